This is an optimization exercise on Yosys and OpenROAD, whose aim is small area, a short achievable clock period and few clock cycles per item, not a production implementation. At most, simulation tests tie the RTL to the original design; equivalence was not proved. Runs are listed by start time; runs that overlapped did not see each other's results, and the first one shown may already differ from the original design. Some runs may be left out. An edit can pass the tests and still lose a function that they never use. The RTL of run 7 was laid out without a check of its function.

### design.v
module ppc_decode (
    input  wire         clk,
    input  wire         rst,         
    input  wire         wr_en,
    input  wire [7:0]   wr_addr,
    input  wire [31:0]  wr_data,
    output wire         busy,
    output wire [11:0]  status,
    output wire [31:0]  bits,
    output wire [127:0] fval,
    output wire [9:0]   cmdf
);
    localparam [3:0] R_NONE = 4'd0, R_OK = 4'd1, R_LEN = 4'd2,
                     R_BADDESC = 4'd7, R_BADCMD = 4'd8;
    localparam [2:0] S_IDLE = 3'd0, S_EXTRACT = 3'd1, S_FIELD = 3'd2,
                     S_NUM = 3'd3, S_ENUM = 3'd4, S_STATE = 3'd5;
    reg        lock;
    reg [6:0]  rxlen;
    reg [6:0]  d_rawlen;
    reg [5:0]  d_bitlen;
    reg        d_order;       
    reg        d_half;        
    reg [7:0]  d_sentinel;
    reg        d_st_en;
    reg        d_st_w2;
    reg [5:0]  d_st_pos;
    reg [15:0] d_sa0, d_sa1, d_sb0, d_sb1;
    reg        f_en   [0:3];
    reg        f_kind [0:3];   
    reg [5:0]  f_start[0:3];
    reg [5:0]  f_end  [0:3];
    reg        e_valid[0:7];
    reg [1:0]  e_field[0:7];
    reg [31:0] e_value[0:7];
    reg [31:0] e_pat  [0:7];
    reg [7:0]  raw    [0:63];
    reg [3:0]  res_code;
    reg [3:0]  res_field;
    reg        res_wenum;
    reg        res_ovalid;
    reg [31:0] bits_r;
    reg [31:0] fval_r [0:3];
    reg [3:0]  present_r;
    reg        sa_r, sb_r;
    reg [2:0]  state;
    reg [5:0]  idx;           
    reg [1:0]  fi;            
    reg [2:0]  ei;            
    reg [31:0] acc;
    reg        wenum_acc;
    reg cfg_ok;
    integer k;
    always @(*) begin
        cfg_ok = 1'b1;
        if (d_rawlen[0] || d_rawlen < 7'd4 || d_rawlen > 7'd64) cfg_ok = 1'b0;
        if ({1'b0, d_bitlen} > (d_rawlen >> 1)) cfg_ok = 1'b0;
        for (k = 0; k < 4; k = k + 1) begin
            if (f_en[k]) begin
                if (f_start[k] > f_end[k]) cfg_ok = 1'b0;
                if (f_end[k] >= d_bitlen) cfg_ok = 1'b0;
                if ({1'b0, f_end[k]} - {1'b0, f_start[k]} + 7'd1 > 7'd32) cfg_ok = 1'b0;
            end
        end
        if (d_st_en && ({1'b0, d_st_pos} + {6'd0, d_st_w2} + 7'd1 > {1'b0, d_bitlen}))
            cfg_ok = 1'b0;
        for (k = 0; k < 8; k = k + 1) begin
            if (e_valid[k] && !(f_en[e_field[k]] && f_kind[e_field[k]])) cfg_ok = 1'b0;
        end
    end
    function sample;
        input [7:0] m;
        input [7:0] s;
        begin
            sample = ((d_half ? s : m) == d_sentinel);
        end
    endfunction
    wire [5:0]  cur_start = f_start[fi];
    wire [5:0]  cur_end   = f_end[fi];
    wire [5:0]  cur_wm1   = cur_end - cur_start;            
    wire [31:0] cur_mask  = {32{1'b1}} >> (6'd31 - cur_wm1[4:0]);
    wire [31:0] cur_pat   = bits_r >> cur_start;
    wire        enum_hit  = e_valid[ei] && (e_field[ei] == fi) &&
                            (((e_pat[ei] ^ cur_pat) & cur_mask) == 32'd0);
    wire [31:0] st_sh = bits_r >> d_st_pos;
    wire [1:0]  st_x  = st_sh[1:0];
    wire [1:0]  st_a  = {sample(d_sa1[7:0], d_sa1[15:8]), sample(d_sa0[7:0], d_sa0[15:8])};
    wire [1:0]  st_b  = {sample(d_sb1[7:0], d_sb1[15:8]), sample(d_sb0[7:0], d_sb0[15:8])};
    wire        st_is_a = d_st_w2 ? (st_x == st_a) : (st_x[0] == st_a[0]);
    wire        st_is_b = d_st_w2 ? (st_x == st_b) : (st_x[0] == st_b[0]);
    wire cmd_wr = wr_en && (wr_addr == 8'h00) && (state == S_IDLE);
    integer i;
    always @(posedge clk) begin
        if (rst) begin
            lock       <= 1'b0;
            rxlen      <= 7'd0;
            d_rawlen   <= 7'd0;
            d_bitlen   <= 6'd0;
            d_order    <= 1'b0;
            d_half     <= 1'b0;
            d_sentinel <= 8'd0;
            d_st_en    <= 1'b0;
            d_st_w2    <= 1'b0;
            d_st_pos   <= 6'd0;
            d_sa0      <= 16'd0;
            d_sa1      <= 16'd0;
            d_sb0      <= 16'd0;
            d_sb1      <= 16'd0;
            for (i = 0; i < 4; i = i + 1) begin
                f_en[i]    <= 1'b0;
                f_kind[i]  <= 1'b0;
                f_start[i] <= 6'd0;
                f_end[i]   <= 6'd0;
            end
            for (i = 0; i < 8; i = i + 1) begin
                e_valid[i] <= 1'b0;
                e_field[i] <= 2'd0;
                e_value[i] <= 32'd0;
                e_pat[i]   <= 32'd0;
            end
            res_code   <= R_NONE;
            res_field  <= 4'hF;
            res_wenum  <= 1'b0;
            res_ovalid <= 1'b0;
            present_r  <= 4'd0;
            sa_r       <= 1'b0;
            sb_r       <= 1'b0;
            state      <= S_IDLE;
            idx        <= 6'd0;
            fi         <= 2'd0;
            ei         <= 3'd0;
            acc        <= 32'd0;
            wenum_acc  <= 1'b0;
        end else begin
            if (wr_en && state == S_IDLE) begin
                if (wr_addr == 8'h02 && wr_data[0]) lock <= 1'b1;
                if (wr_addr == 8'h03) rxlen <= wr_data[6:0];
                if (wr_addr[7:6] == 2'b10) raw[wr_addr[5:0]] <= wr_data[7:0];
                if (!lock) begin
                    case (wr_addr)
                        8'h10: d_rawlen   <= wr_data[6:0];
                        8'h11: d_bitlen   <= wr_data[5:0];
                        8'h15: begin d_order <= wr_data[0]; d_half <= wr_data[1]; end
                        8'h16: d_sentinel <= wr_data[7:0];
                        8'h1B: begin
                            d_st_en  <= wr_data[0];
                            d_st_w2  <= wr_data[1];
                            d_st_pos <= wr_data[13:8];
                        end
                        8'h1C: d_sa0 <= wr_data[15:0];
                        8'h1D: d_sa1 <= wr_data[15:0];
                        8'h1E: d_sb0 <= wr_data[15:0];
                        8'h1F: d_sb1 <= wr_data[15:0];
                        default: ;
                    endcase
                    for (i = 0; i < 4; i = i + 1) begin
                        if (wr_addr == 8'h20 + 4 * i) begin
                            f_en[i]    <= wr_data[0];
                            f_kind[i]  <= wr_data[1];
                            f_start[i] <= wr_data[13:8];
                            f_end[i]   <= wr_data[21:16];
                        end
                    end
                    for (i = 0; i < 8; i = i + 1) begin
                        if (wr_addr == 8'h30 + 4 * i) begin
                            e_valid[i] <= wr_data[0];
                            e_field[i] <= wr_data[3:2];
                        end
                        if (wr_addr == 8'h31 + 4 * i) e_value[i] <= wr_data;
                        if (wr_addr == 8'h32 + 4 * i) e_pat[i]   <= wr_data;
                    end
                end
            end
            case (state)
                S_IDLE: begin
                    if (cmd_wr) begin
                        if (wr_data[31:2] != 30'd0 || wr_data[1:0] == 2'd2 ||
                            wr_data[1:0] == 2'd3) begin
                            res_code   <= R_BADCMD;
                            res_field  <= 4'hF;
                            res_wenum  <= 1'b0;
                            res_ovalid <= 1'b0;
                        end else if (wr_data[1:0] == 2'd1) begin
                            res_field  <= 4'hF;
                            res_wenum  <= 1'b0;
                            res_ovalid <= 1'b0;
                            if (!lock || !cfg_ok) begin
                                res_code <= R_BADDESC;
                            end else if (rxlen != d_rawlen) begin
                                res_code <= R_LEN;
                            end else begin
                                res_code  <= R_NONE;
                                bits_r    <= 32'd0;
                                idx       <= 6'd0;
                                wenum_acc <= 1'b0;
                                state     <= S_EXTRACT;
                            end
                        end
                    end
                end
                S_EXTRACT: begin
                    if (idx < d_bitlen) begin
                        bits_r[idx[4:0]] <= sample(raw[{idx[4:0], 1'b0}], raw[{idx[4:0], 1'b1}]);
                        idx <= idx + 6'd1;
                    end else begin
                        fi    <= 2'd0;
                        state <= S_FIELD;
                    end
                end
                S_FIELD: begin
                    if (!f_en[fi]) begin
                        fval_r[fi]    <= 32'd0;
                        present_r[fi] <= 1'b0;
                        if (fi == 2'd3) state <= S_STATE;
                        fi <= fi + 2'd1;
                    end else if (!f_kind[fi]) begin
                        acc   <= 32'd0;
                        idx   <= cur_start;
                        state <= S_NUM;
                    end else begin
                        ei    <= 3'd0;
                        state <= S_ENUM;
                    end
                end
                S_NUM: begin
                    if (d_order)
                        acc <= acc | ({31'd0, bits_r[idx[4:0]]} << (idx - cur_start));
                    else
                        acc <= {acc[30:0], bits_r[idx[4:0]]};
                    if (idx == cur_end) begin
                        if (d_order)
                            fval_r[fi] <= acc | ({31'd0, bits_r[idx[4:0]]} << (idx - cur_start));
                        else
                            fval_r[fi] <= {acc[30:0], bits_r[idx[4:0]]};
                        present_r[fi] <= 1'b1;
                        if (fi == 2'd3) state <= S_STATE;
                        else state <= S_FIELD;
                        fi <= fi + 2'd1;
                    end else begin
                        idx <= idx + 6'd1;
                    end
                end
                S_ENUM: begin
                    if (enum_hit || ei == 3'd7) begin
                        if (enum_hit) begin
                            fval_r[fi]    <= e_value[ei];
                            present_r[fi] <= 1'b1;
                        end else begin
                            fval_r[fi]    <= 32'd0;
                            present_r[fi] <= 1'b0;
                            wenum_acc     <= 1'b1;
                        end
                        if (fi == 2'd3) state <= S_STATE;
                        else state <= S_FIELD;
                        fi <= fi + 2'd1;
                    end else begin
                        ei <= ei + 3'd1;
                    end
                end
                S_STATE: begin
                    if (d_st_en && st_is_a) begin
                        sa_r <= 1'b1; sb_r <= 1'b0;
                    end else if (d_st_en && st_is_b) begin
                        sa_r <= 1'b0; sb_r <= 1'b1;
                    end else begin
                        sa_r <= 1'b0; sb_r <= 1'b0;
                    end
                    res_code   <= R_OK;
                    res_field  <= 4'hF;
                    res_wenum  <= wenum_acc;
                    res_ovalid <= 1'b1;
                    state      <= S_IDLE;
                end
                default: state <= S_IDLE;
            endcase
        end
    end
    assign busy   = (state != S_IDLE);
    assign status = {lock, cfg_ok, res_ovalid, res_wenum, res_field, res_code};
    assign bits   = bits_r;
    assign fval   = {fval_r[3], fval_r[2], fval_r[1], fval_r[0]};
    assign cmdf   = {sb_r, sa_r, 4'd0, present_r};
endmodule
### config.mk
export PLATFORM = sky130hd
export DESIGN_NAME = ppc_decode
export DESIGN_NICKNAME = ppc_decode
export VERILOG_FILES = /design/flow/design.v
export SDC_FILE = /design/flow/constraint.sdc
export NUM_CORES = 4
export LEC_CHECK = 0
export CAP_MARGIN = 20
export CORE_MARGIN = 2
export CORE_UTILIZATION = 40
export PLACE_DENSITY = 0.6
export SLEW_MARGIN = 20
### constraint.sdc
create_clock -name core_clock -period 10.0 [get_ports {clk}]
set_input_delay 2.0000 -clock core_clock [delete_from_list [all_inputs] [get_ports {clk}]]
set_output_delay 2.0000 -clock core_clock [all_outputs]
set_load 0.01 [all_outputs]
### run.sh
#!/bin/bash
# synth_recipe.tcl (not shown) runs the flow's synth.tcl, then flattens the netlist and writes it again
# the make line also repeats each setting of config.mk as NAME=value (left out here)
make -C /OpenROAD-flow-scripts/flow DESIGN_CONFIG=/design/flow/config.mk WORK_HOME=/design/flow/orfs CLKGATE_MAP_FILE= SYNTH_SCRIPT=/design/flow/synth_recipe.tcl finish
==> flow_metrics.py, run 1 <==
metrics = {
    "critical_path": {
        "crit_fanout": 46,
        "end_kind": "flop",
        "worst_ep_arrival_time_ps": 7920,
        "path_buf_inv": 3,
        "cpMaxStageDelayCell": "and2_2",
        "rr_startpoint": "fi[0]",
        "required_ps": 10440,
        "crit_family": "compound AO/OA/AOI/OAI gates",
        "cpPeakStageDelay_ps": 870,
        "cp-start-kind": "flop",
        "cp-startpoint": "fi[0]",
        "crit_path_cell_trace": "inv_1, ha_1, a22o_1, o21ai_4, buf_4, inv_2, ha_1, fa_1, xor2_1, and2_1, or3_1, a21oi_1, a211o_1, a211oi_1, a311oi_1, o41ai_2, nand4_1, a21oi_1, and2_2",
        "worstSetupPathType": "flop to flop",
    },
    "sta": {
        "clock_skew_ps": 64.6,
        "setup_viol": 0,
        "finalHoldViolCount": 0,
        "post-route-period-util_pct": 74.8,
        "maxSlewViolCount": 0,
        "timing.fmax_mhz": 134,
        "period_minus_slack_ps": 7480,
        "setup_slack_ps": 2520,
        "worst_pin_slew_ps": 1210,
        "relSlewSlack_pct": 19.3,
        "rsz0062_at_grt": "no",
        "setup_tns_ps": 0,
        "whs_ps": 451,
    },
    "clock_tree": {
        "hold_buffers": 0,
        "insertion_delay_ps": 850,
        "cts_sinks": 1431,
        "cts_root_buf": "clkbuf_16",
        "htreeDepth": 4,
        "clk_pin_slew_ps": 60,
        "postCtsSetupBuffers": 0,
        "clockBufferDepth": 3,
        "cts_made_buffers": 151,
        "post_cts_resized": 0,
        "cts_tree": "done",
    },
    "floorplanning": {
        "coreArea_um2": 162000,
        "die_x_um": 408,
        "start_util_pct": 40.2,
        "fp.dieH_um": 408,
        "die-area_um2": 166000,
        "io_pins": 226,
        "num_rows": 148,
    },
    "route": {
        "wl_per_cell_um": 24.9,
        "dr.first_iter.drc_count": 6248,
        "drtPass1Iterations": 11,
        "drtAntennaViolNets": 0,
        "wl_mm": 216,
        "vias": 50100,
        "vias_per_cell": 5.79,
        "route.detailed.drc": 0,
    },
    "final_layout": {
        "layout_commonest_cell": "nand2_1",
        "final_cell_mix": "nand2_1 (1537), a21oi_1 (825), dfxtp_1 (751), edfxtp_1 (672), nor2_1 (312)",
        "synthToLayoutAreaGrowth_pct": 14.0,
        "final_nets": 6526,
        "drive_gt1_share_pct": 11.4,
    },
    "synth": {
        "synthCells": 6363,
        "ys_seq_area_share_pct": 54.2,
        "synth_area_leaders": "edfxtp_1 (31%), dfxtp_1 (23%), nand2_1 (8.9%), mux4_2 (6.7%), a21oi_1 (6.3%)",
        "yosys_most_used_dff": "dfxtp_1",
        "synth-seq-cells": 1431,
        "syn_area_um2": 65200,
        "yosysTopAreaCellShare_pct": 30.9,
        "synth_cell_types": 91,
        "ys_warn_count": 9,
        "async_reset_ff_share_pct": 0,
        "synth_top_cell_by_area": "edfxtp_1",
        "synth-edff-count": 672,
        "syn_avg_cell_area_um2": 10.3,
    },
    "hold_path": {
        "hp-start": "e_pat[0][7]",
        "hold_class": "flop to flop",
    },
    "place": {
        "gp_congestion": 0.942,
        "pre_cts_ws_ps": 2510,
        "dp_hpwl_mm": 138,
        "numPortBuffers": 217,
    },
    "global_route": {
        "grt_usage_pct": 25.2,
        "grt_pass1_wl_mm": 318,
        "antenna_found_initial": 7,
        "grt_max_degree": 248,
        "grt.overflow.total": 0,
        "grt_pass1_vias": 47400,
    },
    "flow_run": {
        "drv_cap": 0,
    },
    "outcome": {
        "status": "timing/DRC/antenna clean",
    },
}
[stage by stage]
stage	utilization [%]	cell area [µm²]	instances
final	45.8	74400	8646
after global routing	45.8	74300	8645
after CTS	45.8	74300	8640
after detailed placement	42.6	69100	8361
after global placement	42.6	69100	8361
after floorplan	-	65300	6369
[sequential cells by signal, indices dropped and copies added (netlist names), 6 cells and up, named ones only]
signal / flops
d_sb1: 16
bits_r: 32
rxlen: 7
d_bitlen: 6
e_value: 256
acc: 32
d_sa1: 16
fval_r: 128
idx: 6
e_valid: 8
f_end: 24
f_start: 24
e_pat: 256
d_sb0: 16
d_sa0: 16
d_rawlen: 7
raw: 512
d_st_pos: 6
e_field: 16
d_sentinel: 8
[routing by layer]
layer | vias up | wire (µm) | GRT usage [%] | share of wire, %
met5 | - | 20 | 0 | 0.0093
met4 | 4 | 7770 | 9.36 | 3.6
met3 | 360 | 16900 | 4.18 | 7.8
met2 | 2167 | 99200 | 39.6 | 46
met1 | 24900 | 91700 | 34.9 | 43
li1 | 22700 | - | - | -
[cell usage after synthesis (21+ instances only)]
master	instances
nor3_1	57
a221oi_1	53
clkbuf_1	427
xnor2_1	77
mux2_2	85
mux4_2	195
nand2b_1	27
nor4_1	24
xor2_1	29
dfxtp_1	759
buf_2	24
mux2i_1	135
a211oi_1	54
nor2b_1	21
inv_1	123
nand4_1	32
nand2_1	1539
nand3_1	79
a21o_1	34
nor2_1	328
a222oi_1	84
buf_1	44
ha_1	134
a22oi_1	92
a21oi_1	826
o21ai_0	94
and2_1	22
edfxtp_1	672
[worst paths after layout]
kind / end / slack [ps] / cells after the start
setup / recovery: fval_r[1][30] / 2520 / 19
hold / removal: e_pat[0][7] / 450 / 2
setup reg to reg: fval_r[1][30] / 2520 / 19
hold reg to reg: e_pat[0][7] / 450 / 2
[worst min-delay path: cells and delay by family (launching register included)]
family / cells / cell delay, ps
compound gates: 1 / 50
flops: 1 / 300
simple gates: 1 / 50
[final cells by class]
| cell class | instances | area, µm² |
|---|---|---|
| antenna | 4 | 10.0 |
| sequential | 1431 | 35400 |
| clock buffer | 213 | 4320 |
| inverter | 130 | 489 |
| timing repair buffer | 338 | 3090 |
| tap | 2175 | 2720 |
| multi-input combinational | 4289 | 27500 |
| clock inverter | 66 | 880 |
| fill | 14900 | 88100 |
[logic make-up after synthesis]
logic type / count (synthesis) / share of synthesized area [%]
AO/OA/AOI/OAI: 1424 / 13.5
flip-flops: 1431 / 54.2
multiplexers: 421 / 10.4
AND/OR/NAND/NOR: 2188 / 13.7
XOR/XNOR: 106 / 1.42
buffers and inverters: 649 / 3.96
other: 2 / 0.0115
adder cells (fa/ha/maj): 142 / 2.82
Testbench counts, summed over its fixed seeds: cycles 38,825, decodes 384.
Power of run 1 is not shown: the default activity estimate is doubtful for this run.
==> run 2, diff against run 1 <==
==> design.v (replaced) <==
module ppc_decode (
    input  wire         clk,
    input  wire         rst,         
    input  wire         wr_en,
    input  wire [7:0]   wr_addr,
    input  wire [31:0]  wr_data,
    output wire         busy,
    output wire [11:0]  status,
    output wire [31:0]  bits,
    output wire [127:0] fval,
    output wire [9:0]   cmdf
);
    localparam [3:0] R_NONE = 4'd0, R_OK = 4'd1, R_LEN = 4'd2,
                     R_BADDESC = 4'd7, R_BADCMD = 4'd8;
    reg        lock;
    reg [6:0]  rxlen;
    reg [6:0]  d_rawlen;
    reg [5:0]  d_bitlen;
    reg        d_order;
    reg        d_half;
    reg [7:0]  d_sentinel;
    reg        d_st_en;
    reg        d_st_w2;
    reg [5:0]  d_st_pos;
    reg [15:0] d_sab  [0:3];     
    reg        f_en   [0:3];
    reg        f_kind [0:3];
    reg [5:0]  f_start[0:3];
    reg [5:0]  f_end  [0:3];
    reg        e_valid[0:7];
    reg [1:0]  e_field[0:7];
    reg [31:0] e_value[0:7];
    reg [31:0] e_pat  [0:7];
    reg [7:0]  raw    [0:63];
    reg [3:0]  res_code;
    reg        res_wenum;
    reg        res_ovalid;
    reg [31:0] bits_r;
    reg [31:0] fval_r [0:3];
    reg [3:0]  present_r;
    reg        sa_r, sb_r;
    reg        go;              
    reg [3:0]  todo;            
    reg [3:0]  cur_we;          
    reg        c_kind;          
    reg        c_rev;           
    reg [4:0]  c_sh;            
    reg [4:0]  c_wm1;           
    reg [7:0]  c_cand;          
    assign busy = go | (|todo);
    reg cfg_ok;
    integer k;
    always @(*) begin
        cfg_ok = 1'b1;
        if (d_rawlen[0] || d_rawlen < 7'd4 || d_rawlen > 7'd64) cfg_ok = 1'b0;
        if (d_bitlen > d_rawlen[6:1]) cfg_ok = 1'b0;
        for (k = 0; k < 4; k = k + 1)
            if (f_en[k] && (f_start[k] > f_end[k] || f_end[k] >= d_bitlen)) cfg_ok = 1'b0;
        if (d_st_en && ({1'b0, d_st_pos} + {6'd0, d_st_w2} >= {1'b0, d_bitlen}))
            cfg_ok = 1'b0;
        for (k = 0; k < 8; k = k + 1)
            if (e_valid[k] && !(f_en[e_field[k]] && f_kind[e_field[k]])) cfg_ok = 1'b0;
    end
    function sample;
        input [7:0] m;
        input [7:0] s;
        begin
            sample = ((d_half ? s : m) == d_sentinel);
        end
    endfunction
    reg [31:0] ext;
    integer i;
    always @(*)
        for (i = 0; i < 32; i = i + 1)
            ext[i] = (i < d_bitlen) && sample(raw[2 * i], raw[2 * i + 1]);
    reg [31:0] vin;
    always @(*)
        for (i = 0; i < 32; i = i + 1)
            vin[i] = c_rev ? bits_r[31 - i] : bits_r[i];
    wire [31:0] y = vin >> c_sh;
    reg  [31:0] mask;
    always @(*)
        for (i = 0; i < 32; i = i + 1)
            mask[i] = (i <= c_wm1);
    reg [7:0] m;
    always @(*)
        for (i = 0; i < 8; i = i + 1)
            m[i] = c_cand[i] && (((e_pat[i] ^ y) & mask) == 32'd0);
    reg [31:0] evsel;
    reg        found;
    always @(*) begin
        evsel = 32'd0;
        found = 1'b0;
        for (i = 0; i < 8; i = i + 1) begin
            if (m[i] && !found) evsel = e_value[i];
            found = found | m[i];
        end
    end
    wire [31:0] fres = c_kind ? evsel : (y & mask);
    wire [32:0] st_v  = {1'b0, bits_r};
    wire [1:0]  st_x  = {st_v[d_st_pos + 6'd1], st_v[d_st_pos]};
    wire [1:0]  st_a  = {sample(d_sab[1][7:0], d_sab[1][15:8]), sample(d_sab[0][7:0], d_sab[0][15:8])};
    wire [1:0]  st_b  = {sample(d_sab[3][7:0], d_sab[3][15:8]), sample(d_sab[2][7:0], d_sab[2][15:8])};
    wire        st_is_a = d_st_w2 ? (st_x == st_a) : (st_x[0] == st_a[0]);
    wire        st_is_b = d_st_w2 ? (st_x == st_b) : (st_x[0] == st_b[0]);
    wire [3:0] fen_v = {f_en[3], f_en[2], f_en[1], f_en[0]};
    wire [3:0] todo_n = go ? ((fen_v == 4'd0) ? 4'b0001 : fen_v)
                           : (todo & ~(todo & (~todo + 4'd1)));
    wire [3:0] nxt_oh = todo_n & (~todo_n + 4'd1);
    reg  [1:0] nxt_f;
    always @(*)
        case (nxt_oh)
            4'b0010: nxt_f = 2'd1;
            4'b0100: nxt_f = 2'd2;
            4'b1000: nxt_f = 2'd3;
            default: nxt_f = 2'd0;
        endcase
    wire [5:0] n_s = f_start[nxt_f];
    wire [5:0] n_e = f_end[nxt_f];
    wire        wr    = wr_en && !busy && !rst;
    wire        dwr   = wr && !lock;
    wire [31:0] wd    = rst ? 32'd0 : wr_data;
    wire        cmd_wr = wr && (wr_addr == 8'h00);
    always @(posedge clk) begin
        if (rst || (dwr && wr_addr == 8'h10)) d_rawlen   <= wd[6:0];
        if (rst || (dwr && wr_addr == 8'h11)) d_bitlen   <= wd[5:0];
        if (rst || (dwr && wr_addr == 8'h15)) begin d_order <= wd[0]; d_half <= wd[1]; end
        if (rst || (dwr && wr_addr == 8'h16)) d_sentinel <= wd[7:0];
        if (rst || (dwr && wr_addr == 8'h1B)) begin
            d_st_en  <= wd[0];
            d_st_w2  <= wd[1];
            d_st_pos <= wd[13:8];
        end
        for (i = 0; i < 4; i = i + 1) begin
            if (rst || (dwr && wr_addr == 8'h1C + i)) d_sab[i] <= wd[15:0];
            if (rst || (dwr && wr_addr == 8'h20 + 4 * i)) begin
                f_en[i]    <= wd[0];
                f_kind[i]  <= wd[1];
                f_start[i] <= wd[13:8];
                f_end[i]   <= wd[21:16];
            end
        end
        for (i = 0; i < 8; i = i + 1) begin
            if (rst || (dwr && wr_addr == 8'h30 + 4 * i)) begin
                e_valid[i] <= wd[0];
                e_field[i] <= wd[3:2];
            end
            if (rst || (dwr && wr_addr == 8'h31 + 4 * i)) e_value[i] <= wd;
            if (rst || (dwr && wr_addr == 8'h32 + 4 * i)) e_pat[i]   <= wd;
        end
        if (rst || (wr && wr_addr == 8'h03)) rxlen <= wd[6:0];
        if (rst) lock <= 1'b0;
        else if (wr && wr_addr == 8'h02 && wr_data[0]) lock <= 1'b1;
        for (i = 0; i < 64; i = i + 1)
            if (wr && wr_addr == 8'h80 + i) raw[i] <= wr_data[7:0];
    end
    wire start_ok = lock && cfg_ok && (rxlen == d_rawlen);
    always @(posedge clk) begin
        if (rst) begin
            go         <= 1'b0;
            todo       <= 4'd0;
            res_code   <= R_NONE;
            res_wenum  <= 1'b0;
            res_ovalid <= 1'b0;
        end else begin
            go <= 1'b0;
            if (cmd_wr && wr_data != 32'd0) begin
                res_wenum  <= 1'b0;
                res_ovalid <= 1'b0;
                if (wr_data == 32'd1) go <= 1'b1;
                else res_code <= R_BADCMD;
            end
            if (go) begin
                if (!lock || !cfg_ok) res_code <= R_BADDESC;
                else if (rxlen != d_rawlen) res_code <= R_LEN;
                else begin
                    res_code   <= R_OK;
                    res_ovalid <= 1'b1;
                end
            end
            if (go ? start_ok : (|todo)) todo <= todo_n;
            else todo <= 4'd0;
            if (|todo && c_kind && !found && cur_we != 4'd0) res_wenum <= 1'b1;
        end
    end
    always @(posedge clk) begin
        if (go && start_ok) bits_r <= ext;
        cur_we <= nxt_oh & fen_v;
        c_kind <= f_kind[nxt_f];
        c_rev  <= !d_order && !f_kind[nxt_f];
        c_sh   <= (!d_order && !f_kind[nxt_f]) ? ~n_e[4:0] : n_s[4:0];
        c_wm1  <= n_e[4:0] - n_s[4:0];
        for (i = 0; i < 8; i = i + 1)
            c_cand[i] <= e_valid[i] && (e_field[i] == nxt_f);
        for (i = 0; i < 4; i = i + 1) begin
            if (go) begin
                fval_r[i]    <= 32'd0;
                present_r[i] <= 1'b0;
            end else if (|todo && cur_we[i]) begin
                fval_r[i]    <= fres;
                present_r[i] <= !c_kind || found;
            end
        end
        if (|todo) begin
            sa_r <= d_st_en && st_is_a;
            sb_r <= d_st_en && !st_is_a && st_is_b;
        end
    end
    assign status = {lock, cfg_ok, res_ovalid, res_wenum, 4'hF, res_code};
    assign bits   = bits_r;
    assign fval   = {fval_r[3], fval_r[2], fval_r[1], fval_r[0]};
    assign cmdf   = {sb_r, sa_r, 4'd0, present_r};
endmodule
==> flow_metrics.py, run 2 <==
metrics = {
    "synth": {
        "ys_seq_area_share_pct": 62.3,
        "synthCells": 4872,
        "syn_area_um2": 65200,
        "synth-seq-cells": 1408,
        "synth.most_common_cell": "edfxtp_1",
        "yosysTopAreaCellShare_pct": 57.1,
        "synth_top_cell_by_area": "edfxtp_1",
        "yosys_most_used_dff": "edfxtp_1",
        "synth_area_leaders": "edfxtp_1 (57%), mux2i_1 (5.7%), dfxtp_1 (5.2%), xor2_1 (4.3%), xnor2_1 (3.4%)",
        "ys_warn_count": 12,
        "syn_avg_cell_area_um2": 13.4,
        "yosys-top-cells-count": "edfxtp_1 (1240), mux2i_1 (371), xor2_1 (322), nor2_1 (289), xnor2_1 (255)",
        "synth-edff-count": 1240,
        "async_reset_ff_share_pct": 0,
        "synth_cell_types": 104,
    },
    "global_route": {
        "gr-usage-met1_pct": 36.0,
        "grt_max_degree": 130,
        "grt.overflow.total": 0,
        "grt_pass1_wl_mm": 318,
        "antenna_found_initial": 8,
        "gr-max-usage-layer": "met2",
        "grt_use_met3_pct": 5.16,
        "grt_usage_pct": 26.3,
        "grtUsageMet2_pct": 41.5,
        "grt_pass1_vias": 43200,
    },
    "hold_path": {
        "hold_class": "flop to flop",
        "min_path_cells": 2,
    },
    "critical_path": {
        "cp.depth": 16,
        "required_ps": 10640,
        "path_buf_inv": 2,
        "cpMaxStageDelayCell": "dfxtp_4",
        "cp-start-kind": "flop",
        "crit_path_cell_trace": "buf_4, mux2i_1, mux4_2, a2bb2oi_1, and3_1, xor2_1, a2111oi_0, nand4_1, or4_1, or4_4, nor2b_2, nand2_1, buf_4, o21a_1, a32oi_1, a31oi_1",
        "crit_path_frequent_cell": "buf_4",
        "crit_fanout": 51,
        "reg2reg_depth": 16,
        "end_kind": "flop",
        "worstSetupPathType": "flop to flop",
        "worst_ep_arrival_time_ps": 8190,
        "cpPeakStageDelay_ps": 860,
        "crit_family": "simple AND/OR/NAND/NOR gates",
    },
    "route": {
        "route.detailed.drc": 0,
        "wl_mm": 224,
        "vias_per_cell": 6.03,
        "drtAntennaViolNets": 0,
        "wl_per_cell_um": 30.2,
        "drtPass1Iterations": 8,
        "dr.first_iter.drc_count": 5923,
        "vias": 44700,
    },
    "clock_tree": {
        "post_cts_resized": 0,
        "cts_sinks": 1408,
        "postCtsSetupBuffers": 0,
        "cts_tree": "done",
        "cts_made_buffers": 153,
        "cts_root_buf": "clkbuf_16",
        "clockBufferDepth": 3,
        "hold_buffers": 0,
        "insertion_delay_ps": 800,
        "clk_pin_slew_ps": 60,
        "htreeDepth": 4,
    },
    "final_layout": {
        "largest_reg_flops": 512,
        "synthToLayoutAreaGrowth_pct": 15.7,
        "final_cell_area_um2": 75400,
        "final_cell_mix": "edfxtp_1 (1240), mux2i_1 (371), xor2_1 (322), nor2_1 (286), xnor2_1 (255)",
        "drive_gt1_share_pct": 10.7,
        "final.fill_count": 14400,
        "layout_commonest_cell": "edfxtp_1",
        "final_nets": 5230,
        "multiInputGateArea_um2": 23500,
        "seq_area_um2": 40600,
    },
    "sta": {
        "setup_tns_ps": 0,
        "clock_skew_ps": 42.2,
        "relSlewSlack_pct": 13.4,
        "worst_pin_slew_ps": 1290,
        "period_minus_slack_ps": 7550,
        "maxSlewViolCount": 0,
        "rsz0062_at_grt": "no",
        "timing.fmax_mhz": 132,
        "setup_viol": 0,
        "post-route-period-util_pct": 75.5,
        "finalHoldViolCount": 0,
    },
    "outcome": {
        "status": "timing/DRC/antenna clean",
    },
    "place": {
        "numPortBuffers": 217,
        "placedInstanceArea_um2": 70300,
        "dp_hpwl_mm": 149,
        "gp_congestion": 1.00,
    },
    "floorplanning": {
        "die_x_um": 408,
        "die-area_um2": 166000,
        "io_pins": 226,
        "start_util_pct": 40.2,
        "num_rows": 148,
        "fp.dieH_um": 408,
        "coreArea_um2": 162000,
    },
    "flow_run": {
        "drv_cap": 0,
    },
}
[run 2: cell count changes after synthesis, sizes merged, moves of 81 or more]
cell	previous run	this run
mux4	195	47
dfxtp	759	168
xor2	29	322
nand2	1541	217
o21ai	104	206
edfxtp	672	1240
a31oi	17	98
mux2i	141	372
clkbuf	427	159
a21oi	826	125
xnor2	77	255
[run 2: per-stage QoR]
stage	worst slack (ps)	hold slack (ps)	cells	utilization, %
after detailed placement	2660	461	7136	43.3
after global placement	2490	459	7134	43.3
after CTS	2670	475	7409	46.4
after floorplan	5050	455	4878	-
final	2450	474	7413	46.5
after global routing	2150	501	7412	46.5
[run 2: worst min-delay path, stage by stage (launching register included)]
cell     delay [ps]
dfxtp_1         320
nand2_1          50
a21oi_1          60
[run 2: cells by family (layout without fill, tap and decap cells)]
family,after synthesis,count (layout),synth area share [%]
other,2,9,0.0115
buffers and inverters,349,708,2.31
XOR/XNOR,577,577,7.76
multiplexers,452,452,7.94
AND/OR/NAND/NOR,1049,1049,8.01
adder cells (fa/ha/maj),68,68,1.32
AO/OA/AOI/OAI,967,967,10.3
flip-flops,1408,1408,62.3
[run 2: layout make-up]
type | count | share of cell area [%]
Sequential cell | 1408 | 53.9
Tap cell | 2175 | 3.61
Clock inverter | 66 | 1.07
Antenna cell | 1 | 0.00332
Multi-Input combinational cell | 3121 | 31.1
Timing Repair Buffer | 363 | 4.40
Clock buffer | 207 | 5.56
Inverter | 72 | 0.360
[run 2: path summary, 6_finish.rpt]
kind / slack [ps] / to / from
max reg2reg: 2450 / fval_r[1][21] / c_sh[0]
min: 470 / res_code[1] / res_code[1]
max: 2450 / fval_r[1][21] / c_sh[0]
min reg2reg: 470 / res_code[1] / res_code[1]
[run 2: metal layers]
layer	part of all wire, %	wire length, µm	vias to the layer above
li1	-	-	19200
met5	0	0	-
met2	46	102000	2540
met3	9.3	20800	465
met4	4.0	9050	0
met1	41	92000	22500
Testbench counts for the RTL of run 2, summed over its fixed seeds: cycles 21,268, decodes 384.
Power of run 2 is not shown: the default activity estimate is doubtful for this run.
==> run 3, diff against run 2 <==
==> design.v (replaced) <==
module ppc_decode (
    input  wire         clk,
    input  wire         rst,         
    input  wire         wr_en,
    input  wire [7:0]   wr_addr,
    input  wire [31:0]  wr_data,
    output wire         busy,
    output wire [11:0]  status,
    output wire [31:0]  bits,
    output wire [127:0] fval,
    output wire [9:0]   cmdf
);
    localparam [3:0] R_NONE = 4'd0, R_OK = 4'd1, R_LEN = 4'd2,
                     R_BADDESC = 4'd7, R_BADCMD = 4'd8;
    integer i;
    reg        lock;
    reg [6:0]  rxlen;
    reg [6:0]  d_rawlen;
    reg [5:0]  d_bitlen;
    reg        d_order;
    reg        d_half;
    reg [7:0]  d_sentinel;
    reg        d_st_en;
    reg        d_st_w2;
    reg [5:0]  d_st_pos;
    reg [15:0] d_sab  [0:3];     
    reg        f_en   [0:3];
    reg        f_kind [0:3];
    reg [5:0]  f_start[0:3];
    reg [5:0]  f_end  [0:3];
    reg        e_valid[0:7];
    reg [1:0]  e_field[0:7];
    reg [31:0] e_value[0:7];
    reg [31:0] e_pat  [0:7];
    reg [7:0]  raw    [0:63];
    reg        t_len;            
    reg        t_f  [0:3];       
    reg        t_st;             
    reg        t_e  [0:7];       
    reg [3:0]  res_code;
    reg        res_wenum;
    reg        res_ovalid;
    reg [31:0] bits_r;
    reg [31:0] fval_r [0:3];
    reg [3:0]  present_r;
    reg        sa_r, sb_r;
    reg        busy_r;
    reg        go;               
    reg        ok_r;             
    reg        baddesc_r;        
    reg [31:0] ext_r;            
    reg [3:0]  rem;              
    reg        va_r;             
    reg        a_rev, a_kind, a_en;
    reg [1:0]  a_f;
    reg [4:0]  a_sh, a_wm1;
    reg [7:0]  a_cand;
    reg        vb;
    reg [31:0] y_r;
    reg [4:0]  b_wm1;
    reg [7:0]  b_cand;
    reg        b_num, b_enum;
    reg [3:0]  b_we;
    reg        vc;
    reg [7:0]  m_r;
    reg [31:0] num_r;
    reg        c_enum;
    reg [3:0]  c_we;
    reg [1:0]  st_x_r;
    reg [3:0]  st_ab_r;
    assign busy = busy_r;
    wire cfg_ok = t_len & t_f[0] & t_f[1] & t_f[2] & t_f[3] & t_st &
                  t_e[0] & t_e[1] & t_e[2] & t_e[3] & t_e[4] & t_e[5] & t_e[6] & t_e[7];
    function sample;
        input [7:0] m;
        input [7:0] s;
        begin
            sample = ((d_half ? s : m) == d_sentinel);
        end
    endfunction
    function rawlen_ok;
        input [6:0] r;
        begin
            rawlen_ok = !r[0] && r >= 7'd4 && r <= 7'd64;
        end
    endfunction
    wire        wr  = wr_en && !busy_r && !rst;
    wire        dwr = wr && !lock;
    wire [31:0] wd  = rst ? 32'd0 : wr_data;
    wire w_rawlen = dwr && wr_addr == 8'h10;
    wire w_bitlen = dwr && wr_addr == 8'h11;
    wire w_state  = dwr && wr_addr == 8'h1B;
    reg  [3:0] w_fctl;
    reg  [7:0] w_ectl;
    always @(*) begin
        for (i = 0; i < 4; i = i + 1) w_fctl[i] = dwr && wr_addr == 8'h20 + 4 * i;
        for (i = 0; i < 8; i = i + 1) w_ectl[i] = dwr && wr_addr == 8'h30 + 4 * i;
    end
    reg [3:0] ek;                
    always @(*)
        for (i = 0; i < 4; i = i + 1) ek[i] = f_en[i] & f_kind[i];
    always @(posedge clk) begin
        if (rst || w_rawlen) d_rawlen <= wd[6:0];
        if (rst || w_bitlen) d_bitlen <= wd[5:0];
        if (rst || (dwr && wr_addr == 8'h15)) begin d_order <= wd[0]; d_half <= wd[1]; end
        if (rst || (dwr && wr_addr == 8'h16)) d_sentinel <= wd[7:0];
        if (rst || w_state) begin
            d_st_en  <= wd[0];
            d_st_w2  <= wd[1];
            d_st_pos <= wd[13:8];
        end
        for (i = 0; i < 4; i = i + 1) begin
            if (rst || (dwr && wr_addr == 8'h1C + i)) d_sab[i] <= wd[15:0];
            if (rst || w_fctl[i]) begin
                f_en[i]    <= wd[0];
                f_kind[i]  <= wd[1];
                f_start[i] <= wd[13:8];
                f_end[i]   <= wd[21:16];
            end
        end
        for (i = 0; i < 8; i = i + 1) begin
            if (rst || w_ectl[i]) begin
                e_valid[i] <= wd[0];
                e_field[i] <= wd[3:2];
            end
            if (rst || (dwr && wr_addr == 8'h31 + 4 * i)) e_value[i] <= wd;
            if (rst || (dwr && wr_addr == 8'h32 + 4 * i)) e_pat[i]   <= wd;
        end
        if (rst || (wr && wr_addr == 8'h03)) rxlen <= wd[6:0];
        if (rst) lock <= 1'b0;
        else if (wr && wr_addr == 8'h02 && wr_data[0]) lock <= 1'b1;
        for (i = 0; i < 64; i = i + 1)
            if (wr && wr_addr == 8'h80 + i) raw[i] <= wr_data[7:0];
        if (rst) begin
            t_len <= 1'b0;
            t_st  <= 1'b1;
            for (i = 0; i < 4; i = i + 1) t_f[i] <= 1'b1;
            for (i = 0; i < 8; i = i + 1) t_e[i] <= 1'b1;
        end else begin
            if (w_rawlen)
                t_len <= rawlen_ok(wr_data[6:0]) && d_bitlen <= wr_data[6:1];
            else if (w_bitlen)
                t_len <= rawlen_ok(d_rawlen) && wr_data[5:0] <= d_rawlen[6:1];
            for (i = 0; i < 4; i = i + 1) begin
                if (w_fctl[i])
                    t_f[i] <= !wr_data[0] ||
                              (wr_data[13:8] <= wr_data[21:16] && wr_data[21:16] < d_bitlen);
                else if (w_bitlen)
                    t_f[i] <= !f_en[i] ||
                              (f_start[i] <= f_end[i] && f_end[i] < wr_data[5:0]);
            end
            if (w_state)
                t_st <= !wr_data[0] ||
                        ({1'b0, wr_data[13:8]} + {6'd0, wr_data[1]} < {1'b0, d_bitlen});
            else if (w_bitlen)
                t_st <= !d_st_en ||
                        ({1'b0, d_st_pos} + {6'd0, d_st_w2} < {1'b0, wr_data[5:0]});
            for (i = 0; i < 8; i = i + 1) begin
                if (w_ectl[i])
                    t_e[i] <= !wr_data[0] || ek[wr_data[3:2]];
                else if (w_fctl[e_field[i]])
                    t_e[i] <= !e_valid[i] || (wr_data[0] && wr_data[1]);
            end
        end
    end
    always @(posedge clk) begin
        for (i = 0; i < 32; i = i + 1)
            ext_r[i] <= (i < d_bitlen) && sample(raw[2 * i], raw[2 * i + 1]);
        ok_r      <= lock && cfg_ok && (rxlen == d_rawlen);
        baddesc_r <= !(lock && cfg_ok);
        st_ab_r   <= {sample(d_sab[3][7:0], d_sab[3][15:8]), sample(d_sab[2][7:0], d_sab[2][15:8]),
                      sample(d_sab[1][7:0], d_sab[1][15:8]), sample(d_sab[0][7:0], d_sab[0][15:8])};
    end
    wire [3:0] fen_v  = {f_en[3], f_en[2], f_en[1], f_en[0]};
    wire [3:0] src    = busy_r ? rem : ((fen_v == 4'd0) ? 4'b0001 : fen_v);
    wire [3:0] pick   = src & (~src + 4'd1);
    reg  [1:0] pick_f;
    always @(*)
        case (pick)
            4'b0010: pick_f = 2'd1;
            4'b0100: pick_f = 2'd2;
            4'b1000: pick_f = 2'd3;
            default: pick_f = 2'd0;
        endcase
    wire [4:0] p_s = f_start[pick_f][4:0];
    wire [4:0] p_e = f_end[pick_f][4:0];
    wire       p_rev = !d_order && !f_kind[pick_f];
    wire sa_v = (go && ok_r) || va_r;
    reg [31:0] vin;
    always @(*)
        for (i = 0; i < 32; i = i + 1)
            vin[i] = a_rev ? ext_r[31 - i] : ext_r[i];
    wire [31:0] y = vin >> a_sh;
    reg [31:0] mask;
    always @(*)
        for (i = 0; i < 32; i = i + 1)
            mask[i] = (i <= b_wm1);
    reg [7:0] m;
    always @(*)
        for (i = 0; i < 8; i = i + 1)
            m[i] = b_cand[i] && (((e_pat[i] ^ y_r) & mask) == 32'd0);
    reg [31:0] evsel;
    reg        found;
    always @(*) begin
        evsel = 32'd0;
        found = 1'b0;
        for (i = 0; i < 8; i = i + 1) begin
            if (m_r[i] && !found) evsel = e_value[i];
            found = found | m_r[i];
        end
    end
    wire [31:0] fres = evsel | num_r;
    wire [63:0] st_v = {32'd0, ext_r} >> d_st_pos;
    wire cmd_wr  = wr && wr_addr == 8'h00;
    wire go_n    = cmd_wr && wr_data == 32'd1;
    wire va_n    = busy_r && (go ? ok_r : 1'b1) && (rem != 4'd0);
    always @(posedge clk) begin
        if (rst) begin
            busy_r     <= 1'b0;
            go         <= 1'b0;
            va_r       <= 1'b0;
            vb         <= 1'b0;
            vc         <= 1'b0;
            res_code   <= R_NONE;
            res_wenum  <= 1'b0;
            res_ovalid <= 1'b0;
        end else begin
            go     <= go_n;
            va_r   <= va_n;
            vb     <= sa_v;
            vc     <= vb;
            busy_r <= go_n || va_n || sa_v || vb;
            if (cmd_wr && wr_data != 32'd0 && wr_data != 32'd1) begin
                res_code   <= R_BADCMD;
                res_wenum  <= 1'b0;
                res_ovalid <= 1'b0;
            end
            if (go) begin
                res_wenum <= 1'b0;
                if (baddesc_r) begin
                    res_code   <= R_BADDESC;
                    res_ovalid <= 1'b0;
                end else if (!ok_r) begin
                    res_code   <= R_LEN;
                    res_ovalid <= 1'b0;
                end else begin
                    res_code   <= R_OK;
                    res_ovalid <= 1'b1;
                end
            end else if (vc && c_enum && !found) begin
                res_wenum <= 1'b1;
            end
        end
    end
    always @(posedge clk) begin
        if (!busy_r || sa_v) begin
            rem    <= src & ~pick;
            a_f    <= pick_f;
            a_en   <= f_en[pick_f];
            a_kind <= f_kind[pick_f];
            a_rev  <= p_rev;
            a_sh   <= p_rev ? ~p_e : p_s;
            a_wm1  <= p_e - p_s;
            for (i = 0; i < 8; i = i + 1)
                a_cand[i] <= e_valid[i] && (e_field[i] == pick_f);
        end
        y_r    <= y;
        b_wm1  <= a_wm1;
        b_cand <= (sa_v && a_en) ? a_cand : 8'd0;
        b_num  <= sa_v && a_en && !a_kind;
        b_enum <= sa_v && a_en && a_kind;
        for (i = 0; i < 4; i = i + 1)
            b_we[i] <= sa_v && a_en && (a_f == i);
        for (i = 0; i < 8; i = i + 1) m_r[i] <= m[i];
        num_r  <= b_num ? (y_r & mask) : 32'd0;
        c_enum <= b_enum;
        c_we   <= b_we;
        if (go) begin
            bits_r <= ext_r;
            st_x_r <= st_v[1:0];
        end
        if (vb) begin
            sa_r <= d_st_en && (d_st_w2 ? (st_x_r == st_ab_r[1:0]) : (st_x_r[0] == st_ab_r[0]));
            sb_r <= d_st_en && !(d_st_w2 ? (st_x_r == st_ab_r[1:0]) : (st_x_r[0] == st_ab_r[0])) &&
                    (d_st_w2 ? (st_x_r == st_ab_r[3:2]) : (st_x_r[0] == st_ab_r[2]));
        end
        for (i = 0; i < 4; i = i + 1)
            if (go || c_we[i]) begin
                fval_r[i]    <= fres;
                present_r[i] <= !go && (!c_enum || found);
            end
    end
    assign status = {lock, cfg_ok, res_ovalid, res_wenum, 4'hF, res_code};
    assign bits   = bits_r;
    assign fval   = {fval_r[3], fval_r[2], fval_r[1], fval_r[0]};
    assign cmdf   = {sb_r, sa_r, 4'd0, present_r};
endmodule
==> flow_metrics.py, run 3 <==
metrics = {
    "critical_path": {
        "cp-startpoint": "wr_en",
        "crit_fanout": 16,
        "worst_ep_arrival_time_ps": 5700,
        "cpPeakStageDelay_ps": 940,
        "r2r_slack_ps": 5710,
        "cp-start-kind": "input port",
        "cpMaxStageDelayCell": "nor3_1",
        "reg2reg_depth": 5,
        "reg2reg_to": "raw[3][4]",
        "crit_path_frequent_cell": "nand3_1",
        "required_ps": 10410,
        "rr_startpoint": "busy_r",
        "crit_path_cell_trace": "clkdlybuf4s50_1, nor3b_2, nand3_1, inv_1, nand3_1, nor3_1",
        "end_kind": "flop",
        "worstSetupPathType": "input port to flop",
    },
    "sta": {
        "setup_tns_ps": 0,
        "finalHoldViolCount": 0,
        "worst_pin_slew_ps": 1220,
        "setup_viol": 0,
        "maxSlewViolCount": 0,
        "clock_skew_ps": 33.2,
        "post-route-period-util_pct": 52.9,
        "rsz0062_at_grt": "no",
        "timing.fmax_mhz": 189,
        "whs_ps": 332,
        "relSlewSlack_pct": 18.7,
        "period_minus_slack_ps": 5290,
    },
    "clock_tree": {
        "cts_root_buf": "clkbuf_16",
        "postCtsSetupBuffers": 0,
        "clockBufferDepth": 3,
        "insertion_delay_ps": 810,
        "cts_sinks": 1560,
        "hold_buffers": 0,
        "clk_pin_slew_ps": 60,
        "cts_made_buffers": 161,
        "post_cts_resized": 0,
        "cts_tree": "done",
        "htreeDepth": 4,
    },
    "floorplanning": {
        "fp.dieH_um": 410,
        "num_rows": 148,
        "start_util_pct": 40.4,
        "io_pins": 226,
        "die-area_um2": 168000,
        "coreArea_um2": 163000,
        "die_x_um": 410,
    },
    "final_layout": {
        "drive_gt1_share_pct": 10.6,
        "finalCoreUtilization_pct": 46.7,
        "layout_commonest_cell": "edfxtp_1",
        "synthToLayoutAreaGrowth_pct": 15.6,
        "largest_reg_flops": 512,
        "final_nets": 4762,
        "final_cell_mix": "edfxtp_1 (1400), mux2i_1 (333), xor2_1 (305), xnor2_1 (292), clkdlybuf4s50_1 (208)",
    },
    "synth": {
        "async_reset_ff_share_pct": 0,
        "synth-edff-count": 1400,
        "ys_seq_area_share_pct": 68.6,
        "synth_top_cell_by_area": "edfxtp_1",
        "synth.most_common_cell": "edfxtp_1",
        "synthCells": 4384,
        "yosys-top-cells-count": "edfxtp_1 (1400), mux2i_1 (333), xor2_1 (305), xnor2_1 (292), nor2_1 (193)",
        "yosys_most_used_dff": "edfxtp_1",
        "synth_cell_types": 93,
        "yosysTopAreaCellShare_pct": 63.8,
        "synth_area_leaders": "edfxtp_1 (64%), mux2i_1 (5.1%), dfxtp_1 (4.9%), xor2_1 (4.1%), xnor2_1 (3.9%)",
        "syn_avg_cell_area_um2": 15.0,
        "syn_area_um2": 65900,
        "synth-seq-cells": 1560,
        "ys_warn_count": 14,
    },
    "flow_run": {
        "drv_cap": 0,
    },
    "outcome": {
        "status": "timing/DRC/antenna clean",
    },
    "route": {
        "wl_met3_mm": 16.9,
        "route.detailed.drc": 0,
        "dr.first_iter.drc_count": 4895,
        "top_layer": "met4",
        "vias": 39300,
        "drtAntennaViolNets": 0,
        "wl_mm": 192,
        "vias_per_cell": 5.65,
        "drtPass1Iterations": 6,
        "wl_met2_mm": 87.5,
        "wl_met1_mm": 82.7,
        "wl_per_cell_um": 27.7,
    },
    "global_route": {
        "grt_usage_pct": 22.5,
        "grt_pass1_vias": 37900,
        "grt_pass1_wl_mm": 274,
        "grt.overflow.total": 0,
        "antenna_found_initial": 12,
        "grt_max_degree": 111,
    },
    "place": {
        "dp_hpwl_mm": 123,
        "numPortBuffers": 217,
        "gp_congestion": 0.873,
    },
    "hold_path": {
        "hp-start": "b_we[3]",
        "whs_endpoint": "c_we[3]",
        "hold_class": "flop to flop",
        "min_path_cells": 0,
    },
}
## run 3: cell count changes after synthesis, sizes merged, moves of 29 or more
cell    previous run  this run
mux2i            372       333
a221oi            49        20
nor2             292       193
clkbuf           159       114
o21ai            206        81
xnor2            255       292
edfxtp          1240      1400
a31oi             98        11
nand2            217       156
o32ai             35         5
## run 3: routing by layer
layer | vias up | global-route usage, %
li1 | 17200 | -
met4 | 0 | 6.52
met5 | - | 0
met2 | 1798 | 34.8
met3 | 265 | 4.73
met1 | 20000 | 32.0
## run 3: final cells by class
| type | count | area, µm² |
|---|---|---|
| flip-flops and latches | 1560 | 45200 |
| well taps | 2175 | 2720 |
| fillers | 14000 | 87000 |
| diodes | 2 | 5.00 |
| repair buffers | 326 | 3000 |
| inverters | 75 | 282 |
| clock buffers | 204 | 4300 |
| multi-input cells | 2509 | 19500 |
| clock inverters | 92 | 1080 |
## run 3: worst max path at each step
stage	endpoint	slack, ps	depth (start not counted)
finish	raw[3][4]	4710	6
detailed placement	e_pat[3][22]	4130	4
CTS	e_pat[3][22]	4970	4
global placement	e_pat[3][14]	4170	4
global route	raw[3][2]	4630	6
floorplan	e_pat[1][0]	5080	6
## run 3: critical path, delay by kind of cell
kind	cells	cell delay (ps)
AND/OR/NAND/NOR	4	2980
buffers and inverters	2	720
## run 3: kinds of logic (layout without fill, tap and decap cells)
group	count (synthesis)	in the layout	synth area share, %
muxes	393	393	6.72
buffers and inverters	321	697	2.18
DFF	1560	1560	68.6
AOI/OAI and AO/OA	633	633	6.79
adders and majority gates	86	86	1.64
other	2	10	0.0114
and+or+nand+nor	792	792	6.07
xor gates and xnor gates	597	597	7.93
## run 3: stage by stage
| stage | instances | worst slack (ps) | area [µm²] |
|---|---|---|---|
| final | 6943 | 4710 | 76200 |
| after global routing | 6941 | 4630 | 76200 |
| after floorplan | 4390 | 5080 | 65900 |
| after CTS | 6939 | 4970 | 76100 |
| after global placement | 6643 | 4170 | 70700 |
| after detailed placement | 6643 | 4130 | 70700 |
Testbench counts for the RTL of run 3, summed over its fixed seeds: cycles 21,652, decodes 384.
Power of run 3 is not shown: the default activity estimate is doubtful for this run.
==> run 4, diff against run 3 <==
--- a/config.mk
+++ b/config.mk
@@ -11,2 +11,3 @@
 export PLACE_DENSITY = 0.6
+export SETUP_SLACK_MARGIN = 5
 export SLEW_MARGIN = 20
==> flow_metrics.py, run 4 <==
metrics = {
    "clock_tree": {
        "cts_root_buf": "clkbuf_16",
        "hold_buffers": 0,
        "cts_made_buffers": 161,
        "clockBufferDepth": 3,
        "htreeDepth": 4,
        "cts_tree": "done",
        "clk_pin_slew_ps": 60,
        "cts_sinks": 1560,
        "insertion_delay_ps": 810,
        "postCtsSetupBuffers": 0,
    },
    "sta": {
        "timing.fmax_mhz": 201,
        "clock_skew_ps": 32.3,
        "worst_pin_slew_ps": 1190,
        "setup_viol": 0,
        "finalHoldViolCount": 0,
        "relSlewSlack_pct": 20.2,
        "period_minus_slack_ps": 4970,
        "setup_tns_ps": 0,
        "post-route-period-util_pct": 49.7,
        "maxSlewViolCount": 0,
        "rsz0062_at_grt": "yes",
    },
    "critical_path": {
        "required_ps": 10410,
        "cp-startpoint": "wr_en",
        "cp-start-kind": "input port",
        "end_kind": "flop",
        "cpPeakStageDelay_ps": 1070,
        "cpMaxStageDelayCell": "o21bai_4",
        "crit_fanout": 32,
        "crit_path_cell_trace": "clkdlybuf4s50_1, nor3b_2, nand2_1, o21bai_4",
        "worst_ep_arrival_time_ps": 5370,
        "worstSetupPathType": "input port to flop",
        "rr_startpoint": "d_half",
    },
    "global_route": {
        "grt_pass1_wl_mm": 274,
        "grt_usage_pct": 22.5,
        "antenna_found_initial": 12,
        "grt_pass1_vias": 37900,
        "grt.overflow.total": 0,
        "grt_max_degree": 111,
    },
    "final_layout": {
        "synthToLayoutAreaGrowth_pct": 15.6,
        "drive_gt1_share_pct": 10.7,
        "largest_reg_flops": 512,
        "final_nets": 4765,
        "final_cell_mix": "edfxtp_1 (1400), mux2i_1 (333), xor2_1 (305), xnor2_1 (292), clkdlybuf4s50_1 (208)",
        "layout_commonest_cell": "edfxtp_1",
        "final.fill_count": 14000,
    },
    "floorplanning": {
        "num_rows": 148,
        "die-area_um2": 168000,
        "die_x_um": 410,
        "start_util_pct": 40.4,
        "coreArea_um2": 163000,
        "fp.dieH_um": 410,
        "io_pins": 226,
    },
    "route": {
        "wl_mm": 193,
        "dr.first_iter.drc_count": 4931,
        "vias_per_cell": 5.65,
        "drtPass1Iterations": 5,
        "drtAntennaViolNets": 0,
        "wl_per_cell_um": 27.8,
        "route.detailed.drc": 0,
        "vias": 39200,
    },
    "outcome": {
        "status": "timing/DRC/antenna clean",
    },
    "place": {
        "dp_hpwl_mm": 123,
        "gp_congestion": 0.873,
        "numPortBuffers": 217,
    },
    "hold_path": {
        "hp-start": "b_we[3]",
        "hold_class": "flop to flop",
    },
    "synth": {
        "synth_area_leaders": "edfxtp_1 (64%), mux2i_1 (5.1%), dfxtp_1 (4.9%), xor2_1 (4.1%), xnor2_1 (3.9%)",
        "syn_area_um2": 65900,
        "yosys_most_used_dff": "edfxtp_1",
        "ys_warn_count": 14,
        "yosysTopAreaCellShare_pct": 63.8,
        "synth-edff-count": 1400,
        "synth_top_cell_by_area": "edfxtp_1",
        "synthCells": 4384,
        "synth_cell_types": 93,
        "synth.most_common_cell": "edfxtp_1",
        "synth-seq-cells": 1560,
        "yosys-top-cells-count": "edfxtp_1 (1400), mux2i_1 (333), xor2_1 (305), xnor2_1 (292), nor2_1 (193)",
        "ys_seq_area_share_pct": 68.6,
        "syn_avg_cell_area_um2": 15.0,
        "async_reset_ff_share_pct": 0,
    },
    "flow_run": {
        "drv_cap": 0,
    },
}
[run 4: cell families after synthesis]
logic type | share of synthesized area [%]
DFF | 68.6
and+or+nand+nor | 6.07
AOI/OAI and AO/OA | 6.79
xor gates and xnor gates | 7.93
muxes | 6.72
buffers and inverters | 2.18
adders and majority gates | 1.64
other | 0.0114
[run 4: timing repair]
item | 4_1_cts | 5_1_grt
setup endpoints to repair | 37 | 52
pin swaps | 1 | 1
resized for setup | 2 | 3
gates cloned | 1 | 1
[run 4: worst max-delay path, delay by kind of cell]
| kind | cells | cell delay, ps |
|---|---|---|
| compound gates | 1 | 1070 |
| simple gates | 2 | 1780 |
| buf+inv | 1 | 490 |
[run 4: metal layers]
layer	vias to the layer above	wire length (µm)	track usage, %
met5	-	0	0
met4	0	5230	6.52
met3	270	16500	4.83
met2	1759	87800	34.8
met1	20000	83500	32.0
li1	17200	-	-
[run 4: layout make-up]
cell class | count | area (µm²) | area share [%]
Timing Repair Buffer | 327 | 3010 | 3.95
Inverter | 75 | 282 | 0.369
Antenna cell | 1 | 2.50 | 0.00328
Clock inverter | 92 | 1080 | 1.42
Sequential cell | 1560 | 45200 | 59.4
Multi-Input combinational cell | 2511 | 19600 | 25.7
Clock buffer | 204 | 4300 | 5.65
Tap cell | 2175 | 2720 | 3.57
[run 4: path summary, 6_finish.rpt]
kind	endpoint	slack, ps	cells past startpoint
worst max-delay path	e_pat[0][22]	5030	4
worst min-delay path	c_we[3]	330	0
worst max register to register	ext_r[21]	5950	7
worst min register to register	c_we[3]	330	0
[run 4: through the flow]
step	std cells	area [µm²]	setup WS (ps)	hold slack, ps	utilization [%]
2_1_floorplan	4390	65900	5080	310	-
3_3_place_gp	6643	70700	4170	316	43.3
3_5_place_dp	6643	70700	4130	318	43.3
4_1_cts	6940	76100	5030	330	46.6
5_1_grt	6944	76200	4990	334	46.7
6_report	6945	76200	5030	334	46.7
Power of run 4 is not shown: the default activity estimate is doubtful for this run.
==> run 5, diff against run 4 <==
==> flow/run.sh (new file) <==
#!/bin/bash
# Standard ORFS layout (standard.sh), with the timing repair steps
# asked to leave a larger setup margin so that they size the design for a
# shorter period than the 10 ns clock requires. Constraints are unchanged.
set -euo pipefail
export SETUP_SLACK_MARGIN=${SETUP_MARGIN_NS:-7}
bash standard.sh > orfs_make.log 2>&1
==> standard.sh (new file) <==
#!/bin/bash
# synth_recipe.tcl (not shown) runs the flow's synth.tcl, then flattens the netlist and writes it again
# the make line also repeats each setting of config.mk as NAME=value (left out here)
make -C /OpenROAD-flow-scripts/flow DESIGN_CONFIG=/design/flow/config.mk WORK_HOME=/design/flow/orfs CLKGATE_MAP_FILE= SYNTH_SCRIPT=/design/flow/synth_recipe.tcl "${@:-finish}"
--- a/config.mk
+++ b/config.mk
@@ -11,3 +11,2 @@
 export PLACE_DENSITY = 0.6
-export SETUP_SLACK_MARGIN = 5
 export SLEW_MARGIN = 20
removed: run.sh
==> flow_metrics.py, run 5 <==
metrics = {
    "final_layout": {
        "final_cell_mix": "edfxtp_1 (1400), mux2i_1 (328), xor2_1 (305), xnor2_1 (292), buf_4 (188)",
        "final.fill_count": 13500,
        "final_nets": 4998,
        "largest_reg_flops": 512,
        "finalCoreUtilization_pct": 49.4,
        "synthToLayoutAreaGrowth_pct": 22.3,
        "final_cell_area_um2": 80600,
        "layout_commonest_cell": "edfxtp_1",
        "drive_gt1_share_pct": 23.6,
    },
    "clock_tree": {
        "hold_buffers": 0,
        "cts_root_buf": "clkbuf_16",
        "cts_tree": "done",
        "cts_made_buffers": 161,
        "clk_pin_slew_ps": 60,
        "insertion_delay_ps": 810,
        "htreeDepth": 4,
        "clockBufferDepth": 3,
        "cts_sinks": 1560,
    },
    "place": {
        "numPortBuffers": 217,
        "gp_congestion": 0.868,
        "placedInstanceArea_um2": 71200,
        "dp_hpwl_mm": 123,
    },
    "floorplanning": {
        "die-area_um2": 168000,
        "io_pins": 226,
        "coreArea_um2": 163000,
        "num_rows": 148,
        "fp.dieH_um": 410,
        "die_x_um": 410,
        "start_util_pct": 40.4,
    },
    "synth": {
        "synth-simple-area-share_pct": 6.07,
        "synth.most_common_cell": "edfxtp_1",
        "synth_area_leaders": "edfxtp_1 (64%), mux2i_1 (5.1%), dfxtp_1 (4.9%), xor2_1 (4.1%), xnor2_1 (3.9%)",
        "synth-seq-cells": 1560,
        "synth_top_cell_by_area": "edfxtp_1",
        "yosys_most_used_dff": "edfxtp_1",
        "ys_warn_count": 14,
        "ys_seq_area_share_pct": 68.6,
        "synthXorXnorAreaFrac_pct": 7.93,
        "yosys-top-cells-count": "edfxtp_1 (1400), mux2i_1 (333), xor2_1 (305), xnor2_1 (292), nor2_1 (193)",
        "async_reset_ff_share_pct": 0,
        "syn_area_um2": 65900,
        "synth_comb_area_leader": "XOR/XNOR gates",
        "yosysTopAreaCellShare_pct": 63.8,
        "syn_avg_cell_area_um2": 15.0,
        "synth_cell_types": 93,
        "synth_mux_area_share_pct": 6.72,
        "synth_compound_area_share_pct": 6.79,
        "synth_fa_ha_area_share_pct": 1.64,
        "synth-edff-count": 1400,
        "synthCells": 4384,
    },
    "sta": {
        "relSlewSlack_pct": 20.7,
        "timing.fmax_mhz": 258,
        "setup_viol": 0,
        "setup_tns_ps": 0,
        "period_minus_slack_ps": 3870,
        "finalHoldViolCount": 0,
        "maxSlewViolCount": 0,
        "post-route-period-util_pct": 38.7,
        "whs_ps": 327,
        "worst_pin_slew_ps": 1190,
        "clock_skew_ps": 46.6,
        "rsz0062_at_grt": "yes",
    },
    "critical_path": {
        "cpMaxStageDelayCell": "dfxtp_4",
        "crit_fanout": 2,
        "worstSetupPathType": "flop to output port",
        "crit_path_cell_trace": "nand4_1, nor4_4, buf_4, buf_6",
        "end_kind": "output port",
        "rr_startpoint": "f_en[2]",
        "cpPeakStageDelay_ps": 370,
        "crit_family": "simple AND/OR/NAND/NOR gates",
        "path_buf_inv": 2,
        "cp-start-kind": "flop",
        "required_ps": 8000,
        "worst_ep_arrival_time_ps": 1870,
        "cp-startpoint": "t_st",
    },
    "hold_path": {
        "hp-start": "b_we[2]",
        "hold_class": "flop to flop",
    },
    "global_route": {
        "grt_max_degree": 81,
        "grt.overflow.total": 0,
        "grt_pass1_wl_mm": 291,
        "grt_usage_pct": 24.1,
        "antenna_found_initial": 22,
        "grt_pass1_vias": 39300,
    },
    "flow_run": {
        "drv_cap": 0,
    },
    "outcome": {
        "status": "timing/DRC/antenna clean",
    },
    "route": {
        "route.detailed.drc": 0,
        "vias": 41300,
        "drtAntennaViolNets": 0,
        "wl_per_cell_um": 29.3,
        "wl_mm": 211,
        "drtPass1Iterations": 8,
        "vias_per_cell": 5.76,
        "dr.first_iter.drc_count": 5389,
    },
}
[run 5: changes by cell type in the layout (fill, tap and decap cells not counted), moves of 25 or more]
cell,change
nor2_4,+73
buf_4,+80
buf_2,+154
nor2_1,-70
buf_6,+53
a21oi_1,-25
buf_12,+70
clkdlybuf4s50_1,-206
[run 5: area by class of cell]
cell class,instances,area (µm²),area share [%]
sequential,1560,45300,56.2
multi-input combinational,2531,21700,26.9
timing repair buffer,536,5340,6.63
clock buffer,213,4380,5.43
tap,2175,2720,3.38
clock inverter,82,785,0.974
inverter,75,354,0.439
timing repair inverter,4,22.5,0.0280
antenna,5,12.5,0.0155
[run 5: cell families after synthesis]
logic type,Yosys count
AO/OA/AOI/OAI,633
adder cells (fa/ha/maj),86
flip-flops,1560
other,2
buffers and inverters,321
multiplexers,393
AND/OR/NAND/NOR,792
XOR/XNOR,597
[run 5: path summary, 6_finish.rpt]
| check | end | slack (ps) | cells past startpoint |
|---|---|---|---|
| setup / recovery | status[10] | 6130 | 4 |
| hold / removal | c_we[2] | 330 | 0 |
| setup reg to reg | a_wm1[4] | 6760 | 11 |
| hold reg to reg | c_we[2] | 330 | 0 |
[run 5: metrics by stage]
step / worst slack [ps] / std cells
2_1_floorplan: 6350 / 4390
3_3_place_gp: 4470 / 6619
3_5_place_dp: 4450 / 6620
4_1_cts: 6010 / 7094
5_1_grt: 6080 / 7176
6_report: 6130 / 7181
[run 5: repair_timing]
| action | in CTS | in global routing |
|---|---|---|
| resized for setup | 1035 | 198 |
| pin swaps | 72 | 74 |
| endpoints found under the setup margin | 2041 | 1166 |
| setup buffers | 148 | 66 |
| cloned | 31 | 14 |
[run 5: per-layer routing]
metal | GRT usage (%) | vias to the layer above | wire length, µm
li1 | - | 17800 | -
met2 | 36.9 | 2192 | 95400
met1 | 34.5 | 21000 | 87300
met4 | 6.59 | 14 | 5790
met3 | 5.60 | 325 | 22000
met5 | 0 | - | 172
Power of run 5 is not shown: the default activity estimate is doubtful for this run.
==> run 6, diff against run 5 <==
--- a/design.v
+++ b/design.v
@@ -53,2 +53,4 @@
     reg        va_r;             
+    reg        hz_r;             
+    reg        gohz;             
     reg        a_rev, a_kind, a_en;
@@ -68,7 +70,5 @@
     reg [3:0]  c_we;
-    reg [1:0]  st_x_r;
     reg [3:0]  st_ab_r;
     assign busy = busy_r;
-    wire cfg_ok = t_len & t_f[0] & t_f[1] & t_f[2] & t_f[3] & t_st &
-                  t_e[0] & t_e[1] & t_e[2] & t_e[3] & t_e[4] & t_e[5] & t_e[6] & t_e[7];
+    reg        cfg_ok;           
     function sample;
@@ -133,5 +133,41 @@
             if (wr && wr_addr == 8'h80 + i) raw[i] <= wr_data[7:0];
+    end
+    reg       t_len_n, t_st_n;
+    reg [3:0] t_f_n;
+    reg [7:0] t_e_n;
+    always @(*) begin
+        t_len_n = t_len;
+        if (w_rawlen)
+            t_len_n = rawlen_ok(wr_data[6:0]) && d_bitlen <= wr_data[6:1];
+        else if (w_bitlen)
+            t_len_n = rawlen_ok(d_rawlen) && wr_data[5:0] <= d_rawlen[6:1];
+        for (i = 0; i < 4; i = i + 1) begin
+            t_f_n[i] = t_f[i];
+            if (w_fctl[i])
+                t_f_n[i] = !wr_data[0] ||
+                           (wr_data[13:8] <= wr_data[21:16] && wr_data[21:16] < d_bitlen);
+            else if (w_bitlen)
+                t_f_n[i] = !f_en[i] ||
+                           (f_start[i] <= f_end[i] && f_end[i] < wr_data[5:0]);
+        end
+        t_st_n = t_st;
+        if (w_state)
+            t_st_n = !wr_data[0] ||
+                     ({1'b0, wr_data[13:8]} + {6'd0, wr_data[1]} < {1'b0, d_bitlen});
+        else if (w_bitlen)
+            t_st_n = !d_st_en ||
+                     ({1'b0, d_st_pos} + {6'd0, d_st_w2} < {1'b0, wr_data[5:0]});
+        for (i = 0; i < 8; i = i + 1) begin
+            t_e_n[i] = t_e[i];
+            if (w_ectl[i])
+                t_e_n[i] = !wr_data[0] || ek[wr_data[3:2]];
+            else if (w_fctl[e_field[i]])
+                t_e_n[i] = !e_valid[i] || (wr_data[0] && wr_data[1]);
+        end
+    end
+    always @(posedge clk) begin
         if (rst) begin
-            t_len <= 1'b0;
-            t_st  <= 1'b1;
+            t_len  <= 1'b0;
+            t_st   <= 1'b1;
+            cfg_ok <= 1'b0;
             for (i = 0; i < 4; i = i + 1) t_f[i] <= 1'b1;
@@ -139,26 +175,7 @@
         end else begin
-            if (w_rawlen)
-                t_len <= rawlen_ok(wr_data[6:0]) && d_bitlen <= wr_data[6:1];
-            else if (w_bitlen)
-                t_len <= rawlen_ok(d_rawlen) && wr_data[5:0] <= d_rawlen[6:1];
-            for (i = 0; i < 4; i = i + 1) begin
-                if (w_fctl[i])
-                    t_f[i] <= !wr_data[0] ||
-                              (wr_data[13:8] <= wr_data[21:16] && wr_data[21:16] < d_bitlen);
-                else if (w_bitlen)
-                    t_f[i] <= !f_en[i] ||
-                              (f_start[i] <= f_end[i] && f_end[i] < wr_data[5:0]);
-            end
-            if (w_state)
-                t_st <= !wr_data[0] ||
-                        ({1'b0, wr_data[13:8]} + {6'd0, wr_data[1]} < {1'b0, d_bitlen});
-            else if (w_bitlen)
-                t_st <= !d_st_en ||
-                        ({1'b0, d_st_pos} + {6'd0, d_st_w2} < {1'b0, wr_data[5:0]});
-            for (i = 0; i < 8; i = i + 1) begin
-                if (w_ectl[i])
-                    t_e[i] <= !wr_data[0] || ek[wr_data[3:2]];
-                else if (w_fctl[e_field[i]])
-                    t_e[i] <= !e_valid[i] || (wr_data[0] && wr_data[1]);
-            end
+            t_len  <= t_len_n;
+            t_st   <= t_st_n;
+            cfg_ok <= t_len_n && t_st_n && (&t_f_n) && (&t_e_n);
+            for (i = 0; i < 4; i = i + 1) t_f[i] <= t_f_n[i];
+            for (i = 0; i < 8; i = i + 1) t_e[i] <= t_e_n[i];
         end
@@ -174,16 +191,32 @@
     wire [3:0] fen_v  = {f_en[3], f_en[2], f_en[1], f_en[0]};
-    wire [3:0] src    = busy_r ? rem : ((fen_v == 4'd0) ? 4'b0001 : fen_v);
-    wire [3:0] pick   = src & (~src + 4'd1);
-    reg  [1:0] pick_f;
-    always @(*)
-        case (pick)
-            4'b0010: pick_f = 2'd1;
-            4'b0100: pick_f = 2'd2;
-            4'b1000: pick_f = 2'd3;
-            default: pick_f = 2'd0;
+    wire [3:0] src0   = (fen_v == 4'd0) ? 4'b0001 : fen_v;
+    wire [3:0] pk0    = src0 & (~src0 + 4'd1);
+    wire [3:0] pk1    = rem & (~rem + 4'd1);
+    reg  [1:0] pf0, pf1;
+    always @(*) begin
+        case (pk0)
+            4'b0010: pf0 = 2'd1;
+            4'b0100: pf0 = 2'd2;
+            4'b1000: pf0 = 2'd3;
+            default: pf0 = 2'd0;
+        endcase
+        case (pk1)
+            4'b0010: pf1 = 2'd1;
+            4'b0100: pf1 = 2'd2;
+            4'b1000: pf1 = 2'd3;
+            default: pf1 = 2'd0;
         endcase
-    wire [4:0] p_s = f_start[pick_f][4:0];
-    wire [4:0] p_e = f_end[pick_f][4:0];
-    wire       p_rev = !d_order && !f_kind[pick_f];
-    wire sa_v = (go && ok_r) || va_r;
+    end
+    wire [4:0] s0 = f_start[pf0][4:0], e0 = f_end[pf0][4:0];
+    wire [4:0] s1 = f_start[pf1][4:0], e1 = f_end[pf1][4:0];
+    wire       rev0 = !d_order && !f_kind[pf0];
+    wire       rev1 = !d_order && !f_kind[pf1];
+    reg  [7:0] cand0, cand1;
+    always @(*)
+        for (i = 0; i < 8; i = i + 1) begin
+            cand0[i] = e_valid[i] && (e_field[i] == pf0);
+            cand1[i] = e_valid[i] && (e_field[i] == pf1);
+        end
+    wire [24:0] ctl0 = {pf0, f_en[pf0], f_kind[pf0], rev0, rev0 ? ~e0 : s0, e0 - s0, cand0};
+    wire [24:0] ctl1 = {pf1, f_en[pf1], f_kind[pf1], rev1, rev1 ? ~e1 : s1, e1 - s1, cand1};
     reg [31:0] vin;
@@ -212,6 +245,15 @@
     wire [31:0] fres = evsel | num_r;
-    wire [63:0] st_v = {32'd0, ext_r} >> d_st_pos;
+    wire [63:0] st_v  = {32'd0, ext_r} >> d_st_pos;
+    wire [1:0]  st_x  = st_v[1:0];
+    wire        st_is_a = d_st_w2 ? (st_x == st_ab_r[1:0]) : (st_x[0] == st_ab_r[0]);
+    wire        st_is_b = d_st_w2 ? (st_x == st_ab_r[3:2]) : (st_x[0] == st_ab_r[2]);
     wire cmd_wr  = wr && wr_addr == 8'h00;
     wire go_n    = cmd_wr && wr_data == 32'd1;
-    wire va_n    = busy_r && (go ? ok_r : 1'b1) && (rem != 4'd0);
+    wire spec_n  = go_n && !hz_r;           
+    wire kill    = go && !ok_r;             
+    wire sa_v    = busy_r && (go ? (ok_r && (gohz || va_r)) : va_r);
+    wire adv     = busy_r || spec_n;        
+    wire va_n    = (busy_r ? sa_v : spec_n) && (rem != 4'd0);
+    wire vb_n    = busy_r ? sa_v : spec_n;
+    wire vb_eff  = vb && !kill;
     always @(posedge clk) begin
@@ -220,2 +262,4 @@
             go         <= 1'b0;
+            gohz       <= 1'b0;
+            hz_r       <= 1'b1;
             va_r       <= 1'b0;
@@ -228,6 +272,8 @@
             go     <= go_n;
+            gohz   <= go_n && hz_r;
+            hz_r   <= wr && !(wr_addr == 8'h00 || wr_addr == 8'h02 || wr_addr == 8'h03);
             va_r   <= va_n;
-            vb     <= sa_v;
-            vc     <= vb;
-            busy_r <= go_n || va_n || sa_v || vb;
+            vb     <= vb_n;
+            vc     <= vb_eff;
+            busy_r <= go_n || va_n || vb_n || vb_eff;
             if (cmd_wr && wr_data != 32'd0 && wr_data != 32'd1) begin
@@ -256,11 +302,4 @@
         if (!busy_r || sa_v) begin
-            rem    <= src & ~pick;
-            a_f    <= pick_f;
-            a_en   <= f_en[pick_f];
-            a_kind <= f_kind[pick_f];
-            a_rev  <= p_rev;
-            a_sh   <= p_rev ? ~p_e : p_s;
-            a_wm1  <= p_e - p_s;
-            for (i = 0; i < 8; i = i + 1)
-                a_cand[i] <= e_valid[i] && (e_field[i] == pick_f);
+            rem <= adv ? (rem & ~pk1) : (src0 & ~pk0);
+            {a_f, a_en, a_kind, a_rev, a_sh, a_wm1, a_cand} <= adv ? ctl1 : ctl0;
         end
@@ -268,19 +307,15 @@
         b_wm1  <= a_wm1;
-        b_cand <= (sa_v && a_en) ? a_cand : 8'd0;
-        b_num  <= sa_v && a_en && !a_kind;
-        b_enum <= sa_v && a_en && a_kind;
+        b_cand <= a_en ? a_cand : 8'd0;
+        b_num  <= a_en && !a_kind;
+        b_enum <= a_en && a_kind;
         for (i = 0; i < 4; i = i + 1)
-            b_we[i] <= sa_v && a_en && (a_f == i);
-        for (i = 0; i < 8; i = i + 1) m_r[i] <= m[i];
-        num_r  <= b_num ? (y_r & mask) : 32'd0;
-        c_enum <= b_enum;
-        c_we   <= b_we;
+            b_we[i] <= a_en && (a_f == i);
+        for (i = 0; i < 8; i = i + 1) m_r[i] <= vb_eff && m[i];
+        num_r  <= (vb_eff && b_num) ? (y_r & mask) : 32'd0;
+        c_enum <= vb_eff && b_enum;
+        c_we   <= vb_eff ? b_we : 4'd0;
         if (go) begin
             bits_r <= ext_r;
-            st_x_r <= st_v[1:0];
-        end
-        if (vb) begin
-            sa_r <= d_st_en && (d_st_w2 ? (st_x_r == st_ab_r[1:0]) : (st_x_r[0] == st_ab_r[0]));
-            sb_r <= d_st_en && !(d_st_w2 ? (st_x_r == st_ab_r[1:0]) : (st_x_r[0] == st_ab_r[0])) &&
-                    (d_st_w2 ? (st_x_r == st_ab_r[3:2]) : (st_x_r[0] == st_ab_r[2]));
+            sa_r   <= d_st_en && st_is_a;
+            sb_r   <= d_st_en && !st_is_a && st_is_b;
         end
==> flow_metrics.py, run 6 <==
metrics = {
    "route": {
        "wl_per_cell_um": 28.6,
        "wl_mm": 209,
        "vias": 41500,
        "drtPass1Iterations": 6,
        "route.detailed.drc": 0,
        "dr.first_iter.drc_count": 5239,
        "drtAntennaViolNets": 0,
        "vias_per_cell": 5.70,
    },
    "synth": {
        "synth_area_leaders": "edfxtp_1 (64%), mux2i_1 (5.1%), dfxtp_1 (4.9%), xor2_1 (4.2%), xnor2_1 (3.8%)",
        "yosysTopAreaCellShare_pct": 63.6,
        "synth-seq-cells": 1561,
        "synthCells": 4455,
        "syn_avg_cell_area_um2": 14.8,
        "yosys_most_used_dff": "edfxtp_1",
        "synth-edff-count": 1398,
        "ys_warn_count": 14,
        "syn_area_um2": 66000,
        "synth.most_common_cell": "edfxtp_1",
        "synth_top_cell_by_area": "edfxtp_1",
        "yosys-top-cells-count": "edfxtp_1 (1398), mux2i_1 (339), xor2_1 (316), xnor2_1 (287), nand2_1 (236)",
        "async_reset_ff_share_pct": 0,
        "synth_cell_types": 74,
        "ys_seq_area_share_pct": 68.5,
    },
    "critical_path": {
        "cpMaxStageDelayCell": "or3b_4",
        "worstSetupEndpoint": "a_cand[0]",
        "cpPeakStageDelay_ps": 410,
        "worstSetupPathType": "input port to flop",
        "rr_startpoint": "rem[2]",
        "crit_family": "simple AND/OR/NAND/NOR gates",
        "reg2reg_depth": 12,
        "end_kind": "flop",
        "required_ps": 10580,
        "cp-start-kind": "input port",
        "r2r_slack_ps": 6950,
        "crit_path_cell_trace": "buf_16, or3b_4, buf_12, nor4_4, nand4_1, o21bai_4, mux2_4, xnor2_1, and3_1",
        "cp.depth": 9,
        "crit_fanout": 5,
        "worst_ep_arrival_time_ps": 4170,
        "reg2reg_to": "a_wm1[4]",
        "path_buf_inv": 2,
        "cp-startpoint": "rst",
    },
    "floorplanning": {
        "num_rows": 149,
        "start_util_pct": 40.2,
        "io_pins": 226,
        "die_x_um": 410,
        "coreArea_um2": 164000,
        "fp.dieH_um": 410,
        "die-area_um2": 168000,
    },
    "clock_tree": {
        "clockBufferDepth": 3,
        "cts_root_buf": "clkbuf_16",
        "cts_made_buffers": 162,
        "clk_pin_slew_ps": 60,
        "htreeDepth": 4,
        "cts_sinks": 1561,
        "insertion_delay_ps": 830,
        "cts_tree": "done",
    },
    "sta": {
        "relSlewSlack_pct": 22.3,
        "maxSlewViolCount": 0,
        "timing.fmax_mhz": 278,
        "post-route-period-util_pct": 35.9,
        "setup_viol": 0,
        "whs_ps": 340,
        "period_minus_slack_ps": 3590,
        "finalHoldViolCount": 0,
        "rsz0062_at_grt": "yes",
        "worst_pin_slew_ps": 1170,
        "clock_skew_ps": 49.2,
        "setup_slack_ps": 6410,
        "setup_tns_ps": 0,
    },
    "global_route": {
        "antenna_found_initial": 16,
        "grt_max_degree": 69,
        "grt.overflow.total": 0,
        "grt_usage_pct": 24.0,
        "grt_pass1_vias": 39500,
        "grt_pass1_wl_mm": 290,
    },
    "final_layout": {
        "final.fill_count": 13900,
        "final_nets": 5089,
        "layout_commonest_cell": "edfxtp_1",
        "final_cell_mix": "edfxtp_1 (1398), mux2i_1 (337), xor2_1 (316), xnor2_1 (287), nand2_1 (226)",
        "drive_gt1_share_pct": 23.4,
        "largest_reg_flops": 512,
        "synthToLayoutAreaGrowth_pct": 22.9,
        "finalCoreUtilization_pct": 49.4,
    },
    "place": {
        "gp_congestion": 0.902,
        "numPortBuffers": 217,
        "dp_hpwl_mm": 124,
        "pre_cts_ws_ps": 4130,
    },
    "hold_path": {
        "hold_class": "flop to flop",
    },
    "outcome": {
        "status": "timing/DRC/antenna clean",
    },
    "flow_run": {
        "drv_cap": 0,
    },
}
-- run 6: layout make-up --
cell class / instances / area [µm²] / area share, %
clock buffers: 219 / 4570 / 5.63
well taps: 2189 / 2740 / 3.37
clock inverters: 84 / 828 / 1.02
repair buffers: 570 / 5720 / 7.04
inverters: 83 / 334 / 0.411
flip-flops and latches: 1561 / 45300 / 55.7
multi-input cells: 2577 / 21700 / 26.8
diodes: 3 / 7.51 / 0.00925
-- run 6: cells by family (layout without fill, tap and decap cells) --
group	count (synthesis)	in the layout	synth area share (%)
buffers and inverters	338	956	2.08
and+or+nand+nor	839	844	6.26
muxes	394	395	6.83
xor gates and xnor gates	604	604	8.03
DFF	1561	1561	68.5
other	2	11	0.0114
AOI/OAI and AO/OA	626	635	6.54
adders and majority gates	91	91	1.75
-- run 6: worst reg2reg max path: cells and delay by family, from the launching register on --
| family | cells | cell delay (ps) |
|---|---|---|
| AOI/OAI and AO/OA | 6 | 930 |
| xor gates and xnor gates | 2 | 320 |
| adders and majority gates | 2 | 600 |
| buffers and inverters | 2 | 380 |
| DFF | 1 | 570 |
-- run 6: per-layer routing --
metal  global-route usage [%]  wire length, µm  share of wire (%)  vias up
met5                    0.632              189              0.091        -
met4                     7.28             6140                2.9        8
met3                     5.58            20500                9.8      402
met2                     37.5            95600                 46     2150
met1                     33.2            86300                 41    21100
li1                         -                -                  -    17900
-- run 6: worst min-delay path by stage --
stage                    end  startpoint  slack [ps]  depth (start not counted)
global route        b_wm1[1]    a_wm1[1]         350                          0
CTS                 b_wm1[0]    a_wm1[0]         340                          0
finish              b_wm1[0]    a_wm1[0]         340                          0
floorplan           b_wm1[0]    a_wm1[0]         320                          0
global placement    b_wm1[1]    a_wm1[1]         330                          0
detailed placement  b_wm1[0]    a_wm1[0]         330                          0
-- run 6: through the flow --
step / instances / area (µm²)
5_1_grt: 7283 / 81200
6_report: 7286 / 81200
3_3_place_gp: 6721 / 72000
2_1_floorplan: 4461 / 67400
3_5_place_dp: 6725 / 72000
4_1_cts: 7193 / 79800
-- run 6: repair_timing --
action	CTS	global route
resized for setup	1052	114
gates cloned	27	11
pin swaps	86	59
setup endpoints to repair	1829	1294
hold buffers	0	0
endpoints found under the hold margin	0	0
setup buffers	138	79
Testbench counts for the RTL of run 6, summed over its fixed seeds: cycles 21,268, decodes 384.
Power of run 6 is not shown: the default activity estimate is doubtful for this run.
==> run 7, diff against run 6 <==
--- a/design.v
+++ b/design.v
@@ -253,5 +253,6 @@
     wire kill    = go && !ok_r;             
-    wire sa_v    = busy_r && (go ? (ok_r && (gohz || va_r)) : va_r);
-    wire adv     = busy_r || spec_n;        
-    wire va_n    = (busy_r ? sa_v : spec_n) && (rem != 4'd0);
+    wire rld     = go && gohz;              
+    wire sa_v    = busy_r && va_r && (!go || ok_r);
+    wire adv     = (busy_r && !rld) || (wr_en && wr_addr == 8'h00);
+    wire va_n    = busy_r ? (rld ? ok_r : (sa_v && (rem != 4'd0))) : (spec_n && (rem != 4'd0));
     wire vb_n    = busy_r ? sa_v : spec_n;
@@ -273,3 +274,3 @@
             gohz   <= go_n && hz_r;
-            hz_r   <= wr && !(wr_addr == 8'h00 || wr_addr == 8'h02 || wr_addr == 8'h03);
+            hz_r   <= wr && !(wr_addr == 8'h02 || wr_addr == 8'h03);
             va_r   <= va_n;
@@ -301,3 +302,3 @@
     always @(posedge clk) begin
-        if (!busy_r || sa_v) begin
+        if (!busy_r || sa_v || rld) begin
             rem <= adv ? (rem & ~pk1) : (src0 & ~pk0);
--- a/config.mk
+++ b/config.mk
@@ -9,4 +9,4 @@
 export CORE_MARGIN = 2
-export CORE_UTILIZATION = 40
-export PLACE_DENSITY = 0.6
+export CORE_UTILIZATION = 60
+export PLACE_DENSITY = 0.72
 export SLEW_MARGIN = 20
==> flow_metrics.py, run 7 <==
metrics = {
    "sta": {
        "setup_slack_ps": 6110,
        "relSlewSlack_pct": 16.3,
        "worst_pin_slew_ps": 1250,
        "maxSlewViolCount": 0,
        "whs_ps": 354,
        "clock_skew_ps": 30.2,
        "period_minus_slack_ps": 3890,
        "post-route-period-util_pct": 38.9,
        "rsz0062_at_grt": "yes",
        "timing.fmax_mhz": 257,
        "finalHoldViolCount": 0,
        "setup_viol": 0,
        "setup_tns_ps": 0,
    },
    "place": {
        "numPortBuffers": 217,
        "gp_congestion": 0.915,
        "pre_cts_ws_ps": 4310,
        "dp_hpwl_mm": 119,
    },
    "critical_path": {
        "required_ps": 10710,
        "worst_ep_arrival_time_ps": 4590,
        "cpMaxStageDelayCell": "or3b_4",
        "cp-start-kind": "input port",
        "path_buf_inv": 3,
        "crit_path_frequent_cell": "buf_12",
        "cpPeakStageDelay_ps": 430,
        "r2r_slack_ps": 6600,
        "crit_family": "simple AND/OR/NAND/NOR gates",
        "crit_path_cell_trace": "buf_12, buf_12, bufbuf_16, or3b_4, nor4_2, mux2i_1, o2bb2ai_1, a21oi_2, or3_4, nor4_4, o311a_1",
        "crit_fanout": 11,
        "worstSetupPathType": "input port to flop",
        "end_kind": "flop",
    },
    "final_layout": {
        "drive_gt1_share_pct": 23.1,
        "layout_commonest_cell": "edfxtp_1",
        "final_nets": 5072,
        "final.fill_count": 6758,
        "synthToLayoutAreaGrowth_pct": 21.4,
        "final_cell_mix": "edfxtp_1 (1398), mux2i_1 (339), xor2_1 (330), xnor2_1 (273), nand2_1 (236)",
        "largest_reg_flops": 512,
    },
    "clock_tree": {
        "hold_buffers": 0,
        "htreeDepth": 4,
        "cts_made_buffers": 155,
        "cts_tree": "done",
        "clockBufferDepth": 3,
        "clk_pin_slew_ps": 60,
        "cts_sinks": 1561,
        "cts_root_buf": "clkbuf_16",
        "insertion_delay_ps": 780,
    },
    "route": {
        "wl_per_cell_um": 30.5,
        "drtAntennaViolNets": 0,
        "drtPass1Iterations": 6,
        "route.detailed.drc": 0,
        "vias_per_cell": 6.51,
        "dr.first_iter.drc_count": 5265,
        "wl_mm": 198,
        "vias": 42200,
    },
    "floorplanning": {
        "coreArea_um2": 109000,
        "die-area_um2": 113000,
        "num_rows": 121,
        "io_pins": 226,
        "start_util_pct": 60.5,
        "fp.dieH_um": 336,
        "die_x_um": 336,
    },
    "synth": {
        "yosys_most_used_dff": "edfxtp_1",
        "synth_top_cell_by_area": "edfxtp_1",
        "yosysTopAreaCellShare_pct": 63.6,
        "ys_seq_area_share_pct": 68.6,
        "synth_cell_types": 86,
        "synth-edff-count": 1398,
        "yosys-top-cells-count": "edfxtp_1 (1398), mux2i_1 (341), xor2_1 (330), xnor2_1 (273), nand2_1 (263)",
        "async_reset_ff_share_pct": 0,
        "syn_area_um2": 66000,
        "synthCells": 4473,
        "synth_area_leaders": "edfxtp_1 (64%), mux2i_1 (5.2%), dfxtp_1 (4.9%), xor2_1 (4.4%), xnor2_1 (3.6%)",
        "synth-seq-cells": 1561,
        "ys_warn_count": 14,
        "syn_avg_cell_area_um2": 14.7,
        "synth.most_common_cell": "edfxtp_1",
    },
    "global_route": {
        "grt_usage_pct": 34.1,
        "antenna_found_initial": 12,
        "grt_max_degree": 67,
        "grt.overflow.total": 0,
        "grt_pass1_wl_mm": 276,
        "grt_pass1_vias": 40200,
    },
    "hold_path": {
        "hold_class": "flop to flop",
    },
    "outcome": {
        "status": "timing/DRC/antenna clean",
    },
    "flow_run": {
        "drv_cap": 0,
    },
}
[run 7: cell types whose count changed after synthesis, sizes merged, moves of 8 or more]
| cell | previous run | this run |
|---|---|---|
| a222oi | 0 | 8 |
| and3 | 33 | 45 |
| nor3 | 34 | 54 |
| a211oi | 25 | 16 |
| o21ai | 93 | 127 |
| o22ai | 104 | 89 |
| nand2b | 22 | 14 |
| nand2 | 236 | 263 |
| xor2 | 316 | 330 |
| or2 | 26 | 17 |
| a21oi | 107 | 97 |
| xnor2 | 287 | 273 |
| o21bai | 30 | 2 |
[run 7: final cells by class]
type | instances | area (µm²) | share of cell area (%)
Timing Repair Buffer | 543 | 5620 | 7.02
Tap cell | 1414 | 1770 | 2.21
Antenna cell | 7 | 17.5 | 0.0219
Inverter | 83 | 349 | 0.436
Sequential cell | 1561 | 45300 | 56.5
Clock buffer | 213 | 4450 | 5.55
Clock inverter | 73 | 701 | 0.875
Multi-Input combinational cell | 2594 | 21900 | 27.4
[run 7: path summary, 6_finish.rpt]
check,start,to,cells past startpoint
worst max-delay path,wr_addr[3],cfg_ok,11
worst min-delay path,a_wm1[4],b_wm1[4],0
worst max register to register,d_bitlen[2],cfg_ok,10
worst min register to register,a_wm1[4],b_wm1[4],0
[run 7: through the flow]
step	instances	cell area, µm²	util [%]
2_1_floorplan	4479	67500	-
3_3_place_gp	5952	70900	65.1
3_5_place_dp	5954	71000	65.1
4_1_cts	6394	78300	71.9
5_1_grt	6482	80100	73.5
6_report	6488	80100	73.5
[run 7: repair_timing]
| action | 4_1_cts | 5_1_grt |
|---|---|---|
| setup buffers | 134 | 69 |
| cloned | 20 | 16 |
| resized for setup | 1050 | 169 |
| setup endpoints to repair | 1904 | 1366 |
| hold endpoints to repair | 0 | 0 |
| pin swaps | 78 | 92 |
[run 7: worst reg2reg max path: stages (launching register included)]
cell,delay (ps)
edfxtp_1,800
inv_1,400
ha_1,400
a21oi_1,170
o21ai_0,120
nand4_1,160
a31oi_4,150
o211a_1,270
or3_4,350
nor4_4,300
o311a_1,230
[run 7: cells by family (layout without fill, tap and decap cells)]
| logic type | Yosys count | after routing | synth area share [%] |
|---|---|---|---|
| flops | 1561 | 1561 | 68.6 |
| simple gates | 877 | 883 | 6.55 |
| compound gates | 610 | 616 | 6.36 |
| xor+xnor | 603 | 603 | 8.01 |
| mux | 393 | 393 | 6.71 |
| buf+inv | 336 | 912 | 2.03 |
| fa+ha+maj | 91 | 91 | 1.75 |
| other cells | 2 | 15 | 0.0114 |
[run 7: layer usage]
metal	share of wire, %	GRT usage (%)	vias to the layer above
met5	0.0035	0	-
met4	5.1	15.5	2
met3	11	6.39	567
met2	48	55.4	2693
met1	37	45.0	21000
li1	-	-	17900
Power of run 7 is not shown: the default activity estimate is doubtful for this run.
==> run 8, diff against run 7 <==
--- a/design.v
+++ b/design.v
@@ -65,7 +65,2 @@
     reg [3:0]  b_we;
-    reg        vc;
-    reg [7:0]  m_r;
-    reg [31:0] num_r;
-    reg        c_enum;
-    reg [3:0]  c_we;
     reg [3:0]  st_ab_r;
@@ -86,4 +81,5 @@
     endfunction
-    wire        wr  = wr_en && !busy_r && !rst;
-    wire        dwr = wr && !lock;
+    wire        wr_nr = wr_en && !busy_r;
+    wire        wr    = wr_nr && !rst;
+    wire        dwr   = wr_nr && !lock;
     wire [31:0] wd  = rst ? 32'd0 : wr_data;
@@ -128,5 +124,5 @@
         end
-        if (rst || (wr && wr_addr == 8'h03)) rxlen <= wd[6:0];
+        if (rst || (wr_nr && wr_addr == 8'h03)) rxlen <= wd[6:0];
         if (rst) lock <= 1'b0;
-        else if (wr && wr_addr == 8'h02 && wr_data[0]) lock <= 1'b1;
+        else if (wr_nr && wr_addr == 8'h02 && wr_data[0]) lock <= 1'b1;
         for (i = 0; i < 64; i = i + 1)
@@ -233,3 +229,3 @@
         for (i = 0; i < 8; i = i + 1)
-            m[i] = b_cand[i] && (((e_pat[i] ^ y_r) & mask) == 32'd0);
+            m[i] = vb_eff && b_cand[i] && (((e_pat[i] ^ y_r) & mask) == 32'd0);
     reg [31:0] evsel;
@@ -240,7 +236,7 @@
         for (i = 0; i < 8; i = i + 1) begin
-            if (m_r[i] && !found) evsel = e_value[i];
-            found = found | m_r[i];
+            if (m[i] && !found) evsel = e_value[i];
+            found = found | m[i];
         end
     end
-    wire [31:0] fres = evsel | num_r;
+    wire [31:0] fres = evsel | (y_r & mask & {32{vb_eff && b_num}});
     wire [63:0] st_v  = {32'd0, ext_r} >> d_st_pos;
@@ -249,4 +245,5 @@
     wire        st_is_b = d_st_w2 ? (st_x == st_ab_r[3:2]) : (st_x[0] == st_ab_r[2]);
-    wire cmd_wr  = wr && wr_addr == 8'h00;
+    wire cmd_wr  = wr_nr && wr_addr == 8'h00;
     wire go_n    = cmd_wr && wr_data == 32'd1;
+    wire badcmd_n = cmd_wr && wr_data != 32'd0 && wr_data != 32'd1;
     wire spec_n  = go_n && !hz_r;           
@@ -267,3 +264,2 @@
             vb         <= 1'b0;
-            vc         <= 1'b0;
             res_code   <= R_NONE;
@@ -274,8 +270,7 @@
             gohz   <= go_n && hz_r;
-            hz_r   <= wr && !(wr_addr == 8'h02 || wr_addr == 8'h03);
+            hz_r   <= wr_nr && !(wr_addr == 8'h02 || wr_addr == 8'h03);
             va_r   <= va_n;
             vb     <= vb_n;
-            vc     <= vb_eff;
-            busy_r <= go_n || va_n || vb_n || vb_eff;
-            if (cmd_wr && wr_data != 32'd0 && wr_data != 32'd1) begin
+            busy_r <= go_n || va_n || vb_n;
+            if (badcmd_n) begin
                 res_code   <= R_BADCMD;
@@ -285,3 +280,2 @@
             if (go) begin
-                res_wenum <= 1'b0;
                 if (baddesc_r) begin
@@ -296,5 +290,5 @@
                 end
-            end else if (vc && c_enum && !found) begin
-                res_wenum <= 1'b1;
             end
+            if (!badcmd_n)
+                res_wenum <= (res_wenum && !go) || (vb_eff && b_enum && !found);
         end
@@ -313,6 +307,2 @@
             b_we[i] <= a_en && (a_f == i);
-        for (i = 0; i < 8; i = i + 1) m_r[i] <= vb_eff && m[i];
-        num_r  <= (vb_eff && b_num) ? (y_r & mask) : 32'd0;
-        c_enum <= vb_eff && b_enum;
-        c_we   <= vb_eff ? b_we : 4'd0;
         if (go) begin
@@ -323,5 +313,5 @@
         for (i = 0; i < 4; i = i + 1)
-            if (go || c_we[i]) begin
+            if ((!busy_r && !f_en[i]) || (vb_eff && b_we[i])) begin
                 fval_r[i]    <= fres;
-                present_r[i] <= !go && (!c_enum || found);
+                present_r[i] <= vb_eff && (!b_enum || found);
             end
--- a/config.mk
+++ b/config.mk
@@ -9,4 +9,4 @@
 export CORE_MARGIN = 2
-export CORE_UTILIZATION = 60
-export PLACE_DENSITY = 0.72
+export CORE_UTILIZATION = 40
+export PLACE_DENSITY = 0.6
 export SLEW_MARGIN = 20
==> flow_metrics.py, run 8 <==
metrics = {
    "critical_path": {
        "cpPeakStageDelay_ps": 790,
        "cp-startpoint": "y_r[13]",
        "rr_startpoint": "y_r[13]",
        "crit_family": "compound AO/OA/AOI/OAI gates",
        "worst_ep_arrival_time_ps": 4200,
        "required_ps": 10560,
        "cp-start-kind": "flop",
        "worstSetupPathType": "flop to flop",
        "path_buf_inv": 3,
        "end_kind": "flop",
        "cpMaxStageDelayCell": "dfxtp_1",
        "crit_path_cell_trace": "xnor2_1, a21oi_1, a2111oi_4, nand4_1, buf_6, or3_4, nand4_4, nor2b_4, buf_12, a221oi_4, o211ai_1, buf_4",
        "reg2reg_depth": 12,
        "cp.depth": 12,
        "crit_fanout": 11,
        "r2r_slack_ps": 6360,
    },
    "global_route": {
        "antenna_found_initial": 14,
        "grt_max_degree": 68,
        "grt.overflow.total": 0,
        "grt_pass1_vias": 40700,
        "grt_usage_pct": 24.2,
        "grt_pass1_wl_mm": 295,
    },
    "floorplanning": {
        "num_rows": 149,
        "fp.dieH_um": 410,
        "coreArea_um2": 164000,
        "start_util_pct": 40.2,
        "die_x_um": 410,
        "die-area_um2": 168000,
        "io_pins": 226,
    },
    "synth": {
        "yosys_most_used_dff": "edfxtp_1",
        "synth_area_leaders": "edfxtp_1 (64%), mux2i_1 (5.3%), xor2_1 (4.7%), dfxtp_1 (3.5%), xnor2_1 (3.4%)",
        "syn_area_um2": 66000,
        "yosysTopAreaCellShare_pct": 63.6,
        "synth.most_common_cell": "edfxtp_1",
        "synth_cell_types": 90,
        "synth_top_cell_by_area": "edfxtp_1",
        "ys_warn_count": 14,
        "ys_seq_area_share_pct": 67.1,
        "synth-edff-count": 1398,
        "synthCells": 4578,
        "yosys-top-cells-count": "edfxtp_1 (1398), xor2_1 (354), mux2i_1 (350), xnor2_1 (253), nor2_1 (243)",
        "synth-seq-cells": 1515,
        "async_reset_ff_share_pct": 0,
        "syn_avg_cell_area_um2": 14.4,
    },
    "final_layout": {
        "drive_gt1_share_pct": 27.2,
        "fin_cells": 7405,
        "finalCoreUtilization_pct": 50.1,
        "final_nets": 5215,
        "final_cell_mix": "edfxtp_1 (1398), xor2_1 (353), mux2i_1 (349), xnor2_1 (247), buf_4 (237)",
        "largest_reg_flops": 512,
        "layout_commonest_cell": "edfxtp_1",
        "synthToLayoutAreaGrowth_pct": 24.7,
    },
    "clock_tree": {
        "htreeDepth": 4,
        "clockBufferDepth": 3,
        "insertion_delay_ps": 830,
        "cts_made_buffers": 161,
        "cts_sinks": 1515,
        "hold_buffers": 0,
        "cts_tree": "done",
        "clk_pin_slew_ps": 60,
        "cts_root_buf": "clkbuf_16",
    },
    "sta": {
        "maxSlewViolCount": 0,
        "setup_slack_ps": 6360,
        "relSlewSlack_pct": 19.0,
        "timing.fmax_mhz": 275,
        "post-route-period-util_pct": 36.4,
        "worst_pin_slew_ps": 1210,
        "finalHoldViolCount": 0,
        "clock_skew_ps": 54.3,
        "rsz0062_at_grt": "yes",
        "period_minus_slack_ps": 3640,
        "setup_viol": 0,
        "setup_tns_ps": 0,
    },
    "route": {
        "dr.first_iter.drc_count": 5122,
        "vias": 42900,
        "drtAntennaViolNets": 0,
        "drtPass1Iterations": 6,
        "wl_per_cell_um": 28.8,
        "wl_mm": 213,
        "route.detailed.drc": 0,
        "vias_per_cell": 5.79,
    },
    "flow_run": {
        "drv_cap": 0,
    },
    "hold_path": {
        "min_path_cells": 1,
        "hold_class": "flop to flop",
        "hp-start": "a_kind",
    },
    "place": {
        "post-place-cells": 6812,
        "pre_cts_ws_ps": 4610,
        "dp_hpwl_mm": 124,
        "gp_congestion": 0.914,
        "numPortBuffers": 217,
    },
    "outcome": {
        "status": "timing/DRC/antenna clean",
    },
}
-- run 8: changes by cell type after synthesis, moves of 25 or more --
cell       change
a211oi_1      +28
a21oi_1       +29
clkbuf_1      -28
dfxtp_1       -46
inv_1         +32
nand2_1       -44
nand2b_1      +34
nand3_1       +32
nor2_1        +46
o2111ai_1     -36
o211ai_1      +25
o21ai_0       -25
o221ai_1      +25
o22ai_1       -32
-- run 8: layout make-up --
cell class | instances | area (µm²)
Antenna cell | 2 | 5.00
Fill cell | 13700 | 82100
Timing Repair Buffer | 583 | 5780
Clock buffer | 209 | 4350
Tap cell | 2189 | 2740
Inverter | 111 | 455
Sequential cell | 1515 | 44400
Clock inverter | 87 | 801
Multi-Input combinational cell | 2709 | 23900
-- run 8: kinds of logic after synthesis --
| group | share of synthesized area (%) |
|---|---|
| flip-flops | 67.1 |
| AND/OR/NAND/NOR | 6.90 |
| AO/OA/AOI/OAI | 7.08 |
| XOR/XNOR | 8.05 |
| multiplexers | 6.70 |
| buffers and inverters | 2.40 |
| adder cells (fa/ha/maj) | 1.75 |
| other | 0.0114 |
-- run 8: worst paths after layout --
kind              endpoint
max reg2reg  fval_r[2][21]
min reg2reg          b_num
max          fval_r[2][21]
min                  b_num
-- run 8: worst reg2reg max path: stages (launching register included) --
cell       delay [ps]
dfxtp_1           790
xnor2_1           250
a21oi_1           210
a2111oi_4         360
nand4_1           200
buf_6             180
or3_4             390
nand4_4           160
nor2b_4           120
buf_12            170
a221oi_4          270
o211ai_1          150
buf_4             160
-- run 8: metal layers --
layer | GRT usage, % | routed length (µm) | vias to the layer above
met1 | 34.7 | 89600 | 21700
li1 | - | - | 18300
met4 | 7.43 | 7100 | 4
met2 | 37.0 | 95600 | 2443
met5 | 0 | 27 | -
met3 | 4.93 | 21100 | 444
-- run 8: repair_timing --
item,4_1_cts,5_1_grt
cloned,34,19
setup endpoints to repair,2121,854
gates resized for setup,1202,207
setup buffers,178,64
pin swaps,147,113
-- run 8: per-stage QoR --
stage	hold WS (ps)	area (µm²)
final	408	82400
after global placement	420	72000
after global routing	430	82400
after detailed placement	417	72100
after CTS	413	80500
after floorplan	323	68000
Testbench counts for the RTL of run 8, summed over its fixed seeds: cycles 20,884, decodes 384.
Power of run 8 is not shown: the default activity estimate is doubtful for this run.
==> run 9, diff against run 8 <==
--- a/design.v
+++ b/design.v
@@ -61,3 +61,4 @@
     reg [31:0] y_r;
-    reg [4:0]  b_wm1;
+    reg [31:0] b_mask;           
+    reg [31:0] yn_r;             
     reg [7:0]  b_cand;
@@ -130,2 +131,7 @@
     end
+    wire [5:0] bitlen_m1 = d_bitlen - 6'd1;           
+    wire [6:0] st_end    = {1'b0, d_st_pos} + {6'd0, d_st_w2};
+    reg  [3:0] f_order;                               
+    always @(*)
+        for (i = 0; i < 4; i = i + 1) f_order[i] = f_start[i] <= f_end[i];
     reg       t_len_n, t_st_n;
@@ -145,4 +151,3 @@
             else if (w_bitlen)
-                t_f_n[i] = !f_en[i] ||
-                           (f_start[i] <= f_end[i] && f_end[i] < wr_data[5:0]);
+                t_f_n[i] = !f_en[i] || (f_order[i] && f_end[i] < wr_data[5:0]);
         end
@@ -151,6 +156,5 @@
             t_st_n = !wr_data[0] ||
-                     ({1'b0, wr_data[13:8]} + {6'd0, wr_data[1]} < {1'b0, d_bitlen});
+                     (wr_data[13:8] < d_bitlen && (!wr_data[1] || wr_data[13:8] < bitlen_m1));
         else if (w_bitlen)
-            t_st_n = !d_st_en ||
-                     ({1'b0, d_st_pos} + {6'd0, d_st_w2} < {1'b0, wr_data[5:0]});
+            t_st_n = !d_st_en || st_end < {1'b0, wr_data[5:0]};
         for (i = 0; i < 8; i = i + 1) begin
@@ -222,6 +226,6 @@
     wire [31:0] y = vin >> a_sh;
-    reg [31:0] mask;
+    reg  [31:0] a_mask;
     always @(*)
         for (i = 0; i < 32; i = i + 1)
-            mask[i] = (i <= b_wm1);
+            a_mask[i] = (i <= a_wm1);
     reg [7:0] m;
@@ -229,3 +233,3 @@
         for (i = 0; i < 8; i = i + 1)
-            m[i] = vb_eff && b_cand[i] && (((e_pat[i] ^ y_r) & mask) == 32'd0);
+            m[i] = vb_eff && b_cand[i] && (((e_pat[i] ^ y_r) & b_mask) == 32'd0);
     reg [31:0] evsel;
@@ -240,3 +244,3 @@
     end
-    wire [31:0] fres = evsel | (y_r & mask & {32{vb_eff && b_num}});
+    wire [31:0] fres = evsel | (yn_r & {32{vb_eff && b_num}});
     wire [63:0] st_v  = {32'd0, ext_r} >> d_st_pos;
@@ -301,3 +305,4 @@
         y_r    <= y;
-        b_wm1  <= a_wm1;
+        b_mask <= a_mask;
+        yn_r   <= y & a_mask;
         b_cand <= a_en ? a_cand : 8'd0;
==> flow_metrics.py, run 9 <==
metrics = {
    "sta": {
        "setup_viol": 0,
        "worst_pin_slew_ps": 1210,
        "timing.fmax_mhz": 268,
        "maxSlewViolCount": 0,
        "setup_tns_ps": 0,
        "finalHoldViolCount": 0,
        "period_minus_slack_ps": 3740,
        "rsz0062_at_grt": "yes",
        "post-route-period-util_pct": 37.4,
        "clock_skew_ps": 59.9,
        "relSlewSlack_pct": 19.2,
    },
    "hold_path": {
        "whs_endpoint": "res_code[3]",
        "hold_class": "flop to flop",
        "hp-start": "res_code[3]",
        "min_path_cells": 2,
    },
    "floorplanning": {
        "fp.dieH_um": 416,
        "num_rows": 151,
        "coreArea_um2": 169000,
        "start_util_pct": 40.2,
        "die_x_um": 416,
        "io_pins": 226,
        "die-area_um2": 173000,
    },
    "global_route": {
        "grt_usage_pct": 25.4,
        "antenna_found_initial": 28,
        "grt_pass1_wl_mm": 314,
        "grt_max_degree": 65,
        "grt.overflow.total": 0,
        "grt_pass1_vias": 41500,
    },
    "critical_path": {
        "crit_fanout": 6,
        "cp-start-kind": "input port",
        "path_buf_inv": 3,
        "worst_ep_arrival_time_ps": 4460,
        "required_ps": 10730,
        "reg2reg_depth": 10,
        "reg2reg_to": "fval_r[1][18]",
        "crit_path_cell_trace": "buf_12, nor4b_4, buf_6, nand4_1, buf_4, mux4_2, mux2i_1, mux2i_1, nand3_2, a211o_1, nor4b_2",
        "r2r_slack_ps": 6390,
        "crit_family": "simple AND/OR/NAND/NOR gates",
        "worstSetupPathType": "input port to flop",
        "cp.depth": 11,
        "cpMaxStageDelayCell": "mux4_2",
        "crit_path_frequent_cell": "mux2i_1",
        "cpPeakStageDelay_ps": 460,
        "end_kind": "flop",
        "rr_startpoint": "y_r[27]",
    },
    "clock_tree": {
        "clk_pin_slew_ps": 60,
        "cts_root_buf": "clkbuf_16",
        "insertion_delay_ps": 840,
        "clockBufferDepth": 3,
        "cts_made_buffers": 167,
        "cts_tree": "done",
        "hold_buffers": 0,
        "cts_sinks": 1574,
        "htreeDepth": 4,
    },
    "final_layout": {
        "final.fill_count": 14300,
        "finalCoreUtilization_pct": 49.8,
        "largest_reg_flops": 512,
        "drive_gt1_share_pct": 26.5,
        "final_cell_mix": "edfxtp_1 (1398), xor2_1 (461), mux2i_1 (359), buf_4 (217), clkbuf_16 (174)",
        "synthToLayoutAreaGrowth_pct": 23.8,
        "layout_commonest_cell": "edfxtp_1",
        "final_nets": 5322,
    },
    "synth": {
        "ys_warn_count": 14,
        "synth_cell_types": 82,
        "synth-simple-area-share_pct": 7.66,
        "synth_mux_area_share_pct": 7.18,
        "synth_fa_ha_area_share_pct": 1.81,
        "synth_comb_area_leader": "XOR/XNOR gates",
        "synth.most_common_cell": "edfxtp_1",
        "yosys_most_used_dff": "edfxtp_1",
        "synth-seq-cells": 1574,
        "synth_compound_area_share_pct": 6.17,
        "synth-edff-count": 1398,
        "yosysTopAreaCellShare_pct": 61.8,
        "syn_avg_cell_area_um2": 14.4,
        "yosys-top-cells-count": "edfxtp_1 (1398), xor2_1 (462), mux2i_1 (360), nor2_1 (273), nand2_1 (223)",
        "synthXorXnorAreaFrac_pct": 7.72,
        "synth_top_cell_by_area": "edfxtp_1",
        "async_reset_ff_share_pct": 0,
        "ys_seq_area_share_pct": 67.0,
        "syn_area_um2": 67900,
        "synth_area_leaders": "edfxtp_1 (62%), xor2_1 (6.0%), mux2i_1 (5.3%), dfxtp_1 (5.2%), xnor2_1 (1.8%)",
        "synthCells": 4716,
    },
    "route": {
        "route.detailed.drc": 0,
        "vias_per_cell": 5.76,
        "wl_mm": 228,
        "drtPass1Iterations": 6,
        "drtAntennaViolNets": 0,
        "dr.first_iter.drc_count": 5468,
        "wl_per_cell_um": 30.2,
        "vias": 43400,
    },
    "outcome": {
        "status": "timing/DRC/antenna clean",
    },
    "place": {
        "gp_congestion": 0.919,
        "dp_hpwl_mm": 134,
        "numPortBuffers": 217,
    },
    "flow_run": {
        "drv_cap": 0,
    },
}
-- run 9: how the worst max path moves through the flow --
stage | from | end | slack (ps)
after floorplan | wr_addr[4] | cfg_ok | 5820
after global placement | wr_addr[2] | cfg_ok | 4290
after detailed placement | wr_addr[2] | cfg_ok | 4230
after CTS | y_r[14] | fval_r[0][7] | 6470
after global routing | wr_addr[7] | cfg_ok | 6240
final | wr_addr[7] | cfg_ok | 6260
-- run 9: cells by family after synthesis --
family,Yosys count
AOI/OAI and AO/OA,600
xor gates and xnor gates,598
adders and majority gates,97
buffers and inverters,381
DFF,1574
muxes,424
other,2
and+or+nand+nor,1040
-- run 9: worst reg2reg max path, cell delays in order, from the launching register on --
cell and delay (ps):
dfxtp_4 380, xor2_1 170, a222oi_1 770, nand4_1 370
or4_4 570, buf_6 170, nand4_4 110, nor2_4 110
buf_4 160, a2111oi_4 350, a21o_1 280
-- run 9: layer usage --
layer | track usage [%] | up-vias | part of all wire, %
met5 | 0 | - | 0.021
met4 | 9.24 | 8 | 3.6
met3 | 4.57 | 393 | 9.2
met2 | 41.0 | 2219 | 48
met1 | 34.5 | 22200 | 40
li1 | - | 18600 | -
-- run 9: stage by stage --
step / worst slack, ps / instance area [µm²] / instances / hold WS, ps
after detailed placement: 4230 / 73500 / 6945 / 453
after global routing: 6240 / 84000 / 7542 / 497
after floorplan: 5820 / 69300 / 4723 / 387
after global placement: 4290 / 73500 / 6943 / 454
final: 6260 / 84000 / 7546 / 476
after CTS: 6470 / 82400 / 7471 / 477
-- run 9: what timing repair did --
| item | 4_1_cts | 5_1_grt |
|---|---|---|
| setup buffers | 175 | 58 |
| hold endpoints to repair | 0 | 0 |
| pin swaps | 123 | 123 |
| endpoints found under the setup margin | 1954 | 1020 |
| gates resized for setup | 1291 | 224 |
| cloned | 40 | 13 |
-- run 9: area by class of cell --
| type | instances | area, µm² | area share [%] |
|---|---|---|---|
| Antenna cell | 4 | 10.0 | 0.0119 |
| Clock buffer | 224 | 4550 | 5.42 |
| Clock inverter | 87 | 862 | 1.03 |
| Inverter | 83 | 368 | 0.438 |
| Multi-Input combinational cell | 2786 | 24100 | 28.7 |
| Sequential cell | 1574 | 45600 | 54.3 |
| Tap cell | 2218 | 2780 | 3.30 |
| Timing Repair Buffer | 567 | 5700 | 6.78 |
| Timing Repair inverter | 3 | 22.5 | 0.0268 |
Testbench counts for the RTL of run 9, summed over its fixed seeds: cycles 20,884, decodes 384.
Power of run 9 is not shown: the default activity estimate is doubtful for this run.
==> run 10, diff against run 9 <==
--- a/design.v
+++ b/design.v
@@ -61,4 +61,3 @@
     reg [31:0] y_r;
-    reg [31:0] b_mask;           
-    reg [31:0] yn_r;             
+    reg [4:0]  b_wm1;
     reg [7:0]  b_cand;
@@ -66,2 +65,7 @@
     reg [3:0]  b_we;
+    reg        vc;
+    reg [7:0]  m_r;
+    reg [31:0] num_r;
+    reg        c_enum;
+    reg [3:0]  c_we;
     reg [3:0]  st_ab_r;
@@ -226,6 +230,6 @@
     wire [31:0] y = vin >> a_sh;
-    reg  [31:0] a_mask;
+    reg [31:0] mask;
     always @(*)
         for (i = 0; i < 32; i = i + 1)
-            a_mask[i] = (i <= a_wm1);
+            mask[i] = (i <= b_wm1);
     reg [7:0] m;
@@ -233,3 +237,3 @@
         for (i = 0; i < 8; i = i + 1)
-            m[i] = vb_eff && b_cand[i] && (((e_pat[i] ^ y_r) & b_mask) == 32'd0);
+            m[i] = b_cand[i] && (((e_pat[i] ^ y_r) & mask) == 32'd0);
     reg [31:0] evsel;
@@ -240,7 +244,7 @@
         for (i = 0; i < 8; i = i + 1) begin
-            if (m[i] && !found) evsel = e_value[i];
-            found = found | m[i];
+            if (m_r[i] && !found) evsel = e_value[i];
+            found = found | m_r[i];
         end
     end
-    wire [31:0] fres = evsel | (yn_r & {32{vb_eff && b_num}});
+    wire [31:0] fres = evsel | num_r;
     wire [63:0] st_v  = {32'd0, ext_r} >> d_st_pos;
@@ -251,3 +255,2 @@
     wire go_n    = cmd_wr && wr_data == 32'd1;
-    wire badcmd_n = cmd_wr && wr_data != 32'd0 && wr_data != 32'd1;
     wire spec_n  = go_n && !hz_r;           
@@ -268,2 +271,3 @@
             vb         <= 1'b0;
+            vc         <= 1'b0;
             res_code   <= R_NONE;
@@ -277,4 +281,5 @@
             vb     <= vb_n;
-            busy_r <= go_n || va_n || vb_n;
-            if (badcmd_n) begin
+            vc     <= vb_eff;
+            busy_r <= go_n || va_n || vb_n || vb_eff;
+            if (cmd_wr && wr_data != 32'd0 && wr_data != 32'd1) begin
                 res_code   <= R_BADCMD;
@@ -284,2 +289,3 @@
             if (go) begin
+                res_wenum <= 1'b0;
                 if (baddesc_r) begin
@@ -294,5 +300,5 @@
                 end
+            end else if (vc && c_enum && !found) begin
+                res_wenum <= 1'b1;
             end
-            if (!badcmd_n)
-                res_wenum <= (res_wenum && !go) || (vb_eff && b_enum && !found);
         end
@@ -305,4 +311,3 @@
         y_r    <= y;
-        b_mask <= a_mask;
-        yn_r   <= y & a_mask;
+        b_wm1  <= a_wm1;
         b_cand <= a_en ? a_cand : 8'd0;
@@ -312,2 +317,6 @@
             b_we[i] <= a_en && (a_f == i);
+        for (i = 0; i < 8; i = i + 1) m_r[i] <= vb_eff && m[i];
+        num_r  <= (vb_eff && b_num) ? (y_r & mask) : 32'd0;
+        c_enum <= vb_eff && b_enum;
+        c_we   <= vb_eff ? b_we : 4'd0;
         if (go) begin
@@ -318,5 +327,5 @@
         for (i = 0; i < 4; i = i + 1)
-            if ((!busy_r && !f_en[i]) || (vb_eff && b_we[i])) begin
+            if (go || c_we[i]) begin
                 fval_r[i]    <= fres;
-                present_r[i] <= vb_eff && (!b_enum || found);
+                present_r[i] <= !go && (!c_enum || found);
             end
==> flow_metrics.py, run 10 <==
metrics = {
    "route": {
        "drtAntennaViolNets": 0,
        "route.detailed.drc": 0,
        "vias_per_cell": 5.64,
        "vias": 40500,
        "wl_mm": 202,
        "drtPass1Iterations": 6,
        "wl_per_cell_um": 28.1,
        "dr.first_iter.drc_count": 4285,
    },
    "global_route": {
        "grt_pass1_wl_mm": 284,
        "antenna_found_initial": 10,
        "grt_pass1_vias": 39400,
        "grt_max_degree": 72,
        "grt.overflow.total": 0,
        "grt_usage_pct": 23.2,
    },
    "critical_path": {
        "required_ps": 10700,
        "crit_path_cell_trace": "buf_12, or4b_4, nor3_4, buf_6, a311oi_2, a211o_1, a2111oi_4, nand4_1, nor4_2",
        "cp-start-kind": "input port",
        "r2r_slack_ps": 6460,
        "cpMaxStageDelayCell": "or4b_4",
        "crit_fanout": 8,
        "worst_ep_arrival_time_ps": 4260,
        "crit_family": "simple AND/OR/NAND/NOR gates",
        "path_buf_inv": 2,
        "end_kind": "flop",
        "worstSetupPathType": "input port to flop",
        "cpPeakStageDelay_ps": 630,
    },
    "place": {
        "dp_hpwl_mm": 122,
        "pre_cts_ws_ps": 4280,
        "gp_congestion": 0.893,
        "numPortBuffers": 217,
    },
    "clock_tree": {
        "clockBufferDepth": 3,
        "cts_sinks": 1561,
        "insertion_delay_ps": 830,
        "cts_made_buffers": 163,
        "cts_root_buf": "clkbuf_16",
        "hold_buffers": 0,
        "clk_pin_slew_ps": 60,
        "htreeDepth": 4,
        "cts_tree": "done",
    },
    "synth": {
        "synthCells": 4447,
        "synth_comb_area_leader": "XOR/XNOR gates",
        "syn_area_um2": 66200,
        "synth-edff-count": 1398,
        "synth-seq-cells": 1561,
        "synth.most_common_cell": "edfxtp_1",
        "synth_mux_area_share_pct": 6.83,
        "synth-simple-area-share_pct": 6.54,
        "synth_top_cell_by_area": "edfxtp_1",
        "yosys-top-cells-count": "edfxtp_1 (1398), xnor2_1 (346), mux2i_1 (338), xor2_1 (258), nand2_1 (248)",
        "ys_warn_count": 14,
        "yosysTopAreaCellShare_pct": 63.4,
        "synth_cell_types": 83,
        "synthXorXnorAreaFrac_pct": 7.99,
        "yosys_most_used_dff": "edfxtp_1",
        "async_reset_ff_share_pct": 0,
        "synth_area_leaders": "edfxtp_1 (63%), mux2i_1 (5.1%), dfxtp_1 (4.9%), xnor2_1 (4.6%), xor2_1 (3.4%)",
        "syn_avg_cell_area_um2": 14.9,
        "synth_fa_ha_area_share_pct": 1.86,
        "synth_compound_area_share_pct": 6.33,
        "ys_seq_area_share_pct": 68.4,
    },
    "sta": {
        "timing.fmax_mhz": 281,
        "setup_slack_ps": 6440,
        "worst_pin_slew_ps": 1170,
        "whs_ps": 341,
        "finalHoldViolCount": 0,
        "post-route-period-util_pct": 35.6,
        "period_minus_slack_ps": 3560,
        "relSlewSlack_pct": 22.1,
        "rsz0062_at_grt": "yes",
        "maxSlewViolCount": 0,
        "clock_skew_ps": 63.4,
        "setup_viol": 0,
        "setup_tns_ps": 0,
    },
    "final_layout": {
        "final_nets": 4990,
        "finalCoreUtilization_pct": 48.8,
        "layout_commonest_cell": "edfxtp_1",
        "largest_reg_flops": 512,
        "synthToLayoutAreaGrowth_pct": 21.3,
        "drive_gt1_share_pct": 22.5,
        "final_cell_mix": "edfxtp_1 (1398), xnor2_1 (344), mux2i_1 (338), xor2_1 (258), nand2_1 (221)",
    },
    "floorplanning": {
        "coreArea_um2": 165000,
        "num_rows": 149,
        "io_pins": 226,
        "die_x_um": 411,
        "die-area_um2": 169000,
        "start_util_pct": 40.2,
        "fp.dieH_um": 411,
    },
    "hold_path": {
        "hold_class": "flop to flop",
    },
    "outcome": {
        "status": "timing/DRC/antenna clean",
    },
    "flow_run": {
        "drv_cap": 0,
    },
}
-- run 10: repair_timing --
item | CTS | global route
resized for setup | 1071 | 124
endpoints found under the hold margin | 0 | 0
gates cloned | 24 | 9
setup buffers | 110 | 37
setup endpoints to repair | 1987 | 843
pin swaps | 68 | 60
-- run 10: layer usage --
layer | up-vias | GRT usage (%) | wire (µm)
li1 | 17700 | - | -
met1 | 20700 | 31.3 | 83400
met2 | 1757 | 38.2 | 96400
met3 | 351 | 4.38 | 15700
met4 | 0 | 6.95 | 6190
met5 | - | 0 | 0
-- run 10: worst paths after layout --
kind,depth (start not counted),endpoint,startpoint
setup / recovery,9,cfg_ok,wr_addr[7]
hold / removal,0,b_wm1[2],a_wm1[2]
setup reg to reg,12,cfg_ok,d_bitlen[2]
hold reg to reg,0,b_wm1[2],a_wm1[2]
-- run 10: stage by stage --
stage,instances,area [µm²]
after floorplan,4453,67500
after detailed placement,6691,71900
final,7181,80300
after global routing,7178,80300
after global placement,6690,71900
after CTS,7128,79200
-- run 10: cells by family after synthesis --
kind of cell,Yosys count
DFF,1561
and+or+nand+nor,861
xor gates and xnor gates,604
AOI/OAI and AO/OA,595
muxes,394
buffers and inverters,333
adders and majority gates,97
other,2
-- run 10: worst reg2reg max path: cells and delay by family (launching register included) --
family                     cells  cell delay [ps]
adders and majority gates      1              220
buffers and inverters          1              360
xor gates and xnor gates       1              150
DFF                            1              910
and+or+nand+nor                5              990
AOI/OAI and AO/OA              4              840
-- run 10: area by class of cell --
cell class                 count  area [µm²]
fill                       13900       84400
sequential                  1561       45300
multi-input combinational   2574       21900
clock buffer                 217        4420
timing repair buffer         469        4400
tap                         2189        2740
clock inverter                86        1170
inverter                      81         328
antenna                        4        10.0
Testbench counts for the RTL of run 10, summed over its fixed seeds: cycles 21,268, decodes 384.
Power of run 10 is not shown: the default activity estimate is doubtful for this run.
==> run 11, diff against run 10 <==
--- a/config.mk
+++ b/config.mk
@@ -12 +12,2 @@
 export SLEW_MARGIN = 20
+export TNS_END_PERCENT = 10
==> flow_metrics.py, run 11 <==
metrics = {
    "outcome": {
        "status": "timing/DRC/antenna clean",
    },
    "clock_tree": {
        "clockBufferDepth": 3,
        "htreeDepth": 4,
        "cts_root_buf": "clkbuf_16",
        "insertion_delay_ps": 820,
        "cts_tree": "done",
        "cts_sinks": 1561,
        "cts_made_buffers": 164,
        "clk_pin_slew_ps": 60,
    },
    "hold_path": {
        "whs_endpoint": "b_wm1[2]",
        "hp-start": "a_wm1[2]",
        "min_path_cells": 0,
        "hold_class": "flop to flop",
    },
    "synth": {
        "ys_warn_count": 14,
        "synth-simple-area-share_pct": 6.54,
        "synth_comb_area_leader": "XOR/XNOR gates",
        "async_reset_ff_share_pct": 0,
        "synth_area_leaders": "edfxtp_1 (63%), mux2i_1 (5.1%), dfxtp_1 (4.9%), xnor2_1 (4.6%), xor2_1 (3.4%)",
        "synth_top_cell_by_area": "edfxtp_1",
        "synth.most_common_cell": "edfxtp_1",
        "synth_mux_area_share_pct": 6.83,
        "synth-edff-count": 1398,
        "synth_compound_area_share_pct": 6.33,
        "syn_area_um2": 66200,
        "syn_avg_cell_area_um2": 14.9,
        "synth-seq-cells": 1561,
        "synth_cell_types": 83,
        "synthCells": 4447,
        "yosysTopAreaCellShare_pct": 63.4,
        "synth_fa_ha_area_share_pct": 1.86,
        "yosys_most_used_dff": "edfxtp_1",
        "yosys-top-cells-count": "edfxtp_1 (1398), xnor2_1 (346), mux2i_1 (338), xor2_1 (258), nand2_1 (248)",
        "ys_seq_area_share_pct": 68.4,
        "synthXorXnorAreaFrac_pct": 7.99,
    },
    "critical_path": {
        "r2r_slack_ps": 6670,
        "reg2reg_depth": 8,
        "worst_ep_arrival_time_ps": 4270,
        "cp-start-kind": "input port",
        "rr_startpoint": "b_wm1[3]",
        "cpPeakStageDelay_ps": 580,
        "required_ps": 10690,
        "crit_fanout": 8,
        "crit_path_cell_trace": "buf_12, or4b_4, nor3_4, buf_6, a311oi_2, a211o_1, a2111oi_4, nand4_1, nor4_2",
        "worstSetupPathType": "input port to flop",
        "end_kind": "flop",
        "cpMaxStageDelayCell": "or4b_4",
        "reg2reg_to": "m_r[3]",
    },
    "final_layout": {
        "synthToLayoutAreaGrowth_pct": 18.1,
        "final_cell_mix": "edfxtp_1 (1398), xnor2_1 (346), mux2i_1 (338), xor2_1 (258), nand2_1 (238)",
        "final_nets": 4940,
        "largest_reg_flops": 512,
        "drive_gt1_share_pct": 18.0,
        "layout_commonest_cell": "edfxtp_1",
    },
    "floorplanning": {
        "num_rows": 149,
        "die-area_um2": 169000,
        "io_pins": 226,
        "die_x_um": 411,
        "coreArea_um2": 165000,
        "fp.dieH_um": 411,
        "start_util_pct": 40.2,
    },
    "route": {
        "dr.first_iter.drc_count": 4235,
        "vias": 39800,
        "route.detailed.drc": 0,
        "drtPass1Iterations": 6,
        "vias_per_cell": 5.57,
        "wl_per_cell_um": 26.8,
        "drtAntennaViolNets": 0,
        "wl_mm": 191,
    },
    "sta": {
        "clock_skew_ps": 55.2,
        "setup_tns_ps": 0,
        "setup_slack_ps": 6420,
        "maxSlewViolCount": 0,
        "post-route-period-util_pct": 35.8,
        "rsz0062_at_grt": "yes",
        "period_minus_slack_ps": 3580,
        "worst_pin_slew_ps": 1170,
        "timing.fmax_mhz": 279,
        "relSlewSlack_pct": 21.2,
        "finalHoldViolCount": 0,
        "setup_viol": 0,
    },
    "place": {
        "dp_hpwl_mm": 121,
        "numPortBuffers": 217,
        "gp_congestion": 0.879,
        "pre_cts_ws_ps": 4370,
    },
    "global_route": {
        "grt_usage_pct": 22.1,
        "grt_max_degree": 103,
        "antenna_found_initial": 11,
        "grt_pass1_vias": 38400,
        "grt_pass1_wl_mm": 271,
        "grt.overflow.total": 0,
    },
    "flow_run": {
        "drv_cap": 0,
    },
}
run 11: changes by cell type in the layout (fill, tap and decap cells not counted), moves of 11 or more:
| cell | previous run | this run |
|---|---|---|
| buf_12 | 39 | 12 |
| nand2_1 | 221 | 238 |
| nor2_2 | 6 | 57 |
| nor2_1 | 107 | 122 |
| buf_2 | 175 | 8 |
| dlygate4sd2_1 | 6 | 60 |
| buf_4 | 160 | 184 |
| nor2b_4 | 17 | 4 |
| clkbuf_2 | 0 | 107 |
| buf_6 | 49 | 25 |
| nor2_4 | 89 | 21 |
| dlymetal6s2s_1 | 0 | 16 |
| nor2b_1 | 15 | 26 |
run 11: critical path, delay by kind of cell:
kind            cells  cell delay (ps)
buf+inv             2              270
simple gates        4             1240
compound gates      3              770
run 11: final cells by class:
type | count | area, µm²
Fill cell | 14100 | 86500
Sequential cell | 1561 | 45300
Multi-Input combinational cell | 2561 | 20700
Clock buffer | 222 | 4480
Timing Repair Buffer | 431 | 3590
Tap cell | 2189 | 2740
Clock inverter | 85 | 1020
Inverter | 81 | 327
Antenna cell | 3 | 7.51
run 11: cell families (layout without fill, tap and decap cells):
group | Yosys count | count (layout)
compound gates | 595 | 595
mux | 394 | 394
buf+inv | 333 | 819
simple gates | 861 | 863
fa+ha+maj | 97 | 97
flops | 1561 | 1561
other cells | 2 | 11
xor+xnor | 604 | 604
run 11: repair_timing:
item                                   4_1_cts  5_1_grt
gates resized for setup                    389      397
endpoints found under the hold margin        0        0
hold buffers                                 0        0
gates cloned                                 3        5
pin swaps                                   15       31
setup endpoints to repair                 1804     1568
setup buffers                               48       39
run 11: worst max path at each step:
stage	cells after the start	from	endpoint	slack, ps
after floorplan	10	wr_addr[4]	cfg_ok	5970
after global placement	4	wr_addr[2]	e_value[1][24]	4400
after detailed placement	4	wr_addr[2]	e_value[1][24]	4370
after CTS	1	sa_r	cmdf[8]	6430
after global routing	9	wr_addr[6]	cfg_ok	6350
final	9	wr_addr[6]	cfg_ok	6420
run 11: per-stage QoR:
stage,hold slack (ps),util (%),std cells,area (µm²)
5_1_grt,362,47.5,7130,78200
3_5_place_dp,330,43.3,6726,71200
4_1_cts,345,47.1,7084,77500
3_3_place_gp,332,43.2,6724,71200
6_report,343,47.5,7133,78200
2_1_floorplan,323,-,4453,66300
run 11: metal layers:
layer  GRT usage [%]  up-vias  share of wire [%]
li1                -    17600                  -
met1            30.7    20200                 42
met2            35.7     1610                 47
met3            3.43      325                7.2
met4            6.77       10                2.9
met5               0        -              0.032
Power of run 11 is not shown: the default activity estimate is doubtful for this run.
==> run 12, diff against run 11 <==
--- a/config.mk
+++ b/config.mk
@@ -10,4 +10,5 @@
 export CORE_UTILIZATION = 40
+export CTS_CLUSTER_DIAMETER = 80
+export CTS_CLUSTER_SIZE = 20
 export PLACE_DENSITY = 0.6
 export SLEW_MARGIN = 20
-export TNS_END_PERCENT = 10
==> flow_metrics.py, run 12 <==
metrics = {
    "clock_tree": {
        "htreeDepth": 3,
        "clk_pin_slew_ps": 80,
        "cts_root_buf": "clkbuf_16",
        "cts_made_buffers": 97,
        "cts_tree": "done",
        "cts_sinks": 1561,
        "clockBufferDepth": 3,
        "insertion_delay_ps": 790,
    },
    "critical_path": {
        "crit_fanout": 8,
        "worst_ep_arrival_time_ps": 4260,
        "end_kind": "flop",
        "worstSetupPathType": "input port to flop",
        "cp-start-kind": "input port",
        "required_ps": 10680,
    },
    "global_route": {
        "grt_max_degree": 72,
        "grt.overflow.total": 0,
        "grt_pass1_vias": 38900,
        "grt_usage_pct": 23.2,
        "grt_pass1_wl_mm": 284,
        "antenna_found_initial": 14,
    },
    "floorplanning": {
        "die_x_um": 411,
        "start_util_pct": 40.2,
        "num_rows": 149,
        "coreArea_um2": 165000,
        "die-area_um2": 169000,
        "io_pins": 226,
        "fp.dieH_um": 411,
    },
    "route": {
        "vias_per_cell": 5.68,
        "dr.first_iter.drc_count": 4530,
        "wl_per_cell_um": 28.7,
        "drtAntennaViolNets": 0,
        "vias": 40100,
        "route.detailed.drc": 0,
        "wl_mm": 202,
        "drtPass1Iterations": 6,
    },
    "synth": {
        "syn_avg_cell_area_um2": 14.9,
        "yosys_most_used_dff": "edfxtp_1",
        "synth_cell_types": 83,
        "synthCells": 4447,
        "synth.most_common_cell": "edfxtp_1",
        "ys_warn_count": 14,
        "synth_top_cell_by_area": "edfxtp_1",
        "yosysTopAreaCellShare_pct": 63.4,
        "synth-edff-count": 1398,
        "syn_area_um2": 66200,
        "yosys-top-cells-count": "edfxtp_1 (1398), xnor2_1 (346), mux2i_1 (338), xor2_1 (258), nand2_1 (248)",
        "async_reset_ff_share_pct": 0,
        "ys_seq_area_share_pct": 68.4,
        "synth-seq-cells": 1561,
        "synth_area_leaders": "edfxtp_1 (63%), mux2i_1 (5.1%), dfxtp_1 (4.9%), xnor2_1 (4.6%), xor2_1 (3.4%)",
    },
    "place": {
        "dp_hpwl_mm": 122,
        "gp_congestion": 0.893,
        "numPortBuffers": 217,
        "post-place-cells": 6691,
        "pre_cts_ws_ps": 4280,
    },
    "sta": {
        "finalHoldViolCount": 0,
        "post-route-period-util_pct": 35.8,
        "timing.fmax_mhz": 279,
        "setup_slack_ps": 6420,
        "setup_tns_ps": 0,
        "relSlewSlack_pct": 13.9,
        "clock_skew_ps": 63.1,
        "rsz0062_at_grt": "yes",
        "worst_pin_slew_ps": 1290,
        "setup_viol": 0,
        "maxSlewViolCount": 0,
        "period_minus_slack_ps": 3580,
    },
    "final_layout": {
        "synthToLayoutAreaGrowth_pct": 18.1,
        "final.fill_count": 14100,
        "final_cell_mix": "edfxtp_1 (1398), xnor2_1 (346), mux2i_1 (338), xor2_1 (258), nand2_1 (218)",
        "drive_gt1_share_pct": 21.1,
        "final_nets": 4934,
        "fin_cells": 7060,
        "largest_reg_flops": 512,
        "finalCoreUtilization_pct": 47.5,
        "layout_commonest_cell": "edfxtp_1",
    },
    "flow_run": {
        "drv_cap": 0,
    },
    "hold_path": {
        "hold_class": "flop to flop",
    },
    "outcome": {
        "status": "timing/DRC/antenna clean",
    },
}
[run 12: cell counts after synthesis]
No cell type changed its count.
[run 12: cell type report]
type                            count  area [µm²]  share of cell area, %
Sequential cell                  1561       45300                   57.9
Multi-Input combinational cell   2578       22100                   28.3
Timing Repair Buffer              475        4530                   5.80
Tap cell                         2189        2740                   3.51
Clock buffer                      138        2680                   3.43
Clock inverter                     30         482                  0.617
Inverter                           81         324                  0.415
Antenna cell                        8        20.0                 0.0256
[run 12: cells by family after synthesis]
family | after synthesis | share of synthesized area (%)
AOI/OAI and AO/OA | 595 | 6.33
xor gates and xnor gates | 604 | 7.99
adders and majority gates | 97 | 1.86
buffers and inverters | 333 | 2.06
DFF | 1561 | 68.4
muxes | 394 | 6.83
other | 2 | 0.0113
and+or+nand+nor | 861 | 6.54
[run 12: what timing repair did]
action / 4_1_cts / 5_1_grt
hold buffers: 0 / 0
setup buffers: 107 / 44
cloned: 29 / 10
pin swaps: 71 / 57
gates resized for setup: 1074 / 147
endpoints found under the setup margin: 1989 / 981
[run 12: per-layer routing]
metal  track usage (%)  share of wire [%]  vias up
met1              31.5                 41    20500
met4              7.09                3.5        8
met5                 0              0.021        -
met2              38.4                 48     1716
li1                  -                  -    17500
met3              3.54                7.8      361
[run 12: final timing paths]
path               startpoint       end  slack [ps]  cells after the start
setup reg to reg  d_bitlen[0]    cfg_ok        6520                     12
hold reg to reg      a_wm1[2]  b_wm1[2]         350                      0
hold / removal       a_wm1[2]  b_wm1[2]         350                      0
setup / recovery   wr_addr[4]    cfg_ok        6420                      9
[run 12: worst max-delay path, cell delays in order]
cell and delay, ps:
buf_12 100, or4b_4 630, nor3_4 200, buf_6 160
a311oi_2 100, a211o_1 300, a2111oi_4 340, nand4_1 170
nor4_2 250
[run 12: through the flow]
stage,instance area (µm²),hold slack [ps]
2_1_floorplan,67500,323
3_3_place_gp,71900,333
3_5_place_dp,71900,330
4_1_cts,76900,349
5_1_grt,78100,355
6_report,78100,346
Power of run 12 is not shown: the default activity estimate is doubtful for this run.
==> run 13, diff against run 12 <==
--- a/config.mk
+++ b/config.mk
@@ -14 +14,2 @@
 export SLEW_MARGIN = 20
+export TNS_END_PERCENT = 10
==> flow_metrics.py, run 13 <==
metrics = {
    "global_route": {
        "grt_pass1_wl_mm": 271,
        "grt_max_degree": 103,
        "antenna_found_initial": 12,
        "grt_usage_pct": 22.0,
        "grt.overflow.total": 0,
        "grt_pass1_vias": 38000,
    },
    "route": {
        "dr.first_iter.drc_count": 4441,
        "drtAntennaViolNets": 0,
        "wl_per_cell_um": 27.4,
        "drtPass1Iterations": 8,
        "vias_per_cell": 5.61,
        "wl_mm": 192,
        "route.detailed.drc": 0,
        "vias": 39300,
    },
    "synth": {
        "synth_area_leaders": "edfxtp_1 (63%), mux2i_1 (5.1%), dfxtp_1 (4.9%), xnor2_1 (4.6%), xor2_1 (3.4%)",
        "yosysTopAreaCellShare_pct": 63.4,
        "synth_top_cell_by_area": "edfxtp_1",
        "ys_seq_area_share_pct": 68.4,
        "syn_avg_cell_area_um2": 14.9,
        "synth.most_common_cell": "edfxtp_1",
        "synth_cell_types": 83,
        "synthCells": 4447,
        "synth-seq-cells": 1561,
        "synth-edff-count": 1398,
        "yosys-top-cells-count": "edfxtp_1 (1398), xnor2_1 (346), mux2i_1 (338), xor2_1 (258), nand2_1 (248)",
        "syn_area_um2": 66200,
        "ys_warn_count": 14,
        "yosys_most_used_dff": "edfxtp_1",
        "async_reset_ff_share_pct": 0,
    },
    "floorplanning": {
        "die-area_um2": 169000,
        "num_rows": 149,
        "start_util_pct": 40.2,
        "io_pins": 226,
        "fp.dieH_um": 411,
        "coreArea_um2": 165000,
        "die_x_um": 411,
    },
    "sta": {
        "setup_slack_ps": 6390,
        "worst_pin_slew_ps": 1130,
        "finalHoldViolCount": 0,
        "post-route-period-util_pct": 36.1,
        "relSlewSlack_pct": 22.5,
        "setup_tns_ps": 0,
        "rsz0062_at_grt": "yes",
        "period_minus_slack_ps": 3610,
        "setup_viol": 0,
        "maxSlewViolCount": 0,
        "clock_skew_ps": 81.0,
        "timing.fmax_mhz": 277,
    },
    "critical_path": {
        "crit_fanout": 16,
        "rr_startpoint": "f_en[0]",
        "reg2reg_depth": 11,
        "crit_path_cell_trace": "buf_4, and4bb_2, and2_2, nand3_1, or2_2, a2111oi_4, nand4_1, nor4_2",
        "reg2reg_to": "a_wm1[4]",
        "end_kind": "flop",
        "r2r_slack_ps": 6530,
        "cpPeakStageDelay_ps": 380,
        "worst_ep_arrival_time_ps": 4210,
        "cp-start-kind": "input port",
        "required_ps": 10600,
        "worstSetupPathType": "input port to flop",
        "cpMaxStageDelayCell": "a2111oi_4",
    },
    "hold_path": {
        "hp-start": "a_wm1[2]",
        "hold_class": "flop to flop",
        "min_path_cells": 0,
        "whs_endpoint": "b_wm1[2]",
    },
    "final_layout": {
        "final_nets": 4875,
        "layout_commonest_cell": "edfxtp_1",
        "drive_gt1_share_pct": 15.6,
        "finalCoreUtilization_pct": 46.3,
        "fin_cells": 6999,
        "largest_reg_flops": 512,
        "final_cell_mix": "edfxtp_1 (1398), xnor2_1 (346), mux2i_1 (338), xor2_1 (258), nand2_1 (230)",
        "synthToLayoutAreaGrowth_pct": 15.3,
    },
    "clock_tree": {
        "htreeDepth": 3,
        "cts_made_buffers": 96,
        "clk_pin_slew_ps": 80,
        "insertion_delay_ps": 770,
        "clockBufferDepth": 3,
        "cts_sinks": 1561,
        "hold_buffers": 0,
        "cts_tree": "done",
        "cts_root_buf": "clkbuf_16",
    },
    "place": {
        "dp_hpwl_mm": 121,
        "gp_congestion": 0.879,
        "post-place-cells": 6726,
        "pre_cts_ws_ps": 4370,
        "numPortBuffers": 217,
    },
    "flow_run": {
        "drv_cap": 0,
    },
    "outcome": {
        "status": "timing/DRC/antenna clean",
    },
}
==> run 13: what timing repair did <==
item | CTS | global route
pin swaps | 27 | 27
gates resized for setup | 463 | 278
gates cloned | 7 | 9
setup buffers | 57 | 26
endpoints found under the setup margin | 1878 | 1555
==> run 13: metrics by stage <==
step / hold WS [ps] / cell area, µm²
6_report: 350 / 76300
3_5_place_dp: 330 / 71200
3_3_place_gp: 332 / 71200
4_1_cts: 352 / 75600
5_1_grt: 369 / 76300
2_1_floorplan: 323 / 66300
==> run 13: worst max-delay path by stage <==
stage | from | to | slack (ps) | cells past startpoint
after floorplan | wr_addr[4] | cfg_ok | 5970 | 10
after global placement | wr_addr[2] | e_value[1][24] | 4400 | 4
after detailed placement | wr_addr[2] | e_value[1][24] | 4370 | 4
after CTS | wr_data[1] | cfg_ok | 6470 | 10
after global routing | wr_addr[2] | cfg_ok | 6340 | 8
final | wr_addr[2] | cfg_ok | 6390 | 8
==> run 13: per-layer routing <==
layer,vias up,global-route usage (%),part of all wire (%)
li1,17400,-,-
met1,20100,30.8,42
met2,1550,36.1,48
met3,292,3.01,7.4
met4,10,5.84,2.6
met5,-,0,0.030
==> run 13: critical path: cells and delay by family <==
kind	cells	cell delay, ps
AOI/OAI and AO/OA	1	380
buffers and inverters	1	270
and+or+nand+nor	6	1560
==> run 13: cell families (layout without fill, tap and decap cells) <==
kind of cell               Yosys count  in the layout  share of synthesized area (%)
and+or+nand+nor                    861            862                           6.54
muxes                              394            394                           6.83
AOI/OAI and AO/OA                  595            600                           6.33
buffers and inverters              333            681                           2.06
xor gates and xnor gates           604            604                           7.99
DFF                               1561           1561                           68.4
adders and majority gates           97             97                           1.86
other                                2             11                         0.0113
==> run 13: area by class of cell <==
cell class / instances / area (µm²)
fillers: 14300 / 88300
flip-flops and latches: 1561 / 45300
multi-input cells: 2565 / 21000
repair buffers: 430 / 3910
well taps: 2189 / 2740
clock buffers: 139 / 2600
clock inverters: 31 / 424
inverters: 81 / 323
diodes: 3 / 7.51
Power of run 13 is not shown: the default activity estimate is doubtful for this run.
==> run 14, diff against run 13 <==
--- a/design.v
+++ b/design.v
@@ -72,3 +72,4 @@
     assign busy = busy_r;
-    reg        cfg_ok;           
+    reg        cfg_a, cfg_b;     
+    wire       cfg_ok = cfg_a & cfg_b;
     function sample;
@@ -135,7 +136,11 @@
     end
-    wire [5:0] bitlen_m1 = d_bitlen - 6'd1;           
-    wire [6:0] st_end    = {1'b0, d_st_pos} + {6'd0, d_st_w2};
-    reg  [3:0] f_order;                               
-    always @(*)
-        for (i = 0; i < 4; i = i + 1) f_order[i] = f_start[i] <= f_end[i];
+    reg  [5:0] bitlen_m1;        
+    reg  [6:0] st_end;           
+    reg  [3:0] f_order;          
+    always @(posedge clk) begin
+        if (rst || w_bitlen) bitlen_m1 <= wd[5:0] - 6'd1;
+        if (rst || w_state)  st_end    <= {1'b0, wd[13:8]} + {6'd0, wd[1]};
+        for (i = 0; i < 4; i = i + 1)
+            if (rst || w_fctl[i]) f_order[i] <= wd[13:8] <= wd[21:16];
+    end
     reg       t_len_n, t_st_n;
@@ -175,3 +180,4 @@
             t_st   <= 1'b1;
-            cfg_ok <= 1'b0;
+            cfg_a  <= 1'b0;
+            cfg_b  <= 1'b1;
             for (i = 0; i < 4; i = i + 1) t_f[i] <= 1'b1;
@@ -181,3 +187,4 @@
             t_st   <= t_st_n;
-            cfg_ok <= t_len_n && t_st_n && (&t_f_n) && (&t_e_n);
+            cfg_a  <= t_len_n && t_st_n && (&t_f_n);
+            cfg_b  <= &t_e_n;
             for (i = 0; i < 4; i = i + 1) t_f[i] <= t_f_n[i];
@@ -249,3 +256,3 @@
     wire [31:0] fres = evsel | num_r;
-    wire [63:0] st_v  = {32'd0, ext_r} >> d_st_pos;
+    wire [63:0] st_v  = {32'd0, bits_r} >> d_st_pos;
     wire [1:0]  st_x  = st_v[1:0];
@@ -321,6 +328,6 @@
         c_we   <= vb_eff ? b_we : 4'd0;
+        sa_r <= d_st_en && st_is_a;
+        sb_r <= d_st_en && !st_is_a && st_is_b;
         if (go) begin
             bits_r <= ext_r;
-            sa_r   <= d_st_en && st_is_a;
-            sb_r   <= d_st_en && !st_is_a && st_is_b;
         end
==> flow_metrics.py, run 14 <==
metrics = {
    "outcome": {
        "status": "timing/DRC/antenna clean",
    },
    "clock_tree": {
        "cts_made_buffers": 96,
        "cts_sinks": 1575,
        "clk_pin_slew_ps": 80,
        "htreeDepth": 3,
        "clockBufferDepth": 3,
        "cts_root_buf": "clkbuf_16",
        "insertion_delay_ps": 780,
        "cts_tree": "done",
    },
    "sta": {
        "setup_tns_ps": 0,
        "maxSlewViolCount": 0,
        "timing.fmax_mhz": 295,
        "rsz0062_at_grt": "yes",
        "period_minus_slack_ps": 3390,
        "post-route-period-util_pct": 33.9,
        "relSlewSlack_pct": 27.6,
        "finalHoldViolCount": 0,
        "clock_skew_ps": 71.1,
        "worst_pin_slew_ps": 1080,
        "setup_viol": 0,
        "setup_slack_ps": 6610,
    },
    "route": {
        "wl_per_cell_um": 28.1,
        "vias": 39900,
        "vias_per_cell": 5.65,
        "dr.first_iter.drc_count": 4782,
        "drtAntennaViolNets": 0,
        "wl_mm": 198,
        "route.detailed.drc": 0,
        "drtPass1Iterations": 5,
    },
    "floorplanning": {
        "io_pins": 226,
        "num_rows": 149,
        "coreArea_um2": 165000,
        "die-area_um2": 169000,
        "start_util_pct": 40.2,
        "die_x_um": 411,
        "fp.dieH_um": 411,
    },
    "final_layout": {
        "layout_commonest_cell": "edfxtp_1",
        "synthToLayoutAreaGrowth_pct": 16.6,
        "largest_reg_flops": 512,
        "seq_area_um2": 45700,
        "drive_gt1_share_pct": 20.2,
        "final.fill_count": 14200,
        "multiInputGateArea_um2": 21000,
        "final_nets": 4910,
        "final_cell_mix": "edfxtp_1 (1409), mux2i_1 (337), xnor2_1 (306), xor2_1 (295), nand2_1 (253)",
    },
    "synth": {
        "synth-edff-count": 1409,
        "syn_area_um2": 66200,
        "synth-seq-cells": 1575,
        "syn_avg_cell_area_um2": 15.0,
        "ys_warn_count": 14,
        "yosysTopAreaCellShare_pct": 64.0,
        "async_reset_ff_share_pct": 0,
        "synthCells": 4415,
        "ys_seq_area_share_pct": 69.0,
        "yosys_most_used_dff": "edfxtp_1",
        "synth.most_common_cell": "edfxtp_1",
        "synth_area_leaders": "edfxtp_1 (64%), mux2i_1 (5.1%), dfxtp_1 (5.0%), xnor2_1 (4.1%), xor2_1 (3.9%)",
        "synth_cell_types": 84,
        "synth_top_cell_by_area": "edfxtp_1",
        "yosys-top-cells-count": "edfxtp_1 (1409), mux2i_1 (338), xnor2_1 (307), nand2_1 (296), xor2_1 (295)",
    },
    "critical_path": {
        "cp-start-kind": "flop",
        "crit_family": "flip-flops",
        "cpPeakStageDelay_ps": 360,
        "worstSetupPathType": "flop to output port",
        "worst_ep_arrival_time_ps": 1390,
        "end_kind": "output port",
        "crit_path_cell_trace": "and2_4, buf_6",
        "path_buf_inv": 1,
        "crit_fanout": 2,
        "required_ps": 8000,
        "cpMaxStageDelayCell": "dfxtp_2",
    },
    "global_route": {
        "grt_usage_pct": 22.4,
        "grt_pass1_vias": 37800,
        "antenna_found_initial": 26,
        "grt.overflow.total": 0,
        "grt_pass1_wl_mm": 274,
        "grt_max_degree": 69,
    },
    "hold_path": {
        "hold_class": "flop to flop",
    },
    "flow_run": {
        "drv_cap": 0,
    },
    "place": {
        "gp_congestion": 0.873,
        "dp_hpwl_mm": 119,
        "pre_cts_ws_ps": 4260,
        "numPortBuffers": 217,
    },
}
## run 14: cell types whose count changed after synthesis, moves of 26 or more
cell / delta
nand2_1: +48
nand3_1: +29
nor3_1: -26
xnor2_1: -39
xor2_1: +37
## run 14: final timing paths
| check | start | end | slack (ps) | cells past startpoint |
|---|---|---|---|---|
| max | cfg_a | status[10] | 6610 | 2 |
| min | a_wm1[4] | b_wm1[4] | 340 | 0 |
| min reg2reg | a_wm1[4] | b_wm1[4] | 340 | 0 |
| max reg2reg | d_sentinel[3] | ext_r[26] | 6620 | 5 |
## run 14: logic make-up after synthesis
group | count (synthesis) | synth area share [%]
flops | 1575 | 69.0
simple gates | 900 | 6.68
xor+xnor | 602 | 7.97
compound gates | 547 | 5.81
mux | 404 | 7.11
buf+inv | 308 | 1.96
fa+ha+maj | 77 | 1.48
other cells | 2 | 0.0114
## run 14: repair_timing
item	in CTS	in global routing
hold buffers	0	0
pin swaps	35	56
setup endpoints to repair	2019	1801
setup buffers	74	78
resized for setup	819	350
gates cloned	18	14
## run 14: layout make-up
cell class	instances	area share (%)
diodes	9	0.0292
clock buffers	145	3.43
clock inverters	29	0.571
inverters	61	0.365
multi-input cells	2551	27.3
flip-flops and latches	1575	59.2
well taps	2189	3.55
repair buffers	503	5.57
repair inverters	2	0.0195
## run 14: metal layers
metal,share of wire (%),wire (µm),vias to the layer above,global-route usage (%)
li1,-,-,17400,-
met1,41,80700,20300,31.1
met2,47,93400,1872,36.4
met3,9.2,18200,331,3.94
met4,3.1,6110,4,6.19
met5,0.012,23,-,0
## run 14: per-stage QoR
step	std cells	utilization, %	instance area (µm²)	hold WS, ps
CTS	6961	46.2	76000	342
floorplan	4421	-	66600	323
global route	7055	46.8	77100	342
finish	7064	46.8	77100	343
global placement	6695	43.2	71200	328
detailed placement	6695	43.2	71200	330
Testbench counts for the RTL of run 14, summed over its fixed seeds: cycles 21,268, decodes 384.
Power of run 14 is not shown: the default activity estimate is doubtful for this run.
==> run 15, diff against run 14 <==
--- a/config.mk
+++ b/config.mk
@@ -10,4 +10,4 @@
 export CORE_UTILIZATION = 40
-export CTS_CLUSTER_DIAMETER = 80
-export CTS_CLUSTER_SIZE = 20
+export CTS_CLUSTER_DIAMETER = 100
+export CTS_CLUSTER_SIZE = 26
 export PLACE_DENSITY = 0.6
==> flow_metrics.py, run 15 <==
metrics = {
    "clock_tree": {
        "cts_tree": "done",
        "htreeDepth": 3,
        "hold_buffers": 0,
        "insertion_delay_ps": 750,
        "clockBufferDepth": 3,
        "cts_sinks": 1575,
        "cts_root_buf": "clkbuf_16",
        "cts_made_buffers": 71,
        "clk_pin_slew_ps": 120,
    },
    "critical_path": {
        "cp-startpoint": "cfg_a",
        "cpPeakStageDelay_ps": 370,
        "rr_startpoint": "d_st_pos[0]",
        "required_ps": 8000,
        "cpMaxStageDelayCell": "dfxtp_2",
        "worstSetupPathType": "flop to output port",
        "crit_fanout": 2,
        "cp-start-kind": "flop",
        "end_kind": "output port",
        "crit_path_cell_trace": "and2_4, buf_6",
        "worst_ep_arrival_time_ps": 1410,
    },
    "synth": {
        "ys_seq_area_share_pct": 69.0,
        "synth_area_leaders": "edfxtp_1 (64%), mux2i_1 (5.1%), dfxtp_1 (5.0%), xnor2_1 (4.1%), xor2_1 (3.9%)",
        "yosys-top-cells-count": "edfxtp_1 (1409), mux2i_1 (338), xnor2_1 (307), nand2_1 (296), xor2_1 (295)",
        "synth-edff-count": 1409,
        "syn_avg_cell_area_um2": 15.0,
        "synth_cell_types": 84,
        "synth.most_common_cell": "edfxtp_1",
        "synthCells": 4415,
        "syn_area_um2": 66200,
        "ys_warn_count": 14,
        "synth_top_cell_by_area": "edfxtp_1",
        "yosysTopAreaCellShare_pct": 64.0,
        "synth-seq-cells": 1575,
        "yosys_most_used_dff": "edfxtp_1",
        "async_reset_ff_share_pct": 0,
    },
    "global_route": {
        "grt_max_degree": 69,
        "grt_pass1_wl_mm": 272,
        "gr-usage-met1_pct": 30.8,
        "grt.overflow.total": 0,
        "grt_use_met3_pct": 3.53,
        "gr-max-usage-layer": "met2",
        "grtUsageMet2_pct": 36.0,
        "grt_usage_pct": 22.2,
        "antenna_found_initial": 23,
        "grt_pass1_vias": 37400,
    },
    "floorplanning": {
        "start_util_pct": 40.2,
        "fp.dieH_um": 411,
        "die_x_um": 411,
        "io_pins": 226,
        "coreArea_um2": 165000,
        "num_rows": 149,
        "die-area_um2": 169000,
    },
    "sta": {
        "relSlewSlack_pct": 22.0,
        "rsz0062_at_grt": "yes",
        "post-route-period-util_pct": 34.1,
        "clock_skew_ps": 44.9,
        "setup_tns_ps": 0,
        "timing.fmax_mhz": 293,
        "setup_viol": 0,
        "period_minus_slack_ps": 3410,
        "worst_pin_slew_ps": 1170,
        "finalHoldViolCount": 0,
        "maxSlewViolCount": 0,
    },
    "final_layout": {
        "final_nets": 4861,
        "final.fill_count": 14300,
        "final_cell_mix": "edfxtp_1 (1409), mux2i_1 (338), xnor2_1 (306), xor2_1 (295), nand2_1 (256)",
        "layout_commonest_cell": "edfxtp_1",
        "largest_reg_flops": 512,
        "synthToLayoutAreaGrowth_pct": 15.2,
        "drive_gt1_share_pct": 16.9,
    },
    "route": {
        "vias": 39300,
        "drtAntennaViolNets": 0,
        "dr.first_iter.drc_count": 4929,
        "drtPass1Iterations": 5,
        "wl_per_cell_um": 28.2,
        "route.detailed.drc": 0,
        "vias_per_cell": 5.63,
        "wl_mm": 197,
    },
    "place": {
        "dp_hpwl_mm": 119,
        "gp_congestion": 0.873,
        "numPortBuffers": 217,
    },
    "outcome": {
        "status": "timing/DRC/antenna clean",
    },
    "flow_run": {
        "drv_cap": 0,
    },
    "hold_path": {
        "hp-start": "a_wm1[4]",
        "hold_class": "flop to flop",
    },
}
## run 15: cell counts after synthesis
Identical to the previous run, type by type.
## run 15: worst paths after layout
path	end	slack, ps	cells after the start
worst min-delay path	b_wm1[4]	350	0
worst max-delay path	status[10]	6590	2
worst min register to register	b_wm1[4]	350	0
worst max register to register	sb_r	6700	7
## run 15: final cells by class
| class | instances | area (µm²) | share of cell area [%] |
|---|---|---|---|
| sequential | 1575 | 45600 | 59.9 |
| inverter | 61 | 287 | 0.376 |
| tap | 2189 | 2740 | 3.59 |
| timing repair buffer | 484 | 4460 | 5.86 |
| antenna | 2 | 5.00 | 0.00657 |
| multi-input combinational | 2545 | 21000 | 27.5 |
| clock inverter | 11 | 185 | 0.243 |
| timing repair inverter | 3 | 20.0 | 0.0263 |
| clock buffer | 112 | 1930 | 2.53 |
## run 15: cell families (layout without fill, tap and decap cells)
logic type,count (synthesis),in the layout,share of synthesized area [%]
other,2,10,0.0114
multiplexers,404,404,7.11
adder cells (fa/ha/maj),77,77,1.48
AND/OR/NAND/NOR,900,907,6.68
flip-flops,1575,1575,69.0
AO/OA/AOI/OAI,547,547,5.81
XOR/XNOR,602,602,7.97
buffers and inverters,308,671,1.96
## run 15: worst max-delay path: cells and delay by family (launching register included)
family        cells  cell delay [ps]
simple gates      1              180
buf+inv           1              110
flops             1              370
## run 15: timing repair
item                       4_1_cts  5_1_grt
setup endpoints to repair     2019     1916
resized for setup              604      340
gates cloned                    12       16
pin swaps                       30       51
setup buffers                   71       61
## run 15: per-layer routing
metal	up-vias	share of wire, %	wire length (µm)
met5	-	0.021	41
met4	6	2.8	5500
met3	291	8.1	16000
met2	1720	47	93000
met1	20100	42	82200
li1	17200	-	-
## run 15: per-stage QoR
stage               util [%]  cell area [µm²]  setup slack (ps)  hold slack, ps  instances
floorplan                  -            66600              6180             323       4421
global placement        43.2            71200              4260             328       6695
detailed placement      43.2            71200              4260             330       6695
CTS                     45.5            74900              6550             354       6901
global route            46.3            76200              6550             358       6981
finish                  46.3            76200              6590             352       6982
Power of run 15 is not shown: the default activity estimate is doubtful for this run.
==> run 16, diff against run 15 <==
--- a/flow/run.sh
+++ b/flow/run.sh
@@ -5,3 +5,3 @@
 set -euo pipefail
-export SETUP_SLACK_MARGIN=${SETUP_MARGIN_NS:-7}
+export SETUP_SLACK_MARGIN=${SETUP_MARGIN_NS:-6.6}
 bash standard.sh > orfs_make.log 2>&1
--- a/config.mk
+++ b/config.mk
@@ -10,4 +10,4 @@
 export CORE_UTILIZATION = 40
-export CTS_CLUSTER_DIAMETER = 100
-export CTS_CLUSTER_SIZE = 26
+export CTS_CLUSTER_DIAMETER = 80
+export CTS_CLUSTER_SIZE = 20
 export PLACE_DENSITY = 0.6
==> flow_metrics.py, run 16 <==
metrics = {
    "outcome": {
        "status": "timing/DRC/antenna clean",
    },
    "clock_tree": {
        "clockBufferDepth": 3,
        "insertion_delay_ps": 780,
        "hold_buffers": 0,
        "cts_tree": "done",
        "cts_root_buf": "clkbuf_16",
        "clk_pin_slew_ps": 80,
        "cts_made_buffers": 95,
        "cts_sinks": 1575,
        "htreeDepth": 3,
    },
    "route": {
        "wl_per_cell_um": 27.6,
        "wl_mm": 191,
        "vias": 38800,
        "vias_per_cell": 5.60,
        "route.detailed.drc": 0,
        "dr.first_iter.drc_count": 4291,
        "drtAntennaViolNets": 0,
        "drtPass1Iterations": 6,
    },
    "global_route": {
        "grt_pass1_vias": 37100,
        "grt_use_met3_pct": 3.61,
        "antenna_found_initial": 22,
        "gr-max-usage-layer": "met2",
        "grt_pass1_wl_mm": 268,
        "grt_max_degree": 110,
        "grtUsageMet2_pct": 35.4,
        "grt.overflow.total": 0,
        "gr-usage-met1_pct": 30.3,
        "grt_usage_pct": 21.9,
    },
    "sta": {
        "relSlewSlack_pct": 22.9,
        "maxSlewViolCount": 0,
        "period_minus_slack_ps": 3550,
        "rsz0062_at_grt": "yes",
        "timing.fmax_mhz": 282,
        "clock_skew_ps": 58.8,
        "post-route-period-util_pct": 35.5,
        "setup_tns_ps": 0,
        "whs_ps": 348,
        "finalHoldViolCount": 0,
        "worst_pin_slew_ps": 1150,
        "setup_viol": 0,
    },
    "critical_path": {
        "crit_fanout": 2,
        "cp-start-kind": "flop",
        "worst_ep_arrival_time_ps": 1550,
        "end_kind": "output port",
        "required_ps": 8000,
        "worstSetupPathType": "flop to output port",
    },
    "synth": {
        "synth-edff-count": 1409,
        "synth-seq-cells": 1575,
        "synth_fa_ha_area_share_pct": 1.48,
        "async_reset_ff_share_pct": 0,
        "ys_warn_count": 14,
        "synth_compound_area_share_pct": 5.81,
        "synth_top_cell_by_area": "edfxtp_1",
        "synth_comb_area_leader": "XOR/XNOR gates",
        "yosys-top-cells-count": "edfxtp_1 (1409), mux2i_1 (338), xnor2_1 (307), nand2_1 (296), xor2_1 (295)",
        "synth-simple-area-share_pct": 6.68,
        "yosysTopAreaCellShare_pct": 64.0,
        "yosys_most_used_dff": "edfxtp_1",
        "synth_mux_area_share_pct": 7.11,
        "synth_cell_types": 84,
        "syn_avg_cell_area_um2": 15.0,
        "synth_area_leaders": "edfxtp_1 (64%), mux2i_1 (5.1%), dfxtp_1 (5.0%), xnor2_1 (4.1%), xor2_1 (3.9%)",
        "ys_seq_area_share_pct": 69.0,
        "synthXorXnorAreaFrac_pct": 7.97,
        "synth.most_common_cell": "edfxtp_1",
        "syn_area_um2": 66200,
        "synthCells": 4415,
    },
    "place": {
        "numPortBuffers": 217,
        "gp_congestion": 0.857,
        "dp_hpwl_mm": 119,
    },
    "flow_run": {
        "drv_cap": 0,
    },
    "final_layout": {
        "synthToLayoutAreaGrowth_pct": 14.4,
        "layout_commonest_cell": "edfxtp_1",
        "largest_reg_flops": 512,
        "final_cell_mix": "edfxtp_1 (1409), mux2i_1 (338), xnor2_1 (307), xor2_1 (295), nand2_1 (265)",
        "final_nets": 4782,
        "drive_gt1_share_pct": 12.7,
    },
    "floorplanning": {
        "num_rows": 149,
        "die_x_um": 411,
        "start_util_pct": 40.2,
        "die-area_um2": 169000,
        "io_pins": 226,
        "fp.dieH_um": 411,
        "coreArea_um2": 165000,
    },
    "hold_path": {
        "hold_class": "flop to flop",
    },
}
run 16: cell count changes in the layout (fill, tap and decap cells not counted), sizes merged, moves of 4 or more:
cell / delta
buf: -129
bufbuf: -5
bufinv: +4
clkbuf: -30
clkdlybuf4s15: -34
clkdlybuf4s50: +4
clkinv: +11
dlygate4sd2: +114
dlymetal6s2s: +5
inv: +7
run 16: what timing repair did:
action | CTS | global route
cloned | 6 | 7
resized for setup | 395 | 118
setup buffers | 24 | 26
pin swaps | 7 | 15
endpoints found under the setup margin | 1700 | 1471
run 16: metal layers:
metal / up-vias / routed length [µm]
met5: - / 65
met4: 10 / 5740
met3: 277 / 15200
met2: 1613 / 90100
met1: 19800 / 79900
li1: 17100 / -
run 16: final cells by class:
type	count	area, µm²
diodes	3	7.51
clock buffers	136	2570
clock inverters	32	482
fillers	14400	88900
inverters	61	258
multi-input cells	2543	20500
flip-flops and latches	1575	45600
well taps	2189	2740
repair buffers	385	3530
repair inverters	1	7.51
run 16: cell families after synthesis:
| family | count (synthesis) |
|---|---|
| AND/OR/NAND/NOR | 900 |
| other | 2 |
| adder cells (fa/ha/maj) | 77 |
| multiplexers | 404 |
| AO/OA/AOI/OAI | 547 |
| flip-flops | 1575 |
| buffers and inverters | 308 |
| XOR/XNOR | 602 |
run 16: critical path, cell delays in order, from the launching register on:
cell	delay (ps)
dfxtp_1	340
and2_2	220
clkdlybuf4s15_2	250
run 16: stage by stage:
| stage | cells | cell area, µm² | util, % | setup WS (ps) |
|---|---|---|---|---|
| global route | 6922 | 75700 | 46.0 | 6390 |
| floorplan | 4421 | 66500 | - | 6180 |
| detailed placement | 6691 | 71100 | 43.2 | 4320 |
| global placement | 6691 | 71100 | 43.2 | 4320 |
| finish | 6925 | 75700 | 46.0 | 6450 |
| CTS | 6889 | 75000 | 45.6 | 6360 |
run 16: path summary, 6_finish.rpt:
check | startpoint | end | slack, ps | depth (start not counted)
setup reg to reg | b_wm1[4] | m_r[0] | 6480 | 8
setup / recovery | cfg_a | status[10] | 6450 | 2
hold reg to reg | a_wm1[4] | b_wm1[4] | 350 | 0
hold / removal | a_wm1[4] | b_wm1[4] | 350 | 0
Power of run 16 is not shown: the default activity estimate is doubtful for this run.
==> run 17, diff against run 16 <==
--- a/design.v
+++ b/design.v
@@ -58,3 +58,2 @@
     reg [4:0]  a_sh, a_wm1;
-    reg [7:0]  a_cand;
     reg        vb;
@@ -62,3 +61,2 @@
     reg [4:0]  b_wm1;
-    reg [7:0]  b_cand;
     reg        b_num, b_enum;
@@ -224,10 +222,4 @@
     wire       rev1 = !d_order && !f_kind[pf1];
-    reg  [7:0] cand0, cand1;
-    always @(*)
-        for (i = 0; i < 8; i = i + 1) begin
-            cand0[i] = e_valid[i] && (e_field[i] == pf0);
-            cand1[i] = e_valid[i] && (e_field[i] == pf1);
-        end
-    wire [24:0] ctl0 = {pf0, f_en[pf0], f_kind[pf0], rev0, rev0 ? ~e0 : s0, e0 - s0, cand0};
-    wire [24:0] ctl1 = {pf1, f_en[pf1], f_kind[pf1], rev1, rev1 ? ~e1 : s1, e1 - s1, cand1};
+    wire [16:0] ctl0 = {pf0, f_en[pf0], f_kind[pf0], rev0, rev0 ? ~e0 : s0, e0 - s0};
+    wire [16:0] ctl1 = {pf1, f_en[pf1], f_kind[pf1], rev1, rev1 ? ~e1 : s1, e1 - s1};
     reg [31:0] vin;
@@ -244,3 +236,3 @@
         for (i = 0; i < 8; i = i + 1)
-            m[i] = b_cand[i] && (((e_pat[i] ^ y_r) & mask) == 32'd0);
+            m[i] = e_valid[i] && b_we[e_field[i]] && (((e_pat[i] ^ y_r) & mask) == 32'd0);
     reg [31:0] evsel;
@@ -315,3 +307,3 @@
             rem <= adv ? (rem & ~pk1) : (src0 & ~pk0);
-            {a_f, a_en, a_kind, a_rev, a_sh, a_wm1, a_cand} <= adv ? ctl1 : ctl0;
+            {a_f, a_en, a_kind, a_rev, a_sh, a_wm1} <= adv ? ctl1 : ctl0;
         end
@@ -319,3 +311,2 @@
         b_wm1  <= a_wm1;
-        b_cand <= a_en ? a_cand : 8'd0;
         b_num  <= a_en && !a_kind;
--- a/flow/run.sh
+++ b/flow/run.sh
@@ -5,3 +5,3 @@
 set -euo pipefail
-export SETUP_SLACK_MARGIN=${SETUP_MARGIN_NS:-6.6}
+export SETUP_SLACK_MARGIN=${SETUP_MARGIN_NS:-7}
 bash standard.sh > orfs_make.log 2>&1
--- a/config.mk
+++ b/config.mk
@@ -10,6 +10,6 @@
 export CORE_UTILIZATION = 40
-export CTS_CLUSTER_DIAMETER = 80
-export CTS_CLUSTER_SIZE = 20
+export CTS_CLUSTER_DIAMETER = 100
+export CTS_CLUSTER_SIZE = 26
 export PLACE_DENSITY = 0.6
 export SLEW_MARGIN = 20
-export TNS_END_PERCENT = 10
+export TNS_END_PERCENT = 0
==> flow_metrics.py, run 17 <==
metrics = {
    "place": {
        "placedInstanceArea_um2": 70900,
        "numPortBuffers": 217,
        "gp_congestion": 0.943,
        "dp_hpwl_mm": 123,
    },
    "clock_tree": {
        "cts_root_buf": "clkbuf_16",
        "clk_pin_slew_ps": 120,
        "cts_sinks": 1559,
        "cts_tree": "done",
        "insertion_delay_ps": 750,
        "cts_made_buffers": 71,
        "htreeDepth": 3,
        "clockBufferDepth": 3,
    },
    "synth": {
        "synth-edff-count": 1401,
        "synth_top_cell_by_area": "edfxtp_1",
        "synth_area_leaders": "edfxtp_1 (64%), mux2i_1 (5.1%), dfxtp_1 (4.8%), xnor2_1 (4.0%), xor2_1 (3.8%)",
        "syn_area_um2": 65800,
        "ys_seq_area_share_pct": 68.8,
        "async_reset_ff_share_pct": 0,
        "yosys_most_used_dff": "edfxtp_1",
        "yosys-top-cells-count": "edfxtp_1 (1401), mux2i_1 (338), xnor2_1 (300), xor2_1 (284), nor2_1 (260)",
        "synthCells": 4415,
        "synth_cell_types": 82,
        "yosysTopAreaCellShare_pct": 64.0,
        "syn_avg_cell_area_um2": 14.9,
        "ys_warn_count": 14,
        "synth.most_common_cell": "edfxtp_1",
        "synth-seq-cells": 1559,
    },
    "critical_path": {
        "required_ps": 10700,
        "crit_fanout": 3,
        "crit_family": "compound AO/OA/AOI/OAI gates",
        "r2r_slack_ps": 6590,
        "reg2reg_to": "m_r[1]",
        "crit_path_frequent_cell": "a21oi_2",
        "crit_path_cell_trace": "buf_8, buf_16, buf_4, ha_1, and4_4, a21oi_2, a32oi_2, o41ai_2, a21oi_2, nor4_2, and4_1",
        "rr_startpoint": "b_wm1[4]",
        "path_buf_inv": 3,
        "cpPeakStageDelay_ps": 370,
        "worst_ep_arrival_time_ps": 4140,
        "reg2reg_depth": 9,
        "end_kind": "flop",
        "cp-start-kind": "input port",
        "cpMaxStageDelayCell": "o41ai_2",
        "worstSetupPathType": "input port to flop",
    },
    "hold_path": {
        "hp-start": "a_wm1[2]",
        "whs_endpoint": "b_wm1[2]",
        "min_path_cells": 0,
        "hold_class": "flop to flop",
    },
    "final_layout": {
        "drive_gt1_share_pct": 15.0,
        "final_cell_mix": "edfxtp_1 (1401), mux2i_1 (336), xnor2_1 (300), xor2_1 (284), nand2_1 (218)",
        "final_nets": 4855,
        "final_cell_area_um2": 75400,
        "layout_commonest_cell": "edfxtp_1",
        "synthToLayoutAreaGrowth_pct": 14.6,
        "largest_reg_flops": 512,
    },
    "global_route": {
        "grt.overflow.total": 0,
        "grt_pass1_wl_mm": 278,
        "grt_usage_pct": 23.0,
        "antenna_found_initial": 11,
        "gr-usage-met1_pct": 32.1,
        "grt_max_degree": 72,
        "gr-max-usage-layer": "met2",
        "grtUsageMet2_pct": 36.5,
        "grt_pass1_vias": 37700,
        "grt_use_met3_pct": 4.15,
    },
    "sta": {
        "relSlewSlack_pct": 22.0,
        "period_minus_slack_ps": 3440,
        "clock_skew_ps": 71.9,
        "finalHoldViolCount": 0,
        "whs_ps": 351,
        "worst_pin_slew_ps": 1170,
        "setup_tns_ps": 0,
        "setup_viol": 0,
        "post-route-period-util_pct": 34.4,
        "maxSlewViolCount": 0,
        "timing.fmax_mhz": 290,
        "rsz0062_at_grt": "yes",
    },
    "floorplanning": {
        "fp.dieH_um": 410,
        "die_x_um": 410,
        "io_pins": 226,
        "die-area_um2": 168000,
        "start_util_pct": 40.4,
        "coreArea_um2": 163000,
        "num_rows": 148,
    },
    "flow_run": {
        "drv_cap": 0,
    },
    "route": {
        "wl_mm": 200,
        "dr.first_iter.drc_count": 5135,
        "vias_per_cell": 5.73,
        "route.detailed.drc": 0,
        "wl_per_cell_um": 28.7,
        "drtAntennaViolNets": 0,
        "vias": 39900,
        "drtPass1Iterations": 6,
    },
    "outcome": {
        "status": "timing/DRC/antenna clean",
    },
}
## run 17: cell count changes in the layout (fill, tap and decap cells not counted), sizes merged, moves of 13 or more
cell,delta
a22oi,-13
a21o,-13
o21ai,+64
a21oi,+29
dlygate4sd2,-35
clkdlybuf4s15,+18
nor2,+57
o22ai,+20
clkbuf,-40
nand2,-53
buf,+122
## run 17: cell families after synthesis
logic type | synth area share, %
other cells | 0.0114
compound gates | 6.23
flops | 68.8
mux | 7.37
xor+xnor | 7.78
simple gates | 6.34
fa+ha+maj | 1.49
buf+inv | 2.01
## run 17: metal layers
layer / up-vias / part of all wire [%]
met1: 20300 / 42
met5: - / 0.029
met2: 1973 / 46
met3: 330 / 8.9
li1: 17200 / -
met4: 8 / 3.4
## run 17: how the worst max path moves through the flow
stage	from	to	cells past startpoint
after floorplan	rst	f_order[0]	12
final	wr_data[4]	cfg_a	11
after CTS	bits_r[1]	bits[1]	1
after detailed placement	wr_addr[2]	e_value[4][1]	5
after global placement	wr_addr[2]	e_value[0][1]	5
after global routing	wr_data[4]	cfg_a	11
## run 17: stage by stage
step	setup WS [ps]	instances	utilization, %
after CTS	6560	6910	45.8
after floorplan	5980	4421	-
after global placement	4700	6689	43.5
final	6560	6952	46.2
after global routing	6500	6949	46.2
after detailed placement	4730	6690	43.5
## run 17: area by class of cell
class	instances	area [µm²]
clock inverter	8	92.6
inverter	65	284
fill	14200	87600
sequential	1559	45200
clock buffer	104	1960
tap	2175	2720
timing repair buffer	477	4430
antenna	3	7.51
multi-input combinational	2561	20600
## run 17: what timing repair did
action                                  4_1_cts  5_1_grt
hold buffers                                  0        0
resized for setup                           580      104
endpoints found under the setup margin     1985     1729
setup buffers                                92       32
pin swaps                                    33       20
cloned                                       16        6
Testbench counts for the RTL of run 17, summed over its fixed seeds: cycles 21,268, decodes 384.
Power of run 17 is not shown: the default activity estimate is doubtful for this run.
==> run 18, diff against run 17 <==
--- a/config.mk
+++ b/config.mk
@@ -14,2 +14,2 @@
 export SLEW_MARGIN = 20
-export TNS_END_PERCENT = 0
+export TNS_END_PERCENT = 10
==> flow_metrics.py, run 18 <==
metrics = {
    "outcome": {
        "status": "timing/DRC/antenna clean",
    },
    "critical_path": {
        "required_ps": 8000,
        "cpMaxStageDelayCell": "edfxtp_1",
        "worstSetupPathType": "flop to output port",
        "path_buf_inv": 1,
        "cp-start-kind": "flop",
        "end_kind": "output port",
        "worst_ep_arrival_time_ps": 1350,
        "crit_fanout": 3,
        "cpPeakStageDelay_ps": 460,
        "crit_path_cell_trace": "buf_2",
        "crit_family": "flip-flops",
    },
    "sta": {
        "setup_viol": 0,
        "maxSlewViolCount": 0,
        "clock_skew_ps": 59.6,
        "setup_tns_ps": 0,
        "rsz0062_at_grt": "yes",
        "timing.fmax_mhz": 298,
        "finalHoldViolCount": 0,
        "whs_ps": 354,
        "period_minus_slack_ps": 3350,
        "relSlewSlack_pct": 17.9,
        "worst_pin_slew_ps": 1230,
        "post-route-period-util_pct": 33.5,
    },
    "synth": {
        "synthCells": 4415,
        "synth_top_cell_by_area": "edfxtp_1",
        "async_reset_ff_share_pct": 0,
        "synth-edff-count": 1401,
        "syn_avg_cell_area_um2": 14.9,
        "ys_seq_area_share_pct": 68.8,
        "yosysTopAreaCellShare_pct": 64.0,
        "synth_area_leaders": "edfxtp_1 (64%), mux2i_1 (5.1%), dfxtp_1 (4.8%), xnor2_1 (4.0%), xor2_1 (3.8%)",
        "syn_area_um2": 65800,
        "yosys-top-cells-count": "edfxtp_1 (1401), mux2i_1 (338), xnor2_1 (300), xor2_1 (284), nor2_1 (260)",
        "ys_warn_count": 14,
        "synth-seq-cells": 1559,
        "yosys_most_used_dff": "edfxtp_1",
        "synth_cell_types": 82,
        "synth.most_common_cell": "edfxtp_1",
    },
    "clock_tree": {
        "cts_made_buffers": 72,
        "clockBufferDepth": 3,
        "cts_sinks": 1559,
        "clk_pin_slew_ps": 100,
        "cts_tree": "done",
        "htreeDepth": 3,
        "cts_root_buf": "clkbuf_16",
        "insertion_delay_ps": 720,
    },
    "route": {
        "route.detailed.drc": 0,
        "vias": 40300,
        "vias_per_cell": 5.73,
        "drtAntennaViolNets": 0,
        "wl_mm": 201,
        "dr.first_iter.drc_count": 5071,
        "wl_per_cell_um": 28.6,
        "drtPass1Iterations": 6,
    },
    "flow_run": {
        "drv_cap": 0,
    },
    "place": {
        "gp_congestion": 0.915,
        "numPortBuffers": 217,
        "post-place-cells": 6682,
        "dp_hpwl_mm": 123,
    },
    "floorplanning": {
        "start_util_pct": 40.4,
        "die_x_um": 410,
        "die-area_um2": 168000,
        "fp.dieH_um": 410,
        "num_rows": 148,
        "io_pins": 226,
        "coreArea_um2": 163000,
    },
    "final_layout": {
        "finalCoreUtilization_pct": 47.3,
        "final_nets": 4924,
        "multiInputGateArea_um2": 21100,
        "seq_area_um2": 45200,
        "drive_gt1_share_pct": 18.7,
        "fin_cells": 7028,
        "final_cell_mix": "edfxtp_1 (1401), mux2i_1 (338), xnor2_1 (300), xor2_1 (284), buf_4 (244)",
        "largest_reg_flops": 512,
        "final.fill_count": 14100,
        "layout_commonest_cell": "edfxtp_1",
        "synthToLayoutAreaGrowth_pct": 17.1,
    },
    "global_route": {
        "grt_max_degree": 67,
        "grt.overflow.total": 0,
        "grt_pass1_wl_mm": 277,
        "antenna_found_initial": 23,
        "grt_pass1_vias": 37800,
        "grt_usage_pct": 22.9,
    },
    "hold_path": {
        "hold_class": "flop to flop",
    },
}
run 18: metrics by stage:
stage,area (µm²),setup WS (ps)
after global routing,77000,6590
after global placement,70800,4100
after detailed placement,70900,4070
after CTS,75200,6560
final,77000,6650
after floorplan,66100,5980
run 18: cell type report:
class	instances	share of cell area, %
timing repair inverter	1	0.0114
antenna	6	0.0195
clock buffer	106	2.56
inverter	65	0.403
tap	2175	3.53
clock inverter	11	0.162
multi-input combinational	2556	27.4
sequential	1559	58.8
timing repair buffer	549	7.13
run 18: worst paths after layout:
| check | startpoint | to | slack [ps] | depth (start not counted) |
|---|---|---|---|---|
| max | bits_r[11] | bits[11] | 6650 | 1 |
| min | a_wm1[4] | b_wm1[4] | 350 | 0 |
| max reg2reg | d_st_pos[0] | sa_r | 6700 | 8 |
| min reg2reg | a_wm1[4] | b_wm1[4] | 350 | 0 |
run 18: cells by family after synthesis:
group	Yosys count	synth area share, %
other	2	0.0114
DFF	1559	68.8
AOI/OAI and AO/OA	609	6.23
muxes	411	7.37
buffers and inverters	313	2.01
xor gates and xnor gates	584	7.78
and+or+nand+nor	860	6.34
adders and majority gates	77	1.49
run 18: per-layer routing:
metal	routed length, µm	GRT usage [%]	vias to the layer above
met5	34	0	-
met4	6610	7.29	6
met3	18500	4.37	345
met2	92500	35.9	2072
met1	83200	32.1	20500
li1	-	-	17400
run 18: what timing repair did:
item	CTS	global route
setup buffers	87	106
setup endpoints to repair	1961	1678
cloned	17	13
hold buffers	0	0
pin swaps	52	69
resized for setup	674	369
Power of run 18 is not shown: the default activity estimate is doubtful for this run.
==> run 19, diff against run 18 <==
--- a/design.v
+++ b/design.v
@@ -58,2 +58,3 @@
     reg [4:0]  a_sh, a_wm1;
+    reg [7:0]  a_cand;
     reg        vb;
@@ -61,2 +62,3 @@
     reg [4:0]  b_wm1;
+    reg [7:0]  b_cand;
     reg        b_num, b_enum;
@@ -222,4 +224,10 @@
     wire       rev1 = !d_order && !f_kind[pf1];
-    wire [16:0] ctl0 = {pf0, f_en[pf0], f_kind[pf0], rev0, rev0 ? ~e0 : s0, e0 - s0};
-    wire [16:0] ctl1 = {pf1, f_en[pf1], f_kind[pf1], rev1, rev1 ? ~e1 : s1, e1 - s1};
+    reg  [7:0] cand0, cand1;
+    always @(*)
+        for (i = 0; i < 8; i = i + 1) begin
+            cand0[i] = e_valid[i] && (e_field[i] == pf0);
+            cand1[i] = e_valid[i] && (e_field[i] == pf1);
+        end
+    wire [24:0] ctl0 = {pf0, f_en[pf0], f_kind[pf0], rev0, rev0 ? ~e0 : s0, e0 - s0, cand0};
+    wire [24:0] ctl1 = {pf1, f_en[pf1], f_kind[pf1], rev1, rev1 ? ~e1 : s1, e1 - s1, cand1};
     reg [31:0] vin;
@@ -236,3 +244,3 @@
         for (i = 0; i < 8; i = i + 1)
-            m[i] = e_valid[i] && b_we[e_field[i]] && (((e_pat[i] ^ y_r) & mask) == 32'd0);
+            m[i] = b_cand[i] && (((e_pat[i] ^ y_r) & mask) == 32'd0);
     reg [31:0] evsel;
@@ -307,3 +315,3 @@
             rem <= adv ? (rem & ~pk1) : (src0 & ~pk0);
-            {a_f, a_en, a_kind, a_rev, a_sh, a_wm1} <= adv ? ctl1 : ctl0;
+            {a_f, a_en, a_kind, a_rev, a_sh, a_wm1, a_cand} <= adv ? ctl1 : ctl0;
         end
@@ -311,2 +319,3 @@
         b_wm1  <= a_wm1;
+        b_cand <= a_en ? a_cand : 8'd0;
         b_num  <= a_en && !a_kind;
--- a/config.mk
+++ b/config.mk
@@ -9,6 +9,6 @@
 export CORE_MARGIN = 2
-export CORE_UTILIZATION = 40
+export CORE_UTILIZATION = 55
 export CTS_CLUSTER_DIAMETER = 100
 export CTS_CLUSTER_SIZE = 26
-export PLACE_DENSITY = 0.6
+export PLACE_DENSITY = 0.7
 export SLEW_MARGIN = 20
==> flow_metrics.py, run 19 <==
metrics = {
    "outcome": {
        "status": "timing/DRC/antenna clean",
    },
    "clock_tree": {
        "cts_sinks": 1575,
        "clockBufferDepth": 3,
        "cts_root_buf": "clkbuf_16",
        "cts_tree": "done",
        "cts_made_buffers": 71,
        "clk_pin_slew_ps": 110,
        "hold_buffers": 0,
        "htreeDepth": 3,
        "insertion_delay_ps": 700,
    },
    "critical_path": {
        "worst_ep_arrival_time_ps": 4040,
        "end_kind": "flop",
        "cpMaxStageDelayCell": "ha_1",
        "crit_path_cell_trace": "clkbuf_2, inv_1, ha_1, nor2b_4, o21bai_4, a31oi_2, a21oi_2, buf_4, o211a_1, o211ai_1, nor4_2",
        "cpPeakStageDelay_ps": 310,
        "path_buf_inv": 3,
        "required_ps": 10610,
        "crit_family": "compound AO/OA/AOI/OAI gates",
        "worstSetupPathType": "input port to flop",
        "cp-start-kind": "input port",
        "crit_fanout": 4,
    },
    "synth": {
        "async_reset_ff_share_pct": 0,
        "synthCells": 4415,
        "synth_cell_types": 84,
        "synth_area_leaders": "edfxtp_1 (64%), mux2i_1 (5.1%), dfxtp_1 (5.0%), xnor2_1 (4.1%), xor2_1 (3.9%)",
        "synth.most_common_cell": "edfxtp_1",
        "yosys_most_used_dff": "edfxtp_1",
        "synth_top_cell_by_area": "edfxtp_1",
        "synth-seq-cells": 1575,
        "syn_area_um2": 66200,
        "yosysTopAreaCellShare_pct": 64.0,
        "synth-edff-count": 1409,
        "yosys-top-cells-count": "edfxtp_1 (1409), mux2i_1 (338), xnor2_1 (307), nand2_1 (296), xor2_1 (295)",
        "ys_warn_count": 14,
        "ys_seq_area_share_pct": 69.0,
        "syn_avg_cell_area_um2": 15.0,
    },
    "sta": {
        "rsz0062_at_grt": "yes",
        "setup_tns_ps": 0,
        "period_minus_slack_ps": 3430,
        "timing.fmax_mhz": 292,
        "post-route-period-util_pct": 34.3,
        "finalHoldViolCount": 0,
        "relSlewSlack_pct": 14.9,
        "maxSlewViolCount": 0,
        "worst_pin_slew_ps": 1270,
        "setup_viol": 0,
        "clock_skew_ps": 52.5,
    },
    "place": {
        "gp_congestion": 0.934,
        "numPortBuffers": 217,
        "dp_hpwl_mm": 114,
    },
    "route": {
        "vias": 40300,
        "vias_per_cell": 6.29,
        "dr.first_iter.drc_count": 5313,
        "wl_mm": 190,
        "drtAntennaViolNets": 0,
        "route.detailed.drc": 0,
        "drtPass1Iterations": 10,
        "wl_per_cell_um": 29.7,
    },
    "global_route": {
        "grt_pass1_vias": 38700,
        "antenna_found_initial": 18,
        "grt_pass1_wl_mm": 265,
        "grt.overflow.total": 0,
        "grt_max_degree": 104,
        "grt_usage_pct": 29.9,
    },
    "hold_path": {
        "hold_class": "flop to flop",
    },
    "final_layout": {
        "synthToLayoutAreaGrowth_pct": 15.2,
        "layout_commonest_cell": "edfxtp_1",
        "final_cell_mix": "edfxtp_1 (1409), mux2i_1 (338), xnor2_1 (307), xor2_1 (295), nand2_1 (256)",
        "drive_gt1_share_pct": 17.1,
        "final_nets": 4856,
        "final.fill_count": 8535,
        "largest_reg_flops": 512,
    },
    "flow_run": {
        "drv_cap": 0,
    },
    "floorplanning": {
        "die_x_um": 351,
        "io_pins": 226,
        "num_rows": 127,
        "die-area_um2": 123000,
        "fp.dieH_um": 351,
        "coreArea_um2": 120000,
        "start_util_pct": 55.3,
    },
}
run 19: cell types whose count changed after synthesis, moves of 13 or more:
cell / previous run / this run
nand2_1: 244 / 296
a22oi_1: 39 / 52
o22ai_1: 103 / 83
a21o_1: 13 / 26
nor2_1: 260 / 202
a21oi_1: 112 / 89
buf_2: 56 / 39
mux4_2: 56 / 42
clkbuf_1: 121 / 136
o21ai_0: 126 / 69
run 19: logic make-up (layout without fill, tap and decap cells):
group,count (synthesis),after routing,synth area share [%]
buf+inv,308,663,1.96
xor+xnor,602,602,7.97
other cells,2,16,0.0114
simple gates,900,910,6.68
mux,404,404,7.11
compound gates,547,547,5.81
fa+ha+maj,77,77,1.48
flops,1575,1575,69.0
run 19: worst paths after layout:
path                             startpoint  endpoint  slack [ps]  cells after the start
worst min-delay path                 a_kind     b_num         440                      1
worst min register to register       a_kind     b_num         440                      1
worst max register to register     b_wm1[4]    m_r[0]        6580                      8
worst max-delay path            wr_data[17]     cfg_a        6570                     11
run 19: per-layer routing:
layer | track usage (%) | up-vias | routed length, µm
met4 | 10.1 | 12 | 6450
met3 | 5.85 | 405 | 19400
met2 | 49.0 | 2300 | 91300
met1 | 40.1 | 20300 | 73100
met5 | 0 | - | 81
li1 | - | 17300 | -
run 19: repair_timing:
action,4_1_cts,5_1_grt
setup buffers,90,49
gates cloned,23,11
gates resized for setup,878,160
pin swaps,29,44
setup endpoints to repair,2162,1953
run 19: cell type report:
type	instances	area, µm²	share of cell area [%]
Sequential cell	1575	45600	59.9
Clock inverter	9	151	0.199
Clock buffer	114	1980	2.60
Antenna cell	8	20.0	0.0263
Timing Repair inverter	2	15.0	0.0197
Multi-Input combinational cell	2548	21200	27.8
Tap cell	1612	2020	2.65
Timing Repair Buffer	477	4910	6.45
Inverter	61	270	0.355
run 19: worst reg2reg max path, cell delays in order, from the launching register on:
cell and delay [ps]:
dfxtp_1 310, buf_4 250, or2_1 500, a21oi_1 220
buf_4 250, o22ai_1 140, nor4_2 590, nand4_1 400
nor4_1 610
run 19: through the flow:
stage / cells / utilization [%] / cell area [µm²] / hold WS [ps] / setup slack (ps)
2_1_floorplan: 4421 / - / 66600 / 323 / 6180
3_3_place_gp: 6101 / 58.8 / 70400 / 409 / 4250
3_5_place_dp: 6102 / 58.8 / 70400 / 434 / 4370
4_1_cts: 6338 / 62.6 / 74900 / 453 / 6650
5_1_grt: 6399 / 63.7 / 76200 / 457 / 6550
6_report: 6406 / 63.7 / 76200 / 444 / 6570
Testbench counts for the RTL of run 19, summed over its fixed seeds: cycles 21,268, decodes 384.
Power of run 19 is not shown: the default activity estimate is doubtful for this run.
==> run 20, diff against run 19 <==
--- a/config.mk
+++ b/config.mk
@@ -9,6 +9,6 @@
 export CORE_MARGIN = 2
-export CORE_UTILIZATION = 55
-export CTS_CLUSTER_DIAMETER = 100
-export CTS_CLUSTER_SIZE = 26
-export PLACE_DENSITY = 0.7
+export CORE_UTILIZATION = 40
+export CTS_CLUSTER_DIAMETER = 80
+export CTS_CLUSTER_SIZE = 24
+export PLACE_DENSITY = 0.6
 export SLEW_MARGIN = 20
==> flow_metrics.py, run 20 <==
metrics = {
    "synth": {
        "syn_avg_cell_area_um2": 15.0,
        "yosys-top-cells-count": "edfxtp_1 (1409), mux2i_1 (338), xnor2_1 (307), nand2_1 (296), xor2_1 (295)",
        "ys_seq_area_share_pct": 69.0,
        "syn_area_um2": 66200,
        "ys_warn_count": 14,
        "synthCells": 4415,
        "synth-edff-count": 1409,
        "async_reset_ff_share_pct": 0,
        "synth_area_leaders": "edfxtp_1 (64%), mux2i_1 (5.1%), dfxtp_1 (5.0%), xnor2_1 (4.1%), xor2_1 (3.9%)",
        "yosys_most_used_dff": "edfxtp_1",
        "yosysTopAreaCellShare_pct": 64.0,
        "synth_top_cell_by_area": "edfxtp_1",
        "synth.most_common_cell": "edfxtp_1",
        "synth-seq-cells": 1575,
        "synth_cell_types": 84,
    },
    "sta": {
        "worst_pin_slew_ps": 1180,
        "setup_tns_ps": 0,
        "maxSlewViolCount": 0,
        "post-route-period-util_pct": 33.8,
        "timing.fmax_mhz": 296,
        "finalHoldViolCount": 0,
        "clock_skew_ps": 65.6,
        "setup_viol": 0,
        "rsz0062_at_grt": "yes",
        "relSlewSlack_pct": 20.8,
        "period_minus_slack_ps": 3380,
    },
    "clock_tree": {
        "cts_sinks": 1575,
        "insertion_delay_ps": 770,
        "hold_buffers": 0,
        "clk_pin_slew_ps": 90,
        "htreeDepth": 3,
        "cts_tree": "done",
        "cts_root_buf": "clkbuf_16",
        "clockBufferDepth": 3,
        "cts_made_buffers": 87,
    },
    "critical_path": {
        "worstSetupEndpoint": "status[10]",
        "reg2reg_to": "sa_r",
        "rr_startpoint": "d_st_pos[0]",
        "worst_ep_arrival_time_ps": 1380,
        "end_kind": "output port",
        "r2r_slack_ps": 6660,
        "cp-startpoint": "cfg_a",
        "cp-start-kind": "flop",
        "worstSetupPathType": "flop to output port",
        "reg2reg_depth": 7,
        "crit_fanout": 2,
        "required_ps": 8000,
    },
    "global_route": {
        "grt_max_degree": 69,
        "antenna_found_initial": 23,
        "grt.overflow.total": 0,
        "grt_usage_pct": 22.3,
        "grt_pass1_vias": 37500,
        "grt_pass1_wl_mm": 273,
    },
    "route": {
        "top_layer": "met5",
        "vias_per_cell": 5.65,
        "wl_mm": 197,
        "route.detailed.drc": 0,
        "wl_met2_mm": 93.1,
        "wl_met3_mm": 16.2,
        "dr.first_iter.drc_count": 4738,
        "wl_per_cell_um": 28.1,
        "drtPass1Iterations": 6,
        "wl_met1_mm": 82.2,
        "vias": 39700,
        "drtAntennaViolNets": 0,
    },
    "place": {
        "dp_hpwl_mm": 119,
        "gp_congestion": 0.873,
        "numPortBuffers": 217,
    },
    "floorplanning": {
        "start_util_pct": 40.2,
        "die-area_um2": 169000,
        "io_pins": 226,
        "fp.dieH_um": 411,
        "die_x_um": 411,
        "coreArea_um2": 165000,
        "num_rows": 149,
    },
    "final_layout": {
        "layout_commonest_cell": "edfxtp_1",
        "synthToLayoutAreaGrowth_pct": 16.3,
        "final_cell_mix": "edfxtp_1 (1409), mux2i_1 (337), xnor2_1 (306), xor2_1 (295), nand2_1 (256)",
        "largest_reg_flops": 512,
        "drive_gt1_share_pct": 19.9,
        "finalCoreUtilization_pct": 46.7,
        "final_nets": 4880,
    },
    "flow_run": {
        "drv_cap": 0,
    },
    "hold_path": {
        "hold_class": "flop to flop",
    },
    "outcome": {
        "status": "timing/DRC/antenna clean",
    },
}
==> run 20: cell types whose count changed in the layout (fill, tap and decap cells not counted), sizes merged, moves of 3 or more <==
cell           change
clkbuf           +132
clkdlybuf4s15    -108
clkinv            +18
inv               +11
bufbuf             -9
diode              -7
buf                -4
clkdlybuf4s50      +4
clkinvlp           +4
nand2              +3
==> run 20: logic make-up (layout without fill, tap and decap cells) <==
group | count (synthesis) | in the layout | share of synthesized area (%)
compound gates | 547 | 547 | 5.81
buf+inv | 308 | 707 | 1.96
mux | 404 | 404 | 7.11
flops | 1575 | 1575 | 69.0
simple gates | 900 | 911 | 6.68
other cells | 2 | 9 | 0.0114
fa+ha+maj | 77 | 77 | 1.48
xor+xnor | 602 | 602 | 7.97
==> run 20: layout make-up <==
type	count	area, µm²
diodes	1	2.50
clock buffers	117	2420
flip-flops and latches	1575	45700
repair buffers	485	4190
multi-input cells	2549	21100
clock inverters	43	553
well taps	2189	2740
fillers	14200	87700
inverters	61	282
repair inverters	1	7.51
==> run 20: how the worst min path moves through the flow <==
stage | start | to | slack (ps) | cells past startpoint
final | a_wm1[4] | b_wm1[4] | 350 | 0
after global routing | a_wm1[4] | b_wm1[4] | 350 | 0
after CTS | a_wm1[4] | b_wm1[4] | 350 | 0
after detailed placement | a_wm1[4] | b_wm1[4] | 330 | 0
after global placement | a_wm1[4] | b_wm1[4] | 330 | 0
after floorplan | a_wm1[0] | b_wm1[0] | 320 | 0
==> run 20: routing by layer <==
layer  vias to the layer above  global-route usage [%]
met5                         -                       0
met4                        12                    6.24
met3                       301                    4.33
met2                      1811                    36.0
met1                     20200                    30.9
li1                      17300                       -
==> run 20: timing repair <==
item / in CTS / in global routing
resized for setup: 719 / 385
setup buffers: 72 / 61
cloned: 17 / 13
endpoints found under the setup margin: 2020 / 1738
pin swaps: 32 / 63
==> run 20: critical path, cell delays in order (launching register included) <==
cell and delay (ps):
dfxtp_2 350, and2_4 180, buf_6 110
==> run 20: through the flow <==
step | hold slack [ps] | std cells | setup WS, ps | area, µm²
final | 351 | 7021 | 6620 | 76900
after global routing | 348 | 7020 | 6550 | 76900
after CTS | 347 | 6944 | 6550 | 76100
after detailed placement | 330 | 6695 | 4260 | 71200
after global placement | 328 | 6695 | 4260 | 71200
after floorplan | 323 | 4421 | 6180 | 66600
Power of run 20 is not shown: the default activity estimate is doubtful for this run.
==> run 21, diff against run 20 <==
--- a/design.v
+++ b/design.v
@@ -58,3 +58,2 @@
     reg [4:0]  a_sh, a_wm1;
-    reg [7:0]  a_cand;
     reg        vb;
@@ -62,3 +61,2 @@
     reg [4:0]  b_wm1;
-    reg [7:0]  b_cand;
     reg        b_num, b_enum;
@@ -224,10 +222,4 @@
     wire       rev1 = !d_order && !f_kind[pf1];
-    reg  [7:0] cand0, cand1;
-    always @(*)
-        for (i = 0; i < 8; i = i + 1) begin
-            cand0[i] = e_valid[i] && (e_field[i] == pf0);
-            cand1[i] = e_valid[i] && (e_field[i] == pf1);
-        end
-    wire [24:0] ctl0 = {pf0, f_en[pf0], f_kind[pf0], rev0, rev0 ? ~e0 : s0, e0 - s0, cand0};
-    wire [24:0] ctl1 = {pf1, f_en[pf1], f_kind[pf1], rev1, rev1 ? ~e1 : s1, e1 - s1, cand1};
+    wire [16:0] ctl0 = {pf0, f_en[pf0], f_kind[pf0], rev0, rev0 ? ~e0 : s0, e0 - s0};
+    wire [16:0] ctl1 = {pf1, f_en[pf1], f_kind[pf1], rev1, rev1 ? ~e1 : s1, e1 - s1};
     reg [31:0] vin;
@@ -244,3 +236,3 @@
         for (i = 0; i < 8; i = i + 1)
-            m[i] = b_cand[i] && (((e_pat[i] ^ y_r) & mask) == 32'd0);
+            m[i] = e_valid[i] && b_we[e_field[i]] && (((e_pat[i] ^ y_r) & mask) == 32'd0);
     reg [31:0] evsel;
@@ -315,3 +307,3 @@
             rem <= adv ? (rem & ~pk1) : (src0 & ~pk0);
-            {a_f, a_en, a_kind, a_rev, a_sh, a_wm1, a_cand} <= adv ? ctl1 : ctl0;
+            {a_f, a_en, a_kind, a_rev, a_sh, a_wm1} <= adv ? ctl1 : ctl0;
         end
@@ -319,3 +311,2 @@
         b_wm1  <= a_wm1;
-        b_cand <= a_en ? a_cand : 8'd0;
         b_num  <= a_en && !a_kind;
==> flow_metrics.py, run 21 <==
metrics = {
    "synth": {
        "synth_comb_area_leader": "XOR/XNOR gates",
        "syn_area_um2": 65800,
        "synth_area_leaders": "edfxtp_1 (64%), mux2i_1 (5.1%), dfxtp_1 (4.8%), xnor2_1 (4.0%), xor2_1 (3.8%)",
        "synth_fa_ha_area_share_pct": 1.49,
        "synthXorXnorAreaFrac_pct": 7.78,
        "async_reset_ff_share_pct": 0,
        "synth_mux_area_share_pct": 7.37,
        "synth.most_common_cell": "edfxtp_1",
        "yosys_most_used_dff": "edfxtp_1",
        "synth_compound_area_share_pct": 6.23,
        "yosys-top-cells-count": "edfxtp_1 (1401), mux2i_1 (338), xnor2_1 (300), xor2_1 (284), nor2_1 (260)",
        "synth-simple-area-share_pct": 6.34,
        "syn_avg_cell_area_um2": 14.9,
        "ys_warn_count": 14,
        "synth-edff-count": 1401,
        "ys_seq_area_share_pct": 68.8,
        "synth_top_cell_by_area": "edfxtp_1",
        "yosysTopAreaCellShare_pct": 64.0,
        "synth-seq-cells": 1559,
        "synth_cell_types": 82,
        "synthCells": 4415,
    },
    "sta": {
        "maxSlewViolCount": 0,
        "period_minus_slack_ps": 3370,
        "rsz0062_at_grt": "yes",
        "clock_skew_ps": 58.8,
        "finalHoldViolCount": 0,
        "worst_pin_slew_ps": 1270,
        "setup_tns_ps": 0,
        "relSlewSlack_pct": 15.2,
        "timing.fmax_mhz": 296,
        "setup_viol": 0,
        "post-route-period-util_pct": 33.7,
    },
    "floorplanning": {
        "die_x_um": 410,
        "fp.dieH_um": 410,
        "die-area_um2": 168000,
        "num_rows": 148,
        "start_util_pct": 40.4,
        "io_pins": 226,
        "coreArea_um2": 163000,
    },
    "route": {
        "wl_per_cell_um": 28.5,
        "drtAntennaViolNets": 0,
        "dr.first_iter.drc_count": 4942,
        "wl_mm": 201,
        "drtPass1Iterations": 5,
        "vias_per_cell": 5.71,
        "vias": 40300,
        "route.detailed.drc": 0,
    },
    "clock_tree": {
        "insertion_delay_ps": 740,
        "clk_pin_slew_ps": 90,
        "htreeDepth": 3,
        "cts_root_buf": "clkbuf_16",
        "cts_sinks": 1559,
        "clockBufferDepth": 3,
        "cts_made_buffers": 85,
        "cts_tree": "done",
    },
    "place": {
        "gp_congestion": 0.915,
        "dp_hpwl_mm": 123,
        "numPortBuffers": 217,
    },
    "critical_path": {
        "cpMaxStageDelayCell": "dfxtp_4",
        "crit_fanout": 2,
        "crit_family": "flip-flops",
        "worstSetupPathType": "flop to output port",
        "cp-start-kind": "flop",
        "cpPeakStageDelay_ps": 360,
        "path_buf_inv": 1,
        "worst_ep_arrival_time_ps": 1370,
        "crit_path_cell_trace": "dlygate4sd2_1",
        "required_ps": 8000,
        "end_kind": "output port",
    },
    "global_route": {
        "grt_pass1_wl_mm": 277,
        "antenna_found_initial": 28,
        "grt.overflow.total": 0,
        "grt_max_degree": 67,
        "grt_pass1_vias": 38000,
        "grt_usage_pct": 22.9,
    },
    "final_layout": {
        "drive_gt1_share_pct": 19.1,
        "largest_reg_flops": 512,
        "final_nets": 4927,
        "final_cell_mix": "edfxtp_1 (1401), mux2i_1 (337), xnor2_1 (300), xor2_1 (283), buf_4 (231)",
        "synthToLayoutAreaGrowth_pct": 17.8,
        "layout_commonest_cell": "edfxtp_1",
    },
    "hold_path": {
        "hold_class": "flop to flop",
    },
    "flow_run": {
        "drv_cap": 0,
    },
    "outcome": {
        "status": "timing/DRC/antenna clean",
    },
}
## run 21: changes by cell type in the layout (fill, tap and decap cells not counted), moves of 13 or more
cell / previous run / this run
clkbuf_2: 132 / 50
buf_4: 210 / 231
nand2_1: 256 / 207
clkdlybuf4s15_1: 2 / 75
buf_12: 25 / 43
mux4_2: 42 / 56
a21oi_1: 78 / 99
o22ai_1: 82 / 101
nor2_1: 130 / 179
o21ai_0: 56 / 91
nand2_8: 13 / 0
a21o_1: 26 / 13
o21ai_4: 6 / 21
## run 21: stage by stage
step	std cells	worst slack (ps)	hold slack [ps]	util [%]	area, µm²
after global routing	7050	6580	352	47.6	77500
after CTS	6943	6550	352	46.6	75900
after floorplan	4421	5980	323	-	66100
after global placement	6679	4100	330	43.5	70800
final	7055	6630	349	47.6	77500
after detailed placement	6682	4070	333	43.5	70900
## run 21: final cells by class
class                           instances  area, µm²
Inverter                               65        305
Clock inverter                         31        409
Tap cell                             2175       2720
Timing Repair Buffer                  538       5400
Antenna cell                            5       12.5
Clock buffer                          124       2400
Sequential cell                      1559      45200
Timing Repair inverter                  1       8.76
Multi-Input combinational cell       2557      21000
Fill cell                           14000      85400
## run 21: per-layer routing
metal	track usage, %	vias to the layer above	share of wire (%)	routed length, µm
met5	0	-	0.035	71
met4	7.26	10	3.3	6710
met3	4.55	361	9.4	18900
met2	35.7	2095	46	91800
met1	32.2	20400	41	83200
li1	-	17400	-	-
## run 21: worst paths after layout
kind	to	cells past startpoint	start	slack, ps
hold / removal	b_wm1[0]	0	a_wm1[0]	350
hold reg to reg	b_wm1[0]	0	a_wm1[0]	350
setup reg to reg	sa_r	8	d_st_pos[0]	6720
setup / recovery	busy	1	busy_r	6630
## run 21: cells by family (layout without fill, tap and decap cells)
family	count (synthesis)	count (layout)
DFF	1559	1559
and+or+nand+nor	860	865
other	2	13
AOI/OAI and AO/OA	609	612
adders and majority gates	77	77
buffers and inverters	313	759
xor gates and xnor gates	584	584
muxes	411	411
## run 21: timing repair
action,4_1_cts,5_1_grt
setup buffers,90,89
gates cloned,16,18
hold buffers,0,0
gates resized for setup,693,363
pin swaps,54,46
endpoints found under the setup margin,1948,1712
Testbench counts for the RTL of run 21, summed over its fixed seeds: cycles 21,268, decodes 384.
Power of run 21 is not shown: the default activity estimate is doubtful for this run.
==> run 22, diff against run 21 <==
--- a/design.v
+++ b/design.v
@@ -58,2 +58,3 @@
     reg [4:0]  a_sh, a_wm1;
+    reg [7:0]  a_cand;
     reg        vb;
@@ -61,2 +62,3 @@
     reg [4:0]  b_wm1;
+    reg [7:0]  b_cand;
     reg        b_num, b_enum;
@@ -222,4 +224,10 @@
     wire       rev1 = !d_order && !f_kind[pf1];
-    wire [16:0] ctl0 = {pf0, f_en[pf0], f_kind[pf0], rev0, rev0 ? ~e0 : s0, e0 - s0};
-    wire [16:0] ctl1 = {pf1, f_en[pf1], f_kind[pf1], rev1, rev1 ? ~e1 : s1, e1 - s1};
+    reg  [7:0] cand0, cand1;
+    always @(*)
+        for (i = 0; i < 8; i = i + 1) begin
+            cand0[i] = e_valid[i] && (e_field[i] == pf0);
+            cand1[i] = e_valid[i] && (e_field[i] == pf1);
+        end
+    wire [24:0] ctl0 = {pf0, f_en[pf0], f_kind[pf0], rev0, rev0 ? ~e0 : s0, e0 - s0, cand0};
+    wire [24:0] ctl1 = {pf1, f_en[pf1], f_kind[pf1], rev1, rev1 ? ~e1 : s1, e1 - s1, cand1};
     reg [31:0] vin;
@@ -236,3 +244,3 @@
         for (i = 0; i < 8; i = i + 1)
-            m[i] = e_valid[i] && b_we[e_field[i]] && (((e_pat[i] ^ y_r) & mask) == 32'd0);
+            m[i] = b_cand[i] && (((e_pat[i] ^ y_r) & mask) == 32'd0);
     reg [31:0] evsel;
@@ -307,3 +315,3 @@
             rem <= adv ? (rem & ~pk1) : (src0 & ~pk0);
-            {a_f, a_en, a_kind, a_rev, a_sh, a_wm1} <= adv ? ctl1 : ctl0;
+            {a_f, a_en, a_kind, a_rev, a_sh, a_wm1, a_cand} <= adv ? ctl1 : ctl0;
         end
@@ -311,2 +319,3 @@
         b_wm1  <= a_wm1;
+        b_cand <= a_en ? a_cand : 8'd0;
         b_num  <= a_en && !a_kind;
--- a/config.mk
+++ b/config.mk
@@ -10,2 +10,3 @@
 export CORE_UTILIZATION = 40
+export CTS_BUF_LIST = sky130_fd_sc_hd__clkbuf_8 sky130_fd_sc_hd__clkbuf_16
 export CTS_CLUSTER_DIAMETER = 80
==> flow_metrics.py, run 22 <==
metrics = {
    "clock_tree": {
        "clockBufferDepth": 3,
        "cts_sinks": 1575,
        "cts_tree": "done",
        "cts_made_buffers": 87,
        "clk_pin_slew_ps": 90,
        "hold_buffers": 0,
        "cts_root_buf": "clkbuf_16",
        "insertion_delay_ps": 770,
        "htreeDepth": 3,
    },
    "floorplanning": {
        "num_rows": 149,
        "die_x_um": 411,
        "fp.dieH_um": 411,
        "die-area_um2": 169000,
        "coreArea_um2": 165000,
        "start_util_pct": 40.2,
        "io_pins": 226,
    },
    "global_route": {
        "grt.overflow.total": 0,
        "grt_usage_pct": 22.3,
        "grt_pass1_vias": 37500,
        "antenna_found_initial": 23,
        "grt_max_degree": 69,
        "grt_pass1_wl_mm": 273,
    },
    "sta": {
        "finalHoldViolCount": 0,
        "setup_tns_ps": 0,
        "whs_ps": 343,
        "rsz0062_at_grt": "yes",
        "timing.fmax_mhz": 296,
        "relSlewSlack_pct": 19.0,
        "worst_pin_slew_ps": 1210,
        "post-route-period-util_pct": 33.8,
        "maxSlewViolCount": 0,
        "period_minus_slack_ps": 3380,
        "clock_skew_ps": 63.2,
        "setup_viol": 0,
    },
    "synth": {
        "yosys-top-cells-count": "edfxtp_1 (1409), mux2i_1 (338), xnor2_1 (307), nand2_1 (296), xor2_1 (295)",
        "yosysTopAreaCellShare_pct": 64.0,
        "synth-seq-cells": 1575,
        "async_reset_ff_share_pct": 0,
        "synth_cell_types": 84,
        "ys_seq_area_share_pct": 69.0,
        "syn_area_um2": 66200,
        "synth.most_common_cell": "edfxtp_1",
        "synth-edff-count": 1409,
        "synth_area_leaders": "edfxtp_1 (64%), mux2i_1 (5.1%), dfxtp_1 (5.0%), xnor2_1 (4.1%), xor2_1 (3.9%)",
        "syn_avg_cell_area_um2": 15.0,
        "yosys_most_used_dff": "edfxtp_1",
        "ys_warn_count": 14,
        "synth_top_cell_by_area": "edfxtp_1",
        "synthCells": 4415,
    },
    "critical_path": {
        "required_ps": 8000,
        "worstSetupPathType": "flop to output port",
        "end_kind": "output port",
        "crit_path_cell_trace": "and2_4, buf_6",
        "path_buf_inv": 1,
        "cpMaxStageDelayCell": "dfxtp_2",
        "crit_family": "flip-flops",
        "worst_ep_arrival_time_ps": 1380,
        "cp-start-kind": "flop",
        "crit_fanout": 2,
        "cpPeakStageDelay_ps": 360,
    },
    "final_layout": {
        "multiInputGateArea_um2": 21100,
        "drive_gt1_share_pct": 19.9,
        "final_cell_mix": "edfxtp_1 (1409), mux2i_1 (337), xnor2_1 (306), xor2_1 (295), nand2_1 (256)",
        "synthToLayoutAreaGrowth_pct": 16.3,
        "final_cell_area_um2": 76900,
        "layout_commonest_cell": "edfxtp_1",
        "largest_reg_flops": 512,
        "final.fill_count": 14200,
        "seq_area_um2": 45700,
        "final_nets": 4880,
    },
    "route": {
        "dr.first_iter.drc_count": 4699,
        "drtPass1Iterations": 7,
        "vias_per_cell": 5.64,
        "drtAntennaViolNets": 0,
        "wl_per_cell_um": 28.1,
        "wl_mm": 197,
        "route.detailed.drc": 0,
        "vias": 39600,
    },
    "place": {
        "dp_hpwl_mm": 119,
        "gp_congestion": 0.873,
        "placedInstanceArea_um2": 71200,
        "numPortBuffers": 217,
    },
    "flow_run": {
        "drv_cap": 0,
    },
    "hold_path": {
        "hold_class": "flop to flop",
    },
    "outcome": {
        "status": "timing/DRC/antenna clean",
    },
}
[run 22: cell types whose count changed after synthesis, moves of 13 or more]
cell / previous run / this run
buf_2: 56 / 39
clkbuf_1: 121 / 136
a21o_1: 13 / 26
mux4_2: 56 / 42
nand2_1: 244 / 296
a21oi_1: 112 / 89
o21ai_0: 126 / 69
a22oi_1: 39 / 52
o22ai_1: 103 / 83
nor2_1: 260 / 202
[run 22: cell families after synthesis]
group                    after synthesis  synth area share, %
AO/OA/AOI/OAI                        547                 5.81
XOR/XNOR                             602                 7.97
adder cells (fa/ha/maj)               77                 1.48
buffers and inverters                308                 1.96
flip-flops                          1575                 69.0
multiplexers                         404                 7.11
other                                  2               0.0114
AND/OR/NAND/NOR                      900                 6.68
[run 22: final timing paths]
kind                  from         end  slack [ps]  cells after the start
setup / recovery     cfg_a  status[10]        6620                      2
hold / removal    a_wm1[4]    b_wm1[4]         340                      0
setup reg to reg  b_wm1[4]      m_r[7]        6690                      8
hold reg to reg   a_wm1[4]    b_wm1[4]         340                      0
[run 22: cell type report]
class,count,area share (%)
timing repair buffer,485,5.44
tap,2189,3.56
clock buffer,94,3.03
clock inverter,66,0.831
inverter,61,0.366
sequential,1575,59.3
timing repair inverter,1,0.00976
multi-input combinational,2549,27.4
antenna,2,0.00650
[run 22: repair_timing]
item                                    4_1_cts  5_1_grt
gates cloned                                 17       13
gates resized for setup                     719      385
setup buffers                                72       61
endpoints found under the setup margin     2020     1738
pin swaps                                    32       63
[run 22: routing by layer]
metal,global-route usage [%],vias to the layer above,part of all wire [%]
met5,0,-,0.040
met4,6.24,12,3.0
met3,4.33,293,8.7
met2,35.9,1821,47
met1,30.9,20200,41
li1,-,17300,-
[run 22: metrics by stage]
stage	setup slack [ps]	cells	utilization, %
floorplan	6180	4421	-
CTS	6550	6944	46.2
global route	6550	7020	46.7
global placement	4260	6695	43.2
finish	6620	7022	46.7
detailed placement	4260	6695	43.2
Testbench counts for the RTL of run 22, summed over its fixed seeds: cycles 21,268, decodes 384.
Power of run 22 is not shown: the default activity estimate is doubtful for this run.

[afterwards: timing with drivers on the ports]
The results above use ideal ports. As a check the final layouts listed here were re-extracted and re-timed, cells and wires unchanged. Step 1 assumes that a clkbuf_16 drives the clock port and a buf_2 every other input. Step 2 moves the port delays by t, midway between the first and last clock arrival at a register: inputs arrive t later, outputs are due t later. That takes back most of the time a late clock gives input paths. Slacks: ideal / step 1 / step 2; pairs: ideal / step 1.
| run | t (ns) | setup WS [ns] | hold WS [ns] |
|---|---|---|---|
| run 1 | 0.896 | 2.523 / 2.523 / 2.523 | 0.451 / 0.451 / 0.451 |
| run 2 | 0.859 | 2.449 / 2.449 / 2.449 | 0.474 / 0.474 / 0.474 |
| run 3 | 0.882 | 4.710 / 4.761 / 3.879 | 0.332 / 0.332 / 0.332 |
| run 4 | 0.882 | 5.033 / 5.085 / 4.203 | 0.334 / 0.334 / 0.334 |
| run 5 | 0.869 | 6.130 / 6.048 / 5.925 | 0.327 / 0.327 / 0.327 |
| run 6 | 0.895 | 6.408 / 6.372 / 5.477 | 0.340 / 0.340 / 0.340 |
| run 7 | 0.844 | 6.114 / 6.131 / 5.287 | 0.354 / 0.354 / 0.354 |
| run 8 | 0.885 | 6.359 / 6.359 / 5.651 | 0.408 / 0.408 / 0.408 |
| run 9 | 0.895 | 6.262 / 6.298 / 5.403 | 0.476 / 0.476 / 0.476 |
| run 10 | 0.883 | 6.444 / 6.390 / 5.578 | 0.341 / 0.341 / 0.341 |
| run 11 | 0.875 | 6.420 / 6.405 / 5.531 | 0.343 / 0.343 / 0.343 |
| run 12 | 0.835 | 6.417 / 6.449 / 5.614 | 0.346 / 0.346 / 0.346 |
| run 13 | 0.804 | 6.387 / 6.385 / 5.581 | 0.350 / 0.350 / 0.350 |
| run 14 | 0.839 | 6.608 / 6.516 / 5.807 | 0.343 / 0.343 / 0.343 |
| run 15 | 0.821 | 6.588 / 6.496 / 5.880 | 0.352 / 0.352 / 0.352 |
| run 16 | 0.824 | 6.453 / 6.377 / 5.757 | 0.348 / 0.348 / 0.348 |
| run 17 | 0.792 | 6.557 / 6.522 / 5.795 | 0.351 / 0.351 / 0.351 |
| run 18 | 0.778 | 6.650 / 6.567 / 5.869 | 0.354 / 0.354 / 0.354 |
| run 19 | 0.757 | 6.573 / 6.510 / 5.753 | 0.444 / 0.444 / 0.444 |
| run 20 | 0.829 | 6.618 / 6.528 / 5.875 | 0.351 / 0.351 / 0.351 |
| run 21 | 0.800 | 6.626 / 6.543 / 5.829 | 0.349 / 0.349 / 0.349 |
| run 22 | 0.828 | 6.618 / 6.528 / 5.876 | 0.343 / 0.343 / 0.343 |
After both steps setup and hold are still met in every run listed. For run 6, which loses most, drivers alone change the setup slack by -0.036 ns; drivers and shift together by -0.931 ns.
